This is an optimization exercise on Yosys and OpenROAD, whose aim is small area, a short achievable clock period and few clock cycles, not a production implementation. Where RTL was checked, it was by simulation tests only, not by an equivalence proof against the original. Runs are listed by start time; runs that overlapped did not see each other's results, and the first one shown may already differ from the original design. Not every run is shown, and edits may drop behaviour that the tests do not exercise. Function not checked in runs 2, 15, 16, 18 to 22, 28 and 30: the RTL went through the layout flow alone. Power and IR drop assume default switching activity.

--- design.v ---
module bc_rx_engine (
    input  wire       clk,
    input  wire       rst,         
    input  wire       in_valid,
    output wire       in_ready,
    input  wire       in_kind,     
    input  wire [2:0] in_op,
    input  wire [7:0] in_data,
    output wire       out_valid,
    output wire [7:0] out_data,
    output wire       out_last,
    input  wire       out_ready
);
    localparam integer MAXW = 64;
    localparam integer CAP  = MAXW + 33;    
    localparam integer IW   = 7;            
    localparam integer CW   = 8;            
    localparam [7:0] MARKER = 8'h7A;
    localparam [7:0] ESCAPE = 8'h7B;
    localparam [2:0] OP_QFLAGS = 3'd0;
    localparam [2:0] OP_POPD   = 3'd1;
    localparam [2:0] OP_POPDT  = 3'd2;
    localparam [2:0] OP_POPF   = 3'd3;
    localparam [2:0] OP_CLRD   = 3'd4;
    localparam [2:0] OP_CLRF   = 3'd5;
    localparam [2:0] OP_CLRC   = 3'd6;
    localparam [2:0] OP_SETMODE = 3'd7;
    localparam [2:0] P_IDLE   = 3'd0;
    localparam [2:0] P_HDR    = 3'd1;
    localparam [2:0] P_LENHI  = 3'd2;
    localparam [2:0] P_LENLO  = 3'd3;
    localparam [2:0] P_STATUS = 3'd4;
    localparam [2:0] P_PAY    = 3'd5;
    reg [7:0]    ring [0:CAP-1];
    reg [IW-1:0] wr;
    reg [IW-1:0] start;
    reg [CW-1:0] cnt;
    reg [7:0]    last_raw;
    reg [IW-1:0] prev_start;
    reg [IW-1:0] prev_end;
    reg [CW-1:0] prev_count;
    reg          prev_valid;
    reg          fmt_rdy;
    reg          dat_rdy;
    reg          in_pkt;
    reg          ovl;
    reg          cmd_done;
    reg          tx_mode;
    reg [2:0]    phase;
    reg [7:0]    hdr_byte;
    reg          hdr_last;
    reg          pop_data;      
    reg [IW-1:0] rd_ptr;
    reg [CW-1:0] remaining;     
    function [IW-1:0] ring_inc;
        input [IW-1:0] a;
        begin
            ring_inc = (a == CAP - 1) ? {IW{1'b0}} : a + 1'b1;
        end
    endfunction
    function [IW-1:0] ring_bwd;
        input [IW-1:0] base;
        input [CW-1:0] k;
        reg   [CW:0]   t;
        begin
            t = {2'b00, base} + CAP - {1'b0, k};
            ring_bwd = (t >= CAP) ? t - CAP : t;
        end
    endfunction
    wire accept  = in_valid && in_ready;
    wire rx_step = accept && !in_kind;
    wire op_step = accept &&  in_kind;
    wire [7:0] b = in_data;
    wire is_marker = (b == MARKER);
    wire is_escape = (b == ESCAPE);
    wire last_was_marker = (last_raw == MARKER);
    wire last_was_escape = (last_raw == ESCAPE);
    wire [IW-1:0] wr_next    = ring_inc(wr);
    wire [CW-1:0] cnt_base   = in_pkt ? cnt : {CW{1'b0}};
    wire [CW-1:0] cnt_inc    = (cnt_base == CAP + 1) ? cnt_base : cnt_base + 1'b1;
    wire [7:0]    store_byte = last_was_escape ? (b & 8'h7F) : b;
    wire [IW-1:0] len_hi_idx = ring_bwd(wr, cnt - 8'd1);
    wire [IW-1:0] len_lo_idx = ring_bwd(wr, cnt - 8'd2);
    wire [15:0]   mk1_len    = {ring[len_hi_idx], ring[len_lo_idx]};
    wire [13:0]   mk1_need   = ({1'b0, mk1_len[15:3]} + (mk1_len[2:0] != 3'd0)) + 14'd3;
    wire          mk1_accept = !ovl && (cnt >= 3) && !ring[wr][7] &&
                               (mk1_len < 16'd4096) && (mk1_need == {6'd0, cnt});
    wire          mk2_fmt    = !ovl && (cnt == 8'd33);
    wire [CW:0]   fit_sum    = {1'b0, prev_count} + {1'b0, cnt};
    wire          mk2_reval  = prev_valid && (fit_sum <= CAP) && !ring[prev_end][7];
    wire          busy_q     = tx_mode ? !cmd_done : in_pkt;
    wire [CW-1:0] pay_count  = prev_count - 8'd3;
    assign in_ready  = (phase == P_IDLE);
    assign out_valid = (phase != P_IDLE);
    assign out_data  = (phase == P_HDR)    ? hdr_byte :
                       (phase == P_STATUS) ? ring[prev_end] :
                                             ring[rd_ptr];
    assign out_last  = ((phase == P_HDR) && hdr_last) ||
                       ((phase == P_STATUS) && (remaining == 0)) ||
                       ((phase == P_PAY) && (remaining == 1));
    wire out_fire = out_valid && out_ready;
    always @(posedge clk) begin
        if (!rst && rx_step && !tx_mode && !is_marker && !is_escape)
            ring[wr_next] <= store_byte;
    end
    always @(posedge clk) begin
        if (rst) begin
            wr         <= CAP - 1;
            start      <= 0;
            cnt        <= 0;
            last_raw   <= 8'h00;
            prev_start <= 0;
            prev_end   <= 0;
            prev_count <= 0;
            prev_valid <= 1'b0;
            fmt_rdy    <= 1'b0;
            dat_rdy    <= 1'b0;
            in_pkt     <= 1'b0;
            ovl        <= 1'b0;
            cmd_done   <= 1'b1;
            tx_mode    <= 1'b0;
            phase      <= P_IDLE;
            hdr_byte   <= 8'h00;
            hdr_last   <= 1'b0;
            pop_data   <= 1'b0;
            rd_ptr     <= 0;
            remaining  <= 0;
        end else begin
            if (rx_step) begin
                if (tx_mode) begin
                    if (is_marker)
                        cmd_done <= 1'b1;
                end else if (is_marker) begin
                    if (last_was_marker) begin
                        if (mk2_fmt)
                            fmt_rdy <= 1'b1;
                        if (mk2_reval)
                            dat_rdy <= 1'b1;
                    end else begin
                        if (mk1_accept) begin
                            dat_rdy    <= 1'b1;
                            prev_start <= start;
                            prev_end   <= wr;
                            prev_count <= cnt;
                            prev_valid <= 1'b1;
                        end
                    end
                    in_pkt <= 1'b0;
                end else begin
                    if (!in_pkt) begin
                        in_pkt  <= 1'b1;
                        dat_rdy <= 1'b0;
                        fmt_rdy <= 1'b0;
                        ovl     <= 1'b0;
                        start   <= wr_next;
                    end
                    if (is_escape) begin
                        cnt <= cnt_base;
                    end else begin
                        wr  <= wr_next;
                        cnt <= cnt_inc;
                        if (cnt_inc > CAP)
                            ovl <= 1'b1;
                    end
                end
                last_raw <= b;
            end
            if (op_step) begin
                case (in_op)
                    OP_QFLAGS: begin
                        hdr_byte <= {1'b0, busy_q, tx_mode, cmd_done, ovl, in_pkt, dat_rdy, fmt_rdy};
                        hdr_last <= 1'b1;
                        phase    <= P_HDR;
                    end
                    OP_POPD, OP_POPDT: begin
                        phase <= P_HDR;
                        if (dat_rdy) begin
                            hdr_byte   <= 8'h01;
                            hdr_last   <= 1'b0;
                            pop_data   <= 1'b1;
                            rd_ptr     <= prev_start;
                            if (in_op == OP_POPDT && {1'b0, in_data} < pay_count)
                                remaining <= {1'b0, in_data};
                            else
                                remaining <= pay_count;
                            dat_rdy    <= 1'b0;
                            prev_valid <= 1'b0;
                        end else begin
                            hdr_byte <= 8'h00;
                            hdr_last <= 1'b1;
                        end
                    end
                    OP_POPF: begin
                        phase <= P_HDR;
                        if (fmt_rdy) begin
                            hdr_byte  <= 8'h01;
                            hdr_last  <= 1'b0;
                            pop_data  <= 1'b0;
                            rd_ptr    <= start;
                            remaining <= 8'd33;
                            fmt_rdy   <= 1'b0;
                        end else begin
                            hdr_byte <= 8'h00;
                            hdr_last <= 1'b1;
                        end
                    end
                    OP_CLRD: dat_rdy  <= 1'b0;
                    OP_CLRF: fmt_rdy  <= 1'b0;
                    OP_CLRC: cmd_done <= 1'b0;
                    OP_SETMODE: begin
                        tx_mode  <= in_data[0];
                        cmd_done <= 1'b1;
                    end
                    default: ;
                endcase
            end
            if (out_fire) begin
                case (phase)
                    P_HDR: begin
                        if (hdr_last)
                            phase <= P_IDLE;
                        else if (pop_data)
                            phase <= P_LENHI;
                        else
                            phase <= P_PAY;
                    end
                    P_LENHI: begin
                        rd_ptr <= ring_inc(rd_ptr);
                        phase  <= P_LENLO;
                    end
                    P_LENLO: begin
                        rd_ptr <= ring_inc(rd_ptr);
                        phase  <= P_STATUS;
                    end
                    P_STATUS: begin
                        phase <= (remaining == 0) ? P_IDLE : P_PAY;
                    end
                    P_PAY: begin
                        rd_ptr    <= ring_inc(rd_ptr);
                        remaining <= remaining - 1'b1;
                        if (remaining == 1)
                            phase <= P_IDLE;
                    end
                    default: phase <= P_IDLE;
                endcase
            end
        end
    end
endmodule
--- run.sh ---
#!/bin/bash
# synth_recipe.tcl (not shown) runs the flow's synth.tcl, then flattens the netlist and writes it again
# the make line also repeats each setting of config.mk as NAME=value (left out here)
make -C /OpenROAD-flow-scripts/flow DESIGN_CONFIG=/design/flow/config.mk WORK_HOME=/design/flow/orfs CLKGATE_MAP_FILE= SYNTH_SCRIPT=/design/flow/synth_recipe.tcl finish
--- config.mk ---
export PLATFORM = sky130hd
export DESIGN_NAME = bc_rx_engine
export DESIGN_NICKNAME = bc_rx_engine
export VERILOG_FILES = /design/flow/design.v
export SDC_FILE = /design/flow/constraint.sdc
export NUM_CORES = 4
export LEC_CHECK = 0
export CAP_MARGIN = 20
export CORE_MARGIN = 2
export CORE_UTILIZATION = 40
export SLEW_MARGIN = 20
--- constraint.sdc ---
create_clock -name core_clock -period 12.0 [get_ports {clk}]
set_input_delay 2.4000 -clock core_clock [delete_from_list [all_inputs] [get_ports {clk}]]
set_output_delay 2.4000 -clock core_clock [all_outputs]
set_load 0.01 [all_outputs]
==> summary.txt, run 1 <==
CTS tree=done; main flop type after synthesis=edfxtp_1; Buf/Inv on CP=5; Tmin final=10540 ps; Post-CTS Setup Bufs=0; FF/Latch Area=0.0253 mm^2; DRT iter0 DRCs=11300; num rows=143; worst setup path startpoint=wr[0]$_SDFFE_PP0P_; synth-to-layout area growth=10.9%; GR Util All Layers=37.4%; Hold Path Origin=last_raw[7]$_SDFFE_PP0P_; chip width=395 um; Final Setup Violations=0; Worst R2R Setup Slack=1460 ps; commonest non-fill, non-tap cell in the layout=edfxtp_1; leading area contributor after synthesis=edfxtp_1; share of cells above drive strength 1=25.7%; most frequent cells in the layout=edfxtp_1 (776), mux4_2 (671), nand2_1 (446); launch point of the worst reg-to-reg path=wr[0]$_SDFFE_PP0P_; Detailed Routing Iterations Pass 1=7; initial antenna violation count=33; Antenna Nets Post-Route=0; drt total wl=300000 um; sequential area share after synthesis=41.3%; Peak supply drop=0.106 mV; worst endpoint required time=12650 ps; cells on worst reg2reg path=29; CTS Sinks=876; vias per std cell=7.72; worst stage delay on the critical path=1220 ps; cell area after synthesis=0.0613 mm^2; routability cong.=1.08; Gate Count Post-Synth=4948; H-tree depth=3; I/O pin count=27; Die Area=0.156 mm^2; Post-synth ARST share=0%; max frequency=94.9 MHz; PwrDens=143 mW/mm^2; number of port buffers=26; vias in the first global route=49600; RSZ-0062 raised after global routing=no; number of flops mapped to enable cells by yosys=776; Core ar.=0.152 mm^2; largest net degree at the start of global routing=108; CP top delay family=compound AO/OA/AOI/OAI gates; hold depth=2; Yosys reg bits=876; Hold Slack=450 ps; worst hold path class=reg2reg; Setup Crit Path Kind=reg2reg; data arrival time of the worst path=11190 ps; CP max FO=33; Filler cells=13900; Worst Hold End=last_raw[7]$_SDFFE_PP0P_; Root Driver=clkbuf_16; Clock Latency Late Sink=760 ps; Final Net Count=4947; via count=54100; Synth Area per Inst=12.4 um^2; CP Launch Type=register; Final Cycle Share=87.9%; Post-route DRC=0; initial core utilization=40.3%; Worst path slowest cell=fa_4; Final Hold Viols=0; DPL Wire Length=207000 um; Slew @ Worst Pin=1290 ps; max_slew headroom=11.2%; most used cell, CP=ha_1; yosys warns=1; Leak=21.1 nW; Multi-input gate area=0.0341 mm^2; setup TNS=0 ps; post-synth top area share=38.0%; Die Height=395 um; Max Cap Violations=0; Max clock buf depth=3; routed length per instance=42.8 um; clock skew=19.8 ps; status=timing/DRC/antenna clean; top post-synthesis cells by area=edfxtp_1 (38%), mux4_2 (25%), mux2i_1 (4.0%); Post-CTS Hold Buffers=0; post-CTS sizing=0; Reg clk slew, reported paths=60 ps; fin. max-slew vios=0; syn nets=5016; unique cell type count in the Yosys netlist=118; gr ovfl total=0; Num CTS Buffers=100; first-pass GRT wire length=410000 um; CP endpoint kind=register
==> worst register-to-register path, delay by kind of cell (launching register included) <==
kind                     cells  cell delay, ps
AND/OR/NAND/NOR              7            2190
flip-flops                   1             640
XOR/XNOR                     1             130
buffers and inverters        5            1630
multiplexers                 1             340
AO/OA/AOI/OAI               10            3050
adder cells (fa/ha/maj)      5            2480
==> synthesized netlist by cell type, drive strengths merged, types with 15 or more instances <==
cell and instances:
a221oi 39, and3 36, a21oi 193, xnor2 42, dfxtp 100, nand2b 50, nand3 148, mux4 671
nor4 125, nor2b 27, o31ai 17, a21o 22, a31oi 42, o2111ai 26, nor2 304, ha 49
clkbuf 256, a2111oi 47, o221ai 43, a311oi 29, a32oi 26, o32ai 15, nand2 451, xor2 15
nor3 122, o22ai 73, buf 199, a211oi 87, edfxtp 776, and2 16, o21ai 160, mux2 56
mux2i 243, nand4 25, o311ai 41, or3 41, o211ai 43, a22oi 31, inv 69
==> where the power goes <==
group | internal (mW) | leakage, nW | switching, mW
registers | 3.32 | 7.79 | 0.0158
clock network | 1.75 | 1.58 | 1.39
logic | 0.983 | 11.7 | 2.29
total | 6.05 | 21.1 | 3.70
==> cell type report <==
cell class	count	share of cell area (%)
antenna	11	0.0405
clock buffer	117	3.91
clock inverter	69	0.902
inverter	74	0.411
multi-input combinational	3543	50.2
sequential	876	37.3
tap	2030	3.74
timing repair buffer	284	3.50
==> flip-flops by register name, indices dropped and copies added (netlist names), named ones only <==
| signal | flops |
|---|---|
| cmd_done | 1 |
| cnt | 8 |
| dat_rdy | 1 |
| fmt_rdy | 1 |
| hdr_byte | 7 |
| hdr_last | 1 |
| in_pkt | 1 |
| last_raw | 8 |
| ovl | 1 |
| phase | 3 |
| pop_data | 1 |
| prev_count | 8 |
| prev_end | 7 |
| prev_start | 7 |
| prev_valid | 1 |
| rd_ptr | 7 |
| remaining | 8 |
| ring | 776 |
| start | 7 |
| tx_mode | 1 |
| wr | 7 |
==> worst max path at each step <==
stage | cells after the start | end | slack (ps)
floorplan | 36 | register | 3990
global placement | 29 | register | 2080
detailed placement | 29 | register | 1950
CTS | 29 | register | 1900
global route | 31 | register | 1030
finish | 29 | register | 1460
==> routing by layer <==
metal / GRT usage (%) / share of wire [%] / wire (um) / vias to the layer above
met1: 45.7 / 34 / 101000 / 26900
met2: 52.1 / 41 / 122000 / 5371
met4: 26.6 / 9.4 / 28100 / 48
met5: 0.616 / 0.13 / 396 / -
met3: 17.0 / 16 / 48500 / 1442
li1: - / - / - / 20300
==> through the flow <==
step           cells  setup slack [ps]  power (mW)  cell area (um^2)  util, %
5_1_grt         6995              1030        9.84             67900     44.7
2_1_floorplan   4948              3990        5.13             61300        -
4_1_cts         6992              1900        9.52             67900     44.6
3_5_place_dp    6806              1950        6.43             64600     42.5
3_3_place_gp    6803              2080        6.43             64500     42.4
6_report        7004              1460        9.75             68000     44.7
==> logic make-up (layout without fill, tap and decap cells) <==
kind of cell	count (synthesis)	count (layout)	synth area share, %
xor gates and xnor gates	59	59	0.912
DFF	876	876	41.3
muxes	970	970	29.6
other	0	11	0
AOI/OAI and AO/OA	1065	1065	12.5
and+or+nand+nor	1396	1396	10.9
buffers and inverters	529	544	3.62
adders and majority gates	53	53	1.11
Testbench counts, summed over its fixed seeds: cycles 19,528.
==> run 2: changes to the inputs <==
==> design.v (replaced) <==
module bc_rx_engine (
    input  wire       clk,
    input  wire       rst,         
    input  wire       in_valid,
    output wire       in_ready,
    input  wire       in_kind,     
    input  wire [2:0] in_op,
    input  wire [7:0] in_data,
    output wire       out_valid,
    output wire [7:0] out_data,
    output wire       out_last,
    input  wire       out_ready
);
    localparam integer CAP = 97;
    localparam integer IW  = 7;             
    localparam integer QD  = 3;             
    localparam integer QW  = 2;             
    localparam [7:0] MARKER = 8'h7A;
    localparam [7:0] ESCAPE = 8'h7B;
    localparam [2:0] OP_QFLAGS  = 3'd0;
    localparam [2:0] OP_POPD    = 3'd1;
    localparam [2:0] OP_POPDT   = 3'd2;
    localparam [2:0] OP_POPF    = 3'd3;
    localparam [2:0] OP_CLRD    = 3'd4;
    localparam [2:0] OP_CLRF    = 3'd5;
    localparam [2:0] OP_CLRC    = 3'd6;
    localparam [2:0] OP_SETMODE = 3'd7;
    localparam [1:0] K_ONE = 2'd0;          
    localparam [1:0] K_DAT = 2'd1;          
    localparam [1:0] K_FMT = 2'd2;          
    localparam [1:0] E_HDR = 2'd0;
    localparam [1:0] E_LEN = 2'd1;
    localparam [1:0] E_STA = 2'd2;
    localparam [1:0] E_PAY = 2'd3;
    function [IW-1:0] ring_inc;
        input [IW-1:0] a;
        begin
            ring_inc = (a == CAP - 1) ? {IW{1'b0}} : a + 1'b1;
        end
    endfunction
    function [IW-1:0] ring_dec;
        input [IW-1:0] a;
        begin
            ring_dec = (a == 0) ? CAP - 1 : a - 1'b1;
        end
    endfunction
    function in_range;
        input [IW-1:0] x;
        input [IW-1:0] p;
        input [IW-1:0] r;
        reg   [IW:0]   t;
        reg   [IW-1:0] d;
        begin
            t = {1'b0, x} - {1'b0, p};
            d = t[IW] ? t[IW-1:0] + CAP : t[IW-1:0];
            in_range = d < r;
        end
    endfunction
    reg [7:0] ring [0:CAP-1];
    reg       a_v, b_v;
    reg       a_kind, b_kind;
    reg [2:0] a_op, b_op;
    reg [7:0] a_d, b_d;
    wire      go;                           
    assign in_ready = !b_v;
    wire acc = in_valid && !b_v;
    always @(posedge clk) begin
        if (rst) begin
            a_v <= 1'b0;
            b_v <= 1'b0;
        end else begin
            if (!a_v || go) begin
                a_v <= b_v || acc;
                b_v <= 1'b0;
            end else if (acc) begin
                b_v <= 1'b1;
            end
        end
    end
    always @(posedge clk) begin
        if (!a_v || go) begin
            a_kind <= b_v ? b_kind : in_kind;
            a_op   <= b_v ? b_op   : in_op;
            a_d    <= b_v ? b_d    : in_data;
        end
        if (!b_v) begin
            b_kind <= in_kind;
            b_op   <= in_op;
            b_d    <= in_data;
        end
    end
    reg [IW-1:0] wrn;           
    reg [IW-1:0] start;
    reg [IW-1:0] cnt;           
    reg          lr_mk;         
    reg          lr_esc;        
    reg [IW-1:0] prev_start;
    reg [IW-1:0] prev_end;
    reg [IW-1:0] prev_count;
    reg          prev_valid;
    reg [7:0]    prev_st;       
    reg [7:0]    last_st;       
    reg [1:0]    len_hi;        
    reg          len_hi_ok;     
    reg [IW-1:0] need;          
    reg          need_ok;       
    reg          fmt_rdy, dat_rdy, in_pkt, ovl, cmd_done, tx_mode;
    wire is_marker = (a_d == MARKER);
    wire is_escape = (a_d == ESCAPE);
    wire rx_step   = !a_kind && !tx_mode;
    wire a_store   = rx_step && !is_marker && !is_escape;
    wire a_outop   = a_kind && (a_op[2] == 1'b0);
    wire [IW-1:0] cnt_base  = in_pkt ? cnt : {IW{1'b0}};
    wire [IW-1:0] cnt_inc   = (cnt_base == CAP + 1) ? cnt_base : cnt_base + 1'b1;
    wire [7:0]    st_byte   = lr_esc ? {1'b0, a_d[6:0]} : a_d;
    wire [7:0]    need8     = {1'b0, len_hi, st_byte[7:3]} + (st_byte[2:0] != 3'd0) + 8'd3;
    wire          mk1_accept = !ovl && (cnt >= 3) && !last_st[7] && need_ok && (need == cnt);
    wire          mk2_fmt    = !ovl && (cnt == 7'd33);
    wire [IW:0]   fit_sum    = {1'b0, prev_count} + {1'b0, cnt};
    wire          mk2_reval  = prev_valid && (fit_sum <= CAP) && !prev_st[7];
    wire          busy_q     = tx_mode ? !cmd_done : in_pkt;
    wire [IW-1:0] pay_count  = prev_count - 2'd3;
    wire [IW-1:0] pay_n      = (a_op == OP_POPDT && {1'b0, a_d} < {1'b0, pay_count}) ? a_d[IW-1:0] : pay_count;
    reg [1:0]    q_kind [0:QD-1];
    reg [7:0]    q_byte [0:QD-1];
    reg [IW-1:0] q_ptr  [0:QD-1];
    reg [IW-1:0] q_rem  [0:QD-1];
    reg [QD-1:0] q_val;
    reg [QW-1:0] q_wp, q_rp;
    reg          e_v;
    reg [1:0]    e_kind;
    reg [7:0]    e_byte;
    reg [IW-1:0] e_ptr;
    reg [IW-1:0] e_rem;         
    reg [1:0]    e_ph;
    reg          e_lc;          
    wire q_full = q_val[q_wp];
    reg haz;
    integer hi;
    always @(*) begin
        haz = e_v && in_range(wrn, e_ptr, e_rem);
        for (hi = 0; hi < QD; hi = hi + 1)
            if (q_val[hi] && in_range(wrn, q_ptr[hi], q_rem[hi]))
                haz = 1'b1;
    end
    assign go = a_v && !(a_store && haz) && !(a_outop && q_full);
    wire step   = go && !a_kind;
    wire opstep = go && a_kind;
    wire store  = step && a_store;
    reg [1:0]    n_kind;
    reg [7:0]    n_byte;
    reg [IW-1:0] n_ptr;
    reg [IW-1:0] n_rem;
    always @(*) begin
        n_kind = K_ONE;
        n_byte = 8'h00;
        n_ptr  = prev_start;
        n_rem  = {IW{1'b0}};
        case (a_op)
            OP_QFLAGS:
                n_byte = {1'b0, busy_q, tx_mode, cmd_done, ovl, in_pkt, dat_rdy, fmt_rdy};
            OP_POPD, OP_POPDT:
                if (dat_rdy) begin
                    n_kind = K_DAT;
                    n_byte = prev_st;
                    n_rem  = pay_n + 2'd2;
                end
            OP_POPF:
                if (fmt_rdy) begin
                    n_kind = K_FMT;
                    n_ptr  = start;
                    n_rem  = 7'd33;
                end
            default: ;
        endcase
    end
    always @(posedge clk) begin
        if (!rst && store)
            ring[wrn] <= st_byte;
    end
    always @(posedge clk) begin
        if (rst) begin
            wrn        <= 0;
            start      <= 0;
            cnt        <= 0;
            lr_mk      <= 1'b0;
            lr_esc     <= 1'b0;
            prev_start <= 0;
            prev_end   <= 0;
            prev_count <= 0;
            prev_valid <= 1'b0;
            fmt_rdy    <= 1'b0;
            dat_rdy    <= 1'b0;
            in_pkt     <= 1'b0;
            ovl        <= 1'b0;
            cmd_done   <= 1'b1;
            tx_mode    <= 1'b0;
        end else begin
            if (step) begin
                if (tx_mode) begin
                    if (is_marker)
                        cmd_done <= 1'b1;
                end else if (is_marker) begin
                    if (lr_mk) begin
                        if (mk2_fmt)
                            fmt_rdy <= 1'b1;
                        if (mk2_reval)
                            dat_rdy <= 1'b1;
                    end else if (mk1_accept) begin
                        dat_rdy    <= 1'b1;
                        prev_start <= start;
                        prev_end   <= ring_dec(wrn);
                        prev_count <= cnt;
                        prev_valid <= 1'b1;
                    end
                    in_pkt <= 1'b0;
                end else begin
                    if (!in_pkt) begin
                        in_pkt  <= 1'b1;
                        dat_rdy <= 1'b0;
                        fmt_rdy <= 1'b0;
                        ovl     <= 1'b0;
                        start   <= wrn;
                    end
                    if (is_escape) begin
                        cnt <= cnt_base;
                    end else begin
                        wrn <= ring_inc(wrn);
                        cnt <= cnt_inc;
                        if (cnt_inc > CAP)
                            ovl <= 1'b1;
                    end
                end
                lr_mk  <= is_marker;
                lr_esc <= is_escape;
            end
            if (opstep) begin
                case (a_op)
                    OP_POPD, OP_POPDT:
                        if (dat_rdy) begin
                            dat_rdy    <= 1'b0;
                            prev_valid <= 1'b0;
                        end
                    OP_POPF:    fmt_rdy  <= 1'b0;
                    OP_CLRD:    dat_rdy  <= 1'b0;
                    OP_CLRF:    fmt_rdy  <= 1'b0;
                    OP_CLRC:    cmd_done <= 1'b0;
                    OP_SETMODE: begin
                        tx_mode  <= a_d[0];
                        cmd_done <= 1'b1;
                    end
                    default: ;
                endcase
            end
        end
    end
    always @(posedge clk) begin
        if (store) begin
            last_st <= st_byte;
            if (wrn == prev_end)
                prev_st <= st_byte;
            if (cnt_base == 0) begin
                len_hi    <= st_byte[1:0];
                len_hi_ok <= (st_byte[7:2] == 6'd0);
            end
            if (cnt_base == 1) begin
                need    <= need8[IW-1:0];
                need_ok <= len_hi_ok && !need8[7];
            end
        end
        if (step && is_marker && !tx_mode && !lr_mk && mk1_accept)
            prev_st <= last_st;
    end
    reg       o_v, s_v;
    reg [7:0] o_d, s_d;
    reg       o_l, s_l;
    assign out_valid = o_v;
    assign out_data  = o_d;
    assign out_last  = o_l;
    wire pop  = o_v && out_ready;
    wire emit = e_v && !s_v;
    wire [7:0] rd_byte = ring[e_ptr];
    reg  [7:0] e_data;
    reg        e_last;
    always @(*) begin
        case (e_ph)
            E_HDR: begin
                e_data = (e_kind == K_ONE) ? e_byte : 8'h01;
                e_last = (e_kind == K_ONE);
            end
            E_STA: begin
                e_data = e_byte;
                e_last = (e_rem == 0);
            end
            default: begin
                e_data = rd_byte;
                e_last = (e_ph == E_PAY) && (e_rem == 1);
            end
        endcase
    end
    always @(posedge clk) begin
        if (rst) begin
            o_v <= 1'b0;
            s_v <= 1'b0;
        end else if (emit) begin
            if (!o_v || pop) begin
                o_v <= 1'b1;
            end else begin
                s_v <= 1'b1;
            end
        end else if (pop) begin
            o_v <= s_v;
            s_v <= 1'b0;
        end
    end
    always @(posedge clk) begin
        if (emit) begin
            if (!o_v || pop) begin
                o_d <= e_data;
                o_l <= e_last;
            end else begin
                s_d <= e_data;
                s_l <= e_last;
            end
        end else if (pop) begin
            o_d <= s_d;
            o_l <= s_l;
        end
    end
    wire push   = opstep && a_outop;
    wire e_done = emit && e_last;
    wire e_load = !e_v || e_done;
    wire q_take = e_load && q_val[q_rp];
    always @(posedge clk) begin
        if (rst) begin
            q_val <= {QD{1'b0}};
            q_wp  <= 0;
            q_rp  <= 0;
        end else begin
            if (push) begin
                q_val[q_wp] <= 1'b1;
                q_wp        <= (q_wp == QD - 1) ? 0 : q_wp + 1'b1;
            end
            if (q_take) begin
                q_val[q_rp] <= 1'b0;
                q_rp        <= (q_rp == QD - 1) ? 0 : q_rp + 1'b1;
            end
        end
    end
    always @(posedge clk) begin
        if (push) begin
            q_kind[q_wp] <= n_kind;
            q_byte[q_wp] <= n_byte;
            q_ptr[q_wp]  <= n_ptr;
            q_rem[q_wp]  <= n_rem;
        end
    end
    always @(posedge clk) begin
        if (rst) begin
            e_v <= 1'b0;
        end else if (e_load) begin
            e_v <= q_val[q_rp];
        end
    end
    always @(posedge clk) begin
        if (e_load) begin
            e_kind <= q_kind[q_rp];
            e_byte <= q_byte[q_rp];
            e_ptr  <= q_ptr[q_rp];
            e_rem  <= q_rem[q_rp];
            e_ph   <= E_HDR;
            e_lc   <= 1'b0;
        end else if (emit) begin
            case (e_ph)
                E_HDR: e_ph <= (e_kind == K_DAT) ? E_LEN : E_PAY;
                E_LEN: begin
                    e_ptr <= ring_inc(e_ptr);
                    e_rem <= e_rem - 1'b1;
                    e_lc  <= 1'b1;
                    if (e_lc)
                        e_ph <= E_STA;
                end
                E_STA: e_ph <= E_PAY;
                E_PAY: begin
                    e_ptr <= ring_inc(e_ptr);
                    e_rem <= e_rem - 1'b1;
                end
            endcase
        end
    end
endmodule
==> summary.txt, run 2 <==
max FFs per register=776; Worst Hold End=prev_start[6]$_SDFFE_PP0P_; cell with the most instances after synthesis=edfxtp_1; max frequency=139 MHz; unique cell type count in the Yosys netlist=76; Tmin final=7170 ps; PwrDens=155 mW/mm^2; Placed Cells=3962; routed length per instance=25.4 um; routability cong.=0.875; leading area contributor after synthesis=edfxtp_1; Root Driver=clkbuf_16; CTS tree=done; commonest non-fill, non-tap cell in the layout=edfxtp_1; Layout Cells excl Fill=4161; Yosys reg bits=1030; Final Setup Violations=0; chip width=335 um; Final Hold Viols=0; share of cells above drive strength 1=18.6%; Setup Crit Path Kind=reg2reg; CP endpoint kind=register; Tot Pwr=7.59 mW; vias in the first global route=24100; Hold Path Origin=prev_start[6]$_SDFFE_PP0P_; gr ovfl total=0; Clock Latency Late Sink=680 ps; max_slew headroom=24.3%; H-tree depth=3; ant diodes=0; Synth Area per Inst=16.7 um^2; Leak=16.1 nW; Slew @ Worst Pin=1140 ps; number of port buffers=26; CTS Sinks=1030; Post-CTS Hold Buffers=0; Post-synth ARST share=0%; launch point of the worst reg-to-reg path=wrn[1]$_SDFFE_PP0P_; final non-filler cell area=0.0491 mm^2; Core ar.=0.109 mm^2; Antenna Nets Post-Route=0; Post-route DRC=0; Multi-input gate area=0.0128 mm^2; Layout Utilization=45.1%; top post-synthesis cells by area=edfxtp_1 (65%), mux4_2 (13%), dfxtp_1 (4.0%); initial core utilization=40.2%; status=timing/DRC/antenna clean; Num CTS Buffers=104; post-synth top area share=64.8%; Final Cycle Share=59.8%; Max clock buf depth=3; Post-CTS Setup Bufs=0; drt total wl=106000 um; fin. max-slew vios=0; Post-synth top cells=edfxtp_1 (943), mux4_2 (252), nand2_1 (213); cell area after synthesis=0.0437 mm^2; main flop type after synthesis=edfxtp_1; cells on worst reg2reg path=17; first-pass GRT wire length=159000 um; worst hold path class=reg2reg; GR Util All Layers=19.0%; vias per std cell=5.70; clock skew=22.5 ps; I/O pin count=27; largest net degree at the start of global routing=122; most frequent cells in the layout=edfxtp_1 (943), mux4_2 (252), nand2_1 (213); post-CTS sizing=0; sequential area share after synthesis=68.8%; reg-to-reg endpoint=ring[51][4]$_DFFE_PP_; hold depth=2; data arrival time of the worst path=7470 ps; via count=23700; FF/Latch Area=0.0301 mm^2; Reg with most FFs=ring; initial antenna violation count=2; Final Net Count=2764; Max Cap Violations=0; CP max FO=20; synth-to-layout area growth=12.3%; Filler cells=9281; Detailed Routing Iterations Pass 1=6; DPL Wire Length=67000 um; yosys warns=1; Worst R2R Setup Slack=4830 ps; num rows=121; worst endpoint required time=12290 ps; Peak supply drop=0.135 mV; CP Launch Type=register; syn nets=2721; largest registers=ring (776), q_ptr (28), q_rem (28); DRT iter0 DRCs=2388; Die Height=335 um; RSZ-0062 raised after global routing=no; Post-DP Area=0.0455 mm^2; Gate Count Post-Synth=2612; setup TNS=0 ps; number of flops mapped to enable cells by yosys=943; Die Area=0.112 mm^2; Reg clk slew, reported paths=60 ps
==> run 2: changes by cell type after synthesis, sizes merged, moves of 146 or more <==
| cell | before | now |
|---|---|---|
| nand2 | 451 | 213 |
| clkbuf | 256 | 74 |
| buf | 199 | 53 |
| mux2i | 243 | 31 |
| edfxtp | 776 | 943 |
| mux4 | 671 | 252 |
==> run 2: through the flow <==
| step | hold slack, ps | worst slack [ps] |
|---|---|---|
| 2_1_floorplan | 432 | 6920 |
| 3_3_place_gp | 440 | 5000 |
| 3_5_place_dp | 455 | 4810 |
| 4_1_cts | 463 | 4770 |
| 6_report | 457 | 4830 |
| 5_1_grt | 479 | 4150 |
==> run 2: worst max-delay path by stage <==
stage | start | endpoint
2_1_floorplan | wrn[0]$_SDFFE_PP0P_ | ring[54][0]$_DFFE_PP_
3_3_place_gp | wrn[1]$_SDFFE_PP0P_ | ring[7][0]$_DFFE_PP_
3_5_place_dp | wrn[1]$_SDFFE_PP0P_ | ring[15][3]$_DFFE_PP_
4_1_cts | wrn[1]$_SDFFE_PP0P_ | ring[15][3]$_DFFE_PP_
5_1_grt | wrn[1]$_SDFFE_PP0P_ | ring[15][7]$_DFFE_PP_
6_report | wrn[1]$_SDFFE_PP0P_ | ring[51][4]$_DFFE_PP_
==> run 2: kinds of logic after synthesis <==
group | after synthesis | synth area share (%)
DFF | 1030 | 68.8
and+or+nand+nor | 571 | 5.95
muxes | 316 | 14.5
AOI/OAI and AO/OA | 286 | 4.07
buffers and inverters | 229 | 2.19
adders and majority gates | 93 | 2.75
xor gates and xnor gates | 87 | 1.74
==> run 2: report_power, final <==
| group | internal, mW | switching [mW] |
|---|---|---|
| clock network | 1.93 | 1.39 |
| registers | 3.93 | 0.0229 |
| logic | 0.128 | 0.197 |
| total | 5.99 | 1.60 |
==> run 2: layout make-up <==
class,instances,share of cell area (%)
clock buffer,130,5.68
clock inverter,68,1.47
multi-input combinational,1353,26.0
sequential,1030,61.3
tap,1414,3.61
timing repair buffer,64,1.17
inverter,102,0.780
==> run 2: metal layers <==
layer / GRT usage (%) / wire [um] / vias up
met4: 5.50 / 2870 / 2
met1: 26.6 / 45500 / 12300
met3: 3.64 / 7200 / 163
li1: - / - / 10300
met2: 30.3 / 50300 / 876
met5: 0 / 13 / -
==> run 2: worst max-delay path, stage by stage (launching register included) <==
cell,delay [ps]
dfxtp_1,960
ha_1,370
nor2b_1,150
o2111ai_1,210
a21oi_1,160
or2_2,360
nor3_1,240
xnor2_1,110
ha_1,330
inv_1,50
o21ai_0,360
o22ai_1,150
nor4b_1,360
o211a_1,320
nand3_1,450
inv_2,520
nand4_1,620
nor2_1,1050
==> run 3: changes to the inputs <==
==> design.v (replaced) <==
module bc_rx_engine (
    input  wire       clk,
    input  wire       rst,         
    input  wire       in_valid,
    output wire       in_ready,
    input  wire       in_kind,     
    input  wire [2:0] in_op,
    input  wire [7:0] in_data,
    output wire       out_valid,
    output wire [7:0] out_data,
    output wire       out_last,
    input  wire       out_ready
);
    localparam integer CAP = 97;
    localparam integer IW  = 7;             
    localparam integer QD  = 2;             
    localparam integer QW  = 1;             
    localparam [7:0] MARKER = 8'h7A;
    localparam [7:0] ESCAPE = 8'h7B;
    localparam [2:0] OP_QFLAGS  = 3'd0;
    localparam [2:0] OP_POPD    = 3'd1;
    localparam [2:0] OP_POPDT   = 3'd2;
    localparam [2:0] OP_POPF    = 3'd3;
    localparam [2:0] OP_CLRD    = 3'd4;
    localparam [2:0] OP_CLRF    = 3'd5;
    localparam [2:0] OP_CLRC    = 3'd6;
    localparam [2:0] OP_SETMODE = 3'd7;
    localparam [1:0] K_ONE = 2'd0;          
    localparam [1:0] K_DAT = 2'd1;          
    localparam [1:0] K_FMT = 2'd2;          
    localparam [1:0] E_HDR = 2'd0;
    localparam [1:0] E_LEN = 2'd1;
    localparam [1:0] E_STA = 2'd2;
    localparam [1:0] E_PAY = 2'd3;
    function [IW-1:0] ring_inc;
        input [IW-1:0] a;
        begin
            ring_inc = (a == CAP - 1) ? {IW{1'b0}} : a + 1'b1;
        end
    endfunction
    function [IW-1:0] ring_dec;
        input [IW-1:0] a;
        begin
            ring_dec = (a == 0) ? CAP - 1 : a - 1'b1;
        end
    endfunction
    function in_range;
        input [IW-1:0] x;
        input [IW-1:0] p;
        input [IW:0]   r;
        reg   [IW:0]   t;
        reg   [IW:0]   d;
        begin
            t = {1'b0, x} - {1'b0, p};
            d = t[IW] ? t + CAP : t;
            in_range = d < r;
        end
    endfunction
    reg [7:0]    ring [0:CAP-1];
    reg          w_v;
    reg [IW-1:0] w_slot;
    reg [7:0]    w_data;
    always @(posedge clk) begin
        if (w_v)
            ring[w_slot] <= w_data;
    end
    reg       a_v;
    reg       a_kind;
    reg [2:0] a_op;
    reg [7:0] a_d;
    reg       a_mk;             
    reg       a_esc;            
    reg       a_st;             
    reg       a_out;            
    reg          tx_mode;
    reg          haz;           
    wire         q_full;
    wire a_block = (a_st && !tx_mode && haz) || (a_out && q_full);
    wire go      = a_v && !a_block;
    assign in_ready = !a_v || !a_block;
    wire acc = in_valid && in_ready;
    always @(posedge clk) begin
        if (rst)
            a_v <= 1'b0;
        else
            a_v <= acc || (a_v && !go);
    end
    always @(posedge clk) begin
        if (acc) begin
            a_kind <= in_kind;
            a_op   <= in_op;
            a_d    <= in_data;
            a_mk   <= !in_kind && (in_data == MARKER);
            a_esc  <= !in_kind && (in_data == ESCAPE);
            a_st   <= !in_kind && (in_data != MARKER) && (in_data != ESCAPE);
            a_out  <= in_kind && !in_op[2];
        end
    end
    reg [IW-1:0] wrn;           
    reg [IW-1:0] start;
    reg [IW-1:0] cnt;           
    reg          lr_mk;         
    reg          lr_esc;        
    reg [IW-1:0] prev_start;
    reg [IW-1:0] prev_end;
    reg [IW-1:0] prev_n;        
    reg          prev_valid;
    reg [7:0]    prev_st;       
    reg [7:0]    last_st;       
    reg [1:0]    len_hi;        
    reg          len_hi_ok;     
    reg [IW-1:0] need;          
    reg          need_ok;       
    reg          fmt_rdy, dat_rdy, in_pkt, ovl, cmd_done;
    wire step   = go && !a_kind;
    wire opstep = go && a_kind;
    wire rx     = step && !tx_mode;
    wire store  = rx && a_st;
    wire [IW-1:0] cnt_base  = in_pkt ? cnt : {IW{1'b0}};
    wire [IW-1:0] cnt_inc   = (cnt_base == CAP + 1) ? cnt_base : cnt_base + 1'b1;
    wire [7:0]    st_byte   = lr_esc ? {1'b0, a_d[6:0]} : a_d;
    wire [IW-1:0] wrn_inc   = ring_inc(wrn);
    wire [7:0]    need8     = {1'b0, len_hi, st_byte[7:3]} + (st_byte[2:0] != 3'd0) + 8'd3;
    wire          mk1_accept = !ovl && (cnt >= 3) && !last_st[7] && need_ok && (need == cnt);
    wire          mk2_fmt    = !ovl && (cnt == 7'd33);
    wire [IW:0]   fit_sum    = {1'b0, prev_n} + {1'b0, cnt};
    wire          mk2_reval  = prev_valid && (fit_sum <= CAP - 3) && !prev_st[7];
    wire          busy_q     = tx_mode ? !cmd_done : in_pkt;
    wire [IW-1:0] pay_n      = (a_op == OP_POPDT && {1'b0, a_d} < {1'b0, prev_n}) ? a_d[IW-1:0] : prev_n;
    always @(posedge clk) begin
        if (rst) begin
            wrn        <= 0;
            start      <= 0;
            cnt        <= 0;
            lr_mk      <= 1'b0;
            lr_esc     <= 1'b0;
            prev_start <= 0;
            prev_end   <= 0;
            prev_n     <= 0;
            prev_valid <= 1'b0;
            fmt_rdy    <= 1'b0;
            dat_rdy    <= 1'b0;
            in_pkt     <= 1'b0;
            ovl        <= 1'b0;
            cmd_done   <= 1'b1;
            tx_mode    <= 1'b0;
        end else begin
            if (step) begin
                if (tx_mode) begin
                    if (a_mk)
                        cmd_done <= 1'b1;
                end else if (a_mk) begin
                    if (lr_mk) begin
                        if (mk2_fmt)
                            fmt_rdy <= 1'b1;
                        if (mk2_reval)
                            dat_rdy <= 1'b1;
                    end else if (mk1_accept) begin
                        dat_rdy    <= 1'b1;
                        prev_start <= start;
                        prev_end   <= ring_dec(wrn);
                        prev_n     <= cnt - 2'd3;
                        prev_valid <= 1'b1;
                    end
                    in_pkt <= 1'b0;
                end else begin
                    if (!in_pkt) begin
                        in_pkt  <= 1'b1;
                        dat_rdy <= 1'b0;
                        fmt_rdy <= 1'b0;
                        ovl     <= 1'b0;
                        start   <= wrn;
                    end
                    if (a_esc) begin
                        cnt <= cnt_base;
                    end else begin
                        wrn <= wrn_inc;
                        cnt <= cnt_inc;
                        if (cnt_inc > CAP)
                            ovl <= 1'b1;
                    end
                end
                lr_mk  <= a_mk;
                lr_esc <= a_esc;
            end
            if (opstep) begin
                case (a_op)
                    OP_POPD, OP_POPDT:
                        if (dat_rdy) begin
                            dat_rdy    <= 1'b0;
                            prev_valid <= 1'b0;
                        end
                    OP_POPF:    fmt_rdy  <= 1'b0;
                    OP_CLRD:    dat_rdy  <= 1'b0;
                    OP_CLRF:    fmt_rdy  <= 1'b0;
                    OP_CLRC:    cmd_done <= 1'b0;
                    OP_SETMODE: begin
                        tx_mode  <= a_d[0];
                        cmd_done <= 1'b1;
                    end
                    default: ;
                endcase
            end
        end
    end
    always @(posedge clk) begin
        if (rst)
            w_v <= 1'b0;
        else
            w_v <= store;
        w_slot <= wrn;
        w_data <= st_byte;
        if (store) begin
            last_st <= st_byte;
            if (wrn == prev_end)
                prev_st <= st_byte;
            if (cnt_base == 0) begin
                len_hi    <= st_byte[1:0];
                len_hi_ok <= (st_byte[7:2] == 6'd0);
            end
            if (cnt_base == 1) begin
                need    <= need8[IW-1:0];
                need_ok <= len_hi_ok && !need8[7];
            end
        end
        if (rx && a_mk && !lr_mk && mk1_accept)
            prev_st <= last_st;
    end
    reg [1:0]    n_kind;
    reg [7:0]    n_byte;
    reg [IW-1:0] n_ptr;
    reg [IW-1:0] n_cnt;         
    reg          n_blk;
    always @(*) begin
        n_kind = K_ONE;
        n_byte = 8'h00;
        n_ptr  = prev_start;
        n_cnt  = pay_n;
        n_blk  = 1'b0;
        case (a_op)
            OP_QFLAGS:
                n_byte = {1'b0, busy_q, tx_mode, cmd_done, ovl, in_pkt, dat_rdy, fmt_rdy};
            OP_POPD, OP_POPDT:
                if (dat_rdy) begin
                    n_kind = K_DAT;
                    n_byte = prev_st;
                    n_blk  = in_range(wrn, prev_start, {1'b0, prev_n} + 2'd2);
                end
            OP_POPF:
                if (fmt_rdy) begin
                    n_kind = K_FMT;
                    n_ptr  = start;
                    n_cnt  = 7'd33;
                end
            default: ;
        endcase
    end
    reg [1:0]    q_kind [0:QD-1];
    reg [7:0]    q_byte [0:QD-1];
    reg [IW-1:0] q_ptr  [0:QD-1];
    reg [IW-1:0] q_cnt  [0:QD-1];
    reg [QD-1:0] q_blk;
    reg [QD-1:0] q_val;
    reg [QW-1:0] q_wp, q_rp;
    reg          e_v;
    reg [1:0]    e_kind;
    reg [7:0]    e_byte;
    reg [IW-1:0] e_ptr;         
    reg [IW-1:0] e_cnt;         
    reg [1:0]    e_ph;
    reg          e_lc;          
    reg          e_blk;
    assign q_full = q_val[q_wp];
    reg       o_v, s_v;
    reg [7:0] o_d, s_d;
    reg       o_l, s_l;
    assign out_valid = o_v;
    assign out_data  = o_d;
    assign out_last  = o_l;
    wire pop  = o_v && out_ready;
    wire emit = e_v && !s_v;
    wire [7:0] rd_byte = ring[e_ptr];
    reg  [7:0] e_data;
    reg        e_last;
    reg        e_read;
    always @(*) begin
        e_read = 1'b0;
        case (e_ph)
            E_HDR: begin
                e_data = (e_kind == K_ONE) ? e_byte : 8'h01;
                e_last = (e_kind == K_ONE);
            end
            E_STA: begin
                e_data = e_byte;
                e_last = (e_cnt == 0);
            end
            E_LEN: begin
                e_data = rd_byte;
                e_last = 1'b0;
                e_read = 1'b1;
            end
            default: begin
                e_data = rd_byte;
                e_last = (e_cnt == 1);
                e_read = 1'b1;
            end
        endcase
    end
    wire e_rng = e_v && (e_kind != K_ONE) && ((e_ph == E_HDR) || (e_ph == E_LEN) || (e_cnt != 0));
    always @(posedge clk) begin
        if (rst) begin
            o_v <= 1'b0;
            s_v <= 1'b0;
        end else if (emit) begin
            if (!o_v || pop)
                o_v <= 1'b1;
            else
                s_v <= 1'b1;
        end else if (pop) begin
            o_v <= s_v;
            s_v <= 1'b0;
        end
    end
    always @(posedge clk) begin
        if (emit) begin
            if (!o_v || pop) begin
                o_d <= e_data;
                o_l <= e_last;
            end else begin
                s_d <= e_data;
                s_l <= e_last;
            end
        end else if (pop) begin
            o_d <= s_d;
            o_l <= s_l;
        end
    end
    wire push   = opstep && a_out;
    wire e_done = emit && e_last;
    wire e_load = !e_v || e_done;
    wire q_take = e_load && q_val[q_rp];
    reg [QD-1:0] q_blk_nx;
    integer qi;
    always @(*) begin
        for (qi = 0; qi < QD; qi = qi + 1)
            q_blk_nx[qi] = q_blk[qi] ||
                           (store && (q_kind[qi] != K_ONE) && (wrn_inc == q_ptr[qi]));
    end
    wire e_rd      = emit && e_read;
    wire e_blk_nx  = e_blk ? !(e_rd && (wrn == e_ptr))
                           : (store && !e_rd && e_rng && (wrn_inc == e_ptr));
    always @(posedge clk) begin
        if (rst) begin
            q_val <= {QD{1'b0}};
            q_wp  <= 0;
            q_rp  <= 0;
        end else begin
            if (push) begin
                q_val[q_wp] <= 1'b1;
                q_wp        <= (q_wp == QD - 1) ? 0 : q_wp + 1'b1;
            end
            if (q_take) begin
                q_val[q_rp] <= 1'b0;
                q_rp        <= (q_rp == QD - 1) ? 0 : q_rp + 1'b1;
            end
        end
    end
    always @(posedge clk) begin
        for (qi = 0; qi < QD; qi = qi + 1) begin
            if (push && q_wp == qi) begin
                q_kind[qi] <= n_kind;
                q_byte[qi] <= n_byte;
                q_ptr[qi]  <= n_ptr;
                q_cnt[qi]  <= n_cnt;
                q_blk[qi]  <= n_blk;
            end else begin
                q_blk[qi]  <= q_blk_nx[qi] && q_val[qi];
            end
        end
    end
    always @(posedge clk) begin
        if (rst) begin
            e_v   <= 1'b0;
            e_blk <= 1'b0;
        end else if (e_load) begin
            e_v   <= q_val[q_rp];
            e_blk <= q_val[q_rp] && q_blk_nx[q_rp];
        end else begin
            e_blk <= e_blk_nx;
        end
    end
    always @(posedge clk) begin
        if (rst)
            haz <= 1'b0;
        else
            haz <= |(q_blk_nx & q_val & ~({QD{q_take}} & (1 << q_rp))) ||
                   (push && n_blk) ||
                   (e_load ? (q_val[q_rp] && q_blk_nx[q_rp]) : e_blk_nx);
    end
    always @(posedge clk) begin
        if (e_load) begin
            e_kind <= q_kind[q_rp];
            e_byte <= q_byte[q_rp];
            e_ptr  <= q_ptr[q_rp];
            e_cnt  <= q_cnt[q_rp];
            e_ph   <= E_HDR;
            e_lc   <= 1'b0;
        end else if (emit) begin
            case (e_ph)
                E_HDR: e_ph <= (e_kind == K_DAT) ? E_LEN : E_PAY;
                E_LEN: begin
                    e_ptr <= ring_inc(e_ptr);
                    e_lc  <= 1'b1;
                    if (e_lc)
                        e_ph <= E_STA;
                end
                E_STA: e_ph <= E_PAY;
                E_PAY: begin
                    e_ptr <= ring_inc(e_ptr);
                    e_cnt <= e_cnt - 1'b1;
                end
            endcase
        end
    end
endmodule
==> summary.txt, run 3 <==
Post-route DRC=0; initial core utilization=40.4%; Antenna Nets Post-Route=0; share of cells above drive strength 1=18.3%; commonest non-fill, non-tap cell in the layout=edfxtp_1; cell with the most instances after synthesis=edfxtp_1; initial antenna violation count=0; max FFs per register=776; cell area after synthesis=0.0413 mm^2; Post-CTS Setup Bufs=0; Final Setup Violations=0; Slew @ Worst Pin=1130 ps; Layout Utilization=45.4%; Post-synth top cells=edfxtp_1 (909), mux4_2 (221), nor2_1 (191); worst endpoint required time=9600 ps; Max clock buf depth=3; setup TNS=0 ps; ant diodes=0; synth-to-layout area growth=12.3%; Worst R2R Setup Slack=7800 ps; Die Area=0.106 mm^2; Post-CTS Hold Buffers=0; top post-synthesis cells by area=edfxtp_1 (66%), mux4_2 (12%), dfxtp_1 (4.3%); DPL Wire Length=61200 um; Detailed Routing Iterations Pass 1=8; Gate Count Post-Synth=2419; vias per std cell=5.62; unique cell type count in the Yosys netlist=74; CP max FO=9; Tmin final=4920 ps; Root Driver=clkbuf_16; Final Net Count=2525; gr ovfl total=0; Final Cycle Share=41.0%; main flop type after synthesis=edfxtp_1; clock skew=41.6 ps; largest net degree at the start of global routing=153; vias in the first global route=22600; Peak supply drop=0.116 mV; syn nets=2485; Post-synth ARST share=0%; max_slew headroom=24.4%; number of flops mapped to enable cells by yosys=909; largest registers=ring (776), q_byte (16); routed length per instance=25.2 um; Num CTS Buffers=103; Leak=14.7 nW; CP Launch Type=register; Max Cap Violations=0; fin. max-slew vios=0; routability cong.=0.862; Reg with most FFs=ring; DRT iter0 DRCs=2186; Die Height=325 um; Synth Area per Inst=17.1 um^2; Clock Latency Late Sink=690 ps; post-synth top area share=66.1%; drt total wl=98600 um; Core ar.=0.102 mm^2; data arrival time of the worst path=2520 ps; number of port buffers=26; most frequent cells in the layout=edfxtp_1 (909), mux4_2 (221), nor2_1 (187); Final Hold Viols=0; Setup Crit Path Kind=reg2out; CP endpoint kind=output pin; num rows=117; CTS Sinks=998; sequential area share after synthesis=70.5%; Reg clk slew, reported paths=60 ps; status=timing/DRC/antenna clean; PwrDens=155 mW/mm^2; post-CTS sizing=0; CTS tree=done; Yosys reg bits=998; via count=22000; GR Util All Layers=18.6%; worst hold path class=reg2reg; I/O pin count=27; yosys warns=5; RSZ-0062 raised after global routing=no; chip width=325 um; leading area contributor after synthesis=edfxtp_1; max frequency=203 MHz; first-pass GRT wire length=148000 um; H-tree depth=3
## run 3: power breakdown
part | internal (mW) | leakage [nW] | total, mW | switching [mW]
combinational | 0.0864 | 4.08 | 0.209 | 0.123
sequential | 3.80 | 8.98 | 3.84 | 0.0419
clock | 1.77 | 1.61 | 3.11 | 1.34
## run 3: path summary, 6_finish.rpt
path / from / end / cells past startpoint
max: tx_mode$_SDFFE_PP0P_ / in_ready / 5
min: w_data[3]$_DFF_P_ / ring[66][3]$_DFFE_PP_ / 0
max reg2reg: register / o_d[1]$_DFFE_PP_ / 8
min reg2reg: w_data[3]$_DFF_P_ / ring[66][3]$_DFFE_PP_ / 0
## run 3: final cells by class
cell class                 instances  area, um^2
timing repair buffer              56         562
multi-input combinational       1254       11500
clock buffer                     133        2780
clock inverter                    54         513
tap                             1368        1710
fill                            8683       55700
sequential                       998       29100
inverter                          46         173
## run 3: worst max-delay path: stages, from the launching register on
cell             delay (ps)
dfxtp_1                 500
inv_1                   170
nand3_1                 140
a21boi_0                270
nand2b_1                190
clkdlybuf4s50_1         550
## run 3: through the flow
| stage | setup slack, ps | hold WS (ps) | power (mW) | std cells | area (um^2) |
|---|---|---|---|---|---|
| 2_1_floorplan | 8430 | 354 | 4.04 | 2419 | 41300 |
| 3_3_place_gp | 7760 | 434 | 4.12 | 3719 | 43000 |
| 3_5_place_dp | 7720 | 432 | 4.13 | 3719 | 43000 |
| 4_1_cts | 7080 | 434 | 7.22 | 3906 | 46300 |
| 5_1_grt | 6960 | 440 | 7.37 | 3909 | 46400 |
| 6_report | 7080 | 431 | 7.16 | 3909 | 46400 |
## run 3: routing by layer
| metal | up-vias | wire (um) | GRT usage [%] | share of wire (%) |
|---|---|---|---|---|
| met2 | 724 | 48000 | 30.4 | 49 |
| met3 | 197 | 5500 | 2.81 | 5.6 |
| met1 | 11400 | 41400 | 25.3 | 42 |
| li1 | 9647 | - | - | - |
| met4 | 0 | 3590 | 7.08 | 3.6 |
| met5 | - | 0 | 0 | 0 |
## run 3: kinds of logic (layout without fill, tap and decap cells)
group	after synthesis	after routing	share of synthesized area (%)
XOR/XNOR	87	87	1.85
adder cells (fa/ha/maj)	50	50	1.55
multiplexers	289	289	13.8
flip-flops	998	998	70.5
AND/OR/NAND/NOR	557	557	6.34
buffers and inverters	167	289	1.85
AO/OA/AOI/OAI	271	271	4.13
Testbench counts for the RTL of run 3, summed over its fixed seeds: cycles 12,035.
==> run 4: changes to the inputs <==
--- a/design.v
+++ b/design.v
@@ -58,8 +58,8 @@
     endfunction
     reg [7:0]    ring [0:CAP-1];
     reg          w_v;
-    reg [IW-1:0] w_slot;
-    reg [7:0]    w_data;
+    reg [IW-1:0] w_slot;        
+    reg [7:0]    w_data;        
     always @(posedge clk) begin
         if (w_v)
             ring[w_slot] <= w_data;
@@ -75,7 +75,7 @@
     reg          tx_mode;
     reg          haz;           
     wire         q_full;
-    wire a_block = (a_st && !tx_mode && haz) || (a_out && q_full);
+    wire a_block = (a_st && haz) || (a_out && q_full);
     wire go      = a_v && !a_block;
     assign in_ready = !a_v || !a_block;
     wire acc = in_valid && in_ready;
@@ -106,7 +106,6 @@
     reg [IW-1:0] prev_n;        
     reg          prev_valid;
     reg [7:0]    prev_st;       
-    reg [7:0]    last_st;       
     reg [1:0]    len_hi;        
     reg          len_hi_ok;     
     reg [IW-1:0] need;          
@@ -121,7 +120,7 @@
     wire [7:0]    st_byte   = lr_esc ? {1'b0, a_d[6:0]} : a_d;
     wire [IW-1:0] wrn_inc   = ring_inc(wrn);
     wire [7:0]    need8     = {1'b0, len_hi, st_byte[7:3]} + (st_byte[2:0] != 3'd0) + 8'd3;
-    wire          mk1_accept = !ovl && (cnt >= 3) && !last_st[7] && need_ok && (need == cnt);
+    wire          mk1_accept = !ovl && (cnt >= 3) && !w_data[7] && need_ok && (need == cnt);
     wire          mk2_fmt    = !ovl && (cnt == 7'd33);
     wire [IW:0]   fit_sum    = {1'b0, prev_n} + {1'b0, cnt};
     wire          mk2_reval  = prev_valid && (fit_sum <= CAP - 3) && !prev_st[7];
@@ -158,7 +157,7 @@
                     end else if (mk1_accept) begin
                         dat_rdy    <= 1'b1;
                         prev_start <= start;
-                        prev_end   <= ring_dec(wrn);
+                        prev_end   <= w_slot;
                         prev_n     <= cnt - 2'd3;
                         prev_valid <= 1'b1;
                     end
@@ -203,15 +202,18 @@
             end
         end
     end
+    reg pblk;
+    wire mk1_evt = rx && a_mk && !lr_mk && mk1_accept;
+    always @(posedge clk)
+        pblk <= !mk1_evt && in_range(wrn, prev_start, {1'b0, prev_n} + 2'd2);
     always @(posedge clk) begin
         if (rst)
             w_v <= 1'b0;
         else
             w_v <= store;
-        w_slot <= wrn;
-        w_data <= st_byte;
         if (store) begin
-            last_st <= st_byte;
+            w_slot  <= wrn;
+            w_data  <= st_byte;
             if (wrn == prev_end)
                 prev_st <= st_byte;
             if (cnt_base == 0) begin
@@ -223,8 +225,8 @@
                 need_ok <= len_hi_ok && !need8[7];
             end
         end
-        if (rx && a_mk && !lr_mk && mk1_accept)
-            prev_st <= last_st;
+        if (mk1_evt)
+            prev_st <= w_data;
     end
     reg [1:0]    n_kind;
     reg [7:0]    n_byte;
@@ -244,7 +246,7 @@
                 if (dat_rdy) begin
                     n_kind = K_DAT;
                     n_byte = prev_st;
-                    n_blk  = in_range(wrn, prev_start, {1'b0, prev_n} + 2'd2);
+                    n_blk  = pblk;
                 end
             OP_POPF:
                 if (fmt_rdy) begin
@@ -279,7 +281,13 @@
     assign out_last  = o_l;
     wire pop  = o_v && out_ready;
     wire emit = e_v && !s_v;
-    wire [7:0] rd_byte = ring[e_ptr];
+    reg  [7:0] rd_byte;
+    integer ri;
+    always @(*) begin
+        rd_byte = 8'h00;
+        for (ri = 0; ri < CAP; ri = ri + 1)
+            rd_byte = rd_byte | (ring[ri] & {8{e_ptr == ri}});
+    end
     reg  [7:0] e_data;
     reg        e_last;
     reg        e_read;
==> summary.txt, run 4 <==
Core ar.=0.100 mm^2; Leak=15.2 nW; max FFs per register=776; number of flops mapped to enable cells by yosys=916; DPL Wire Length=115000 um; launch point of the worst reg-to-reg path=e_ptr[3]$_DFFE_PP_; commonest non-fill, non-tap cell in the layout=edfxtp_1; Gate Count Post-Synth=2907; Antenna Nets Post-Route=0; post-CTS sizing=0; P_sw=1.52 mW; post-synth top area share=67.8%; top post-synthesis cells by area=edfxtp_1 (68%), a32oi_1 (3.7%), dfxtp_1 (3.4%); Reg with most FFs=ring; first-pass GRT wire length=232000 um; fin. max-slew vios=0; drt total wl=173000 um; I/O pin count=27; max_slew headroom=17.3%; yosys warns=5; Max Cap Violations=0; syn nets=2975; PwrDens=156 mW/mm^2; Worst path slowest cell=nor4_1; Die Height=323 um; setup TNS=0 ps; num rows=116; Slew @ Worst Pin=1240 ps; CTS Sinks=984; RSZ-0062 raised after global routing=no; initial antenna violation count=6; Post-route DRC=0; vias in the first global route=27600; hold depth=2; Layout Utilization=46.4%; Setup Crit Path Kind=reg2reg; Max clock buf depth=3; Num CTS Buffers=105; routed length per instance=39.3 um; data arrival time of the worst path=5940 ps; Detailed Routing Iterations Pass 1=9; crit path cell chain=and2_2 -> buf_4 -> buf_4 -> and2_1 -> a2111oi_0 -> nand3_1 -> nor4_1 -> nand3_1 -> a22o_1 -> mux2_2; Final Net Count=3014; cell area after synthesis=0.0406 mm^2; synth-to-layout area growth=14.5%; CP endpoint kind=register; Hold Slack=453 ps; Root Driver=clkbuf_16; Yosys reg bits=984; Final Setup Violations=0; clock group share of total power=46.3%; Post-synth ARST share=0%; unique cell type count in the Yosys netlist=72; gr ovfl total=0; Filler cells=8778; Final Hold Viols=0; Gate power share=2.2%; routability cong.=1.07; Buf/Inv on CP=2; CP top delay family=simple AND/OR/NAND/NOR gates; number of port buffers=26; worst endpoint required time=12460 ps; CP Launch Type=register; GR Util All Layers=32.8%; initial core utilization=40.5%; Hold Path Origin=prev_start[1]$_SDFFE_PP0P_; Post-CTS Hold Buffers=0; chip width=323 um; Die Area=0.104 mm^2; CTS tree=done; cell with the most instances after synthesis=edfxtp_1; status=timing/DRC/antenna clean; via count=29300; Worst R2R Setup Slack=6520 ps; largest net degree at the start of global routing=77; main flop type after synthesis=edfxtp_1; worst hold path class=reg2reg; Post-synth top cells=edfxtp_1 (916), nand3_1 (204), nand2_1 (190); cells on worst reg2reg path=10; worst stage delay on the critical path=1040 ps; max frequency=183 MHz; internal power=5.74 mW; Flop pwr share=51.5%; CP max FO=33; sequential area share after synthesis=71.1%; DRT iter0 DRCs=5323; Post-CTS Setup Bufs=0; Clock Latency Late Sink=720 ps; Net Sw Frac=21.0%; Worst Hold End=prev_start[1]$_SDFFE_PP0P_; most frequent cells in the layout=edfxtp_1 (916), nand3_1 (204), nand2_1 (190); Peak supply drop=0.105 mV; Final Cycle Share=45.7%; reg-to-reg endpoint=o_d[1]$_DFFE_PP_; vias per std cell=6.67; clock skew=38.9 ps; largest registers=ring (776), q_byte (16); share of cells above drive strength 1=12.0%; Reg clk slew, reported paths=60 ps; Synth Area per Inst=14.0 um^2; H-tree depth=3; Tmin final=5480 ps; leading area contributor after synthesis=edfxtp_1
-- run 4: changes by cell type after synthesis, sizes merged, moves of 20 or more --
cell / before / now
nand2: 149 / 190
a32oi: 4 / 170
and3: 10 / 82
nor4: 9 / 29
nand3: 40 / 204
and2: 5 / 58
dfxtp: 89 / 68
mux4: 221 / 0
nand4: 16 / 72
a2111oi: 3 / 23
a22oi: 14 / 77
clkbuf: 63 / 155
o21ai: 45 / 72
-- run 4: worst max path at each step --
stage                                  start  slack, ps                to  cells past startpoint
final                     e_ptr[3]$_DFFE_PP_       6520  o_d[1]$_DFFE_PP_                     10
after CTS                 e_ptr[3]$_DFFE_PP_       7000  o_d[1]$_DFFE_PP_                     10
after global placement    e_ptr[1]$_DFFE_PP_       6910  o_d[5]$_DFFE_PP_                     10
after floorplan                          rst       8650    a_v$_SDFF_PP0_                      4
after global routing      e_ptr[3]$_DFFE_PP_       6700  o_d[1]$_DFFE_PP_                     10
after detailed placement  e_ptr[3]$_DFFE_PP_       7060  o_d[1]$_DFFE_PP_                     10
-- run 4: tightest hold or removal path, cell delays in order, from the launching register on --
cell     delay [ps]
dfxtp_1         310
nand2_1          50
a21oi_1          50
-- run 4: cell families (layout without fill, tap and decap cells) --
logic type	after synthesis	after routing	share of synthesized area, %
AOI/OAI and AO/OA	542	542	9.91
xor gates and xnor gates	71	71	1.53
adders and majority gates	52	52	1.64
buffers and inverters	260	386	2.67
DFF	984	984	71.1
muxes	40	40	1.03
other	0	6	0
and+or+nand+nor	958	958	12.1
-- run 4: final cells by class --
| class | count | area, um^2 | share of cell area (%) |
|---|---|---|---|
| clock buffer | 135 | 2790 | 6.01 |
| clock inverter | 59 | 704 | 1.52 |
| timing repair buffer | 143 | 1150 | 2.47 |
| tap | 1357 | 1700 | 3.65 |
| sequential | 984 | 28900 | 62.1 |
| multi-input combinational | 1663 | 11100 | 23.8 |
| inverter | 49 | 184 | 0.396 |
| antenna | 6 | 15.0 | 0.0323 |
-- run 4: metal layers --
layer  share of wire [%]  wire (um)  GRT usage, %  vias up
li1                    -          -             -    11500
met1                  36      62500          41.8    14800
met2                  42      73200          47.9     2440
met3                  13      23200          10.8      577
met4                 7.9      13600          21.6        6
met5               0.025         43             0        -
-- run 4: power by group through the flow --
stage	Clock (mW)	Combinational, mW	Sequential [mW]
2_1_floorplan	0	0.0739	3.81
3_3_place_gp	0	0.152	3.81
3_5_place_dp	0	0.155	3.81
4_1_cts	3.36	0.155	3.74
5_1_grt	3.49	0.163	3.74
6_report	3.36	0.162	3.74
-- run 4: per-stage QoR --
step	power, mW	setup slack [ps]	area (um^2)	instances
2_1_floorplan	3.88	8650	40600	2907
3_3_place_gp	3.97	6910	42900	4191
3_5_place_dp	3.97	7060	42900	4195
4_1_cts	7.26	7000	46400	4389
5_1_grt	7.39	6700	46500	4390
6_report	7.26	6520	46500	4396
Testbench counts for the RTL of run 4, summed over its fixed seeds: cycles 12,035.
==> run 5: changes to the inputs <==
--- a/design.v
+++ b/design.v
@@ -64,10 +64,10 @@
         if (w_v)
             ring[w_slot] <= w_data;
     end
-    reg       a_v;
-    reg       a_kind;
-    reg [2:0] a_op;
-    reg [7:0] a_d;
+    reg       a_v, b_v;
+    reg       a_kind, b_kind;
+    reg [2:0] a_op, b_op;
+    reg [7:0] a_d, b_d;
     reg       a_mk;             
     reg       a_esc;            
     reg       a_st;             
@@ -75,25 +75,39 @@
     reg          tx_mode;
     reg          haz;           
     wire         q_full;
-    wire a_block = (a_st && haz) || (a_out && q_full);
+    wire a_block = (a_st && !tx_mode && haz) || (a_out && q_full);
     wire go      = a_v && !a_block;
-    assign in_ready = !a_v || !a_block;
-    wire acc = in_valid && in_ready;
+    wire a_free  = !a_v || go;
+    assign in_ready = !b_v;
+    wire acc = in_valid && !b_v;
     always @(posedge clk) begin
-        if (rst)
+        if (rst) begin
             a_v <= 1'b0;
-        else
-            a_v <= acc || (a_v && !go);
+            b_v <= 1'b0;
+        end else if (a_free) begin
+            a_v <= b_v || acc;
+            b_v <= 1'b0;
+        end else if (acc) begin
+            b_v <= 1'b1;
+        end
     end
+    wire       f_kind = b_v ? b_kind : in_kind;
+    wire [2:0] f_op   = b_v ? b_op   : in_op;
+    wire [7:0] f_d    = b_v ? b_d    : in_data;
     always @(posedge clk) begin
-        if (acc) begin
-            a_kind <= in_kind;
-            a_op   <= in_op;
-            a_d    <= in_data;
-            a_mk   <= !in_kind && (in_data == MARKER);
-            a_esc  <= !in_kind && (in_data == ESCAPE);
-            a_st   <= !in_kind && (in_data != MARKER) && (in_data != ESCAPE);
-            a_out  <= in_kind && !in_op[2];
+        if (!b_v) begin
+            b_kind <= in_kind;
+            b_op   <= in_op;
+            b_d    <= in_data;
+        end
+        if (a_free) begin
+            a_kind <= f_kind;
+            a_op   <= f_op;
+            a_d    <= f_d;
+            a_mk   <= !f_kind && (f_d == MARKER);
+            a_esc  <= !f_kind && (f_d == ESCAPE);
+            a_st   <= !f_kind && (f_d != MARKER) && (f_d != ESCAPE);
+            a_out  <= f_kind && !f_op[2];
         end
     end
     reg [IW-1:0] wrn;           
==> summary.txt, run 5 <==
post-synth top area share=66.0%; initial antenna violation count=8; Post-DP Area=0.0438 mm^2; gr ovfl total=0; Root Driver=clkbuf_16; CP Launch Type=register; most frequent cells in the layout=edfxtp_1 (916), nand3_1 (620), nand4_1 (175); top post-synthesis cells by area=edfxtp_1 (66%), nand3_1 (7.4%), dfxtp_1 (3.9%); Max clock buf depth=3; vias in the first global route=27600; Slew @ Worst Pin=1320 ps; Peak supply drop=0.170 mV; Post-synth ARST share=0%; chip width=327 um; sequential area share after synthesis=69.9%; Final Hold Viols=0; num rows=118; Layout Cells excl Fill=4644; Placed Cells=4451; I/O pin count=27; first-pass GRT wire length=210000 um; Final Cycle Share=39.8%; number of flops mapped to enable cells by yosys=916; RSZ-0062 raised after global routing=no; number of port buffers=26; data arrival time of the worst path=5180 ps; CTS tree=done; Max Cap Violations=0; drt total wl=150000 um; Hold Slack=454 ps; Tmin final=4770 ps; Post-CTS Hold Buffers=0; post-CTS sizing=0; final non-filler cell area=0.0472 mm^2; Filler cells=9105; Detailed Routing Iterations Pass 1=8; H-tree depth=3; Reg clk slew, reported paths=60 ps; Num CTS Buffers=103; Post-CTS Setup Bufs=0; fin. max-slew vios=0; Setup Crit Path Kind=reg2reg; PwrDens=151 mW/mm^2; Final Setup Violations=0; synth-to-layout area growth=13.1%; unique cell type count in the Yosys netlist=75; busiest grt layer=met2; syn nets=3245; initial core utilization=40.3%; leading area contributor after synthesis=edfxtp_1; Die Area=0.107 mm^2; CP endpoint kind=register; DRT iter0 DRCs=5125; Core ar.=0.103 mm^2; Reg with most FFs=ring; Clock Latency Late Sink=700 ps; M3 GR Usage=8.16%; setup TNS=0 ps; routability cong.=0.998; cell area after synthesis=0.0417 mm^2; GR Layer Usage met1=36.8%; Post-synth top cells=edfxtp_1 (916), nand3_1 (620), nand4_1 (175); Synth Area per Inst=13.1 um^2; via count=29600; DPL Wire Length=91800 um; Final Net Count=3245; main flop type after synthesis=edfxtp_1; M2 GR Usage=40.2%; Antenna Nets Post-Route=0; max FFs per register=776; Yosys reg bits=997; max_slew headroom=12.0%; commonest non-fill, non-tap cell in the layout=edfxtp_1; CP max FO=47; Die Height=327 um; Post-route DRC=0; Gate Count Post-Synth=3177; worst endpoint required time=12410 ps; cell with the most instances after synthesis=edfxtp_1; status=timing/DRC/antenna clean; Tot Pwr=7.12 mW; clock skew=74.9 ps; GR Util All Layers=27.6%; worst hold path class=reg2reg; vias per std cell=6.37; routed length per instance=32.3 um; yosys warns=5; CTS Sinks=997; max frequency=210 MHz; share of cells above drive strength 1=11.6%; largest net degree at the start of global routing=91; Leak=15.2 nW; largest registers=ring (776), q_byte (16)
[run 5: critical path, stage by stage (launching register included)]
cell      delay, ps
edfxtp_1       1050
and4b_2         310
buf_4           320
buf_4           340
nand3_1         100
nand4_1         160
nor4_1          880
nand4_1         640
o31ai_1         550
a31oi_1         140
[run 5: final timing paths]
path                              startpoint                         end  slack [ps]  cells after the start
setup / recovery          e_ptr[6]$_DFFE_PP_            o_d[3]$_DFFE_PP_        7230                      9
hold / removal    prev_start[6]$_SDFFE_PP0P_  prev_start[6]$_SDFFE_PP0P_         450                      2
setup reg to reg          e_ptr[6]$_DFFE_PP_            o_d[3]$_DFFE_PP_        7230                      9
hold reg to reg   prev_start[6]$_SDFFE_PP0P_  prev_start[6]$_SDFFE_PP0P_         450                      2
[run 5: per-layer routing]
| metal | part of all wire (%) | routed length [um] |
|---|---|---|
| met3 | 13 | 20100 |
| met2 | 43 | 64700 |
| met1 | 37 | 55500 |
| met4 | 6.3 | 9430 |
| met5 | 0.026 | 39 |
[run 5: cell families (layout without fill, tap and decap cells)]
kind of cell | after synthesis | after routing | share of synthesized area (%)
flops | 997 | 997 | 69.9
mux | 61 | 61 | 1.59
simple gates | 1354 | 1354 | 16.9
xor+xnor | 75 | 75 | 1.58
other cells | 0 | 2 | 0
compound gates | 348 | 348 | 5.51
fa+ha+maj | 53 | 53 | 1.62
buf+inv | 289 | 374 | 2.93
[run 5: per-stage QoR]
stage | util (%) | worst slack (ps)
CTS | 45.5 | 7410
floorplan | - | 8500
finish | 45.6 | 7230
global placement | 42.2 | 7380
global route | 45.6 | 7250
detailed placement | 42.3 | 7380
[run 5: final cells by class]
| type | count | area [um^2] | share of cell area, % |
|---|---|---|---|
| clock buffer | 138 | 2810 | 5.96 |
| clock inverter | 52 | 539 | 1.14 |
| antenna | 2 | 5.00 | 0.0106 |
| multi-input combinational | 1891 | 11700 | 24.8 |
| inverter | 60 | 225 | 0.478 |
| timing repair buffer | 124 | 1040 | 2.21 |
| sequential | 997 | 29100 | 61.8 |
| tap | 1380 | 1730 | 3.66 |
[run 5: where the power goes]
group          leakage [nW]  switching [mW]  internal, mW
combinational          4.63          0.0960        0.0346
sequential             8.98          0.0161          3.76
clock                  1.62            1.38          1.82
Testbench counts for the RTL of run 5, summed over its fixed seeds: cycles 12,035.
==> run 6: changes to the inputs <==
--- a/design.v
+++ b/design.v
@@ -295,13 +295,7 @@
     assign out_last  = o_l;
     wire pop  = o_v && out_ready;
     wire emit = e_v && !s_v;
-    reg  [7:0] rd_byte;
-    integer ri;
-    always @(*) begin
-        rd_byte = 8'h00;
-        for (ri = 0; ri < CAP; ri = ri + 1)
-            rd_byte = rd_byte | (ring[ri] & {8{e_ptr == ri}});
-    end
+    wire [7:0] rd_byte = ring[e_ptr];
     reg  [7:0] e_data;
     reg        e_last;
     reg        e_read;
==> summary.txt, run 6 <==
CTS tree=done; Final Cycle Share=36.2%; Slew @ Worst Pin=1150 ps; Num CTS Buffers=103; GR Util All Layers=18.8%; Core ar.=0.103 mm^2; Peak supply drop=0.103 mV; vias per std cell=5.66; sequential area share after synthesis=70.3%; share of cells above drive strength 1=17.8%; leading area contributor after synthesis=edfxtp_1; Gate Count Post-Synth=2460; Synth Area per Inst=16.9 um^2; max_slew headroom=23.3%; I/O pin count=27; syn nets=2526; yosys warns=5; Filler cells=8947; Antenna Nets Post-Route=0; vias in the first global route=22400; RSZ-0062 raised after global routing=no; initial antenna violation count=0; number of flops mapped to enable cells by yosys=916; status=timing/DRC/antenna clean; final worst slack=7660 ps; Max clock buf depth=3; max FFs per register=776; setup TNS=0 ps; DRT iter0 DRCs=2360; drt total wl=100000 um; DPL Wire Length=63000 um; Clock Latency Late Sink=700 ps; post-synth top area share=66.1%; worst hold path class=reg2reg; Reg clk slew, reported paths=60 ps; most frequent cells in the layout=edfxtp_1 (916), mux4_2 (214), nand2_1 (164); chip width=327 um; DP Worst Slack=7610 ps; CTS Sinks=1004; CP endpoint kind=register; H-tree depth=3; commonest non-fill, non-tap cell in the layout=edfxtp_1; via count=22500; Reg with most FFs=ring; Leak=14.8 nW; Detailed Routing Iterations Pass 1=6; Die Area=0.107 mm^2; routability cong.=0.863; Root Driver=clkbuf_16; Tmin final=4340 ps; Post-synth ARST share=0%; main flop type after synthesis=edfxtp_1; number of port buffers=26; routed length per instance=25.2 um; Max Cap Violations=0; synth-to-layout area growth=12.5%; FF/Latch Area=0.0293 mm^2; gr ovfl total=0; Post-CTS Hold Buffers=0; worst endpoint required time=12440 ps; Final Net Count=2571; first-pass GRT wire length=150000 um; Post-CTS Setup Bufs=0; Final Hold Viols=0; num rows=118; ant diodes=0; Multi-input gate area=0.0116 mm^2; data arrival time of the worst path=4780 ps; Setup Crit Path Kind=reg2reg; Tot Pwr=7.15 mW; fin. max-slew vios=0; unique cell type count in the Yosys netlist=68; clock skew=39.4 ps; cell with the most instances after synthesis=edfxtp_1; top post-synthesis cells by area=edfxtp_1 (66%), mux4_2 (12%), dfxtp_1 (4.2%); PwrDens=153 mW/mm^2; Hold Path Origin=prev_start[1]$_SDFFE_PP0P_; cell area after synthesis=0.0416 mm^2; Yosys reg bits=1004; largest registers=ring (776), q_byte (16); Post-route DRC=0; largest net degree at the start of global routing=99; Die Height=327 um; CP Launch Type=register; Final Setup Violations=0; post-CTS sizing=0; max frequency=230 MHz; CP max FO=59; initial core utilization=40.3%; Post-synth top cells=edfxtp_1 (916), mux4_2 (214), nand2_1 (164)
## run 6: routing by layer
layer  routed length, um  GRT usage [%]  up-vias
met5                   0              0        -
met4                2430           5.61        0
met3                6300           2.85      138
met2               48400           30.2      767
met1               43200           26.5    11700
li1                    -              -     9849
## run 6: stage by stage
stage               hold WS [ps]  cell area [um^2]  cells  util (%)
detailed placement           445             43400   3777      41.9
global placement             438             43300   3777      41.9
global route                 475             46800   3974      45.3
CTS                          454             46700   3971      45.2
finish                       453             46800   3974      45.3
floorplan                    432             41600   2460         -
## run 6: cells by family after synthesis
kind of cell	synth area share, %
xor gates and xnor gates	1.47
and+or+nand+nor	5.99
adders and majority gates	1.54
DFF	70.3
AOI/OAI and AO/OA	4.81
buffers and inverters	1.93
muxes	13.9
## run 6: worst paths after layout
| path | slack [ps] | end | cells past startpoint |
|---|---|---|---|
| worst max-delay path | 7660 | o_d[4]$_DFFE_PP_ | 9 |
| worst min-delay path | 450 | prev_start[1]$_SDFFE_PP0P_ | 2 |
| worst max register to register | 7660 | o_d[4]$_DFFE_PP_ | 9 |
| worst min register to register | 450 | prev_start[1]$_SDFFE_PP0P_ | 2 |
## run 6: critical path: stages (launching register included)
cell	delay (ps)
dfxtp_4	570
buf_4	680
buf_4	880
mux4_2	410
a22oi_1	230
nand2_1	70
o21ai_0	490
o211ai_1	160
a32o_1	250
mux2_2	260
## run 6: cell type report
class | count | share of cell area [%]
timing repair buffer | 65 | 1.33
sequential | 1004 | 62.5
tap | 1380 | 3.69
clock inverter | 66 | 1.48
multi-input combinational | 1270 | 24.7
clock buffer | 128 | 5.75
inverter | 61 | 0.489
## run 6: power by group
| group | internal, mW | switching (mW) |
|---|---|---|
| Clock | 1.84 | 1.35 |
| Sequential | 3.79 | 0.0198 |
| Combinational | 0.0627 | 0.0909 |
| Total | 5.69 | 1.46 |
Testbench counts for the RTL of run 6, summed over its fixed seeds: cycles 12,035.
==> run 7: changes to the inputs <==
--- a/config.mk
+++ b/config.mk
@@ -7,5 +7,5 @@
 export LEC_CHECK = 0
 export CAP_MARGIN = 20
 export CORE_MARGIN = 2
-export CORE_UTILIZATION = 40
+export CORE_UTILIZATION = 70
 export SLEW_MARGIN = 20
==> summary.txt, run 7 <==
yosys warns=5; Final Cycle Share=37.8%; cell area after synthesis=0.0416 mm^2; P_sw=1.40 mW; largest registers=ring (776), q_byte (16); max frequency=220 MHz; Post-DP Area=0.0426 mm^2; FF/Latch Area=0.0293 mm^2; Clock Latency Late Sink=660 ps; hold depth=2; initial antenna violation count=2; top post-synthesis cells by area=edfxtp_1 (66%), mux4_2 (12%), dfxtp_1 (4.2%); GR Util All Layers=33.3%; CP endpoint kind=register; worst endpoint required time=12400 ps; vias in the first global route=22600; Final Hold Viols=0; data arrival time of the worst path=4940 ps; Post-synth ARST share=0%; synth-to-layout area growth=9.93%; first-pass GRT wire length=147000 um; PwrDens=152 mW/mm^2; H-tree depth=3; RSZ-0062 raised after global routing=no; num rows=89; main flop type after synthesis=edfxtp_1; Post-route DRC=0; worst hold path class=reg2reg; worst stage delay on the critical path=900 ps; clock skew=22.5 ps; unique cell type count in the Yosys netlist=68; Leak=14.7 nW; Gate power share=2.2%; final non-filler cell area=0.0458 mm^2; Hold Path Origin=prev_start[2]$_SDFFE_PP0P_; chip width=248 um; cells on worst reg2reg path=9; Gate Count Post-Synth=2460; Reg with most FFs=ring; reg-to-reg endpoint=o_d[4]$_DFFE_PP_; syn nets=2526; number of port buffers=26; Num CTS Buffers=97; Layout Cells excl Fill=3354; Tot Pwr=6.96 mW; cell with the most instances after synthesis=edfxtp_1; Peak supply drop=0.150 mV; Yosys reg bits=1004; internal power=5.56 mW; leading area contributor after synthesis=edfxtp_1; Core ar.=0.0589 mm^2; crit path cell chain=buf_4 -> buf_4 -> mux4_2 -> mux4_2 -> mux2_2 -> nand2_1 -> o211ai_1 -> a32o_1 -> mux2_2; number of flops mapped to enable cells by yosys=916; setup TNS=0 ps; Antenna Nets Post-Route=0; Root Driver=clkbuf_16; DPL Wire Length=60400 um; most frequent cells in the layout=edfxtp_1 (916), mux4_2 (214), nand2_1 (164); ant diodes=0; drt total wl=99400 um; Hold Slack=458 ps; Multi-input gate area=0.0116 mm^2; Flop pwr share=54.7%; Final Net Count=2567; Detailed Routing Iterations Pass 1=6; sequential area share after synthesis=70.3%; Final Setup Violations=0; via count=23200; Worst Hold End=prev_start[2]$_SDFFE_PP0P_; Setup Crit Path Kind=reg2reg; status=timing/DRC/antenna clean; Post-CTS Setup Bufs=0; Max clock buf depth=3; CTS tree=done; Placed Cells=3174; Post-CTS Hold Buffers=0; vias per std cell=6.91; I/O pin count=27; Post-synth top cells=edfxtp_1 (916), mux4_2 (214), nand2_1 (164); max FFs per register=776; max_slew headroom=19.4%; Worst R2R Setup Slack=7460 ps; share of cells above drive strength 1=17.6%; DRT iter0 DRCs=3034; fin. max-slew vios=0; CTS Sinks=1004; Filler cells=3104; routability cong.=0.901; initial core utilization=70.7%; Max Cap Violations=0; Slew @ Worst Pin=1210 ps; largest net degree at the start of global routing=99; Tmin final=4540 ps; Die Area=0.0614 mm^2; post-CTS sizing=0; post-synth top area share=66.1%; CP Launch Type=register; Die Height=248 um; Worst path slowest cell=dfxtp_4; gr ovfl total=0; Reg clk slew, reported paths=60 ps; routed length per instance=29.6 um; commonest non-fill, non-tap cell in the layout=edfxtp_1; clock group share of total power=43.1%; CP max FO=59; Net Sw Frac=20.1%; Synth Area per Inst=16.9 um^2
[run 7: cell counts after synthesis]
Identical to the previous run, type by type.
[run 7: cell families (layout without fill, tap and decap cells)]
group | after synthesis | in the layout | share of synthesized area (%)
mux | 307 | 307 | 13.9
xor+xnor | 70 | 70 | 1.47
compound gates | 304 | 304 | 4.81
simple gates | 539 | 539 | 5.99
flops | 1004 | 1004 | 70.3
buf+inv | 186 | 307 | 1.93
fa+ha+maj | 50 | 50 | 1.54
[run 7: worst max-delay path: cells and delay by family (launching register included)]
kind / cells / cell delay (ps)
compound gates: 2 / 390
buf+inv: 2 / 1310
mux: 4 / 1450
flops: 1 / 900
simple gates: 1 / 100
[run 7: metal layers]
metal  vias to the layer above  share of wire (%)  track usage, %
met4                         2                3.5            11.1
met2                      1289                 48            51.6
met1                     11900                 39            47.7
met3                       224                 10            7.62
li1                       9810                  -               -
met5                         -              0.012               0
[run 7: how the worst max path moves through the flow]
stage / slack (ps) / depth (start not counted) / start / endpoint
detailed placement: 7480 / 9 / register / o_d[4]$_DFFE_PP_
floorplan: 8500 / 4 / in_data[2] / a_esc$_DFFE_PP_
finish: 7460 / 9 / register / o_d[4]$_DFFE_PP_
global placement: 7500 / 9 / register / o_d[4]$_DFFE_PP_
global route: 7260 / 9 / register / o_d[4]$_DFFE_PP_
CTS: 7470 / 9 / register / o_d[4]$_DFFE_PP_
[run 7: final cells by class]
class	count	area share [%]
Sequential cell	1004	64.0
Multi-Input combinational cell	1270	25.3
Clock buffer	125	5.71
Tap cell	773	2.11
Timing Repair Buffer	67	1.29
Clock inverter	54	1.07
Inverter	61	0.500
[run 7: power groups by stage]
stage,Clock (mW),Combinational (mW),Sequential [mW]
2_1_floorplan,0,0.103,3.88
3_3_place_gp,0,0.146,3.88
3_5_place_dp,0,0.150,3.88
4_1_cts,3.03,0.151,3.81
5_1_grt,3.15,0.162,3.81
6_report,3.00,0.152,3.81
[run 7: per-stage QoR]
stage                     worst slack [ps]  utilization [%]
after floorplan                       8500                -
after detailed placement              7480             72.3
after global placement                7500             72.3
after CTS                             7470             77.6
after global routing                  7260             77.7
final                                 7460             77.7
==> run 8: changes to the inputs <==
--- a/design.v
+++ b/design.v
@@ -287,14 +287,14 @@
     reg          e_lc;          
     reg          e_blk;
     assign q_full = q_val[q_wp];
-    reg       o_v, s_v;
-    reg [7:0] o_d, s_d;
-    reg       o_l, s_l;
+    reg       o_v;
+    reg [7:0] o_d;
+    reg       o_l;
     assign out_valid = o_v;
     assign out_data  = o_d;
     assign out_last  = o_l;
     wire pop  = o_v && out_ready;
-    wire emit = e_v && !s_v;
+    wire emit = e_v && (!o_v || out_ready);
     wire [7:0] rd_byte = ring[e_ptr];
     reg  [7:0] e_data;
     reg        e_last;
@@ -324,31 +324,17 @@
     end
     wire e_rng = e_v && (e_kind != K_ONE) && ((e_ph == E_HDR) || (e_ph == E_LEN) || (e_cnt != 0));
     always @(posedge clk) begin
-        if (rst) begin
+        if (rst)
+            o_v <= 1'b0;
+        else if (emit)
+            o_v <= 1'b1;
+        else if (pop)
             o_v <= 1'b0;
-            s_v <= 1'b0;
-        end else if (emit) begin
-            if (!o_v || pop)
-                o_v <= 1'b1;
-            else
-                s_v <= 1'b1;
-        end else if (pop) begin
-            o_v <= s_v;
-            s_v <= 1'b0;
-        end
     end
     always @(posedge clk) begin
         if (emit) begin
-            if (!o_v || pop) begin
-                o_d <= e_data;
-                o_l <= e_last;
-            end else begin
-                s_d <= e_data;
-                s_l <= e_last;
-            end
-        end else if (pop) begin
-            o_d <= s_d;
-            o_l <= s_l;
+            o_d <= e_data;
+            o_l <= e_last;
         end
     end
     wire push   = opstep && a_out;
--- a/config.mk
+++ b/config.mk
@@ -7,5 +7,5 @@
 export LEC_CHECK = 0
 export CAP_MARGIN = 20
 export CORE_MARGIN = 2
-export CORE_UTILIZATION = 70
+export CORE_UTILIZATION = 40
 export SLEW_MARGIN = 20
==> summary.txt, run 8 <==
via count=22000; Synth Area per Inst=17.2 um^2; share of cells above drive strength 1=19.5%; Max Cap Violations=0; GR Layer Usage met1=25.7%; initial core utilization=40.5%; initial antenna violation count=0; Filler cells=8697; Die Height=325 um; vias per std cell=5.65; M2 GR Usage=30.4%; Final Setup Violations=0; commonest non-fill, non-tap cell in the layout=edfxtp_1; synth-to-layout area growth=12.7%; Hold Path Origin=prev_start[2]$_SDFFE_PP0P_; Final Net Count=2503; CP Launch Type=register; cell with the most instances after synthesis=edfxtp_1; Core ar.=0.102 mm^2; chip width=325 um; Final Hold Viols=0; final worst slack=7510 ps; largest net degree at the start of global routing=107; Post-synth top cells=edfxtp_1 (907), mux4_2 (240), nor2_1 (188); Detailed Routing Iterations Pass 1=6; first-pass GRT wire length=148000 um; number of port buffers=26; Post-CTS Setup Bufs=0; Yosys reg bits=994; DPL Wire Length=60500 um; syn nets=2463; DP Worst Slack=7440 ps; gr ovfl total=0; Root Driver=clkbuf_16; I/O pin count=27; CTS tree=done; Clock Latency Late Sink=690 ps; worst hold path class=reg2reg; ant diodes=0; CTS Sinks=994; Leak=14.8 nW; RSZ-0062 raised after global routing=no; routed length per instance=25.2 um; M3 GR Usage=2.89%; max frequency=223 MHz; CP max FO=58; busiest grt layer=met2; CP endpoint kind=register; Tmin final=4490 ps; Post-DP Area=0.0430 mm^2; Reg clk slew, reported paths=60 ps; Final Cycle Share=37.4%; largest registers=ring (776), q_byte (16); most frequent cells in the layout=edfxtp_1 (907), mux4_2 (240), nor2_1 (186); post-CTS sizing=0; clock skew=37.2 ps; main flop type after synthesis=edfxtp_1; Num CTS Buffers=103; Post-route DRC=0; unique cell type count in the Yosys netlist=75; data arrival time of the worst path=4900 ps; worst endpoint required time=12410 ps; sequential area share after synthesis=70.2%; vias in the first global route=22600; PwrDens=153 mW/mm^2; cell area after synthesis=0.0413 mm^2; Antenna Nets Post-Route=0; leading area contributor after synthesis=edfxtp_1; GR Util All Layers=18.6%; final non-filler cell area=0.0465 mm^2; drt total wl=98200 um; Setup Crit Path Kind=reg2reg; routability cong.=0.845; post-synth top area share=66.0%; max_slew headroom=23.9%; Post-synth ARST share=0%; Gate Count Post-Synth=2397; number of flops mapped to enable cells by yosys=907; H-tree depth=3; DRT iter0 DRCs=2385; Post-CTS Hold Buffers=0; fin. max-slew vios=0; Peak supply drop=0.130 mV; Die Area=0.106 mm^2; setup TNS=0 ps; num rows=117; max FFs per register=776; Tot Pwr=7.12 mW; Slew @ Worst Pin=1140 ps; yosys warns=5; Reg with most FFs=ring; Max clock buf depth=3; status=timing/DRC/antenna clean; Hold Slack=452 ps; top post-synthesis cells by area=edfxtp_1 (66%), mux4_2 (13%), dfxtp_1 (4.2%)
==> run 8: cell types whose count changed after synthesis, moves of 11 or more <==
| cell | previous run | this run |
|---|---|---|
| buf_2 | 22 | 34 |
| nor2_1 | 163 | 188 |
| o21ai_0 | 63 | 52 |
| a22oi_1 | 30 | 0 |
| mux4_2 | 214 | 240 |
| nand2_1 | 164 | 140 |
==> run 8: final cells by class <==
type / instances / area [um^2] / area share (%)
Sequential cell: 994 / 29000 / 62.3
Clock inverter: 60 / 578 / 1.24
Timing Repair Buffer: 66 / 653 / 1.40
Tap cell: 1368 / 1710 / 3.68
Clock buffer: 130 / 2790 / 6.01
Multi-Input combinational cell: 1215 / 11600 / 24.9
Inverter: 57 / 214 / 0.460
==> run 8: final timing paths <==
| check | slack, ps | end | cells past startpoint |
|---|---|---|---|
| worst max-delay path | 7510 | o_d[4]$_DFFE_PP_ | 8 |
| worst min-delay path | 450 | prev_start[2]$_SDFFE_PP0P_ | 2 |
| worst max register to register | 7510 | o_d[4]$_DFFE_PP_ | 8 |
| worst min register to register | 450 | prev_start[2]$_SDFFE_PP0P_ | 2 |
==> run 8: power breakdown <==
group          total, mW  internal (mW)  leakage [nW]  switching [mW]
Sequential          3.77           3.75          8.94          0.0203
Clock               3.18           1.84          1.65            1.33
Combinational      0.171         0.0742          4.25          0.0967
==> run 8: worst max-delay path, stage by stage (launching register included) <==
cell and delay [ps]:
dfxtp_4 710, buf_4 740, buf_4 840, mux4_2 470
mux4_2 490, mux2i_1 340, o21ai_0 220, nand2_1 120
nand3_1 90
==> run 8: stage by stage <==
stage	std cells	util [%]
detailed placement	3696	42.2
CTS	3886	45.5
global placement	3694	42.1
floorplan	2397	-
finish	3890	45.6
global route	3890	45.6
==> run 8: per-layer routing <==
layer,part of all wire (%),vias to the layer above
met5,0,-
met4,2.5,0
met3,6.0,151
met2,49,764
met1,42,11500
li1,-,9556
==> run 8: cells by family after synthesis <==
logic type,Yosys count,share of synthesized area [%]
buffers and inverters,188,1.83
adders and majority gates,51,1.58
and+or+nand+nor,534,6.05
muxes,326,15.3
DFF,994,70.2
xor gates and xnor gates,70,1.49
AOI/OAI and AO/OA,234,3.55
Testbench counts for the RTL of run 8, summed over its fixed seeds: cycles 12,035.
==> run 9: changes to the inputs <==
--- a/config.mk
+++ b/config.mk
@@ -8,4 +8,5 @@
 export CAP_MARGIN = 20
 export CORE_MARGIN = 2
 export CORE_UTILIZATION = 40
+export CTS_BUF_LIST = sky130_fd_sc_hd__clkbuf_8
 export SLEW_MARGIN = 20
==> summary.txt, run 9 <==
status=timing/DRC/antenna clean; sequential area share after synthesis=70.2%; RSZ-0062 raised after global routing=no; worst hold path class=reg2reg; largest registers=ring (776), q_byte (16); data arrival time of the worst path=5000 ps; Tmin final=4460 ps; vias in the first global route=23100; number of port buffers=26; M3 GR Usage=3.65%; Final Setup Violations=0; GR Layer Usage met1=25.4%; Yosys reg bits=994; GR Util All Layers=18.8%; Final Cycle Share=37.1%; vias per std cell=5.58; Post-CTS Hold Buffers=0; drt total wl=99000 um; Die Area=0.106 mm^2; Post-synth top cells=edfxtp_1 (907), mux4_2 (240), nor2_1 (188); Reg with most FFs=ring; Num CTS Buffers=160; largest net degree at the start of global routing=107; cell with the most instances after synthesis=edfxtp_1; crit path cell chain=buf_4 -> buf_4 -> mux4_2 -> mux4_2 -> mux2i_1 -> o21ai_0 -> nand2_1 -> nand3_1; Peak supply drop=0.0985 mV; cell area after synthesis=0.0413 mm^2; Setup Crit Path Kind=reg2reg; PwrDens=146 mW/mm^2; Leak=14.9 nW; Max clock buf depth=3; num rows=117; CP max FO=58; commonest non-fill, non-tap cell in the layout=edfxtp_1; CTS tree=done; Worst path slowest cell=buf_4; Detailed Routing Iterations Pass 1=5; Post-route DRC=0; max_slew headroom=24.4%; DRT iter0 DRCs=2264; worst stage delay on the critical path=860 ps; Filler cells=8768; most frequent cells in the layout=edfxtp_1 (907), mux4_2 (240), nor2_1 (185); Layout Utilization=45.2%; Final Net Count=2560; Synth Area per Inst=17.2 um^2; Gate Count Post-Synth=2397; post-CTS sizing=0; Post-CTS Setup Bufs=0; M2 GR Usage=30.3%; routability cong.=0.845; worst endpoint required time=12540 ps; post-synth top area share=66.0%; synth-to-layout area growth=11.8%; busiest grt layer=met2; main flop type after synthesis=edfxtp_1; Hold Slack=456 ps; unique cell type count in the Yosys netlist=75; max frequency=224 MHz; max FFs per register=776; top post-synthesis cells by area=edfxtp_1 (66%), mux4_2 (13%), dfxtp_1 (4.2%); Reg clk slew, reported paths=60 ps; initial core utilization=40.5%; Antenna Nets Post-Route=0; Post-synth ARST share=0%; CTS Sinks=994; clock skew=53.6 ps; syn nets=2463; gr ovfl total=0; Clock Latency Late Sink=840 ps; share of cells above drive strength 1=20.9%; Max Cap Violations=0; first-pass GRT wire length=149000 um; yosys warns=5; number of flops mapped to enable cells by yosys=907; routed length per instance=24.8 um; Final Hold Viols=0; via count=22200; CP Launch Type=register; Root Driver=clkbuf_8; fin. max-slew vios=0; Core ar.=0.102 mm^2; H-tree depth=4; initial antenna violation count=1; Slew @ Worst Pin=1130 ps; Die Height=325 um; I/O pin count=27; setup TNS=0 ps; CP endpoint kind=register; leading area contributor after synthesis=edfxtp_1; DPL Wire Length=60500 um; chip width=325 um
## run 9: per-layer routing
metal / part of all wire (%) / vias up
met5: 0 / -
met4: 2.9 / 0
met3: 6.9 / 187
met2: 49 / 823
met1: 42 / 11500
li1: - / 9676
## run 9: layout make-up
class | count | area [um^2] | share of cell area, %
sequential | 994 | 29000 | 62.8
clock inverter | 112 | 659 | 1.43
tap | 1368 | 1710 | 3.71
inverter | 57 | 214 | 0.464
timing repair buffer | 66 | 661 | 1.43
clock buffer | 170 | 2340 | 5.07
antenna | 1 | 2.50 | 0.00542
multi-input combinational | 1215 | 11600 | 25.1
## run 9: logic make-up after synthesis
group,synth area share (%)
AOI/OAI and AO/OA,3.55
xor gates and xnor gates,1.49
adders and majority gates,1.58
buffers and inverters,1.83
DFF,70.2
muxes,15.3
and+or+nand+nor,6.05
## run 9: worst paths after layout
kind | from | to | slack [ps] | cells past startpoint
worst min register to register | prev_start[2]$_SDFFE_PP0P_ | prev_start[2]$_SDFFE_PP0P_ | 460 | 2
worst max register to register | register | o_d[5]$_DFFE_PP_ | 7540 | 8
worst max-delay path | register | o_d[5]$_DFFE_PP_ | 7540 | 8
worst min-delay path | prev_start[2]$_SDFFE_PP0P_ | prev_start[2]$_SDFFE_PP0P_ | 460 | 2
## run 9: where the power goes
part           total (mW)  internal, mW  switching, mW
Sequential           3.77          3.75         0.0204
Clock                2.77          1.44           1.34
Combinational       0.171        0.0743         0.0967
## run 9: per-stage QoR
stage                     std cells  setup slack (ps)  cell area (um^2)  total power [mW]
after floorplan                2397              8160             41300              3.96
after global placement         3694              7500             43000              4.01
after detailed placement       3696              7440             43000              4.02
after CTS                      3978              7440             46000              6.78
after global routing           3983              7340             46100              6.94
final                          3983              7540             46100              6.72
## run 9: worst max-delay path: cells and delay by family (launching register included)
family | cells | cell delay (ps)
buffers and inverters | 2 | 1590
AND/OR/NAND/NOR | 2 | 230
AO/OA/AOI/OAI | 1 | 250
flip-flops | 1 | 720
multiplexers | 3 | 1230
==> run 10: changes to the inputs <==
==> flow/run.sh (new file) <==
#!/bin/bash
set -euo pipefail
bash standard.sh \
  "BUFFER_PORTS_ARGS=-buffer_cell sky130_fd_sc_hd__buf_2" \
  "SETUP_SLACK_MARGIN=${FLOW_SETUP_MARGIN:-8.0}" \
  finish > standard_finish.log 2>&1
==> standard.sh (new file) <==
#!/bin/bash
# synth_recipe.tcl (not shown) runs the flow's synth.tcl, then flattens the netlist and writes it again
# the make line also repeats each setting of config.mk as NAME=value (left out here)
make -C /OpenROAD-flow-scripts/flow DESIGN_CONFIG=/design/flow/config.mk WORK_HOME=/design/flow/orfs CLKGATE_MAP_FILE= SYNTH_SCRIPT=/design/flow/synth_recipe.tcl "${@:-finish}"
--- a/config.mk
+++ b/config.mk
@@ -8,5 +8,4 @@
 export CAP_MARGIN = 20
 export CORE_MARGIN = 2
 export CORE_UTILIZATION = 40
-export CTS_BUF_LIST = sky130_fd_sc_hd__clkbuf_8
 export SLEW_MARGIN = 20
removed: run.sh
==> summary.txt, run 10 <==
status=timing/DRC/antenna clean; H-tree depth=3; routed length per instance=25.9 um; CP Launch Type=register; Max Cap Violations=0; Post-synth ARST share=0%; Net Sw Frac=20.2%; Num CTS Buffers=101; Worst Hold End=prev_start[2]$_SDFFE_PP0P_; Placed Cells=3694; M3 GR Usage=3.18%; vias in the first global route=22300; Peak supply drop=0.106 mV; I/O pin count=27; largest net degree at the start of global routing=99; Post-route DRC=0; gr ovfl total=0; commonest non-fill, non-tap cell in the layout=edfxtp_1; Die Area=0.106 mm^2; worst endpoint required time=12400 ps; num rows=117; Post-CTS Hold Buffers=0; cell area after synthesis=0.0413 mm^2; Yosys reg bits=994; Flop pwr share=53.2%; number of port buffers=26; sequential area share after synthesis=70.2%; initial antenna violation count=1; Layout Utilization=45.4%; Root Driver=clkbuf_16; final non-filler cell area=0.0463 mm^2; Antenna Nets Post-Route=0; CTS Sinks=994; clock skew=34.2 ps; Clock Latency Late Sink=670 ps; number of flops mapped to enable cells by yosys=907; syn nets=2463; internal power=5.66 mW; Synth Area per Inst=17.2 um^2; DRT iter0 DRCs=2462; largest registers=ring (776), q_byte (16); Slew @ Worst Pin=1160 ps; main flop type after synthesis=edfxtp_1; Final Net Count=2499; hold depth=2; initial core utilization=40.5%; setup TNS=0 ps; Leak=14.8 nW; M2 GR Usage=30.6%; RSZ-0062 raised after global routing=yes; synth-to-layout area growth=12.2%; Max clock buf depth=3; Post-DP Area=0.0429 mm^2; unique cell type count in the Yosys netlist=75; Post-synth top cells=edfxtp_1 (907), mux4_2 (240), nor2_1 (188); top post-synthesis cells by area=edfxtp_1 (66%), mux4_2 (13%), dfxtp_1 (4.2%); Reg clk slew, reported paths=60 ps; chip width=325 um; Setup Crit Path Kind=reg2reg; Final Setup Violations=0; DP Worst Slack=7020 ps; busiest grt layer=met2; yosys warns=5; P_sw=1.43 mW; via count=22000; reg-to-reg endpoint=o_d[7]$_DFFE_PP_; data arrival time of the worst path=4340 ps; first-pass GRT wire length=150000 um; GR Util All Layers=18.9%; Reg with most FFs=ring; max FFs per register=776; final worst slack=8060 ps; leading area contributor after synthesis=edfxtp_1; Layout Cells excl Fill=3888; fin. max-slew vios=0; Hold Path Origin=prev_start[2]$_SDFFE_PP0P_; PwrDens=153 mW/mm^2; Gate power share=2.4%; Final Cycle Share=32.8%; DPL Wire Length=62700 um; Die Height=325 um; cell with the most instances after synthesis=edfxtp_1; most frequent cells in the layout=edfxtp_1 (907), mux4_2 (240), nor2_1 (186); CTS tree=done; worst hold path class=reg2reg; post-synth top area share=66.0%; Tot Pwr=7.09 mW; max frequency=254 MHz; routability cong.=0.832; CP endpoint kind=register; cells on worst reg2reg path=9; Worst R2R Setup Slack=8060 ps; clock group share of total power=44.4%; Hold Slack=448 ps; drt total wl=101000 um; Core ar.=0.102 mm^2; GR Layer Usage met1=26.6%; Detailed Routing Iterations Pass 1=6; CP max FO=68; Final Hold Viols=0; max_slew headroom=22.3%; share of cells above drive strength 1=20.3%; Gate Count Post-Synth=2397; Tmin final=3940 ps; vias per std cell=5.67
==> run 10: cell types whose count changed in the layout (fill, tap and decap cells not counted), moves of 14 or more <==
cell             before  now
buf_2                 1   26
clkbuf_1              0   14
clkbuf_16             0  103
clkbuf_8            170    5
clkdlybuf4s50_1      25    0
inv_1               101   54
==> run 10: worst max-delay path, stage by stage, from the launching register on <==
cell and delay [ps]:
dfxtp_4 540, buf_8 500, buf_12 430, buf_6 460
mux4_2 380, mux4_2 540, mux2i_1 350, nand2_1 100
o211ai_1 160, nand3_1 110
==> run 10: worst max path at each step <==
| stage | from | endpoint | slack, ps | depth (start not counted) |
|---|---|---|---|---|
| after floorplan | out_ready | haz$_SDFF_PP0_ | 8160 | 7 |
| after global placement | register | o_d[7]$_DFFE_PP_ | 7030 | 9 |
| after detailed placement | register | o_d[7]$_DFFE_PP_ | 7020 | 9 |
| after CTS | register | o_d[7]$_DFFE_PP_ | 7940 | 9 |
| after global routing | register | o_d[7]$_DFFE_PP_ | 7970 | 9 |
| final | register | o_d[7]$_DFFE_PP_ | 8060 | 9 |
==> run 10: cell type report <==
type	count	area (um^2)
sequential	994	29000
multi-input combinational	1215	11600
fill	8678	55700
clock buffer	122	2700
antenna	1	2.50
inverter	57	214
clock inverter	67	627
timing repair buffer	64	512
tap	1368	1710
==> run 10: power by group through the flow <==
stage	Sequential, mW	Combinational, mW	Clock (mW)
after floorplan	3.84	0.116	0
after global placement	3.85	0.167	0
after detailed placement	3.85	0.170	0
after CTS	3.77	0.172	3.19
after global routing	3.77	0.183	3.33
final	3.77	0.171	3.15
==> run 10: metal layers <==
layer  share of wire (%)  up-vias
met4                 2.1        0
met2                  49      822
met5                   0        -
met1                  43    11500
li1                    -     9564
met3                 6.4      150
==> run 10: kinds of logic after synthesis <==
group	synth area share (%)
fa+ha+maj	1.58
compound gates	3.55
simple gates	6.05
xor+xnor	1.49
flops	70.2
buf+inv	1.83
mux	15.3
==> run 10: what timing repair did <==
item,in CTS,in global routing
endpoints found under the setup margin,9,6
resized for setup,9,2
gates cloned,0,0
setup buffers,1,0
hold endpoints to repair,0,0
==> run 11: changes to the inputs <==
--- a/design.v
+++ b/design.v
@@ -218,8 +218,10 @@
     end
     reg pblk;
     wire mk1_evt = rx && a_mk && !lr_mk && mk1_accept;
+    wire p_lo = (wrn >= prev_start);
+    wire p_hi = (wrn < prev_end);
     always @(posedge clk)
-        pblk <= !mk1_evt && in_range(wrn, prev_start, {1'b0, prev_n} + 2'd2);
+        pblk <= !mk1_evt && ((prev_start < prev_end) ? (p_lo && p_hi) : (p_lo || p_hi));
     always @(posedge clk) begin
         if (rst)
             w_v <= 1'b0;
@@ -296,30 +298,16 @@
     wire pop  = o_v && out_ready;
     wire emit = e_v && (!o_v || out_ready);
     wire [7:0] rd_byte = ring[e_ptr];
-    reg  [7:0] e_data;
+    wire       e_read = e_ph[0];
+    wire [7:0] e_alt  = (!e_ph[1] && e_kind != K_ONE) ? 8'h01 : e_byte;
+    wire [7:0] e_data = e_read ? rd_byte : e_alt;
     reg        e_last;
-    reg        e_read;
     always @(*) begin
-        e_read = 1'b0;
         case (e_ph)
-            E_HDR: begin
-                e_data = (e_kind == K_ONE) ? e_byte : 8'h01;
-                e_last = (e_kind == K_ONE);
-            end
-            E_STA: begin
-                e_data = e_byte;
-                e_last = (e_cnt == 0);
-            end
-            E_LEN: begin
-                e_data = rd_byte;
-                e_last = 1'b0;
-                e_read = 1'b1;
-            end
-            default: begin
-                e_data = rd_byte;
-                e_last = (e_cnt == 1);
-                e_read = 1'b1;
-            end
+            E_HDR:   e_last = (e_kind == K_ONE);
+            E_STA:   e_last = (e_cnt == 0);
+            E_LEN:   e_last = 1'b0;
+            default: e_last = (e_cnt == 1);
         endcase
     end
     wire e_rng = e_v && (e_kind != K_ONE) && ((e_ph == E_HDR) || (e_ph == E_LEN) || (e_cnt != 0));
--- a/config.mk
+++ b/config.mk
@@ -7,5 +7,6 @@
 export LEC_CHECK = 0
 export CAP_MARGIN = 20
 export CORE_MARGIN = 2
-export CORE_UTILIZATION = 40
+export CORE_UTILIZATION = 60
+export CTS_BUF_LIST = sky130_fd_sc_hd__clkbuf_8
 export SLEW_MARGIN = 20
==> summary.txt, run 11 <==
routability cong.=0.949; DRT iter0 DRCs=2531; Post-synth ARST share=0%; commonest non-fill, non-tap cell in the layout=edfxtp_1; data arrival time of the worst path=1520 ps; Final Hold Viols=0; I/O pin count=27; largest net degree at the start of global routing=99; vias per std cell=6.38; setup TNS=0 ps; Synth Area per Inst=17.6 um^2; Post-synth top cells=edfxtp_1 (907), mux4_2 (248), nor2_1 (193); Buf/Inv on CP=1; most frequent cells in the layout=edfxtp_1 (907), mux4_2 (248), nor2_1 (188); Final Setup Violations=0; Compound-Gate Fraction of Synth Area=3.58%; main combinational cell family by area after synthesis=multiplexers; Post-DP Area=0.0420 mm^2; RSZ-0062 raised after global routing=no; simple-gate portion of the synthesized area=5.58%; area share of fa/ha/maj cells after synthesis=1.66%; number of flops mapped to enable cells by yosys=907; leading area contributor after synthesis=edfxtp_1; H-tree depth=4; routed length per instance=28.3 um; number of port buffers=26; main flop type after synthesis=edfxtp_1; syn nets=2394; Tmin final=3920 ps; Final Net Count=2494; Post-route DRC=0; final worst slack=8080 ps; Die Area=0.0703 mm^2; Die Height=265 um; vias in the first global route=22000; initial antenna violation count=2; worst stage delay on the critical path=530 ps; Leak=14.7 nW; Max clock buf depth=3; CP max FO=1; Root Driver=clkbuf_8; largest registers=ring (776), q_byte (16); first-pass GRT wire length=143000 um; DP Worst Slack=7380 ps; final non-filler cell area=0.0450 mm^2; CTS tree=done; post-synth top area share=66.6%; yosys warns=5; CP top delay family=flip-flops; crit path cell chain=buf_2; Reg clk slew, reported paths=60 ps; gr ovfl total=0; Yosys reg bits=994; CTS Sinks=994; max_slew headroom=22.6%; synth-to-layout area growth=10.1%; Placed Cells=3139; Reg with most FFs=ring; Antenna Nets Post-Route=0; cell with the most instances after synthesis=edfxtp_1; CP Launch Type=register; cell area after synthesis=0.0409 mm^2; worst hold path class=reg2reg; initial core utilization=60.7%; Max Cap Violations=0; max FFs per register=776; share of cells above drive strength 1=22.7%; Peak supply drop=0.114 mV; drt total wl=96800 um; Clock Latency Late Sink=780 ps; Detailed Routing Iterations Pass 1=6; num rows=95; Setup Crit Path Kind=reg2out; DPL Wire Length=59400 um; chip width=265 um; clock skew=34.1 ps; Gate Count Post-Synth=2325; fin. max-slew vios=0; GR Util All Layers=28.2%; via count=21800; Slew @ Worst Pin=1160 ps; Core ar.=0.0674 mm^2; status=timing/DRC/antenna clean; Layout Cells excl Fill=3419; post-synthesis mux area share=15.5%; Worst path slowest cell=edfxtp_1; XOR/XNOR Fraction of Synth Area=1.05%; unique cell type count in the Yosys netlist=70; CP endpoint kind=output pin; sequential area share after synthesis=70.8%; max frequency=255 MHz; top post-synthesis cells by area=edfxtp_1 (67%), mux4_2 (14%), dfxtp_1 (4.3%); Final Cycle Share=32.6%; PwrDens=147 mW/mm^2; worst endpoint required time=9600 ps; Layout Utilization=66.8%; Num CTS Buffers=156
-- run 11: worst paths after layout --
path         slack [ps]                startpoint  cells after the start                       end
max reg2reg        8180                  register                      7          o_d[7]$_DFFE_PP_
max                8080          o_d[1]$_DFFE_PP_                      1               out_data[1]
min reg2reg         460  prev_end[3]$_SDFFE_PP0P_                      2  prev_end[3]$_SDFFE_PP0P_
min                 460  prev_end[3]$_SDFFE_PP0P_                      2  prev_end[3]$_SDFFE_PP0P_
-- run 11: layout make-up --
| class | count | area (um^2) |
|---|---|---|
| inverter | 58 | 218 |
| sequential | 994 | 29000 |
| clock buffer | 165 | 2270 |
| antenna | 2 | 5.00 |
| multi-input combinational | 1144 | 11300 |
| tap | 873 | 1090 |
| fill | 4477 | 22300 |
| timing repair buffer | 71 | 543 |
| clock inverter | 112 | 659 |
-- run 11: cell families (layout without fill, tap and decap cells) --
family / Yosys count / in the layout
and+or+nand+nor: 490 / 490
DFF: 994 / 994
other: 0 / 2
AOI/OAI and AO/OA: 231 / 231
adders and majority gates: 54 / 54
muxes: 320 / 320
xor gates and xnor gates: 49 / 49
buffers and inverters: 187 / 406
-- run 11: report_power, final --
group,total [mW],switching (mW),internal [mW]
registers,3.77,0.0220,3.75
clock network,2.69,1.32,1.37
logic,0.152,0.0860,0.0664
total,6.61,1.43,5.19
-- run 11: per-stage QoR --
stage          power, mW  hold slack [ps]
2_1_floorplan       3.94              432
3_3_place_gp        3.99              443
3_5_place_dp        4.00              450
6_report            6.61              462
5_1_grt             6.82              476
4_1_cts             6.66              459
-- run 11: what timing repair did --
| action | in CTS | in global routing |
|---|---|---|
| pin swaps | 0 | 0 |
| resized for setup | 7 | 9 |
| setup buffers | 0 | 0 |
| hold buffers | 0 | 0 |
| cloned | 1 | 0 |
| endpoints found under the setup margin | 9 | 10 |
-- run 11: per-layer routing --
metal | GRT usage (%) | vias up | share of wire [%]
met3 | 5.63 | 200 | 7.1
met1 | 40.5 | 11300 | 43
li1 | - | 9447 | -
met2 | 44.0 | 914 | 47
met5 | 0 | - | 0
met4 | 9.68 | 0 | 3.0
Testbench counts for the RTL of run 11, summed over its fixed seeds: cycles 12,035.
==> run 12: changes to the inputs <==
--- a/config.mk
+++ b/config.mk
@@ -7,6 +7,5 @@
 export LEC_CHECK = 0
 export CAP_MARGIN = 20
 export CORE_MARGIN = 2
-export CORE_UTILIZATION = 60
-export CTS_BUF_LIST = sky130_fd_sc_hd__clkbuf_8
+export CORE_UTILIZATION = 40
 export SLEW_MARGIN = 20
==> summary.txt, run 12 <==
GR Layer Usage met1=26.1%; Core ar.=0.102 mm^2; PwrDens=154 mW/mm^2; worst hold path class=reg2reg; Die Area=0.105 mm^2; post-synth top area share=66.6%; routed length per instance=25.0 um; largest net degree at the start of global routing=99; RSZ-0062 raised after global routing=no; max frequency=261 MHz; worst stage delay on the critical path=380 ps; share of cells above drive strength 1=21.5%; Max clock buf depth=3; Peak supply drop=0.0999 mV; CTS Sinks=994; top post-synthesis cells by area=edfxtp_1 (67%), mux4_2 (14%), dfxtp_1 (4.3%); Clock Latency Late Sink=680 ps; Tot Pwr=7.12 mW; most used cell, CP=nor2b_2; Reg with most FFs=ring; Detailed Routing Iterations Pass 1=5; initial antenna violation count=1; CTS tree=done; num rows=117; CP Launch Type=input port; data arrival time of the worst path=4420 ps; Final Net Count=2432; Yosys reg bits=994; sequential area share after synthesis=70.8%; main flop type after synthesis=edfxtp_1; leading area contributor after synthesis=edfxtp_1; cell with the most instances after synthesis=edfxtp_1; fin. max-slew vios=0; Placed Cells=3623; Die Height=324 um; Leak=14.7 nW; most frequent cells in the layout=edfxtp_1 (907), mux4_2 (248), nor2_1 (188); CP max FO=13; Post-DP Area=0.0426 mm^2; H-tree depth=3; Final Hold Viols=0; CP top delay family=compound AO/OA/AOI/OAI gates; max FFs per register=776; largest registers=ring (776), q_byte (16); routability cong.=0.872; number of port buffers=26; Slew @ Worst Pin=1130 ps; Tmin final=3820 ps; Setup Crit Path Kind=in2reg; Antenna Nets Post-Route=0; GR Util All Layers=18.2%; unique cell type count in the Yosys netlist=70; CP endpoint kind=register; vias per std cell=5.60; synth-to-layout area growth=12.8%; initial core utilization=40.3%; first-pass GRT wire length=141000 um; status=timing/DRC/antenna clean; Final Cycle Share=31.9%; final non-filler cell area=0.0462 mm^2; M2 GR Usage=29.2%; DRT iter0 DRCs=2178; Post-synth ARST share=0%; Root Driver=clkbuf_16; DP Worst Slack=7290 ps; setup TNS=0 ps; yosys warns=5; worst endpoint required time=12590 ps; via count=21400; Layout Cells excl Fill=3816; vias in the first global route=21400; Worst R2R Setup Slack=8210 ps; Synth Area per Inst=17.6 um^2; Worst path slowest cell=nor2b_2; Gate Count Post-Synth=2325; busiest grt layer=met2; number of flops mapped to enable cells by yosys=907; commonest non-fill, non-tap cell in the layout=edfxtp_1; crit path cell chain=buf_2 -> nor2b_2 -> nor2b_2 -> a221oi_1 -> and4_1 -> o2111ai_1 -> a211oi_1 -> a311o_2 -> o21bai_1; I/O pin count=27; DPL Wire Length=58800 um; Buf/Inv on CP=1; gr ovfl total=0; syn nets=2394; drt total wl=95200 um; Post-synth top cells=edfxtp_1 (907), mux4_2 (248), nor2_1 (193); Post-route DRC=0; final worst slack=8180 ps; chip width=324 um; Num CTS Buffers=99; Final Setup Violations=0; cell area after synthesis=0.0409 mm^2; clock skew=30.5 ps; Max Cap Violations=0; M3 GR Usage=2.35%; Reg clk slew, reported paths=60 ps; max_slew headroom=24.2%
==> run 12: cell counts after synthesis <==
Identical to the previous run, type by type.
==> run 12: final cells by class <==
type / instances / area, um^2
Clock inverter: 74 / 815
Fill cell: 8637 / 55400
Clock buffer: 111 / 2560
Inverter: 58 / 218
Antenna cell: 1 / 2.50
Timing Repair Buffer: 66 / 596
Sequential cell: 994 / 29000
Tap cell: 1368 / 1710
Multi-Input combinational cell: 1144 / 11300
==> run 12: through the flow <==
stage               util [%]  hold slack (ps)
finish                  45.4              465
global route            45.4              483
CTS                     45.3              462
detailed placement      41.9              448
global placement        41.9              450
floorplan                  -              432
==> run 12: worst min-delay path, cell delays in order (launching register included) <==
cell,delay [ps]
dfxtp_1,320
nand2_1,50
a21oi_1,50
==> run 12: where the power goes <==
group / internal, mW / leakage [nW] / switching, mW
clock: 1.85 / 1.63 / 1.34
combinational: 0.0677 / 4.11 / 0.0879
sequential: 3.75 / 8.95 / 0.0207
==> run 12: worst paths after layout <==
check,start,end,cells past startpoint
hold / removal,prev_end[2]$_SDFFE_PP0P_,prev_end[2]$_SDFFE_PP0P_,2
setup reg to reg,register,o_d[2]$_DFFE_PP_,6
hold reg to reg,prev_end[2]$_SDFFE_PP0P_,prev_end[2]$_SDFFE_PP0P_,2
setup / recovery,out_ready,haz$_SDFF_PP0_,9
==> run 12: kinds of logic (layout without fill, tap and decap cells) <==
| kind of cell | count (synthesis) | count (layout) | share of synthesized area (%) |
|---|---|---|---|
| buffers and inverters | 187 | 309 | 1.81 |
| and+or+nand+nor | 490 | 490 | 5.58 |
| DFF | 994 | 994 | 70.8 |
| muxes | 320 | 320 | 15.5 |
| AOI/OAI and AO/OA | 231 | 231 | 3.58 |
| other | 0 | 1 | 0 |
| xor gates and xnor gates | 49 | 49 | 1.05 |
| adders and majority gates | 54 | 54 | 1.66 |
==> run 12: layer usage <==
metal | vias up | part of all wire [%]
met1 | 11200 | 43
met5 | - | 0
li1 | 9314 | -
met4 | 0 | 2.6
met3 | 136 | 5.9
met2 | 723 | 48
==> run 12: what timing repair did <==
item	in CTS	in global routing
hold buffers	0	0
setup buffers	1	0
endpoints found under the setup margin	10	0
resized for setup	5	0
==> run 13: changes to the inputs <==
--- a/config.mk
+++ b/config.mk
@@ -7,5 +7,5 @@
 export LEC_CHECK = 0
 export CAP_MARGIN = 20
 export CORE_MARGIN = 2
-export CORE_UTILIZATION = 40
+export CORE_UTILIZATION = 60
 export SLEW_MARGIN = 20
==> summary.txt, run 13 <==
gr ovfl total=0; Tmin final=3840 ps; Antenna Nets Post-Route=0; I/O pin count=27; H-tree depth=3; routed length per instance=28.9 um; synth-to-layout area growth=10.5%; max frequency=260 MHz; cell with the most instances after synthesis=edfxtp_1; Num CTS Buffers=97; leading area contributor after synthesis=edfxtp_1; Setup Crit Path Kind=in2reg; Net Sw Frac=20.1%; Yosys reg bits=994; Synth Area per Inst=17.6 um^2; DP Worst Slack=7380 ps; initial core utilization=60.7%; Post-synth top cells=edfxtp_1 (907), mux4_2 (248), nor2_1 (193); main flop type after synthesis=edfxtp_1; commonest non-fill, non-tap cell in the layout=edfxtp_1; reg-to-reg endpoint=o_d[7]$_DFFE_PP_; Core ar.=0.0674 mm^2; cells on worst reg2reg path=7; vias per std cell=6.53; CP Launch Type=input port; Final Cycle Share=32.0%; Max Cap Violations=0; chip width=265 um; Post-CTS Setup Bufs=0; sequential area share after synthesis=70.8%; worst endpoint required time=12550 ps; P_sw=1.39 mW; worst hold path class=reg2reg; top post-synthesis cells by area=edfxtp_1 (67%), mux4_2 (14%), dfxtp_1 (4.3%); GR Util All Layers=27.9%; Final Net Count=2435; setup TNS=0 ps; RSZ-0062 raised after global routing=no; syn nets=2394; via count=21700; Gate Count Post-Synth=2325; Worst R2R Setup Slack=8180 ps; Final Setup Violations=0; post-synth top area share=66.6%; Filler cells=4415; routability cong.=0.949; final worst slack=8160 ps; Peak supply drop=0.133 mV; status=timing/DRC/antenna clean; clock group share of total power=43.2%; Die Height=265 um; Slew @ Worst Pin=1160 ps; fin. max-slew vios=0; largest net degree at the start of global routing=99; Hold Path Origin=prev_end[3]$_SDFFE_PP0P_; most frequent cells in the layout=edfxtp_1 (907), mux4_2 (248), nor2_1 (188); hold depth=2; cell area after synthesis=0.0409 mm^2; Worst path slowest cell=nor2b_1; crit path cell chain=buf_2 -> nor2b_1 -> nor2b_4 -> a221oi_1 -> and4_1 -> o2111ai_1 -> a211oi_1 -> a311o_2 -> o21bai_1; PwrDens=153 mW/mm^2; DPL Wire Length=59400 um; drt total wl=96000 um; max FFs per register=776; vias in the first global route=21500; num rows=95; first-pass GRT wire length=142000 um; CP endpoint kind=register; CP max FO=13; Post-route DRC=0; Reg with most FFs=ring; max_slew headroom=22.1%; Worst Hold End=prev_end[3]$_SDFFE_PP0P_; clock skew=31.9 ps; Max clock buf depth=3; initial antenna violation count=1; DRT iter0 DRCs=2471; CP top delay family=compound AO/OA/AOI/OAI gates; Root Driver=clkbuf_16; largest registers=ring (776), q_byte (16); Clock Latency Late Sink=660 ps; internal power=5.52 mW; number of flops mapped to enable cells by yosys=907; Die Area=0.0703 mm^2; CTS Sinks=994; Reg clk slew, reported paths=60 ps; CTS tree=done; Leak=14.5 nW; unique cell type count in the Yosys netlist=70; yosys warns=5; number of port buffers=26; data arrival time of the worst path=4400 ps; share of cells above drive strength 1=21.0%; Flop pwr share=54.6%; Final Hold Viols=0; Gate power share=2.2%; worst stage delay on the critical path=430 ps; Buf/Inv on CP=1; Post-synth ARST share=0%; Detailed Routing Iterations Pass 1=6
## run 13: cell counts after synthesis
No cell type changed its count.
## run 13: worst max path at each step
stage / cells past startpoint / slack (ps) / to / startpoint
after floorplan: 5 / 8030 / e_cnt[0]$_DFFE_PP_ / out_ready
after global placement: 7 / 7410 / o_d[7]$_DFFE_PP_ / register
final: 9 / 8160 / haz$_SDFF_PP0_ / out_ready
after CTS: 7 / 8010 / o_d[1]$_DFFE_PP_ / register
after global routing: 7 / 8010 / o_d[2]$_DFFE_PP_ / register
after detailed placement: 7 / 7380 / o_d[7]$_DFFE_PP_ / register
## run 13: per-stage QoR
| stage | instances | cell area, um^2 | utilization, % | total power, mW | hold WS [ps] |
|---|---|---|---|---|---|
| 2_1_floorplan | 2325 | 40900 | - | 3.94 | 432 |
| 3_3_place_gp | 3139 | 42000 | 62.4 | 3.99 | 443 |
| 3_5_place_dp | 3139 | 42000 | 62.4 | 4.00 | 450 |
| 4_1_cts | 3318 | 45200 | 67.1 | 6.95 | 459 |
| 5_1_grt | 3318 | 45200 | 67.1 | 7.09 | 475 |
| 6_report | 3319 | 45200 | 67.1 | 6.90 | 460 |
## run 13: kinds of logic after synthesis
group           count (synthesis)  synth area share [%]
flops                         994                  70.8
simple gates                  490                  5.58
mux                           320                  15.5
compound gates                231                  3.58
buf+inv                       187                  1.81
fa+ha+maj                      54                  1.66
xor+xnor                       49                  1.05
## run 13: worst register-to-register path, cell delays in order, from the launching register on
cell	delay (ps)
dfxtp_4	550
buf_6	570
buf_8	590
mux4_2	400
mux4_2	560
mux4_2	580
a22oi_1	200
o21ai_1	110
## run 13: final cells by class
cell class,instances,area [um^2],area share (%)
Sequential cell,994,29000,64.1
Multi-Input combinational cell,1144,11300,24.9
Clock buffer,120,2530,5.60
Tap cell,873,1090,2.42
Clock inverter,58,571,1.26
Timing Repair Buffer,71,539,1.19
Inverter,58,218,0.481
Antenna cell,1,2.50,0.00553
## run 13: power groups by stage
stage	sequential (mW)	clock, mW	combinational, mW
after floorplan	3.84	0	0.106
after global placement	3.85	0	0.148
after detailed placement	3.85	0	0.151
after CTS	3.77	3.02	0.153
after global routing	3.77	3.16	0.163
final	3.77	2.98	0.152
## run 13: per-layer routing
metal / up-vias / share of wire [%] / track usage, % / wire, um
met4: 0 / 3.0 / 8.51 / 2910
li1: 9330 / - / - / -
met3: 187 / 6.7 / 4.89 / 6400
met2: 865 / 48 / 43.8 / 45800
met5: - / 0 / 0 / 0
met1: 11300 / 43 / 40.7 / 41000
## run 13: repair_timing
| action | 4_1_cts | 5_1_grt |
|---|---|---|
| hold buffers | 0 | 0 |
| pin swaps | 0 | 0 |
| gates resized for setup | 6 | 8 |
| setup endpoints to repair | 8 | 10 |
| gates cloned | 1 | 0 |
==> run 14: changes to the inputs <==
--- a/config.mk
+++ b/config.mk
@@ -8,4 +8,7 @@
 export CAP_MARGIN = 20
 export CORE_MARGIN = 2
 export CORE_UTILIZATION = 60
+export CTS_BUF_LIST = sky130_fd_sc_hd__clkbuf_16
+export CTS_CLUSTER_DIAMETER = 100
+export CTS_CLUSTER_SIZE = 24
 export SLEW_MARGIN = 20
==> summary.txt, run 14 <==
status=timing/DRC/antenna clean; Slew @ Worst Pin=1130 ps; Clock Latency Late Sink=640 ps; Post-route DRC=0; Post-DP Area=0.0420 mm^2; Antenna Nets Post-Route=0; setup TNS=0 ps; Core ar.=0.0674 mm^2; Gate power share=2.7%; Filler cells=4581; CP max FO=13; cell area after synthesis=0.0409 mm^2; final worst slack=8090 ps; Final Setup Violations=0; GR Util All Layers=27.3%; worst hold path class=reg2reg; Tot Pwr=5.68 mW; clock group share of total power=31.0%; number of port buffers=26; post-synth top area share=66.6%; Layout Utilization=64.5%; DPL Wire Length=59400 um; Detailed Routing Iterations Pass 1=5; P_sw=1.14 mW; unique cell type count in the Yosys netlist=70; largest net degree at the start of global routing=99; Final Cycle Share=32.5%; Root Driver=clkbuf_16; first-pass GRT wire length=139000 um; Net Sw Frac=20.1%; synth-to-layout area growth=6.17%; fin. max-slew vios=0; Max Cap Violations=0; vias per std cell=6.57; Post-CTS Setup Bufs=0; CTS tree=done; max FFs per register=776; I/O pin count=27; routed length per instance=29.5 um; initial core utilization=60.7%; Peak supply drop=0.144 mV; initial antenna violation count=2; clock skew=21.6 ps; Leak=13.8 nW; routability cong.=0.949; max_slew headroom=24.4%; gr ovfl total=0; CP Launch Type=input port; Setup Crit Path Kind=in2reg; top post-synthesis cells by area=edfxtp_1 (67%), mux4_2 (14%), dfxtp_1 (4.3%); sequential area share after synthesis=70.8%; cells on worst reg2reg path=7; vias in the first global route=20900; Die Area=0.0703 mm^2; share of cells above drive strength 1=18.3%; hold depth=2; Flop pwr share=66.3%; Post-synth ARST share=0%; data arrival time of the worst path=4390 ps; Post-synth top cells=edfxtp_1 (907), mux4_2 (248), nor2_1 (193); DRT iter0 DRCs=2493; max frequency=256 MHz; cell with the most instances after synthesis=edfxtp_1; via count=21100; Final Hold Viols=0; PwrDens=131 mW/mm^2; drt total wl=94600 um; yosys warns=5; num rows=95; number of flops mapped to enable cells by yosys=907; Reg clk slew, reported paths=100 ps; DP Worst Slack=7380 ps; main flop type after synthesis=edfxtp_1; CTS Sinks=994; commonest non-fill, non-tap cell in the layout=edfxtp_1; H-tree depth=2; CP endpoint kind=register; leading area contributor after synthesis=edfxtp_1; RSZ-0062 raised after global routing=yes; largest registers=ring (776), q_byte (16); syn nets=2394; most frequent cells in the layout=edfxtp_1 (907), mux4_2 (248), nor2_1 (188); Die Height=265 um; worst endpoint required time=12490 ps; Final Net Count=2386; final non-filler cell area=0.0434 mm^2; Yosys reg bits=994; internal power=4.54 mW; Synth Area per Inst=17.6 um^2; chip width=265 um; Gate Count Post-Synth=2325; Reg with most FFs=ring; Max clock buf depth=3; Num CTS Buffers=47; Tmin final=3910 ps
run 14: cell counts after synthesis:
Identical to the previous run, type by type.
run 14: power groups by stage:
| stage | Combinational, mW | Clock [mW] | Sequential, mW |
|---|---|---|---|
| finish | 0.152 | 1.76 | 3.77 |
| global route | 0.163 | 1.91 | 3.77 |
| CTS | 0.153 | 1.79 | 3.77 |
| detailed placement | 0.151 | 0 | 3.85 |
| global placement | 0.148 | 0 | 3.85 |
| floorplan | 0.106 | 0 | 3.84 |
run 14: worst max-delay path: stages:
cell and delay (ps):
buf_2 80, nor2b_1 100, nor2b_2 640, nand4_1 180, o41ai_1 340, a211oi_1 140
a311o_2 350, o21bai_1 160
run 14: path summary, 6_finish.rpt:
check	startpoint	endpoint	slack, ps
worst max register to register	register	o_d[7]$_DFFE_PP_	8150
worst max-delay path	out_ready	haz$_SDFF_PP0_	8090
worst min-delay path	prev_end[3]$_SDFFE_PP0P_	prev_end[3]$_SDFFE_PP0P_	460
worst min register to register	prev_end[3]$_SDFFE_PP0P_	prev_end[3]$_SDFFE_PP0P_	460
run 14: per-layer routing:
layer | GRT usage (%) | part of all wire [%]
met4 | 7.57 | 2.8
met1 | 40.2 | 43
met3 | 3.91 | 6.1
met2 | 43.5 | 48
met5 | 0 | 0
run 14: cell families after synthesis:
kind of cell / Yosys count / share of synthesized area (%)
DFF: 994 / 70.8
and+or+nand+nor: 490 / 5.58
muxes: 320 / 15.5
AOI/OAI and AO/OA: 231 / 3.58
buffers and inverters: 187 / 1.81
adders and majority gates: 54 / 1.66
xor gates and xnor gates: 49 / 1.05
run 14: repair_timing:
| action | 4_1_cts | 5_1_grt |
|---|---|---|
| pin swaps | 0 | 0 |
| cloned | 1 | 0 |
| gates resized for setup | 8 | 7 |
| hold buffers | 0 | 0 |
| setup endpoints to repair | 9 | 7 |
| endpoints found under the hold margin | 0 | 0 |
run 14: stage by stage:
step	cells	hold slack, ps
detailed placement	3139	450
global placement	3139	443
floorplan	2325	432
CTS	3208	464
global route	3209	481
finish	3211	464
run 14: cell type report:
class                           count  area [um^2]  share of cell area (%)
Sequential cell                   994        29000                    66.7
Clock inverter                     20          105                   0.242
Timing Repair Buffer               72          571                    1.31
Clock buffer                       48         1200                    2.76
Multi-Input combinational cell   1144        11300                    25.9
Inverter                           58          218                   0.501
Tap cell                          873         1090                    2.51
Antenna cell                        2         5.00                  0.0115
==> run 15: changes to the inputs <==
--- a/design.v
+++ b/design.v
@@ -284,6 +284,7 @@
     reg [1:0]    e_kind;
     reg [7:0]    e_byte;
     reg [IW-1:0] e_ptr;         
+    reg [IW-1:0] e_ptr_b;       
     reg [IW-1:0] e_cnt;         
     reg [1:0]    e_ph;
     reg          e_lc;          
@@ -297,7 +298,9 @@
     assign out_last  = o_l;
     wire pop  = o_v && out_ready;
     wire emit = e_v && (!o_v || out_ready);
-    wire [7:0] rd_byte = ring[e_ptr];
+    wire [7:0] rd_lo   = ring[e_ptr];
+    wire [7:0] rd_hi   = ring[e_ptr_b];
+    wire [7:0] rd_byte = {rd_hi[7:4], rd_lo[3:0]};
     wire       e_read = e_ph[0];
     wire [7:0] e_alt  = (!e_ph[1] && e_kind != K_ONE) ? 8'h01 : e_byte;
     wire [7:0] e_data = e_read ? rd_byte : e_alt;
@@ -383,9 +386,17 @@
         if (rst)
             haz <= 1'b0;
         else
-            haz <= |(q_blk_nx & q_val & ~({QD{q_take}} & (1 << q_rp))) ||
+            haz <= |(q_blk_nx & q_val) ||
                    (push && n_blk) ||
-                   (e_load ? (q_val[q_rp] && q_blk_nx[q_rp]) : e_blk_nx);
+                   e_blk || (store && e_rng && (wrn_inc == e_ptr));
+    end
+    always @(posedge clk) begin
+        if (rst)
+            e_ptr_b <= 0;
+        else if (e_load)
+            e_ptr_b <= q_ptr[q_rp];
+        else if (emit && e_read)
+            e_ptr_b <= ring_inc(e_ptr_b);
     end
     always @(posedge clk) begin
         if (e_load) begin
==> flow/run.sh (replaced) <==
#!/bin/bash
set -euo pipefail
bash standard.sh \
  "BUFFER_PORTS_ARGS=-buffer_cell sky130_fd_sc_hd__buf_2" \
  "SETUP_SLACK_MARGIN=${FLOW_SETUP_MARGIN:-10.0}" \
  finish > standard_finish.log 2>&1
==> summary.txt, run 15 <==
unique cell type count in the Yosys netlist=79; CP Launch Type=register; cells on worst reg2reg path=7; Core ar.=0.0683 mm^2; post-synth top area share=65.9%; Post-synth top cells=edfxtp_1 (907), mux4_2 (240), nor2_1 (188); Compound-Gate Fraction of Synth Area=3.55%; DPL Wire Length=58900 um; Die Area=0.0710 mm^2; Peak supply drop=0.110 mV; fin. max-slew vios=0; largest net degree at the start of global routing=99; Max Cap Violations=0; Final Setup Violations=0; max frequency=270 MHz; area share of fa/ha/maj cells after synthesis=1.71%; share of cells above drive strength 1=41.1%; Reg with most FFs=ring; hold depth=2; most frequent cells in the layout=edfxtp_1 (907), mux4_2 (240), buf_4 (168); data arrival time of the worst path=1300 ps; Post-synth ARST share=0%; Placed Cells=3168; DP Worst Slack=7730 ps; Clock Latency Late Sink=630 ps; CP top delay family=flip-flops; Final Hold Viols=0; leading area contributor after synthesis=edfxtp_1; top post-synthesis cells by area=edfxtp_1 (66%), mux4_2 (13%), dfxtp_1 (4.9%); clock skew=16.4 ps; syn nets=2428; vias in the first global route=23500; cell area after synthesis=0.0413 mm^2; Synth Area per Inst=17.5 um^2; initial antenna violation count=1; worst hold path class=reg2reg; Worst R2R Setup Slack=9130 ps; largest registers=ring (776), q_byte (16); Tmin final=3700 ps; max_slew headroom=27.0%; Num CTS Buffers=47; main flop type after synthesis=edfxtp_1; CTS Sinks=1008; vias per std cell=6.60; CP endpoint kind=output pin; cell with the most instances after synthesis=edfxtp_1; setup TNS=0 ps; Yosys reg bits=1008; reg-to-reg endpoint=o_d[7]$_DFFE_PP_; crit path cell chain=buf_2; routed length per instance=30.6 um; PwrDens=114 mW/mm^2; initial core utilization=60.4%; RSZ-0062 raised after global routing=yes; Reg clk slew, reported paths=100 ps; Worst Hold End=e_lc$_SDFFE_PN0P_; max FFs per register=776; synth-to-layout area growth=24.4%; Root Driver=clkbuf_16; commonest non-fill, non-tap cell in the layout=edfxtp_1; simple-gate portion of the synthesized area=5.67%; yosys warns=5; routability cong.=0.870; worst endpoint required time=9600 ps; ant diodes=0; Antenna Nets Post-Route=0; number of flops mapped to enable cells by yosys=907; Worst path slowest cell=edfxtp_1; GR Util All Layers=30.7%; XOR/XNOR Fraction of Synth Area=1.18%; Post-DP Area=0.0426 mm^2; drt total wl=110000 um; H-tree depth=2; final non-filler cell area=0.0514 mm^2; Detailed Routing Iterations Pass 1=5; status=timing/DRC/antenna clean; final worst slack=8300 ps; I/O pin count=27; sequential area share after synthesis=70.8%; number of port buffers=26; first-pass GRT wire length=157000 um; Layout Cells excl Fill=3602; Post-route DRC=0; DRT iter0 DRCs=2619; Gate Count Post-Synth=2357; Final Net Count=2762; CP max FO=1; Final Cycle Share=30.9%; Filler cells=3807; Max clock buf depth=3; Hold Path Origin=e_lc$_SDFFE_PN0P_; num rows=96; CTS tree=done; Leak=16.7 nW; gr ovfl total=0; Buf/Inv on CP=1; chip width=266 um; via count=23800; Slew @ Worst Pin=1100 ps; Setup Crit Path Kind=reg2out; worst stage delay on the critical path=490 ps; Die Height=266 um; post-synthesis mux area share=15.2%; main combinational cell family by area after synthesis=multiplexers
run 15: metal layers:
layer  wire (um)  vias up  GRT usage, %
met2       53800     1117          49.9
li1            -     9990             -
met4        4860        0          11.7
met3        8350      250          5.39
met1       43100    12400          42.2
met5           0        -             0
run 15: kinds of logic (layout without fill, tap and decap cells):
family                     count (synthesis)  in the layout
DFF                                     1008           1008
muxes                                    324            324
and+or+nand+nor                          500            503
xor gates and xnor gates                  54             54
adders and majority gates                 56             56
buffers and inverters                    186            546
AOI/OAI and AO/OA                        229            229
run 15: worst max-delay path by stage:
stage / depth (start not counted) / slack (ps) / start / end
after floorplan: 6 / 8570 / out_ready / register
after global routing: 1 / 8280 / o_d[4]$_DFFE_PP_ / out_data[4]
after CTS: 1 / 8290 / o_d[4]$_DFFE_PP_ / out_data[4]
after detailed placement: 8 / 7730 / out_ready / register
final: 1 / 8300 / o_d[4]$_DFFE_PP_ / out_data[4]
after global placement: 8 / 7750 / out_ready / register
run 15: stage by stage:
step | total power [mW] | hold slack [ps] | util [%]
after floorplan | 4.03 | 437 | -
after detailed placement | 4.08 | 458 | 62.3
after global placement | 4.08 | 448 | 62.3
after CTS | 5.87 | 468 | 72.7
after global routing | 6.02 | 488 | 75.2
final | 5.87 | 466 | 75.2
run 15: what timing repair did:
action,CTS,global route
hold buffers,0,0
gates cloned,40,4
pin swaps,131,91
setup buffers,228,82
resized for setup,555,164
endpoints found under the setup margin,1094,1004
run 15: cell type report:
class	count	area [um^2]	area share, %
Sequential cell	1008	29300	57.1
Clock inverter	31	138	0.268
Timing Repair inverter	3	43.8	0.0852
Clock buffer	47	1180	2.29
Timing Repair Buffer	405	5580	10.9
Multi-Input combinational cell	1166	13700	26.7
Inverter	60	268	0.521
Tap cell	882	1100	2.15
run 15: report_power, final:
| part | switching, mW | internal, mW | total, mW |
|---|---|---|---|
| Clock | 1.05 | 0.721 | 1.77 |
| Sequential | 0.0180 | 3.79 | 3.81 |
| Combinational | 0.150 | 0.140 | 0.290 |
| Total | 1.22 | 4.65 | 5.87 |
==> run 16: changes to the inputs <==
==> flow/run.sh (replaced) <==
#!/bin/bash
set -euo pipefail
bash standard.sh \
  "BUFFER_PORTS_ARGS=-buffer_cell sky130_fd_sc_hd__buf_2" \
  "SETUP_SLACK_MARGIN=${FLOW_SETUP_MARGIN:-9.0}" \
  finish > standard_finish.log 2>&1
==> summary.txt, run 16 <==
Clock Latency Late Sink=650 ps; I/O pin count=27; largest net degree at the start of global routing=99; H-tree depth=2; worst hold path class=reg2reg; Stages on worst setup path=1; worst stage delay on the critical path=540 ps; chip width=266 um; share of cells above drive strength 1=23.0%; num rows=96; Net Sw Frac=20.7%; number of flops mapped to enable cells by yosys=907; Compound-Gate Fraction of Synth Area=3.55%; simple-gate portion of the synthesized area=5.67%; Worst path slowest cell=edfxtp_1; Core ar.=0.0683 mm^2; post-synth top area share=65.9%; routability cong.=0.863; Setup Crit Path Kind=reg2out; Max clock buf depth=3; largest registers=ring (776), q_byte (16); max_slew headroom=25.7%; vias per std cell=6.53; Tmin final=3790 ps; clock skew=38.4 ps; RSZ-0062 raised after global routing=yes; fin. max-slew vios=0; cell area after synthesis=0.0413 mm^2; unique cell type count in the Yosys netlist=79; Die Area=0.0710 mm^2; yosys warns=5; DRT iter0 DRCs=2565; Max Cap Violations=0; data arrival time of the worst path=1390 ps; Final Setup Violations=0; Post-synth top cells=edfxtp_1 (907), mux4_2 (240), nor2_1 (188); Flop pwr share=65.3%; syn nets=2428; XOR/XNOR Fraction of Synth Area=1.18%; Peak supply drop=0.128 mV; main flop type after synthesis=edfxtp_1; first-pass GRT wire length=142000 um; max FFs per register=776; crit path cell chain=buf_2; Yosys reg bits=1008; Post-synth ARST share=0%; Antenna Nets Post-Route=0; final non-filler cell area=0.0450 mm^2; CP endpoint kind=output pin; cells on worst reg2reg path=3; routed length per instance=29.1 um; main combinational cell family by area after synthesis=multiplexers; Gate power share=3.3%; CP Launch Type=register; Final Net Count=2453; Post-DP Area=0.0423 mm^2; setup TNS=0 ps; Detailed Routing Iterations Pass 1=5; clock group share of total power=31.4%; commonest non-fill, non-tap cell in the layout=edfxtp_1; initial antenna violation count=1; Leak=14.3 nW; most frequent cells in the layout=edfxtp_1 (907), mux4_2 (240), nor2_1 (147); area share of fa/ha/maj cells after synthesis=1.71%; hold depth=2; Die Height=266 um; gr ovfl total=0; sequential area share after synthesis=70.8%; DPL Wire Length=59000 um; post-synthesis mux area share=15.2%; max frequency=264 MHz; PwrDens=130 mW/mm^2; Reg clk slew, reported paths=100 ps; number of port buffers=26; GR Util All Layers=27.5%; CP max FO=1; Gate Count Post-Synth=2357; cell with the most instances after synthesis=edfxtp_1; synth-to-layout area growth=8.90%; via count=21600; P_sw=1.21 mW; Final Hold Viols=0; CTS Sinks=1008; leading area contributor after synthesis=edfxtp_1; CP top delay family=flip-flops; Post-route DRC=0; vias in the first global route=21500; Post-CTS Hold Buffers=0; Synth Area per Inst=17.5 um^2; top post-synthesis cells by area=edfxtp_1 (66%), mux4_2 (13%), dfxtp_1 (4.9%); worst endpoint required time=9600 ps; status=timing/DRC/antenna clean; Final Cycle Share=31.6%; initial core utilization=60.4%; CTS tree=done; Buf/Inv on CP=1; internal power=4.63 mW; Reg with most FFs=ring; ant diodes=0; drt total wl=96200 um; Root Driver=clkbuf_16; Slew @ Worst Pin=1110 ps; Num CTS Buffers=48
## run 16: changes by cell type in the layout (fill, tap and decap cells not counted), moves of 17 or more
cell / change
buf_4: -127
nor2_4: -124
nor2_1: +96
buf_12: -89
buf_6: -57
buf_16: -38
nor2_2: +27
mux2i_1: +22
nand2_1: +22
a21oi_1: +17
a21oi_2: -17
o21ai_0: +17
## run 16: timing repair
action / 4_1_cts / 5_1_grt
resized for setup: 89 / 85
endpoints found under the setup margin: 167 / 303
endpoints found under the hold margin: 0 / 0
cloned: 5 / 1
setup buffers: 21 / 18
pin swaps: 14 / 21
## run 16: final timing paths
| path | startpoint | endpoint | slack (ps) |
|---|---|---|---|
| worst max-delay path | o_d[6]$_DFFE_PP_ | out_data[6] | 8210 |
| worst min-delay path | e_lc$_SDFFE_PN0P_ | e_lc$_SDFFE_PN0P_ | 480 |
| worst max register to register | w_slot[1]$_DFFE_PP_ | ring[22][6]$_DFFE_PP_ | 8890 |
| worst min register to register | e_lc$_SDFFE_PN0P_ | e_lc$_SDFFE_PN0P_ | 480 |
## run 16: cells by family (layout without fill, tap and decap cells)
kind of cell | Yosys count | after routing
fa+ha+maj | 56 | 56
simple gates | 500 | 500
xor+xnor | 54 | 54
flops | 1008 | 1008
buf+inv | 186 | 251
mux | 324 | 324
compound gates | 229 | 229
## run 16: layout make-up
type                            count  area, um^2
Clock buffer                       49        1230
Clock inverter                     41         183
Fill cell                        4642       23400
Inverter                           60         255
Multi-Input combinational cell   1163       11800
Sequential cell                  1008       29300
Tap cell                          882        1100
Timing Repair Buffer               99        1040
Timing Repair inverter              2        32.5
## run 16: stage by stage
step                      utilization [%]  std cells  hold WS, ps  power, mW  worst slack (ps)
after floorplan                         -       2357          437       4.01              8560
after detailed placement             62.0       3168          456       4.08              7680
after CTS                            65.1       3284          474       5.87              8200
after global placement               62.0       3168          452       4.07              7730
final                                65.8       3304          475       5.84              8210
after global routing                 65.8       3304          505       6.00              8190
## run 16: power by group through the flow
stage,logic [mW],registers [mW],clock network (mW)
after detailed placement,0.174,3.90,0
after global routing,0.205,3.82,1.98
final,0.192,3.82,1.83
after global placement,0.171,3.90,0
after floorplan,0.127,3.89,0
after CTS,0.188,3.82,1.86
## run 16: layer usage
layer	routed length [um]	vias to the layer above	part of all wire, %	global-route usage (%)
li1	-	9318	-	-
met1	40700	11300	42	40.9
met2	46200	828	48	43.9
met3	7390	139	7.7	4.65
met4	1930	0	2.0	5.47
met5	0	-	0	0
==> run 17: changes to the inputs <==
--- a/design.v
+++ b/design.v
@@ -284,7 +284,6 @@
     reg [1:0]    e_kind;
     reg [7:0]    e_byte;
     reg [IW-1:0] e_ptr;         
-    reg [IW-1:0] e_ptr_b;       
     reg [IW-1:0] e_cnt;         
     reg [1:0]    e_ph;
     reg          e_lc;          
@@ -298,9 +297,7 @@
     assign out_last  = o_l;
     wire pop  = o_v && out_ready;
     wire emit = e_v && (!o_v || out_ready);
-    wire [7:0] rd_lo   = ring[e_ptr];
-    wire [7:0] rd_hi   = ring[e_ptr_b];
-    wire [7:0] rd_byte = {rd_hi[7:4], rd_lo[3:0]};
+    wire [7:0] rd_byte = ring[e_ptr];
     wire       e_read = e_ph[0];
     wire [7:0] e_alt  = (!e_ph[1] && e_kind != K_ONE) ? 8'h01 : e_byte;
     wire [7:0] e_data = e_read ? rd_byte : e_alt;
@@ -386,17 +383,9 @@
         if (rst)
             haz <= 1'b0;
         else
-            haz <= |(q_blk_nx & q_val) ||
+            haz <= |(q_blk_nx & q_val & ~({QD{q_take}} & (1 << q_rp))) ||
                    (push && n_blk) ||
-                   e_blk || (store && e_rng && (wrn_inc == e_ptr));
-    end
-    always @(posedge clk) begin
-        if (rst)
-            e_ptr_b <= 0;
-        else if (e_load)
-            e_ptr_b <= q_ptr[q_rp];
-        else if (emit && e_read)
-            e_ptr_b <= ring_inc(e_ptr_b);
+                   (e_load ? (q_val[q_rp] && q_blk_nx[q_rp]) : e_blk_nx);
     end
     always @(posedge clk) begin
         if (e_load) begin
==> summary.txt, run 17 <==
status=timing/DRC/antenna clean; Synth Area per Inst=17.6 um^2; post-synthesis mux area share=15.5%; CTS Sinks=994; max_slew headroom=21.2%; Peak supply drop=0.168 mV; unique cell type count in the Yosys netlist=70; Detailed Routing Iterations Pass 1=5; Leak=14.3 nW; Die Area=0.0703 mm^2; Hold Slack=463 ps; CP endpoint kind=output pin; RSZ-0062 raised after global routing=yes; ant diodes=0; area share of fa/ha/maj cells after synthesis=1.66%; routability cong.=0.894; worst endpoint required time=9600 ps; Final Hold Viols=0; Root Driver=clkbuf_16; Buf/Inv on CP=1; Core ar.=0.0674 mm^2; Reg clk slew, reported paths=100 ps; PwrDens=128 mW/mm^2; share of cells above drive strength 1=24.8%; XOR/XNOR Fraction of Synth Area=1.05%; Clock Latency Late Sink=630 ps; routed length per instance=31.7 um; largest net degree at the start of global routing=99; Antenna Nets Post-Route=0; main combinational cell family by area after synthesis=multiplexers; P_sw=1.15 mW; Net Sw Frac=20.1%; first-pass GRT wire length=149000 um; Setup Crit Path Kind=reg2out; Final Net Count=2433; cell with the most instances after synthesis=edfxtp_1; Worst path slowest cell=edfxtp_1; Post-synth top cells=edfxtp_1 (907), mux4_2 (248), nor2_1 (193); sequential area share after synthesis=70.8%; Final Cycle Share=30.8%; Yosys reg bits=994; Post-CTS Hold Buffers=0; Gate power share=3.2%; DRT iter0 DRCs=2936; max FFs per register=776; gr ovfl total=0; GR Util All Layers=29.5%; Slew @ Worst Pin=1180 ps; vias per std cell=6.77; post-synth top area share=66.6%; clock skew=23.0 ps; commonest non-fill, non-tap cell in the layout=edfxtp_1; number of port buffers=26; data arrival time of the worst path=1300 ps; Gate Count Post-Synth=2325; I/O pin count=27; CTS tree=done; worst hold path class=reg2reg; Num CTS Buffers=47; chip width=265 um; Layout Utilization=66.6%; yosys warns=5; initial antenna violation count=1; internal power=4.59 mW; drt total wl=103000 um; Reg with most FFs=ring; largest registers=ring (776), q_byte (16); Post-route DRC=0; DP Worst Slack=6970 ps; most frequent cells in the layout=edfxtp_1 (907), mux4_2 (248), nor2_1 (121); clock group share of total power=31.2%; Die Height=265 um; num rows=95; CP Launch Type=register; max frequency=270 MHz; CP top delay family=flip-flops; Flop pwr share=65.6%; Compound-Gate Fraction of Synth Area=3.58%; cell area after synthesis=0.0409 mm^2; initial core utilization=60.7%; crit path cell chain=buf_6; CP max FO=1; Max clock buf depth=3; top post-synthesis cells by area=edfxtp_1 (67%), mux4_2 (14%), dfxtp_1 (4.3%); leading area contributor after synthesis=edfxtp_1; Max Cap Violations=0; synth-to-layout area growth=9.71%; setup TNS=0 ps; DPL Wire Length=59800 um; Post-synth ARST share=0%; number of flops mapped to enable cells by yosys=907; H-tree depth=2; via count=22000; vias in the first global route=21200; simple-gate portion of the synthesized area=5.58%; Tmin final=3700 ps; final non-filler cell area=0.0449 mm^2; main flop type after synthesis=edfxtp_1; Final Setup Violations=0; Post-DP Area=0.0420 mm^2; syn nets=2394; worst stage delay on the critical path=490 ps; fin. max-slew vios=0; final worst slack=8300 ps
-- run 17: cell count changes after synthesis, moves of 7 or more --
| cell | delta |
|---|---|
| mux2i_1 | -8 |
| a21oi_1 | +16 |
| a22oi_1 | +7 |
| mux4_2 | +8 |
| a211oi_1 | -11 |
| dfxtp_1 | -14 |
| o21ai_0 | -13 |
| o211ai_1 | -8 |
| nand2_1 | -8 |
| nand3_1 | -19 |
| nand2b_1 | +9 |
| o21a_1 | -7 |
| o21ai_1 | +10 |
-- run 17: stage by stage --
stage	cells	power, mW
5_1_grt	3256	5.88
6_report	3256	5.74
3_5_place_dp	3126	4.00
2_1_floorplan	2325	3.95
3_3_place_gp	3125	3.99
4_1_cts	3243	5.76
-- run 17: final timing paths --
check | start | end | slack (ps) | depth (start not counted)
max reg2reg | wrn[1]$_SDFFE_PP0P_ | haz$_SDFF_PP0_ | 8830 | 9
max | o_d[1]$_DFFE_PP_ | out_data[1] | 8300 | 1
min reg2reg | prev_end[1]$_SDFFE_PP0P_ | prev_end[1]$_SDFFE_PP0P_ | 460 | 2
min | prev_end[1]$_SDFFE_PP0P_ | prev_end[1]$_SDFFE_PP0P_ | 460 | 2
-- run 17: cell type report --
cell class / count / area, um^2
sequential: 994 / 29000
fill: 4469 / 22500
multi-input combinational: 1147 / 11700
timing repair buffer: 116 / 1530
clock buffer: 49 / 1230
tap: 873 / 1090
inverter: 58 / 221
clock inverter: 19 / 103
-- run 17: power by group through the flow --
| stage | Combinational [mW] | Clock (mW) | Sequential, mW |
|---|---|---|---|
| after floorplan | 0.107 | 0 | 3.84 |
| after global placement | 0.147 | 0 | 3.85 |
| after detailed placement | 0.150 | 0 | 3.85 |
| after CTS | 0.179 | 1.81 | 3.76 |
| after global routing | 0.193 | 1.92 | 3.77 |
| final | 0.182 | 1.79 | 3.76 |
-- run 17: timing repair --
action / CTS / global route
setup endpoints to repair: 482 / 358
resized for setup: 129 / 64
pin swaps: 8 / 7
gates cloned: 20 / 3
setup buffers: 29 / 9
-- run 17: routing by layer --
metal | track usage (%) | part of all wire [%]
met5 | 0 | 0.013
met2 | 46.8 | 48
met4 | 6.95 | 2.3
met1 | 43.9 | 42
met3 | 4.73 | 8.0
-- run 17: cell families after synthesis --
family	after synthesis
AO/OA/AOI/OAI	231
buffers and inverters	187
flip-flops	994
AND/OR/NAND/NOR	490
multiplexers	320
XOR/XNOR	49
adder cells (fa/ha/maj)	54
-- run 17: worst reg2reg max path: cells and delay by family (launching register included) --
kind / cells / cell delay [ps]
fa+ha+maj: 1 / 450
simple gates: 3 / 770
compound gates: 5 / 1280
flops: 1 / 550
Testbench counts for the RTL of run 17, summed over its fixed seeds: cycles 12,035.
==> run 18: changes to the inputs <==
--- a/design.v
+++ b/design.v
@@ -383,9 +383,9 @@
         if (rst)
             haz <= 1'b0;
         else
-            haz <= |(q_blk_nx & q_val & ~({QD{q_take}} & (1 << q_rp))) ||
+            haz <= |(q_blk_nx & q_val) ||
                    (push && n_blk) ||
-                   (e_load ? (q_val[q_rp] && q_blk_nx[q_rp]) : e_blk_nx);
+                   e_blk || (store && e_rng && (wrn_inc == e_ptr));
     end
     always @(posedge clk) begin
         if (e_load) begin
--- a/config.mk
+++ b/config.mk
@@ -7,7 +7,7 @@
 export LEC_CHECK = 0
 export CAP_MARGIN = 20
 export CORE_MARGIN = 2
-export CORE_UTILIZATION = 60
+export CORE_UTILIZATION = 70
 export CTS_BUF_LIST = sky130_fd_sc_hd__clkbuf_16
 export CTS_CLUSTER_DIAMETER = 100
 export CTS_CLUSTER_SIZE = 24
==> summary.txt, run 18 <==
status=timing/DRC/antenna clean; final worst slack=8280 ps; Gate Count Post-Synth=2363; syn nets=2432; initial antenna violation count=3; main flop type after synthesis=edfxtp_1; Placed Cells=3056; Clock Latency Late Sink=640 ps; CP endpoint kind=output pin; Slew @ Worst Pin=1190 ps; top post-synthesis cells by area=edfxtp_1 (67%), mux4_2 (13%), dfxtp_1 (4.3%); CTS tree=done; max frequency=269 MHz; cell area after synthesis=0.0409 mm^2; Num CTS Buffers=47; CTS Sinks=994; via count=22500; Antenna Nets Post-Route=0; Yosys reg bits=994; CP Launch Type=register; clock skew=28.9 ps; Tmin final=3720 ps; vias in the first global route=21700; final non-filler cell area=0.0442 mm^2; DPL Wire Length=58400 um; Reg clk slew, reported paths=90 ps; commonest non-fill, non-tap cell in the layout=edfxtp_1; Detailed Routing Iterations Pass 1=10; share of cells above drive strength 1=21.5%; leading area contributor after synthesis=edfxtp_1; first-pass GRT wire length=144000 um; Final Cycle Share=31.0%; gr ovfl total=0; max_slew headroom=20.4%; vias per std cell=7.12; Hold Slack=466 ps; Max Cap Violations=0; drt total wl=101000 um; Die Height=246 um; crit path cell chain=buf_2; post-synth top area share=66.5%; synth-to-layout area growth=8.05%; fin. max-slew vios=0; worst stage delay on the critical path=510 ps; Synth Area per Inst=17.3 um^2; Worst path slowest cell=edfxtp_1; GR Util All Layers=33.2%; data arrival time of the worst path=1320 ps; sequential area share after synthesis=70.8%; Post-route DRC=0; DRT iter0 DRCs=3092; Die Area=0.0604 mm^2; max FFs per register=776; num rows=88; chip width=246 um; cell with the most instances after synthesis=edfxtp_1; CP top delay family=flip-flops; largest net degree at the start of global routing=99; worst hold path class=reg2reg; Post-CTS Hold Buffers=0; CP max FO=1; Post-synth top cells=edfxtp_1 (907), mux4_2 (232), nor2_1 (182); Peak supply drop=0.119 mV; RSZ-0062 raised after global routing=yes; PwrDens=128 mW/mm^2; Final Hold Viols=0; initial core utilization=70.8%; Post-synth ARST share=0%; Max clock buf depth=3; Layout Cells excl Fill=3162; H-tree depth=2; Post-DP Area=0.0418 mm^2; Final Net Count=2449; I/O pin count=27; worst endpoint required time=9600 ps; number of flops mapped to enable cells by yosys=907; Leak=14.1 nW; Layout Utilization=76.5%; DP Worst Slack=7060 ps; largest registers=ring (776), q_byte (16); routability cong.=0.914; Buf/Inv on CP=1; routed length per instance=31.9 um; Core ar.=0.0578 mm^2; Reg with most FFs=ring; most frequent cells in the layout=edfxtp_1 (907), mux4_2 (232), nand2_1 (138); Setup Crit Path Kind=reg2out; yosys warns=5; Final Setup Violations=0; Tot Pwr=5.68 mW; number of port buffers=26; unique cell type count in the Yosys netlist=73; setup TNS=0 ps; Root Driver=clkbuf_16
-- run 18: layer usage --
metal  part of all wire (%)  GRT usage, %  vias up
li1                       -             -     9326
met1                     36          47.1    11400
met2                     49          54.0     1565
met3                     10          5.61      235
met4                    4.1          10.4        4
met5                  0.030             0        -
-- run 18: what timing repair did --
item / CTS / global route
setup buffers: 11 / 11
pin swaps: 1 / 4
cloned: 9 / 8
setup endpoints to repair: 175 / 337
resized for setup: 65 / 67
-- run 18: cell families (layout without fill, tap and decap cells) --
kind of cell               Yosys count  in the layout  synth area share [%]
xor gates and xnor gates            50             50                  1.07
adders and majority gates           54             54                  1.66
DFF                                994            994                  70.8
other                                0              1                     0
buffers and inverters              190            221                  2.01
muxes                              304            304                  14.6
and+or+nand+nor                    501            501                  5.61
AOI/OAI and AO/OA                  270            272                  4.23
-- run 18: path summary, 6_finish.rpt --
path | from | end | slack [ps] | cells past startpoint
worst min-delay path | prev_end[6]$_SDFFE_PP0P_ | prev_end[6]$_SDFFE_PP0P_ | 470 | 2
worst max-delay path | o_d[1]$_DFFE_PP_ | out_data[1] | 8280 | 1
worst max register to register | w_slot[0]$_DFFE_PP_ | ring[29][6]$_DFFE_PP_ | 8770 | 3
worst min register to register | prev_end[6]$_SDFFE_PP0P_ | prev_end[6]$_SDFFE_PP0P_ | 470 | 2
-- run 18: cell type report --
| cell class | instances | area [um^2] |
|---|---|---|
| clock inverter | 18 | 85.1 |
| timing repair buffer | 91 | 1230 |
| inverter | 65 | 253 |
| clock buffer | 47 | 1180 |
| multi-input combinational | 1181 | 11500 |
| sequential | 994 | 29000 |
| tap | 765 | 957 |
| antenna | 1 | 2.50 |
| fill | 3188 | 13600 |
-- run 18: worst reg2reg max path: stages, from the launching register on --
cell      delay, ps
edfxtp_1        800
nor2b_1         280
nand3_1         870
nor2_2          910
-- run 18: power breakdown --
group          internal (mW)  switching (mW)  total (mW)
logic                 0.0795           0.102       0.182
clock network          0.714            1.02        1.73
registers               3.75          0.0204        3.77
total                   4.54            1.14        5.68
==> run 19: changes to the inputs <==
==> flow/run.sh (replaced) <==
#!/bin/bash
set -euo pipefail
bash standard.sh \
  "BUFFER_PORTS_ARGS=-buffer_cell sky130_fd_sc_hd__buf_2" \
  "SETUP_SLACK_MARGIN=${FLOW_SETUP_MARGIN:-8.5}" \
  finish > standard_finish.log 2>&1
==> summary.txt, run 19 <==
status=timing/DRC/antenna clean; RSZ-0062 raised after global routing=yes; Worst Hold End=prev_end[4]$_SDFFE_PP0P_; max FFs per register=776; Gate Count Post-Synth=2363; CTS Sinks=994; worst hold path class=reg2reg; Die Height=246 um; vias in the first global route=21600; largest net degree at the start of global routing=99; reg-to-reg endpoint=e_blk$_SDFF_PP0_; launch point of the worst reg-to-reg path=wrn[0]$_SDFFE_PP0P_; max_slew headroom=22.0%; most frequent cells in the layout=edfxtp_1 (907), mux4_2 (232), nor2_1 (177); main flop type after synthesis=edfxtp_1; busiest grt layer=met2; CP endpoint kind=output pin; Core ar.=0.0578 mm^2; CTS tree=done; GR Layer Usage met1=48.5%; yosys warns=5; drt total wl=96500 um; routability cong.=0.895; CP Launch Type=register; Buf/Inv on CP=1; H-tree depth=2; fin. max-slew vios=0; gr ovfl total=0; Num CTS Buffers=47; Tmin final=3740 ps; DP Worst Slack=7290 ps; Max Cap Violations=0; cell area after synthesis=0.0409 mm^2; synth-to-layout area growth=6.24%; number of port buffers=26; Reg with most FFs=ring; share of cells above drive strength 1=17.7%; Setup Crit Path Kind=reg2out; post-synth top area share=66.5%; commonest non-fill, non-tap cell in the layout=edfxtp_1; I/O pin count=27; unique cell type count in the Yosys netlist=73; Placed Cells=3057; Synth Area per Inst=17.3 um^2; Leak=13.9 nW; GR Util All Layers=33.0%; via count=22100; max frequency=268 MHz; number of flops mapped to enable cells by yosys=907; largest registers=ring (776), q_byte (16); Post-synth top cells=edfxtp_1 (907), mux4_2 (232), nor2_1 (182); Final Hold Viols=0; cell with the most instances after synthesis=edfxtp_1; data arrival time of the worst path=1340 ps; hold depth=2; syn nets=2432; Post-route DRC=0; sequential area share after synthesis=70.8%; final worst slack=8260 ps; initial antenna violation count=1; worst setup path startpoint=o_d[1]$_DFFE_PP_; top post-synthesis cells by area=edfxtp_1 (67%), mux4_2 (13%), dfxtp_1 (4.3%); first-pass GRT wire length=143000 um; crit path cell chain=buf_6; final non-filler cell area=0.0435 mm^2; Antenna Nets Post-Route=0; Worst R2R Setup Slack=8530 ps; cells on worst reg2reg path=9; chip width=246 um; Worst path slowest cell=edfxtp_1; DPL Wire Length=58400 um; worst stage delay on the critical path=520 ps; leading area contributor after synthesis=edfxtp_1; vias per std cell=7.00; Hold Slack=460 ps; Reg clk slew, reported paths=100 ps; PwrDens=131 mW/mm^2; ant diodes=0; Max clock buf depth=3; Root Driver=clkbuf_16; routed length per instance=30.6 um; setup TNS=0 ps; Final Cycle Share=31.1%; Final Net Count=2429; Post-CTS Hold Buffers=0; initial core utilization=70.8%; num rows=88; worst endpoint required time=9600 ps; Final Setup Violations=0; CP top delay family=flip-flops; Hold Path Origin=prev_end[4]$_SDFFE_PP0P_; Layout Cells excl Fill=3152; DRT iter0 DRCs=2737; Slew @ Worst Pin=1170 ps; CP max FO=1; clock skew=26.0 ps; M3 GR Usage=6.10%; Yosys reg bits=994; Detailed Routing Iterations Pass 1=6; M2 GR Usage=51.9%; Post-synth ARST share=0%; Die Area=0.0604 mm^2; Peak supply drop=0.145 mV; Post-DP Area=0.0417 mm^2; Clock Latency Late Sink=640 ps
[run 19: cell counts after synthesis]
Identical to the previous run, type by type.
[run 19: what timing repair did]
item	in CTS	in global routing
gates resized for setup	32	5
cloned	1	0
setup buffers	6	7
endpoints found under the setup margin	21	26
[run 19: cell type report]
| class | count | area (um^2) |
|---|---|---|
| flip-flops and latches | 994 | 29000 |
| fillers | 3266 | 14300 |
| multi-input cells | 1179 | 11200 |
| clock buffers | 48 | 1200 |
| well taps | 765 | 957 |
| repair buffers | 73 | 772 |
| inverters | 65 | 244 |
| clock inverters | 28 | 135 |
[run 19: routing by layer]
| metal | vias up | part of all wire (%) |
|---|---|---|
| met1 | 11300 | 39 |
| met3 | 171 | 9.7 |
| li1 | 9278 | - |
| met5 | - | 0 |
| met4 | 0 | 3.1 |
| met2 | 1268 | 48 |
[run 19: logic make-up (layout without fill, tap and decap cells)]
group / after synthesis / in the layout / synth area share (%)
fa+ha+maj: 54 / 54 / 1.66
xor+xnor: 50 / 50 / 1.07
flops: 994 / 994 / 70.8
buf+inv: 190 / 214 / 2.01
simple gates: 501 / 501 / 5.61
compound gates: 270 / 270 / 4.23
mux: 304 / 304 / 14.6
[run 19: how the worst max path moves through the flow]
stage                  endpoint  slack, ps  depth (start not counted)
2_1_floorplan  e_blk$_SDFF_PP0_       8490                          6
3_3_place_gp   o_d[0]$_DFFE_PP_       7360                          9
3_5_place_dp   o_d[6]$_DFFE_PP_       7290                          8
4_1_cts             out_data[1]       8220                          1
5_1_grt             out_data[1]       8230                          1
6_report            out_data[1]       8260                          1
[run 19: report_power, final]
group          switching, mW  internal, mW  leakage (nW)
sequential            0.0185          3.75          8.94
combinational         0.0949        0.0687          4.18
clock                   1.03         0.734         0.743
total                   1.14          4.55          13.9
[run 19: metrics by stage]
step / power, mW / utilization [%]
global placement: 3.99 / 72.1
finish: 5.69 / 75.2
global route: 5.82 / 75.2
CTS: 5.70 / 74.9
floorplan: 3.95 / -
detailed placement: 4.00 / 72.1
==> run 20: changes to the inputs <==
==> flow/run.sh (replaced) <==
#!/bin/bash
set -euo pipefail
bash standard.sh \
  "BUFFER_PORTS_ARGS=-buffer_cell sky130_fd_sc_hd__buf_2" \
  "SETUP_SLACK_MARGIN=${FLOW_SETUP_MARGIN:-9.0}" \
  finish > standard_finish.log 2>&1
--- a/config.mk
+++ b/config.mk
@@ -5,10 +5,10 @@
 export SDC_FILE = /design/flow/constraint.sdc
 export NUM_CORES = 4
 export LEC_CHECK = 0
-export CAP_MARGIN = 20
+export CAP_MARGIN = 5
 export CORE_MARGIN = 2
 export CORE_UTILIZATION = 70
 export CTS_BUF_LIST = sky130_fd_sc_hd__clkbuf_16
 export CTS_CLUSTER_DIAMETER = 100
 export CTS_CLUSTER_SIZE = 24
-export SLEW_MARGIN = 20
+export SLEW_MARGIN = 5
==> summary.txt, run 20 <==
status=timing/DRC/antenna clean; Die Area=0.0604 mm^2; Worst Hold End=prev_end[6]$_SDFFE_PP0P_; fin. max-slew vios=0; initial core utilization=70.8%; vias in the first global route=21700; max_slew headroom=20.8%; reg-to-reg endpoint=ring[29][3]$_DFFE_PP_; crit path cell chain=buf_2; leading area contributor after synthesis=edfxtp_1; RSZ-0062 raised after global routing=yes; syn nets=2432; sequential area share after synthesis=70.8%; Die Height=246 um; number of flops mapped to enable cells by yosys=907; final worst slack=8270 ps; CP endpoint kind=output pin; cells on worst reg2reg path=3; Tmin final=3730 ps; worst endpoint required time=9600 ps; num rows=88; chip width=246 um; FF/Latch Area=0.0290 mm^2; Post-CTS Hold Buffers=0; hold depth=2; Setup Crit Path Kind=reg2out; CP max FO=1; Buf/Inv on CP=1; Filler cells=3183; DP Worst Slack=7060 ps; routed length per instance=31.9 um; initial antenna violation count=3; Worst path slowest cell=edfxtp_1; Final Setup Violations=0; CP Launch Type=register; worst hold path class=reg2reg; top post-synthesis cells by area=edfxtp_1 (67%), mux4_2 (13%), dfxtp_1 (4.3%); number of port buffers=26; Yosys reg bits=994; Layout Utilization=76.4%; DPL Wire Length=58400 um; commonest non-fill, non-tap cell in the layout=edfxtp_1; routability cong.=0.914; Post-synth ARST share=0%; I/O pin count=27; drt total wl=101000 um; Hold Path Origin=prev_end[6]$_SDFFE_PP0P_; yosys warns=5; synth-to-layout area growth=7.94%; vias per std cell=7.11; Reg clk slew, reported paths=100 ps; max frequency=268 MHz; launch point of the worst reg-to-reg path=w_slot[0]$_DFFE_PP_; Final Net Count=2452; Worst R2R Setup Slack=8870 ps; max FFs per register=776; Antenna Nets Post-Route=0; Max Cap Violations=0; Post-route DRC=0; share of cells above drive strength 1=21.2%; clock skew=27.4 ps; Final Cycle Share=31.1%; main flop type after synthesis=edfxtp_1; via count=22500; H-tree depth=2; worst stage delay on the critical path=510 ps; Detailed Routing Iterations Pass 1=6; Final Hold Viols=0; Num CTS Buffers=47; Max clock buf depth=3; Multi-input gate area=0.0115 mm^2; largest registers=ring (776), q_byte (16); setup TNS=0 ps; CP top delay family=flip-flops; data arrival time of the worst path=1330 ps; cell area after synthesis=0.0409 mm^2; CTS tree=done; Peak supply drop=0.119 mV; unique cell type count in the Yosys netlist=73; Slew @ Worst Pin=1190 ps; CTS Sinks=994; gr ovfl total=0; Leak=14.1 nW; Tot Pwr=5.68 mW; cell with the most instances after synthesis=edfxtp_1; Synth Area per Inst=17.3 um^2; Gate Count Post-Synth=2363; Core ar.=0.0578 mm^2; most frequent cells in the layout=edfxtp_1 (907), mux4_2 (232), nor2_1 (144); post-synth top area share=66.5%; largest net degree at the start of global routing=99; Post-synth top cells=edfxtp_1 (907), mux4_2 (232), nor2_1 (182); PwrDens=129 mW/mm^2; DRT iter0 DRCs=3151; Root Driver=clkbuf_16; Clock Latency Late Sink=640 ps; ant diodes=0; GR Util All Layers=33.2%; first-pass GRT wire length=144000 um; Reg with most FFs=ring
run 20: cell counts after synthesis:
No cell type changed its count.
run 20: repair_timing:
action / CTS / global route
cloned: 9 / 8
pin swaps: 1 / 5
endpoints found under the setup margin: 175 / 357
hold endpoints to repair: 0 / 0
resized for setup: 65 / 56
setup buffers: 11 / 15
run 20: worst max-delay path by stage:
stage,startpoint,end,slack (ps),cells after the start
floorplan,out_ready,e_cnt[4]$_DFFE_PP_,8600,6
global placement,register,o_d[2]$_DFFE_PP_,7110,9
detailed placement,register,o_d[0]$_DFFE_PP_,7060,9
CTS,o_d[0]$_DFFE_PP_,out_data[0],8250,1
global route,o_d[4]$_DFFE_PP_,out_data[4],8250,1
finish,o_d[1]$_DFFE_PP_,out_data[1],8270,1
run 20: cell families after synthesis:
kind of cell	after synthesis	share of synthesized area [%]
fa+ha+maj	54	1.66
buf+inv	190	2.01
simple gates	501	5.61
flops	994	70.8
xor+xnor	50	1.07
mux	304	14.6
compound gates	270	4.23
run 20: per-layer routing:
layer	track usage [%]	vias to the layer above	wire [um]
li1	-	9333	-
met1	47.1	11500	37200
met2	54.0	1465	49900
met3	5.61	233	9670
met4	10.4	6	4130
met5	0	-	38
run 20: tightest hold or removal path: stages (launching register included):
cell     delay [ps]
dfxtp_1         330
nand2_1          50
a21oi_1          50
run 20: final cells by class:
| type | count | share of cell area, % |
|---|---|---|
| multi-input combinational | 1181 | 26.0 |
| clock buffer | 47 | 2.66 |
| tap | 765 | 2.17 |
| inverter | 65 | 0.572 |
| sequential | 994 | 65.6 |
| timing repair buffer | 94 | 2.80 |
| clock inverter | 18 | 0.193 |
run 20: through the flow:
stage,hold WS (ps),cells,instance area (um^2)
final,466,3164,44200
after detailed placement,445,3056,41800
after CTS,462,3141,43700
after global placement,443,3056,41800
after floorplan,432,2363,41100
after global routing,491,3164,44200
run 20: power by group:
| part | internal [mW] | total [mW] | switching (mW) |
|---|---|---|---|
| clock network | 0.714 | 1.73 | 1.02 |
| logic | 0.0790 | 0.181 | 0.102 |
| registers | 3.75 | 3.77 | 0.0204 |
| total | 4.54 | 5.68 | 1.14 |
==> run 21: changes to the inputs <==
--- a/design.v
+++ b/design.v
@@ -292,6 +292,8 @@
     reg       o_v;
     reg [7:0] o_d;
     reg       o_l;
+    reg [7:0] h_d;
+    reg       h_l;
     assign out_valid = o_v;
     assign out_data  = o_d;
     assign out_last  = o_l;
@@ -320,9 +322,16 @@
             o_v <= 1'b0;
     end
     always @(posedge clk) begin
-        if (emit) begin
-            o_d <= e_data;
-            o_l <= e_last;
+        o_d <= emit ? e_data : h_d;
+        o_l <= emit ? e_last : h_l;
+    end
+    always @(posedge clk) begin
+        if (rst) begin
+            h_d <= 8'h00;
+            h_l <= 1'b0;
+        end else if (emit) begin
+            h_d <= e_data;
+            h_l <= e_last;
         end
     end
     wire push   = opstep && a_out;
--- a/config.mk
+++ b/config.mk
@@ -5,10 +5,10 @@
 export SDC_FILE = /design/flow/constraint.sdc
 export NUM_CORES = 4
 export LEC_CHECK = 0
-export CAP_MARGIN = 5
+export CAP_MARGIN = 20
 export CORE_MARGIN = 2
 export CORE_UTILIZATION = 70
 export CTS_BUF_LIST = sky130_fd_sc_hd__clkbuf_16
 export CTS_CLUSTER_DIAMETER = 100
 export CTS_CLUSTER_SIZE = 24
-export SLEW_MARGIN = 5
+export SLEW_MARGIN = 20
==> summary.txt, run 21 <==
Hold Slack=468 ps; Worst path slowest cell=dfxtp_4; share of cells above drive strength 1=22.4%; worst stage delay on the critical path=400 ps; CTS tree=done; Num CTS Buffers=47; Detailed Routing Iterations Pass 1=6; PwrDens=127 mW/mm^2; clock skew=26.2 ps; vias in the first global route=22600; Post-CTS Hold Buffers=0; gr ovfl total=0; max FFs per register=776; CP Launch Type=register; max_slew headroom=23.3%; main flop type after synthesis=edfxtp_1; GR Util All Layers=34.5%; final worst slack=8450 ps; number of flops mapped to enable cells by yosys=898; largest net degree at the start of global routing=99; status=timing/DRC/antenna clean; Tot Pwr=5.77 mW; DRT iter0 DRCs=3061; CP max FO=1; ant diodes=0; Die Height=247 um; Reg with most FFs=ring; largest registers=ring (776), q_byte (16); Clock Latency Late Sink=630 ps; RSZ-0062 raised after global routing=yes; Gate Count Post-Synth=2457; routability cong.=0.915; DP Worst Slack=7050 ps; sequential area share after synthesis=70.2%; data arrival time of the worst path=1150 ps; first-pass GRT wire length=150000 um; vias per std cell=7.03; cell with the most instances after synthesis=edfxtp_1; Max Cap Violations=0; Layout Cells excl Fill=3321; CP endpoint kind=output pin; Reg clk slew, reported paths=100 ps; Slew @ Worst Pin=1150 ps; Peak supply drop=0.138 mV; commonest non-fill, non-tap cell in the layout=edfxtp_1; Placed Cells=3168; number of port buffers=26; worst endpoint required time=9600 ps; synth-to-layout area growth=9.56%; Buf/Inv on CP=1; Final Cycle Share=29.6%; Hold Path Origin=h_d[2]$_SDFF_PP0_; syn nets=2526; crit path cell chain=buf_6; leading area contributor after synthesis=edfxtp_1; worst hold path class=reg2reg; Die Area=0.0611 mm^2; cells on worst reg2reg path=8; post-synth top area share=65.1%; setup TNS=0 ps; CTS Sinks=1003; unique cell type count in the Yosys netlist=81; Max clock buf depth=3; Final Setup Violations=0; Final Net Count=2579; H-tree depth=2; Worst Hold End=o_d[2]$_DFF_P_; Post-route DRC=0; cell area after synthesis=0.0414 mm^2; hold depth=1; routed length per instance=31.4 um; top post-synthesis cells by area=edfxtp_1 (65%), mux4_2 (12%), dfxtp_1 (5.1%); I/O pin count=27; Final Hold Viols=0; Post-synth ARST share=0%; Synth Area per Inst=16.9 um^2; via count=23300; DPL Wire Length=60800 um; initial core utilization=70.4%; max frequency=282 MHz; Leak=14.5 nW; Worst R2R Setup Slack=8870 ps; fin. max-slew vios=0; Root Driver=clkbuf_16; Core ar.=0.0588 mm^2; launch point of the worst reg-to-reg path=e_cnt[2]$_DFFE_PP_; Post-synth top cells=edfxtp_1 (898), nor2_1 (215), mux4_2 (212); chip width=247 um; most frequent cells in the layout=edfxtp_1 (898), mux4_2 (212), nor2_1 (159); initial antenna violation count=1; CP top delay family=flip-flops; yosys warns=5; Setup Crit Path Kind=reg2out; Tmin final=3550 ps; Yosys reg bits=1003; num rows=89; drt total wl=104000 um; Antenna Nets Post-Route=0
==> run 21: cell count changes in the layout (fill, tap and decap cells not counted), sizes merged, moves of 14 or more <==
cell / before / now
dfxtp: 87 / 105
mux4: 232 / 212
a21oi: 89 / 74
buf: 84 / 123
nand3: 32 / 47
a22oi: 19 / 33
nor2: 183 / 215
inv: 80 / 103
mux2i: 40 / 64
==> run 21: final cells by class <==
type                    instances  area, um^2
fillers                      3231       13400
repair buffers                125        1390
well taps                     773         967
inverters                      67         251
clock inverters                38         144
clock buffers                  49        1230
flip-flops and latches       1003       29100
multi-input cells            1266       12300
==> run 21: power breakdown <==
group	internal (mW)	total, mW	switching [mW]
clock	0.746	1.77	1.03
sequential	3.77	3.79	0.0208
combinational	0.0839	0.207	0.123
==> run 21: metrics by stage <==
stage / cell area, um^2 / utilization (%)
after floorplan: 41600 / -
after global placement: 42300 / 72.0
after detailed placement: 42300 / 72.0
after global routing: 45400 / 77.2
final: 45400 / 77.2
after CTS: 44800 / 76.2
==> run 21: cells by family (layout without fill, tap and decap cells) <==
group / count (synthesis) / count (layout) / share of synthesized area (%)
compound gates: 294 / 299 / 4.74
xor+xnor: 49 / 49 / 1.14
fa+ha+maj: 54 / 54 / 1.64
buf+inv: 194 / 279 / 2.11
flops: 1003 / 1003 / 70.2
mux: 310 / 310 / 14.0
simple gates: 553 / 554 / 6.17
==> run 21: how the worst max path moves through the flow <==
stage,end,slack (ps),start,depth (start not counted)
3_5_place_dp,register,7050,out_ready,6
5_1_grt,in_ready,8430,b_v$_SDFFE_PP0P_,2
2_1_floorplan,e_cnt[5]$_DFFE_PP_,8350,out_ready,8
3_3_place_gp,register,7190,out_ready,6
6_report,out_data[4],8450,o_d[4]$_DFF_P_,1
4_1_cts,in_ready,8430,b_v$_SDFFE_PP0P_,2
==> run 21: layer usage <==
metal / vias up / global-route usage [%] / routed length, um
met2: 1459 / 54.4 / 50300
met4: 2 / 12.3 / 4440
li1: 9768 / - / -
met3: 236 / 7.37 / 10600
met5: - / 0 / 11
met1: 11900 / 48.6 / 38700
==> run 21: what timing repair did <==
action	4_1_cts	5_1_grt
pin swaps	21	20
setup buffers	35	18
resized for setup	140	97
gates cloned	12	0
setup endpoints to repair	200	366
endpoints found under the hold margin	0	0
==> run 22: changes to the inputs <==
==> flow/run.sh (replaced) <==
#!/bin/bash
set -euo pipefail
bash standard.sh \
  "BUFFER_PORTS_ARGS=-buffer_cell sky130_fd_sc_hd__buf_2" \
  "SETUP_SLACK_MARGIN=${FLOW_SETUP_MARGIN:-8.5}" \
  finish > standard_finish.log 2>&1
==> summary.txt, run 22 <==
Final Net Count=2528; number of flops mapped to enable cells by yosys=898; fin. max-slew vios=0; Gate power share=3.3%; initial core utilization=70.4%; sequential area share after synthesis=70.2%; vias in the first global route=22300; CTS tree=done; Leak=14.1 nW; Flop pwr share=65.8%; Root Driver=clkbuf_16; Worst path slowest cell=dfxtp_4; crit path cell chain=inv_2 -> buf_6; Die Area=0.0611 mm^2; setup TNS=0 ps; Antenna Nets Post-Route=0; drt total wl=101000 um; Gate Count Post-Synth=2457; main flop type after synthesis=edfxtp_1; first-pass GRT wire length=148000 um; Final Setup Violations=0; PwrDens=131 mW/mm^2; Reg clk slew, reported paths=90 ps; Synth Area per Inst=16.9 um^2; Worst Hold End=o_d[7]$_DFF_P_; Post-synth ARST share=0%; launch point of the worst reg-to-reg path=w_slot[2]$_DFFE_PP_; via count=22900; Hold Slack=464 ps; RSZ-0062 raised after global routing=yes; Post-synth top cells=edfxtp_1 (898), nor2_1 (215), mux4_2 (212); cells on worst reg2reg path=2; area share of fa/ha/maj cells after synthesis=1.64%; leading area contributor after synthesis=edfxtp_1; Buf/Inv on CP=2; Max Cap Violations=0; I/O pin count=27; CP endpoint kind=output pin; top post-synthesis cells by area=edfxtp_1 (65%), mux4_2 (12%), dfxtp_1 (5.1%); final non-filler cell area=0.0441 mm^2; CP max FO=2; internal power=4.58 mW; max_slew headroom=22.9%; Post-CTS Hold Buffers=0; XOR/XNOR Fraction of Synth Area=1.14%; Stages on worst setup path=2; P_sw=1.17 mW; Final Cycle Share=29.6%; gr ovfl total=0; Final Hold Viols=0; clock skew=30.2 ps; Setup Crit Path Kind=reg2out; routed length per instance=31.0 um; Post-route DRC=0; syn nets=2526; Die Height=247 um; share of cells above drive strength 1=16.6%; worst stage delay on the critical path=380 ps; routability cong.=0.939; clock group share of total power=30.9%; yosys warns=5; vias per std cell=6.99; Core ar.=0.0588 mm^2; simple-gate portion of the synthesized area=6.17%; most frequent cells in the layout=edfxtp_1 (898), nor2_1 (214), mux4_2 (212); Net Sw Frac=20.4%; worst hold path class=reg2reg; unique cell type count in the Yosys netlist=81; commonest non-fill, non-tap cell in the layout=edfxtp_1; DPL Wire Length=62600 um; cell with the most instances after synthesis=edfxtp_1; ant diodes=0; CP Launch Type=register; max frequency=281 MHz; DRT iter0 DRCs=2689; chip width=247 um; Detailed Routing Iterations Pass 1=6; main combinational cell family by area after synthesis=multiplexers; Hold Path Origin=h_d[7]$_SDFF_PP0_; H-tree depth=2; synth-to-layout area growth=6.44%; GR Util All Layers=34.0%; initial antenna violation count=0; Worst R2R Setup Slack=8570 ps; max FFs per register=776; Max clock buf depth=3; post-synthesis mux area share=14.0%; Tmin final=3560 ps; Clock Latency Late Sink=650 ps; Reg with most FFs=ring; data arrival time of the worst path=1160 ps; Compound-Gate Fraction of Synth Area=4.74%; largest net degree at the start of global routing=99; status=timing/DRC/antenna clean; CTS Sinks=1003; Post-DP Area=0.0423 mm^2; Num CTS Buffers=47; cell area after synthesis=0.0414 mm^2; worst endpoint required time=9600 ps; Slew @ Worst Pin=1150 ps; num rows=89; Yosys reg bits=1003; reg-to-reg endpoint=ring[7][3]$_DFFE_PP_; number of port buffers=26; hold depth=2; post-synth top area share=65.1%; largest registers=ring (776), q_byte (16); CP top delay family=flip-flops; Peak supply drop=0.133 mV
run 22: worst reg2reg max path, stage by stage (launching register included):
cell and delay [ps]:
edfxtp_1 840, nand4_1 1070, nor2_1 1160
run 22: worst max-delay path by stage:
stage                                   start            endpoint  slack (ps)
after floorplan                     out_ready  e_cnt[5]$_DFFE_PP_        8350
after global placement              out_ready            register        7240
after detailed placement            out_ready            register        7130
after CTS                    b_v$_SDFFE_PP0P_            in_ready        8420
after global routing      wrn[0]$_SDFFE_PP0P_    e_blk$_SDFF_PP0_        8340
final                        b_v$_SDFFE_PP0P_            in_ready        8440
run 22: what timing repair did:
item                       in CTS  in global routing
resized for setup              45                 12
pin swaps                       1                  0
setup endpoints to repair      65                 54
cloned                          3                  1
setup buffers                   3                  6
run 22: power groups by stage:
stage | sequential [mW] | combinational [mW] | clock, mW
CTS | 3.79 | 0.185 | 1.78
detailed placement | 3.87 | 0.177 | 0
global placement | 3.87 | 0.172 | 0
floorplan | 3.87 | 0.123 | 0
finish | 3.79 | 0.189 | 1.78
global route | 3.79 | 0.199 | 1.89
run 22: layer usage:
metal	global-route usage (%)	vias to the layer above	share of wire, %
met5	0	-	0
met2	55.8	1344	49
met3	6.02	207	9.2
met1	47.0	11700	37
li1	-	9654	-
met4	11.2	0	3.9
run 22: cell type report:
class / count / area [um^2]
Clock inverter: 40 / 169
Clock buffer: 48 / 1200
Inverter: 67 / 251
Tap cell: 773 / 967
Sequential cell: 1003 / 29100
Multi-Input combinational cell: 1262 / 11600
Fill cell: 3371 / 14700
Timing Repair Buffer: 78 / 781
run 22: kinds of logic after synthesis:
logic type      after synthesis
compound gates              294
xor+xnor                     49
fa+ha+maj                    54
buf+inv                     194
flops                      1003
mux                         310
simple gates                553
run 22: stage by stage:
stage / setup WS, ps / util, % / instances / power, mW
after floorplan: 8350 / - / 2457 / 3.99
after global placement: 7240 / 71.9 / 3168 / 4.04
after detailed placement: 7130 / 71.9 / 3168 / 4.05
after CTS: 8420 / 74.7 / 3262 / 5.76
after global routing: 8340 / 75.0 / 3271 / 5.88
final: 8440 / 75.0 / 3271 / 5.76
==> run 23: changes to the inputs <==
--- a/design.v
+++ b/design.v
@@ -64,7 +64,9 @@
         if (w_v)
             ring[w_slot] <= w_data;
     end
-    reg       a_v, b_v;
+    reg       a_v;
+    reg       b_free;           
+    wire      b_v = !b_free;
     reg       a_kind, b_kind;
     reg [2:0] a_op, b_op;
     reg [7:0] a_d, b_d;
@@ -78,17 +80,17 @@
     wire a_block = (a_st && !tx_mode && haz) || (a_out && q_full);
     wire go      = a_v && !a_block;
     wire a_free  = !a_v || go;
-    assign in_ready = !b_v;
-    wire acc = in_valid && !b_v;
+    assign in_ready = b_free;
+    wire acc = in_valid && b_free;
     always @(posedge clk) begin
         if (rst) begin
-            a_v <= 1'b0;
-            b_v <= 1'b0;
+            a_v    <= 1'b0;
+            b_free <= 1'b1;
         end else if (a_free) begin
-            a_v <= b_v || acc;
-            b_v <= 1'b0;
+            a_v    <= b_v || acc;
+            b_free <= 1'b1;
         end else if (acc) begin
-            b_v <= 1'b1;
+            b_free <= 1'b0;
         end
     end
     wire       f_kind = b_v ? b_kind : in_kind;
--- a/config.mk
+++ b/config.mk
@@ -9,6 +9,6 @@
 export CORE_MARGIN = 2
 export CORE_UTILIZATION = 70
 export CTS_BUF_LIST = sky130_fd_sc_hd__clkbuf_16
-export CTS_CLUSTER_DIAMETER = 100
-export CTS_CLUSTER_SIZE = 24
+export CTS_CLUSTER_DIAMETER = 120
+export CTS_CLUSTER_SIZE = 30
 export SLEW_MARGIN = 20
==> summary.txt, run 23 <==
number of port buffers=26; H-tree depth=2; CP endpoint kind=output pin; DP Worst Slack=7570 ps; vias per std cell=6.96; Max clock buf depth=3; syn nets=2531; initial antenna violation count=0; Tot Pwr=5.61 mW; DPL Wire Length=60100 um; Die Height=248 um; CTS tree=done; Synth Area per Inst=16.9 um^2; Core ar.=0.0589 mm^2; vias in the first global route=21800; Post-CTS Hold Buffers=0; P_sw=1.14 mW; max frequency=281 MHz; CP max FO=1; DRT iter0 DRCs=2873; unique cell type count in the Yosys netlist=78; first-pass GRT wire length=142000 um; final worst slack=8440 ps; drt total wl=95700 um; max_slew headroom=19.4%; Buf/Inv on CP=1; worst stage delay on the critical path=420 ps; Final Hold Viols=0; Post-route DRC=0; Detailed Routing Iterations Pass 1=6; Reg clk slew, reported paths=110 ps; main flop type after synthesis=edfxtp_1; num rows=89; Gate power share=3.3%; data arrival time of the worst path=1160 ps; Max Cap Violations=0; FF/Latch Area=0.0291 mm^2; worst setup path startpoint=o_d[0]$_DFF_P_; crit path cell chain=buf_6; leading area contributor after synthesis=edfxtp_1; cell with the most instances after synthesis=edfxtp_1; RSZ-0062 raised after global routing=yes; share of cells above drive strength 1=16.1%; Final Setup Violations=0; synth-to-layout area growth=5.19%; clock group share of total power=29.1%; Yosys reg bits=1003; Final Net Count=2505; cells on worst reg2reg path=7; Die Area=0.0614 mm^2; status=timing/DRC/antenna clean; Layout Cells excl Fill=3233; top post-synthesis cells by area=edfxtp_1 (65%), mux4_2 (11%), dfxtp_1 (5.1%); Worst Hold End=o_l$_DFF_P_; Final Cycle Share=29.6%; Post-synth top cells=edfxtp_1 (898), nor2_1 (222), mux4_2 (209); initial core utilization=70.6%; internal power=4.47 mW; gr ovfl total=0; routed length per instance=29.6 um; Filler cells=3493; sequential area share after synthesis=69.9%; Clock Latency Late Sink=620 ps; reg-to-reg endpoint=h_d[3]$_SDFF_PP0_; Net Sw Frac=20.3%; launch point of the worst reg-to-reg path=e_ph[0]$_SDFFE_PN0P_; worst endpoint required time=9600 ps; Hold Path Origin=h_l$_SDFF_PP0_; post-synth top area share=64.9%; Antenna Nets Post-Route=0; yosys warns=5; CP Launch Type=register; Num CTS Buffers=39; Multi-input gate area=0.0117 mm^2; max FFs per register=776; clock skew=28.6 ps; CP top delay family=flip-flops; ant diodes=0; Peak supply drop=0.159 mV; Placed Cells=3156; chip width=248 um; routability cong.=0.919; Tmin final=3560 ps; largest net degree at the start of global routing=99; Slew @ Worst Pin=1200 ps; Setup Crit Path Kind=reg2out; commonest non-fill, non-tap cell in the layout=edfxtp_1; Root Driver=clkbuf_16; Worst R2R Setup Slack=8500 ps; Reg with most FFs=ring; Leak=14.1 nW; most frequent cells in the layout=edfxtp_1 (898), nor2_1 (219), mux4_2 (209); CTS Sinks=1003; number of flops mapped to enable cells by yosys=898; Post-synth ARST share=0%; largest registers=ring (776), q_byte (16); setup TNS=0 ps; fin. max-slew vios=0; Worst path slowest cell=dfxtp_4; GR Util All Layers=32.1%; Flop pwr share=67.6%; Gate Count Post-Synth=2462; cell area after synthesis=0.0416 mm^2; I/O pin count=27; PwrDens=128 mW/mm^2; via count=22500; worst hold path class=reg2reg; hold depth=2
run 23: logic make-up (layout without fill, tap and decap cells):
group                      Yosys count  in the layout  share of synthesized area (%)
muxes                              338            338                           14.5
buffers and inverters              193            191                           2.13
AOI/OAI and AO/OA                  271            271                           4.41
and+or+nand+nor                    549            549                           6.22
adders and majority gates           54             54                           1.64
xor gates and xnor gates            54             54                           1.14
DFF                               1003           1003                           69.9
run 23: power groups by stage:
stage,Sequential (mW),Clock (mW),Combinational (mW)
floorplan,3.87,0,0.128
global placement,3.87,0,0.174
detailed placement,3.87,0,0.177
CTS,3.79,1.64,0.186
global route,3.79,1.75,0.199
finish,3.79,1.63,0.186
run 23: metrics by stage:
step	hold slack [ps]	utilization, %	instance area, um^2
after CTS	462	74.1	43700
final	462	74.2	43700
after global routing	479	74.2	43700
after global placement	426	71.8	42300
after floorplan	405	-	41600
after detailed placement	441	71.8	42300
run 23: worst min-delay path: cells and delay by family (launching register included):
family           cells  cell delay (ps)
DFF                  1              320
and+or+nand+nor      2              120
run 23: layout make-up:
cell class / count / share of cell area, %
clock inverters: 25 / 0.292
repair buffers: 61 / 1.40
well taps: 773 / 2.21
inverters: 65 / 0.569
clock buffers: 40 / 2.29
multi-input cells: 1266 / 26.7
flip-flops and latches: 1003 / 66.6
run 23: metal layers:
layer,track usage [%],vias up,routed length (um)
li1,-,9579,-
met3,5.33,164,9200
met5,0,-,0
met4,8.65,0,2970
met1,47.5,11500,38100
met2,50.6,1229,45500
run 23: how the worst max path moves through the flow:
stage          depth (start not counted)  slack [ps]                to
2_1_floorplan                         12        8290  e_blk$_SDFF_PP0_
3_3_place_gp                           9        7650          register
3_5_place_dp                           9        7570          register
4_1_cts                                1        8440       out_data[0]
5_1_grt                                1        8410       out_data[0]
6_report                               1        8440       out_data[0]
run 23: what timing repair did:
action                     in CTS  in global routing
cloned                          2                  0
setup endpoints to repair      48                 24
setup buffers                   8                  1
pin swaps                       0                  0
gates resized for setup        36                  5
Testbench counts for the RTL of run 23, summed over its fixed seeds: cycles 12,035.
==> run 24: changes to the inputs <==
--- a/config.mk
+++ b/config.mk
@@ -9,6 +9,6 @@
 export CORE_MARGIN = 2
 export CORE_UTILIZATION = 70
 export CTS_BUF_LIST = sky130_fd_sc_hd__clkbuf_16
-export CTS_CLUSTER_DIAMETER = 120
-export CTS_CLUSTER_SIZE = 30
+export CTS_CLUSTER_DIAMETER = 100
+export CTS_CLUSTER_SIZE = 24
 export SLEW_MARGIN = 20
==> summary.txt, run 24 <==
status=timing/DRC/antenna clean; final worst slack=8440 ps; Final Setup Violations=0; Die Area=0.0614 mm^2; area share of fa/ha/maj cells after synthesis=1.64%; Detailed Routing Iterations Pass 1=6; DRT iter0 DRCs=2907; Compound-Gate Fraction of Synth Area=4.41%; max FFs per register=776; chip width=248 um; Post-DP Area=0.0423 mm^2; syn nets=2531; largest registers=ring (776), q_byte (16); Post-CTS Hold Buffers=0; Final Cycle Share=29.7%; Final Hold Viols=0; Post-route DRC=0; Gate Count Post-Synth=2462; main flop type after synthesis=edfxtp_1; clock group share of total power=30.6%; number of flops mapped to enable cells by yosys=898; vias per std cell=6.90; Tmin final=3560 ps; Final Net Count=2512; XOR/XNOR Fraction of Synth Area=1.14%; Net Sw Frac=20.3%; sequential area share after synthesis=69.9%; Max Cap Violations=0; clock skew=27.1 ps; I/O pin count=27; unique cell type count in the Yosys netlist=78; most frequent cells in the layout=edfxtp_1 (898), nor2_1 (218), mux4_2 (209); Layout Utilization=74.6%; Reg with most FFs=ring; Gate power share=3.2%; worst endpoint required time=9600 ps; routed length per instance=29.5 um; PwrDens=130 mW/mm^2; Multi-input gate area=0.0117 mm^2; Setup Crit Path Kind=reg2out; Antenna Nets Post-Route=0; Peak supply drop=0.124 mV; gr ovfl total=0; P_sw=1.16 mW; cell area after synthesis=0.0416 mm^2; first-pass GRT wire length=143000 um; GR Util All Layers=32.2%; CP Launch Type=register; RSZ-0062 raised after global routing=yes; routability cong.=0.919; top post-synthesis cells by area=edfxtp_1 (65%), mux4_2 (11%), dfxtp_1 (5.1%); setup TNS=0 ps; fin. max-slew vios=0; num rows=89; Post-synth ARST share=0%; Buf/Inv on CP=1; Hold Slack=463 ps; Synth Area per Inst=16.9 um^2; initial core utilization=70.6%; drt total wl=96100 um; share of cells above drive strength 1=16.2%; Core ar.=0.0589 mm^2; CTS tree=done; post-synth top area share=64.9%; main combinational cell family by area after synthesis=multiplexers; yosys warns=5; FF/Latch Area=0.0291 mm^2; CP top delay family=flip-flops; Worst path slowest cell=dfxtp_4; Leak=14.3 nW; Post-synth top cells=edfxtp_1 (898), nor2_1 (222), mux4_2 (209); H-tree depth=2; commonest non-fill, non-tap cell in the layout=edfxtp_1; number of port buffers=26; Num CTS Buffers=47; largest net degree at the start of global routing=99; Flop pwr share=66.2%; max_slew headroom=23.8%; internal power=4.57 mW; Filler cells=3472; synth-to-layout area growth=5.70%; data arrival time of the worst path=1160 ps; Clock Latency Late Sink=630 ps; final non-filler cell area=0.0439 mm^2; Slew @ Worst Pin=1140 ps; max frequency=281 MHz; leading area contributor after synthesis=edfxtp_1; CTS Sinks=1003; DP Worst Slack=7570 ps; via count=22500; crit path cell chain=buf_6; simple-gate portion of the synthesized area=6.22%; vias in the first global route=21900; ant diodes=0; Yosys reg bits=1003; post-synthesis mux area share=14.5%; Max clock buf depth=3; Die Height=248 um; initial antenna violation count=0; CP max FO=1; worst hold path class=reg2reg; CP endpoint kind=output pin; worst stage delay on the critical path=420 ps; DPL Wire Length=60100 um; Root Driver=clkbuf_16; Reg clk slew, reported paths=100 ps; cell with the most instances after synthesis=edfxtp_1
==> run 24: cell counts after synthesis <==
No cell type changed its count.
==> run 24: worst paths after layout <==
kind         depth (start not counted)            from  slack [ps]                end
min                                  2  h_l$_SDFF_PP0_         460        o_l$_DFF_P_
max                                  1  o_d[0]$_DFF_P_        8440        out_data[0]
max reg2reg                          9        register        8630  h_d[3]$_SDFF_PP0_
min reg2reg                          2  h_l$_SDFF_PP0_         460        o_l$_DFF_P_
==> run 24: logic make-up (layout without fill, tap and decap cells) <==
kind of cell    Yosys count  in the layout
xor+xnor                 54             54
compound gates          271            271
flops                  1003           1003
buf+inv                 193            210
mux                     338            338
fa+ha+maj                54             54
simple gates            549            549
==> run 24: through the flow <==
step           power, mW  std cells
5_1_grt             5.87       3252
4_1_cts             5.74       3249
6_report            5.73       3252
3_3_place_gp        4.05       3156
3_5_place_dp        4.05       3156
2_1_floorplan       3.99       2462
==> run 24: layout make-up <==
class,count,share of cell area (%)
clock buffer,47,2.68
clock inverter,38,0.342
inverter,65,0.567
multi-input combinational,1266,26.6
sequential,1003,66.2
tap,773,2.20
timing repair buffer,60,1.42
==> run 24: power by group through the flow <==
stage / Sequential, mW / Combinational (mW) / Clock (mW)
6_report: 3.79 / 0.186 / 1.75
5_1_grt: 3.79 / 0.198 / 1.88
4_1_cts: 3.79 / 0.185 / 1.77
3_5_place_dp: 3.87 / 0.177 / 0
3_3_place_gp: 3.87 / 0.174 / 0
2_1_floorplan: 3.87 / 0.128 / 0
==> run 24: metal layers <==
| metal | GRT usage [%] | part of all wire (%) | routed length [um] | up-vias |
|---|---|---|---|---|
| met2 | 51.1 | 48 | 46000 | 1198 |
| met5 | 0 | 0 | 0 | - |
| li1 | - | - | - | 9598 |
| met4 | 8.96 | 3.2 | 3080 | 0 |
| met1 | 47.3 | 40 | 38100 | 11500 |
| met3 | 5.34 | 9.2 | 8880 | 183 |
==> run 24: what timing repair did <==
| action | CTS | global route |
|---|---|---|
| cloned | 2 | 0 |
| setup buffers | 6 | 1 |
| gates resized for setup | 36 | 5 |
| endpoints found under the setup margin | 47 | 24 |
==> run 25: changes to the inputs <==
==> flow/run.sh (replaced) <==
#!/bin/bash
set -euo pipefail
bash standard.sh \
  "BUFFER_PORTS_ARGS=-buffer_cell sky130_fd_sc_hd__buf_2" \
  "SETUP_SLACK_MARGIN=${FLOW_SETUP_MARGIN:-8.0}" \
  finish > standard_finish.log 2>&1
==> summary.txt, run 25 <==
CP Launch Type=register; Die Area=0.0614 mm^2; Layout Utilization=74.4%; max FFs per register=776; Setup Crit Path Kind=reg2reg; post-synth top area share=64.9%; chip width=248 um; Worst Hold End=o_d[7]$_DFF_P_; RSZ-0062 raised after global routing=no; synth-to-layout area growth=5.45%; Reg clk slew, reported paths=100 ps; Max Cap Violations=0; clock skew=24.9 ps; Multi-input gate area=0.0116 mm^2; Buf/Inv on CP=2; GR Util All Layers=31.3%; most frequent cells in the layout=edfxtp_1 (898), nor2_1 (221), mux4_2 (209); ant diodes=0; max_slew headroom=25.5%; Synth Area per Inst=16.9 um^2; Tmin final=3870 ps; Reg with most FFs=ring; Slew @ Worst Pin=1110 ps; routability cong.=0.894; Placed Cells=3159; vias in the first global route=21700; main flop type after synthesis=edfxtp_1; final non-filler cell area=0.0438 mm^2; CP endpoint kind=register; number of port buffers=26; Hold Path Origin=h_d[7]$_SDFF_PP0_; DPL Wire Length=58700 um; hold depth=2; Yosys reg bits=1003; Num CTS Buffers=47; Core ar.=0.0589 mm^2; worst endpoint required time=12470 ps; simple-gate portion of the synthesized area=6.22%; Die Height=248 um; Peak supply drop=0.136 mV; I/O pin count=27; via count=22300; Clock Latency Late Sink=630 ps; Detailed Routing Iterations Pass 1=6; Post-synth ARST share=0%; leading area contributor after synthesis=edfxtp_1; commonest non-fill, non-tap cell in the layout=edfxtp_1; Final Hold Viols=0; cell with the most instances after synthesis=edfxtp_1; DRT iter0 DRCs=2942; syn nets=2531; area share of fa/ha/maj cells after synthesis=1.64%; max frequency=258 MHz; Antenna Nets Post-Route=0; Worst R2R Setup Slack=8130 ps; Final Setup Violations=0; initial core utilization=70.6%; gr ovfl total=0; largest registers=ring (776), q_byte (16); status=timing/DRC/antenna clean; Post-DP Area=0.0423 mm^2; post-synthesis mux area share=14.5%; Root Driver=clkbuf_16; share of cells above drive strength 1=15.5%; final worst slack=8130 ps; number of flops mapped to enable cells by yosys=898; Leak=14.2 nW; Post-route DRC=0; top post-synthesis cells by area=edfxtp_1 (65%), mux4_2 (11%), dfxtp_1 (5.1%); fin. max-slew vios=0; Worst path slowest cell=dfxtp_4; XOR/XNOR Fraction of Synth Area=1.14%; CTS Sinks=1003; PwrDens=131 mW/mm^2; worst stage delay on the critical path=650 ps; cell area after synthesis=0.0416 mm^2; data arrival time of the worst path=4340 ps; vias per std cell=6.85; FF/Latch Area=0.0291 mm^2; Final Net Count=2511; Post-synth top cells=edfxtp_1 (898), nor2_1 (222), mux4_2 (209); initial antenna violation count=0; cells on worst reg2reg path=9; CTS tree=done; Compound-Gate Fraction of Synth Area=4.41%; num rows=89; Filler cells=3461; first-pass GRT wire length=139000 um; main combinational cell family by area after synthesis=multiplexers; drt total wl=94000 um; largest net degree at the start of global routing=99; CP max FO=62; yosys warns=5; Gate Count Post-Synth=2462; Final Cycle Share=32.3%; H-tree depth=2; reg-to-reg endpoint=h_d[0]$_SDFF_PP0_; DP Worst Slack=7130 ps; worst hold path class=reg2reg; routed length per instance=28.9 um; setup TNS=0 ps; sequential area share after synthesis=69.9%; CP top delay family=buffers and inverters; Layout Cells excl Fill=3253; crit path cell chain=buf_6 -> buf_6 -> mux4_2 -> mux4_2 -> and2_1 -> a211oi_1 -> a21oi_1 -> nor4_1 -> nor4_1; Max clock buf depth=3; unique cell type count in the Yosys netlist=78
run 25: cell counts after synthesis:
No cell type changed its count.
run 25: worst max path at each step:
stage                     slack (ps)                 end  cells past startpoint      start
after detailed placement        7130            register                      9  out_ready
after floorplan                 8040  e_cnt[2]$_DFFE_PP_                     10  out_ready
after global routing            8010   h_d[0]$_SDFF_PP0_                      9   register
after global placement          7260            register                      9  out_ready
after CTS                       8090   h_d[0]$_SDFF_PP0_                      9   register
final                           8130   h_d[0]$_SDFF_PP0_                      9   register
run 25: what timing repair did:
item | 4_1_cts | 5_1_grt
endpoints found under the hold margin | 0 | 0
endpoints found under the setup margin | 28 | 4
cloned | 1 | 0
gates resized for setup | 7 | 3
hold buffers | 0 | 0
setup buffers | 1 | 0
run 25: where the power goes:
part	switching, mW	internal (mW)
Clock	1.03	0.747
Combinational	0.106	0.0757
Sequential	0.0217	3.77
run 25: logic make-up (layout without fill, tap and decap cells):
logic type | Yosys count | after routing
AOI/OAI and AO/OA | 271 | 271
xor gates and xnor gates | 54 | 54
adders and majority gates | 54 | 54
and+or+nand+nor | 549 | 549
muxes | 338 | 338
buffers and inverters | 193 | 211
DFF | 1003 | 1003
run 25: layout make-up:
type / instances / share of cell area, %
timing repair buffer: 59 / 1.25
tap: 773 / 2.21
multi-input combinational: 1266 / 26.5
clock buffer: 49 / 2.80
inverter: 65 / 0.562
sequential: 1003 / 66.3
clock inverter: 38 / 0.331
run 25: tightest hold or removal path, cell delays in order (launching register included):
cell     delay [ps]
dfxtp_1         310
nand2_1          50
nand2_1          50
run 25: metrics by stage:
| stage | hold slack (ps) | total power, mW |
|---|---|---|
| global placement | 421 | 4.05 |
| detailed placement | 431 | 4.05 |
| floorplan | 405 | 3.99 |
| finish | 453 | 5.76 |
| global route | 478 | 5.90 |
| CTS | 452 | 5.77 |
run 25: layer usage:
| layer | global-route usage [%] | up-vias | part of all wire [%] |
|---|---|---|---|
| li1 | - | 9614 | - |
| met1 | 46.7 | 11400 | 40 |
| met2 | 48.7 | 1079 | 47 |
| met3 | 5.36 | 172 | 8.8 |
| met4 | 9.40 | 0 | 3.4 |
| met5 | 0 | - | 0 |
==> run 26: changes to the inputs <==
==> flow/run.sh (replaced) <==
#!/bin/bash
set -euo pipefail
bash standard.sh \
  "BUFFER_PORTS_ARGS=-buffer_cell sky130_fd_sc_hd__buf_2" \
  "SETUP_SLACK_MARGIN=${FLOW_SETUP_MARGIN:-8.5}" \
  finish > standard_finish.log 2>&1
--- a/config.mk
+++ b/config.mk
@@ -9,6 +9,6 @@
 export CORE_MARGIN = 2
 export CORE_UTILIZATION = 70
 export CTS_BUF_LIST = sky130_fd_sc_hd__clkbuf_16
-export CTS_CLUSTER_DIAMETER = 100
-export CTS_CLUSTER_SIZE = 24
+export CTS_CLUSTER_DIAMETER = 80
+export CTS_CLUSTER_SIZE = 20
 export SLEW_MARGIN = 20
==> summary.txt, run 26 <==
Flop pwr share=64.2%; Core ar.=0.0589 mm^2; Reg clk slew, reported paths=80 ps; share of cells above drive strength 1=16.5%; initial antenna violation count=0; CP top delay family=flip-flops; Net Sw Frac=20.4%; Post-synth top cells=edfxtp_1 (898), nor2_1 (222), mux4_2 (209); main combinational cell family by area after synthesis=multiplexers; Tot Pwr=5.91 mW; area share of fa/ha/maj cells after synthesis=1.64%; Setup Crit Path Kind=reg2out; Final Hold Viols=0; post-synthesis mux area share=14.5%; synth-to-layout area growth=6.36%; via count=22700; setup TNS=0 ps; top post-synthesis cells by area=edfxtp_1 (65%), mux4_2 (11%), dfxtp_1 (5.1%); CP max FO=1; Slew @ Worst Pin=1190 ps; Final Net Count=2521; GR Util All Layers=32.5%; Post-synth ARST share=0%; Antenna Nets Post-Route=0; RSZ-0062 raised after global routing=yes; DPL Wire Length=60100 um; Worst path slowest cell=dfxtp_4; number of port buffers=26; Layout Cells excl Fill=3272; vias per std cell=6.93; worst hold path class=reg2reg; crit path cell chain=buf_6; commonest non-fill, non-tap cell in the layout=edfxtp_1; max FFs per register=776; worst stage delay on the critical path=410 ps; cell with the most instances after synthesis=edfxtp_1; vias in the first global route=22000; cell area after synthesis=0.0416 mm^2; first-pass GRT wire length=144000 um; CTS Sinks=1003; Max clock buf depth=3; syn nets=2531; leading area contributor after synthesis=edfxtp_1; DP Worst Slack=7570 ps; Tmin final=3560 ps; Num CTS Buffers=56; number of flops mapped to enable cells by yosys=898; unique cell type count in the Yosys netlist=78; largest registers=ring (776), q_byte (16); final non-filler cell area=0.0442 mm^2; Gate Count Post-Synth=2462; main flop type after synthesis=edfxtp_1; gr ovfl total=0; Clock Latency Late Sink=640 ps; PwrDens=134 mW/mm^2; DRT iter0 DRCs=2842; Detailed Routing Iterations Pass 1=6; chip width=248 um; CTS tree=done; yosys warns=5; Layout Utilization=75.1%; data arrival time of the worst path=1160 ps; routed length per instance=29.6 um; Max Cap Violations=0; Worst R2R Setup Slack=8580 ps; Peak supply drop=0.148 mV; Placed Cells=3156; post-synth top area share=64.9%; drt total wl=96700 um; num rows=89; worst endpoint required time=9600 ps; routability cong.=0.919; simple-gate portion of the synthesized area=6.22%; internal power=4.70 mW; CP Launch Type=register; Yosys reg bits=1003; final worst slack=8440 ps; Post-route DRC=0; largest net degree at the start of global routing=99; H-tree depth=2; I/O pin count=27; clock skew=22.1 ps; max_slew headroom=19.8%; fin. max-slew vios=0; Root Driver=clkbuf_16; status=timing/DRC/antenna clean; Die Area=0.0614 mm^2; Post-DP Area=0.0423 mm^2; Final Cycle Share=29.7%; P_sw=1.21 mW; max frequency=281 MHz; Gate power share=3.2%; most frequent cells in the layout=edfxtp_1 (898), nor2_1 (218), mux4_2 (209); clock group share of total power=32.7%; Hold Slack=453 ps; Reg with most FFs=ring; Buf/Inv on CP=1; Die Height=248 um; initial core utilization=70.6%; Final Setup Violations=0; Compound-Gate Fraction of Synth Area=4.41%; ant diodes=0; CP endpoint kind=output pin; Leak=14.4 nW; XOR/XNOR Fraction of Synth Area=1.14%; Synth Area per Inst=16.9 um^2; sequential area share after synthesis=69.9%
[run 26: changes by cell type in the layout (fill, tap and decap cells not counted), sizes merged]
cell and delta:
clkinv +3, bufbuf +1, clkbuf +7, inv +8
[run 26: cells by family (layout without fill, tap and decap cells)]
logic type | count (synthesis) | in the layout
xor+xnor | 54 | 54
flops | 1003 | 1003
buf+inv | 193 | 230
fa+ha+maj | 54 | 54
mux | 338 | 338
simple gates | 549 | 549
compound gates | 271 | 271
[run 26: timing repair]
action / 4_1_cts / 5_1_grt
gates resized for setup: 37 / 4
gates cloned: 2 / 0
hold endpoints to repair: 0 / 0
setup endpoints to repair: 43 / 21
hold buffers: 0 / 0
setup buffers: 8 / 0
[run 26: path summary, 6_finish.rpt]
kind	start	endpoint	cells past startpoint
setup / recovery	o_d[0]$_DFF_P_	out_data[0]	1
hold / removal	h_l$_SDFF_PP0_	o_l$_DFF_P_	2
setup reg to reg	e_ph[0]$_SDFFE_PN0P_	h_d[3]$_SDFF_PP0_	7
hold reg to reg	h_l$_SDFF_PP0_	o_l$_DFF_P_	2
[run 26: cell type report]
| type | instances | area (um^2) |
|---|---|---|
| repair buffers | 60 | 604 |
| fillers | 3447 | 14700 |
| clock buffers | 56 | 1400 |
| inverters | 65 | 249 |
| multi-input cells | 1266 | 11700 |
| clock inverters | 49 | 219 |
| flip-flops and latches | 1003 | 29100 |
| well taps | 773 | 967 |
[run 26: power groups by stage]
| stage | logic [mW] | registers [mW] | clock network [mW] |
|---|---|---|---|
| 4_1_cts | 0.186 | 3.79 | 1.95 |
| 2_1_floorplan | 0.128 | 3.87 | 0 |
| 6_report | 0.186 | 3.79 | 1.93 |
| 3_3_place_gp | 0.174 | 3.87 | 0 |
| 3_5_place_dp | 0.177 | 3.87 | 0 |
| 5_1_grt | 0.198 | 3.79 | 2.08 |
[run 26: per-layer routing]
metal / GRT usage, % / wire length [um] / part of all wire [%] / up-vias
met3: 5.85 / 9320 / 9.6 / 179
met5: 0 / 0 / 0 / -
li1: - / - / - / 9630
met1: 48.0 / 38500 / 40 / 11600
met2: 51.1 / 46000 / 48 / 1227
met4: 8.72 / 2940 / 3.0 / 0
==> run 27: changes to the inputs <==
==> flow/run.sh (replaced) <==
#!/bin/bash
set -euo pipefail
bash standard.sh \
  "BUFFER_PORTS_ARGS=-buffer_cell sky130_fd_sc_hd__buf_2" \
  "SETUP_SLACK_MARGIN=8.5" \
  "CTS_ARGS=-sink_clustering_enable -repair_clock_nets -sink_clustering_size 24 -sink_clustering_max_diameter 100 -buf_list sky130_fd_sc_hd__clkbuf_16 -apply_ndr half" \
  finish > standard_finish.log 2>&1
--- a/config.mk
+++ b/config.mk
@@ -9,6 +9,6 @@
 export CORE_MARGIN = 2
 export CORE_UTILIZATION = 70
 export CTS_BUF_LIST = sky130_fd_sc_hd__clkbuf_16
-export CTS_CLUSTER_DIAMETER = 80
-export CTS_CLUSTER_SIZE = 20
+export CTS_CLUSTER_DIAMETER = 100
+export CTS_CLUSTER_SIZE = 24
 export SLEW_MARGIN = 20
==> summary.txt, run 27 <==
CP top delay family=flip-flops; data arrival time of the worst path=1160 ps; internal power=4.57 mW; routability cong.=0.919; Antenna Nets Post-Route=0; clock skew=27.1 ps; Final Setup Violations=0; initial core utilization=70.6%; vias in the first global route=21900; CP endpoint kind=output pin; final worst slack=8440 ps; area share of fa/ha/maj cells after synthesis=1.64%; Clock Latency Late Sink=630 ps; Final Hold Viols=0; max frequency=281 MHz; P_sw=1.16 mW; FF/Latch Area=0.0291 mm^2; Post-route DRC=0; number of flops mapped to enable cells by yosys=898; Worst Hold End=o_l$_DFF_P_; Post-CTS Hold Buffers=0; Worst R2R Setup Slack=8630 ps; routed length per instance=29.5 um; CP Launch Type=register; Reg with most FFs=ring; reg-to-reg endpoint=h_d[3]$_SDFF_PP0_; Root Driver=clkbuf_16; Buf/Inv on CP=1; setup TNS=0 ps; cell area after synthesis=0.0416 mm^2; GR Util All Layers=32.2%; Gate power share=3.2%; Final Net Count=2512; max FFs per register=776; yosys warns=5; clock group share of total power=30.6%; crit path cell chain=buf_6; DRT iter0 DRCs=2907; vias per std cell=6.90; Detailed Routing Iterations Pass 1=6; Max Cap Violations=0; Net Sw Frac=20.3%; largest registers=ring (776), q_byte (16); Layout Cells excl Fill=3252; H-tree depth=2; Num CTS Buffers=47; num rows=89; initial antenna violation count=0; Yosys reg bits=1003; Tot Pwr=5.73 mW; RSZ-0062 raised after global routing=yes; Reg clk slew, reported paths=100 ps; simple-gate portion of the synthesized area=6.22%; number of port buffers=26; DP Worst Slack=7570 ps; post-synthesis mux area share=14.5%; final non-filler cell area=0.0439 mm^2; Layout Utilization=74.6%; Gate Count Post-Synth=2462; fin. max-slew vios=0; Setup Crit Path Kind=reg2out; main flop type after synthesis=edfxtp_1; CTS Sinks=1003; Worst path slowest cell=dfxtp_4; max_slew headroom=23.8%; worst setup path startpoint=o_d[0]$_DFF_P_; Multi-input gate area=0.0117 mm^2; gr ovfl total=0; drt total wl=96100 um; Hold Path Origin=h_l$_SDFF_PP0_; first-pass GRT wire length=143000 um; cell with the most instances after synthesis=edfxtp_1; leading area contributor after synthesis=edfxtp_1; worst stage delay on the critical path=420 ps; hold depth=2; CTS tree=done; largest net degree at the start of global routing=99; post-synth top area share=64.9%; Post-synth ARST share=0%; status=timing/DRC/antenna clean; cells on worst reg2reg path=9; Flop pwr share=66.2%; worst endpoint required time=9600 ps; Peak supply drop=0.124 mV; syn nets=2531; Slew @ Worst Pin=1140 ps; I/O pin count=27; unique cell type count in the Yosys netlist=78; share of cells above drive strength 1=16.2%; XOR/XNOR Fraction of Synth Area=1.14%; sequential area share after synthesis=69.9%; Tmin final=3560 ps; CP max FO=1; Compound-Gate Fraction of Synth Area=4.41%; Synth Area per Inst=16.9 um^2; PwrDens=130 mW/mm^2; Final Cycle Share=29.7%; Max clock buf depth=3; Die Area=0.0614 mm^2; ant diodes=0; Hold Slack=463 ps; Die Height=248 um; via count=22500; Core ar.=0.0589 mm^2; chip width=248 um; Leak=14.3 nW; commonest non-fill, non-tap cell in the layout=edfxtp_1; most frequent cells in the layout=edfxtp_1 (898), nor2_1 (218), mux4_2 (209); Post-DP Area=0.0423 mm^2; DPL Wire Length=60100 um; main combinational cell family by area after synthesis=multiplexers; worst hold path class=reg2reg; Post-synth top cells=edfxtp_1 (898), nor2_1 (222), mux4_2 (209); top post-synthesis cells by area=edfxtp_1 (65%), mux4_2 (11%), dfxtp_1 (5.1%); synth-to-layout area growth=5.70%; Placed Cells=3156; Filler cells=3472
[run 27: layout make-up]
| cell class | instances | share of cell area [%] |
|---|---|---|
| flip-flops and latches | 1003 | 66.2 |
| multi-input cells | 1266 | 26.6 |
| clock buffers | 47 | 2.68 |
| well taps | 773 | 2.20 |
| repair buffers | 60 | 1.42 |
| inverters | 65 | 0.567 |
| clock inverters | 38 | 0.342 |
[run 27: routing by layer]
layer,global-route usage (%),share of wire (%),vias to the layer above
li1,-,-,9598
met1,47.3,40,11500
met2,51.1,48,1198
met3,5.34,9.2,183
met4,8.96,3.2,0
met5,0,0,-
[run 27: worst max path at each step]
stage                             endpoint  slack (ps)  cells after the start
after floorplan           e_blk$_SDFF_PP0_        8290                     12
after global placement            register        7650                      9
after detailed placement          register        7570                      9
after CTS                      out_data[0]        8430                      1
after global routing           out_data[0]        8410                      1
final                          out_data[0]        8440                      1
[run 27: cell families (layout without fill, tap and decap cells)]
family,after synthesis,in the layout
XOR/XNOR,54,54
flip-flops,1003,1003
buffers and inverters,193,210
AND/OR/NAND/NOR,549,549
multiplexers,338,338
adder cells (fa/ha/maj),54,54
AO/OA/AOI/OAI,271,271
[run 27: repair_timing]
| item | in CTS | in global routing |
|---|---|---|
| setup buffers | 6 | 1 |
| gates cloned | 2 | 0 |
| pin swaps | 0 | 0 |
| endpoints found under the setup margin | 47 | 24 |
| gates resized for setup | 36 | 5 |
[run 27: tightest hold or removal path, stage by stage (launching register included)]
cell and delay, ps:
dfxtp_1 310, nand2_1 60, nand2_1 60
[run 27: power by group through the flow]
stage | Clock, mW | Sequential [mW] | Combinational (mW)
after floorplan | 0 | 3.87 | 0.128
after global placement | 0 | 3.87 | 0.174
after detailed placement | 0 | 3.87 | 0.177
after CTS | 1.77 | 3.79 | 0.185
after global routing | 1.88 | 3.79 | 0.198
final | 1.75 | 3.79 | 0.186
==> run 28: changes to the inputs <==
--- a/design.v
+++ b/design.v
@@ -65,11 +65,10 @@
             ring[w_slot] <= w_data;
     end
     reg       a_v;
-    reg       b_free;           
-    wire      b_v = !b_free;
-    reg       a_kind, b_kind;
-    reg [2:0] a_op, b_op;
-    reg [7:0] a_d, b_d;
+    reg       ir;               
+    reg       a_kind;
+    reg [2:0] a_op;
+    reg [7:0] a_d;
     reg       a_mk;             
     reg       a_esc;            
     reg       a_st;             
@@ -79,37 +78,31 @@
     wire         q_full;
     wire a_block = (a_st && !tx_mode && haz) || (a_out && q_full);
     wire go      = a_v && !a_block;
-    wire a_free  = !a_v || go;
-    assign in_ready = b_free;
-    wire acc = in_valid && b_free;
+    assign in_ready = ir;
+    wire acc = in_valid && ir;      
     always @(posedge clk) begin
-        if (rst) begin
-            a_v    <= 1'b0;
-            b_free <= 1'b1;
-        end else if (a_free) begin
-            a_v    <= b_v || acc;
-            b_free <= 1'b1;
-        end else if (acc) begin
-            b_free <= 1'b0;
+        if (acc) begin
+            a_kind <= in_kind;
+            a_op   <= in_op;
+            a_d    <= in_data;
+            a_mk   <= !in_kind && (in_data == MARKER);
+            a_esc  <= !in_kind && (in_data == ESCAPE);
+            a_st   <= !in_kind && (in_data != MARKER) && (in_data != ESCAPE);
+            a_out  <= in_kind && !in_op[2];
         end
     end
-    wire       f_kind = b_v ? b_kind : in_kind;
-    wire [2:0] f_op   = b_v ? b_op   : in_op;
-    wire [7:0] f_d    = b_v ? b_d    : in_data;
-    always @(posedge clk) begin
-        if (!b_v) begin
-            b_kind <= in_kind;
-            b_op   <= in_op;
-            b_d    <= in_data;
-        end
-        if (a_free) begin
-            a_kind <= f_kind;
-            a_op   <= f_op;
-            a_d    <= f_d;
-            a_mk   <= !f_kind && (f_d == MARKER);
-            a_esc  <= !f_kind && (f_d == ESCAPE);
-            a_st   <= !f_kind && (f_d != MARKER) && (f_d != ESCAPE);
-            a_out  <= f_kind && !f_op[2];
+    wire haz_nx;
+    wire q_full_nx;
+    wire a_v_nx  = acc || (a_v && !go);
+    wire a_st_nx = acc ? (!in_kind && (in_data != MARKER) && (in_data != ESCAPE)) : a_st;
+    wire a_out_nx = acc ? (in_kind && !in_op[2]) : a_out;
+    always @(posedge clk) begin
+        if (rst) begin
+            a_v <= 1'b0;
+            ir  <= 1'b1;
+        end else begin
+            a_v <= a_v_nx;
+            ir  <= !a_v_nx || !((a_st_nx && haz_nx) || (a_out_nx && q_full_nx));
         end
     end
     reg [IW-1:0] wrn;           
@@ -390,14 +383,17 @@
             e_blk <= e_blk_nx;
         end
     end
+    assign haz_nx = |(q_blk_nx & q_val) ||
+                    (push && n_blk) ||
+                    e_blk || (store && e_rng && (wrn_inc == e_ptr));
     always @(posedge clk) begin
         if (rst)
             haz <= 1'b0;
         else
-            haz <= |(q_blk_nx & q_val) ||
-                   (push && n_blk) ||
-                   e_blk || (store && e_rng && (wrn_inc == e_ptr));
+            haz <= haz_nx;
     end
+    wire [1:0] q_n  = q_val[0] + q_val[1];
+    assign q_full_nx = (q_n + push - q_take) == 2'd2;
     always @(posedge clk) begin
         if (e_load) begin
             e_kind <= q_kind[q_rp];
==> flow/run.sh (replaced) <==
#!/bin/bash
set -euo pipefail
bash standard.sh \
  "BUFFER_PORTS_ARGS=-buffer_cell sky130_fd_sc_hd__buf_2" \
  "SETUP_SLACK_MARGIN=${FLOW_SETUP_MARGIN:-8.5}" \
  finish > standard_finish.log 2>&1
==> summary.txt, run 28 <==
CP Capture Point=ir$_SDFF_PP1_; Worst R2R Setup Slack=8540 ps; RSZ-0062 raised after global routing=yes; Num CTS Buffers=47; CTS Sinks=991; Leak=14.1 nW; GR Util All Layers=31.5%; Max clock buf depth=3; Layout Utilization=74.7%; max FFs per register=776; Post-synth ARST share=0%; syn nets=2521; leading area contributor after synthesis=edfxtp_1; Setup Crit Path Kind=in2reg; Max Cap Violations=0; cell with the most instances after synthesis=edfxtp_1; commonest non-fill, non-tap cell in the layout=edfxtp_1; Gate Count Post-Synth=2450; clock skew=23.5 ps; FF/Latch Area=0.0289 mm^2; gr ovfl total=0; DRT iter0 DRCs=2663; Post-CTS Hold Buffers=0; launch point of the worst reg-to-reg path=e_cnt[0]$_DFFE_PP_; routability cong.=0.877; setup TNS=0 ps; Antenna Nets Post-Route=0; Tot Pwr=5.70 mW; Final Cycle Share=31.1%; GR Layer Usage met1=45.8%; sequential area share after synthesis=69.7%; Tmin final=3730 ps; M2 GR Usage=50.8%; initial antenna violation count=0; max frequency=268 MHz; Peak supply drop=0.135 mV; Clock Latency Late Sink=620 ps; fin. max-slew vios=0; largest net degree at the start of global routing=127; first-pass GRT wire length=140000 um; Die Area=0.0610 mm^2; ant diodes=0; yosys warns=5; post-synth top area share=65.1%; Detailed Routing Iterations Pass 1=6; Filler cells=3389; Multi-input gate area=0.0117 mm^2; CTS tree=done; routed length per instance=29.1 um; unique cell type count in the Yosys netlist=84; cells on worst reg2reg path=15; top post-synthesis cells by area=edfxtp_1 (65%), mux4_2 (11%), dfxtp_1 (4.6%); PwrDens=130 mW/mm^2; worst endpoint required time=12510 ps; number of port buffers=26; data arrival time of the worst path=4240 ps; CP Launch Type=input port; Final Hold Viols=0; Root Driver=clkbuf_16; Reg clk slew, reported paths=100 ps; initial core utilization=70.4%; Slew @ Worst Pin=1230 ps; num rows=89; Yosys reg bits=991; number of flops mapped to enable cells by yosys=896; share of cells above drive strength 1=16.7%; Post-route DRC=0; status=timing/DRC/antenna clean; max_slew headroom=17.8%; worst hold path class=reg2reg; busiest grt layer=met2; CP endpoint kind=register; Core ar.=0.0587 mm^2; reg-to-reg endpoint=ir$_SDFF_PP1_; Final Setup Violations=0; largest registers=ring (776), q_byte (16); cell area after synthesis=0.0413 mm^2; vias per std cell=6.88; chip width=247 um; worst setup path startpoint=out_ready; DPL Wire Length=58000 um; I/O pin count=27; H-tree depth=2; M3 GR Usage=4.66%; hold depth=2; CP max FO=4; Die Height=247 um; synth-to-layout area growth=6.16%; Synth Area per Inst=16.9 um^2; main flop type after synthesis=edfxtp_1; Reg with most FFs=ring; Post-synth top cells=edfxtp_1 (896), mux4_2 (205), nor2_1 (201); most frequent cells in the layout=edfxtp_1 (896), mux4_2 (205), nor2_1 (196); drt total wl=94700 um; Final Net Count=2518; vias in the first global route=21900; via count=22400
## run 28: cell count changes after synthesis, sizes merged, moves of 10 or more
cell    change
a211oi     +18
a21oi      +14
and2       +12
dfxtp      -10
mux2       -15
mux2i      -13
nand2      +11
nor2       -21
## run 28: timing repair
| item | 4_1_cts | 5_1_grt |
|---|---|---|
| setup endpoints to repair | 60 | 43 |
| cloned | 2 | 2 |
| hold endpoints to repair | 0 | 0 |
| gates resized for setup | 51 | 18 |
| setup buffers | 6 | 15 |
| pin swaps | 1 | 5 |
## run 28: layout make-up
cell class,count,share of cell area [%]
multi-input combinational,1271,26.7
timing repair buffer,75,1.66
timing repair inverter,2,0.0228
clock buffer,47,2.68
inverter,59,0.531
tap,773,2.21
sequential,991,65.8
clock inverter,39,0.377
## run 28: power breakdown
part	total [mW]	internal (mW)	switching, mW	leakage (nW)
combinational	0.198	0.0837	0.114	4.38
clock	1.75	0.723	1.02	0.787
sequential	3.76	3.73	0.0262	8.89
## run 28: stage by stage
step / setup WS [ps] / area, um^2 / hold WS [ps] / std cells
4_1_cts: 8280 / 43500 / 482 / 3238
3_3_place_gp: 6950 / 41900 / 453 / 3144
5_1_grt: 8190 / 43800 / 508 / 3257
3_5_place_dp: 6940 / 41900 / 466 / 3144
2_1_floorplan: 7580 / 41400 / 417 / 2450
6_report: 8270 / 43800 / 478 / 3257
## run 28: critical path, stage by stage
cell and delay [ps]:
buf_6 60, nand2b_4 170, nand2_8 60, o21a_4 240, nor2_2 80, ha_1 220, inv_1 70, fa_2 430
nor2_2 80, nand2_1 70, nand2b_1 80, nand2_1 50, a31o_2 210
## run 28: worst min path at each step
stage	from	to
floorplan	h_l$_SDFF_PP0_	o_l$_DFF_P_
global placement	e_lc$_SDFFE_PN0P_	e_lc$_SDFFE_PN0P_
detailed placement	start[3]$_SDFFE_PP0P_	start[3]$_SDFFE_PP0P_
CTS	h_l$_SDFF_PP0_	h_l$_SDFF_PP0_
global route	h_l$_SDFF_PP0_	h_l$_SDFF_PP0_
finish	h_l$_SDFF_PP0_	h_l$_SDFF_PP0_
## run 28: metal layers
layer | share of wire, % | vias to the layer above
met5 | 0 | -
met4 | 3.3 | 0
met3 | 8.1 | 168
met2 | 49 | 1124
met1 | 40 | 11500
li1 | - | 9629
## run 28: cells by family (layout without fill, tap and decap cells)
logic type / after synthesis / after routing / synth area share [%]
fa+ha+maj: 55 / 55 / 1.70
mux: 306 / 306 / 13.7
compound gates: 312 / 313 / 5.05
simple gates: 543 / 543 / 6.31
xor+xnor: 54 / 54 / 1.21
flops: 991 / 991 / 69.7
buf+inv: 189 / 222 / 2.28
==> run 29: changes to the inputs <==
--- a/design.v
+++ b/design.v
@@ -13,8 +13,8 @@
 );
     localparam integer CAP = 97;
     localparam integer IW  = 7;             
-    localparam integer QD  = 2;             
-    localparam integer QW  = 1;             
+    localparam integer QD  = 3;             
+    localparam integer QW  = 2;             
     localparam [7:0] MARKER = 8'h7A;
     localparam [7:0] ESCAPE = 8'h7B;
     localparam [2:0] OP_QFLAGS  = 3'd0;
@@ -65,10 +65,11 @@
             ring[w_slot] <= w_data;
     end
     reg       a_v;
-    reg       ir;               
-    reg       a_kind;
-    reg [2:0] a_op;
-    reg [7:0] a_d;
+    reg       b_free;           
+    wire      b_v = !b_free;
+    reg       a_kind, b_kind;
+    reg [2:0] a_op, b_op;
+    reg [7:0] a_d, b_d;
     reg       a_mk;             
     reg       a_esc;            
     reg       a_st;             
@@ -78,31 +79,37 @@
     wire         q_full;
     wire a_block = (a_st && !tx_mode && haz) || (a_out && q_full);
     wire go      = a_v && !a_block;
-    assign in_ready = ir;
-    wire acc = in_valid && ir;      
-    always @(posedge clk) begin
-        if (acc) begin
-            a_kind <= in_kind;
-            a_op   <= in_op;
-            a_d    <= in_data;
-            a_mk   <= !in_kind && (in_data == MARKER);
-            a_esc  <= !in_kind && (in_data == ESCAPE);
-            a_st   <= !in_kind && (in_data != MARKER) && (in_data != ESCAPE);
-            a_out  <= in_kind && !in_op[2];
-        end
-    end
-    wire haz_nx;
-    wire q_full_nx;
-    wire a_v_nx  = acc || (a_v && !go);
-    wire a_st_nx = acc ? (!in_kind && (in_data != MARKER) && (in_data != ESCAPE)) : a_st;
-    wire a_out_nx = acc ? (in_kind && !in_op[2]) : a_out;
+    wire a_free  = !a_v || go;
+    assign in_ready = b_free;
+    wire acc = in_valid && b_free;
     always @(posedge clk) begin
         if (rst) begin
-            a_v <= 1'b0;
-            ir  <= 1'b1;
-        end else begin
-            a_v <= a_v_nx;
-            ir  <= !a_v_nx || !((a_st_nx && haz_nx) || (a_out_nx && q_full_nx));
+            a_v    <= 1'b0;
+            b_free <= 1'b1;
+        end else if (a_free) begin
+            a_v    <= b_v || acc;
+            b_free <= 1'b1;
+        end else if (acc) begin
+            b_free <= 1'b0;
+        end
+    end
+    wire       f_kind = b_v ? b_kind : in_kind;
+    wire [2:0] f_op   = b_v ? b_op   : in_op;
+    wire [7:0] f_d    = b_v ? b_d    : in_data;
+    always @(posedge clk) begin
+        if (!b_v) begin
+            b_kind <= in_kind;
+            b_op   <= in_op;
+            b_d    <= in_data;
+        end
+        if (a_free) begin
+            a_kind <= f_kind;
+            a_op   <= f_op;
+            a_d    <= f_d;
+            a_mk   <= !f_kind && (f_d == MARKER);
+            a_esc  <= !f_kind && (f_d == ESCAPE);
+            a_st   <= !f_kind && (f_d != MARKER) && (f_d != ESCAPE);
+            a_out  <= f_kind && !f_op[2];
         end
     end
     reg [IW-1:0] wrn;           
@@ -383,17 +390,14 @@
             e_blk <= e_blk_nx;
         end
     end
-    assign haz_nx = |(q_blk_nx & q_val) ||
-                    (push && n_blk) ||
-                    e_blk || (store && e_rng && (wrn_inc == e_ptr));
     always @(posedge clk) begin
         if (rst)
             haz <= 1'b0;
         else
-            haz <= haz_nx;
+            haz <= |(q_blk_nx & q_val) ||
+                   (push && n_blk) ||
+                   e_blk || (store && e_rng && (wrn_inc == e_ptr));
     end
-    wire [1:0] q_n  = q_val[0] + q_val[1];
-    assign q_full_nx = (q_n + push - q_take) == 2'd2;
     always @(posedge clk) begin
         if (e_load) begin
             e_kind <= q_kind[q_rp];
==> summary.txt, run 29 <==
Max clock buf depth=3; CP top delay family=flip-flops; crit path cell chain=buf_6; worst stage delay on the critical path=400 ps; Final Cycle Share=29.5%; max frequency=283 MHz; vias in the first global route=22400; GR Util All Layers=32.2%; post-synth top area share=65.2%; final worst slack=8460 ps; Gate power share=5.8%; Reg clk slew, reported paths=90 ps; first-pass GRT wire length=147000 um; worst endpoint required time=9600 ps; Synth Area per Inst=16.9 um^2; main flop type after synthesis=edfxtp_1; clock group share of total power=29.7%; cell area after synthesis=0.0424 mm^2; Clock Latency Late Sink=630 ps; Die Area=0.0626 mm^2; DPL Wire Length=62800 um; CP Launch Type=register; vias per std cell=6.90; setup TNS=0 ps; Net Sw Frac=21.1%; DRT iter0 DRCs=2779; PwrDens=134 mW/mm^2; number of flops mapped to enable cells by yosys=922; Final Net Count=2590; Slew @ Worst Pin=1180 ps; leading area contributor after synthesis=edfxtp_1; Max Cap Violations=0; CP endpoint kind=output pin; Post-route DRC=0; Setup Crit Path Kind=reg2out; Detailed Routing Iterations Pass 1=5; max FFs per register=776; unique cell type count in the Yosys netlist=73; largest registers=ring (776), q_byte (24); data arrival time of the worst path=1140 ps; Reg with most FFs=ring; P_sw=1.29 mW; Layout Utilization=75.2%; chip width=250 um; Tmin final=3540 ps; Final Setup Violations=0; commonest non-fill, non-tap cell in the layout=edfxtp_1; CTS Sinks=1031; Final Hold Viols=0; top post-synthesis cells by area=edfxtp_1 (65%), mux4_2 (12%), dfxtp_1 (5.1%); Antenna Nets Post-Route=0; Gate Count Post-Synth=2517; yosys warns=5; via count=23000; Core ar.=0.0601 mm^2; RSZ-0062 raised after global routing=yes; max_slew headroom=21.6%; routability cong.=0.895; number of port buffers=26; largest net degree at the start of global routing=99; Post-synth ARST share=0%; status=timing/DRC/antenna clean; Post-synth top cells=edfxtp_1 (922), mux4_2 (222), nor2_1 (195); Hold Slack=468 ps; DP Worst Slack=7190 ps; internal power=4.79 mW; I/O pin count=27; initial core utilization=70.6%; fin. max-slew vios=0; Yosys reg bits=1031; synth-to-layout area growth=6.58%; share of cells above drive strength 1=17.3%; Flop pwr share=64.5%; Peak supply drop=0.116 mV; initial antenna violation count=3; Leak=14.5 nW; Worst path slowest cell=dfxtp_4; Root Driver=clkbuf_16; syn nets=2591; num rows=90; CP max FO=1; worst hold path class=reg2reg; sequential area share after synthesis=70.4%; Num CTS Buffers=48; Die Height=250 um; Tot Pwr=6.08 mW; gr ovfl total=0; Buf/Inv on CP=1; H-tree depth=2; most frequent cells in the layout=edfxtp_1 (922), mux4_2 (222), nor2_1 (191); routed length per instance=29.8 um; drt total wl=99300 um; clock skew=29.3 ps; cell with the most instances after synthesis=edfxtp_1; CTS tree=done
==> run 29: cell count changes after synthesis, moves of 16 or more <==
cell	change
edfxtp_1	+26
mux4_2	+17
nand2_1	+29
a22oi_1	+22
mux2i_1	-35
clkbuf_1	+17
a21oi_1	+16
==> run 29: final timing paths <==
path	from	to	slack [ps]	cells after the start
max reg2reg	register	h_d[5]$_SDFF_PP0_	8610	9
max	o_d[7]$_DFF_P_	out_data[7]	8460	1
min	prev_end[6]$_SDFFE_PP0P_	prev_end[6]$_SDFFE_PP0P_	470	2
min reg2reg	prev_end[6]$_SDFFE_PP0P_	prev_end[6]$_SDFFE_PP0P_	470	2
==> run 29: routing by layer <==
layer	GRT usage [%]	up-vias	wire length (um)
met3	4.79	188	8160
li1	-	9847	-
met1	45.3	11800	37900
met2	51.9	1213	48700
met5	0	-	13
met4	12.9	2	4510
==> run 29: stage by stage <==
step | instance area [um^2] | std cells
floorplan | 42600 | 2517
finish | 45200 | 3336
global route | 45200 | 3335
CTS | 45000 | 3314
detailed placement | 43300 | 3223
global placement | 43300 | 3223
==> run 29: cell families (layout without fill, tap and decap cells) <==
| logic type | after synthesis | count (layout) | share of synthesized area, % |
|---|---|---|---|
| buffers and inverters | 183 | 219 | 1.91 |
| flip-flops | 1031 | 1031 | 70.4 |
| other | 0 | 1 | 0 |
| AO/OA/AOI/OAI | 322 | 322 | 4.87 |
| AND/OR/NAND/NOR | 563 | 563 | 6.20 |
| multiplexers | 294 | 294 | 13.6 |
| XOR/XNOR | 66 | 66 | 1.36 |
| adder cells (fa/ha/maj) | 58 | 58 | 1.73 |
==> run 29: layout make-up <==
| class | count | area [um^2] |
|---|---|---|
| Tap cell | 782 | 978 |
| Sequential cell | 1031 | 29900 |
| Inverter | 49 | 191 |
| Antenna cell | 1 | 2.50 |
| Clock inverter | 38 | 143 |
| Clock buffer | 49 | 1230 |
| Timing Repair Buffer | 83 | 823 |
| Multi-Input combinational cell | 1303 | 12000 |
| Fill cell | 3498 | 14900 |
==> run 29: what timing repair did <==
action                                  in CTS  in global routing
endpoints found under the hold margin        0                  0
endpoints found under the setup margin      48                 35
gates cloned                                 1                  0
setup buffers                                3                 19
hold buffers                                 0                  0
gates resized for setup                     56                 13
pin swaps                                    0                  1
==> run 29: power groups by stage <==
| stage | Combinational [mW] | Clock (mW) | Sequential (mW) |
|---|---|---|---|
| finish | 0.354 | 1.80 | 3.92 |
| global route | 0.375 | 1.93 | 3.92 |
| CTS | 0.348 | 1.81 | 3.92 |
| detailed placement | 0.333 | 0 | 4.01 |
| global placement | 0.328 | 0 | 4.01 |
| floorplan | 0.253 | 0 | 3.98 |
Testbench counts for the RTL of run 29, summed over its fixed seeds: cycles 11,545.
==> run 30: changes to the inputs <==
--- a/design.v
+++ b/design.v
@@ -13,7 +13,7 @@
 );
     localparam integer CAP = 97;
     localparam integer IW  = 7;             
-    localparam integer QD  = 3;             
+    localparam integer QD  = 4;             
     localparam integer QW  = 2;             
     localparam [7:0] MARKER = 8'h7A;
     localparam [7:0] ESCAPE = 8'h7B;
==> summary.txt, run 30 <==
main flop type after synthesis=edfxtp_1; Num CTS Buffers=50; initial core utilization=70.7%; vias per std cell=7.03; chip width=254 um; CP max FO=16; Final Hold Viols=0; Root Driver=clkbuf_16; leading area contributor after synthesis=edfxtp_1; CTS tree=done; Yosys reg bits=1057; Reg with most FFs=ring; Gate power share=6.0%; Multi-input gate area=0.0123 mm^2; Hold Path Origin=h_d[1]$_SDFF_PP0_; Post-route DRC=0; commonest non-fill, non-tap cell in the layout=edfxtp_1; vias in the first global route=23100; Peak supply drop=0.162 mV; Final Cycle Share=29.7%; top post-synthesis cells by area=edfxtp_1 (65%), mux4_2 (12%), dfxtp_1 (5.1%); Hold Slack=467 ps; initial antenna violation count=3; largest registers=ring (776), q_byte (32); PwrDens=134 mW/mm^2; CTS Sinks=1057; worst endpoint required time=12240 ps; synth-to-layout area growth=6.62%; Net Sw Frac=21.4%; Gate Count Post-Synth=2584; number of flops mapped to enable cells by yosys=946; Post-synth ARST share=0%; Worst path slowest cell=nor2_1; routed length per instance=30.6 um; Setup Crit Path Kind=reg2reg; simple-gate portion of the synthesized area=6.00%; post-synthesis mux area share=13.5%; gr ovfl total=0; setup TNS=0 ps; syn nets=2666; Compound-Gate Fraction of Synth Area=5.41%; area share of fa/ha/maj cells after synthesis=1.91%; DRT iter0 DRCs=3587; routability cong.=0.969; cell area after synthesis=0.0436 mm^2; Max Cap Violations=0; number of port buffers=26; Slew @ Worst Pin=1170 ps; cell with the most instances after synthesis=edfxtp_1; Filler cells=3598; max_slew headroom=21.9%; Flop pwr share=64.2%; fin. max-slew vios=0; data arrival time of the worst path=3810 ps; Synth Area per Inst=16.9 um^2; clock group share of total power=29.9%; yosys warns=5; worst setup path startpoint=w_slot[2]$_DFFE_PP_; post-synth top area share=65.1%; Antenna Nets Post-Route=0; RSZ-0062 raised after global routing=yes; Detailed Routing Iterations Pass 1=6; CP endpoint kind=register; XOR/XNOR Fraction of Synth Area=1.10%; max FFs per register=776; DPL Wire Length=64400 um; worst hold path class=reg2reg; first-pass GRT wire length=153000 um; largest net degree at the start of global routing=99; clock skew=39.3 ps; FF/Latch Area=0.0307 mm^2; H-tree depth=2; Post-synth top cells=edfxtp_1 (946), mux4_2 (238), nor2_1 (192); P_sw=1.34 mW; Final Setup Violations=0; Die Area=0.0644 mm^2; via count=24200; Clock Latency Late Sink=650 ps; Core ar.=0.0617 mm^2; Leak=14.8 nW; share of cells above drive strength 1=18.1%; Post-CTS Hold Buffers=0; Final Net Count=2660; sequential area share after synthesis=70.2%; num rows=91; status=timing/DRC/antenna clean; unique cell type count in the Yosys netlist=83; Tmin final=3570 ps; Reg clk slew, reported paths=100 ps; I/O pin count=27; internal power=4.92 mW; GR Util All Layers=33.1%; launch point of the worst reg-to-reg path=w_slot[2]$_DFFE_PP_; CP Launch Type=register; most frequent cells in the layout=edfxtp_1 (946), mux4_2 (238), nor2_1 (190); drt total wl=106000 um; main combinational cell family by area after synthesis=multiplexers; Max clock buf depth=3; worst stage delay on the critical path=1270 ps; max frequency=280 MHz; crit path cell chain=nand4_1 -> nor2_1; Die Height=254 um
[run 30: final timing paths]
kind	slack, ps	endpoint	depth (start not counted)
worst max-delay path	8430	ring[23][3]$_DFFE_PP_	2
worst min-delay path	470	o_d[1]$_DFF_P_	2
worst max register to register	8430	ring[23][3]$_DFFE_PP_	2
worst min register to register	470	o_d[1]$_DFF_P_	2
[run 30: worst max-delay path: cells and delay by family (launching register included)]
family / cells / cell delay, ps
flip-flops: 1 / 840
AND/OR/NAND/NOR: 2 / 2320
[run 30: what timing repair did]
item,CTS,global route
setup buffers,7,7
gates resized for setup,49,13
pin swaps,1,0
gates cloned,4,1
endpoints found under the hold margin,0,0
setup endpoints to repair,103,35
[run 30: kinds of logic (layout without fill, tap and decap cells)]
logic type,after synthesis,count (layout)
buffers and inverters,202,225
adders and majority gates,66,66
other,0,1
xor gates and xnor gates,55,55
DFF,1057,1057
and+or+nand+nor,566,568
muxes,286,286
AOI/OAI and AO/OA,352,352
[run 30: layout make-up]
cell class                 count  area share, %
clock inverter                33          0.371
multi-input combinational   1327           26.5
clock buffer                  50           2.69
sequential                  1057           65.9
antenna                        1        0.00538
inverter                      60          0.495
tap                          837           2.25
timing repair buffer          82           1.80
[run 30: per-stage QoR]
step | setup slack [ps] | instance area (um^2) | util, % | power, mW | cells
after global routing | 8440 | 46500 | 75.4 | 6.40 | 3446
after floorplan | 8370 | 43800 | - | 4.34 | 2584
after CTS | 8440 | 46400 | 75.1 | 6.26 | 3436
after detailed placement | 7060 | 44600 | 72.3 | 4.44 | 3342
final | 8430 | 46500 | 75.4 | 6.26 | 3447
after global placement | 7120 | 44600 | 72.3 | 4.44 | 3342
[run 30: routing by layer]
| metal | track usage [%] | routed length (um) | vias up |
|---|---|---|---|
| met5 | 0 | 0 | - |
| met4 | 9.98 | 3510 | 0 |
| met3 | 4.61 | 10300 | 195 |
| met2 | 52.2 | 50900 | 1485 |
| met1 | 49.5 | 40800 | 12400 |
| li1 | - | - | 10200 |
[run 30: power groups by stage]
stage | logic (mW) | clock network, mW | registers, mW
after CTS | 0.363 | 1.88 | 4.01
after global placement | 0.334 | 0 | 4.10
after floorplan | 0.252 | 0 | 4.08
after global routing | 0.391 | 1.99 | 4.02
after detailed placement | 0.340 | 0 | 4.10
final | 0.372 | 1.87 | 4.01
==> run 31: changes to the inputs <==
--- a/design.v
+++ b/design.v
@@ -13,7 +13,7 @@
 );
     localparam integer CAP = 97;
     localparam integer IW  = 7;             
-    localparam integer QD  = 4;             
+    localparam integer QD  = 3;             
     localparam integer QW  = 2;             
     localparam [7:0] MARKER = 8'h7A;
     localparam [7:0] ESCAPE = 8'h7B;
--- a/config.mk
+++ b/config.mk
@@ -7,7 +7,7 @@
 export LEC_CHECK = 0
 export CAP_MARGIN = 20
 export CORE_MARGIN = 2
-export CORE_UTILIZATION = 70
+export CORE_UTILIZATION = 65
 export CTS_BUF_LIST = sky130_fd_sc_hd__clkbuf_16
 export CTS_CLUSTER_DIAMETER = 100
 export CTS_CLUSTER_SIZE = 24
==> summary.txt, run 31 <==
status=timing/DRC/antenna clean; post-synth top area share=65.2%; Gate Count Post-Synth=2517; Tmin final=3550 ps; Post-CTS Hold Buffers=0; top post-synthesis cells by area=edfxtp_1 (65%), mux4_2 (12%), dfxtp_1 (5.1%); I/O pin count=27; largest net degree at the start of global routing=129; Post-synth top cells=edfxtp_1 (922), mux4_2 (222), nor2_1 (195); CP max FO=1; sequential area share after synthesis=70.4%; fin. max-slew vios=0; share of cells above drive strength 1=17.3%; max_slew headroom=22.3%; drt total wl=99300 um; via count=22800; Detailed Routing Iterations Pass 1=7; Setup Crit Path Kind=reg2out; CP top delay family=flip-flops; worst setup path startpoint=o_d[7]$_DFF_P_; CP endpoint kind=output pin; Hold Slack=466 ps; chip width=260 um; largest registers=ring (776), q_byte (24); vias in the first global route=22200; number of flops mapped to enable cells by yosys=922; Filler cells=4127; DRT iter0 DRCs=2558; crit path cell chain=buf_6; Die Height=260 um; CP Capture Point=out_data[7]; routed length per instance=29.2 um; Max clock buf depth=3; Final Setup Violations=0; Reg clk slew, reported paths=100 ps; worst stage delay on the critical path=390 ps; setup TNS=0 ps; Reg with most FFs=ring; vias per std cell=6.71; Final Cycle Share=29.6%; Clock Latency Late Sink=650 ps; Final Hold Viols=0; CTS Sinks=1031; Worst R2R Setup Slack=8530 ps; Post-synth ARST share=0%; GR Util All Layers=30.0%; PwrDens=134 mW/mm^2; cell area after synthesis=0.0424 mm^2; Post-route DRC=0; Peak supply drop=0.142 mV; reg-to-reg endpoint=h_d[4]$_SDFF_PP0_; worst endpoint required time=9600 ps; Worst path slowest cell=dfxtp_4; num rows=93; cell with the most instances after synthesis=edfxtp_1; max frequency=281 MHz; main flop type after synthesis=edfxtp_1; Synth Area per Inst=16.9 um^2; leading area contributor after synthesis=edfxtp_1; Stages on worst setup path=1; RSZ-0062 raised after global routing=yes; H-tree depth=2; most frequent cells in the layout=edfxtp_1 (922), mux4_2 (222), nor2_1 (182); routability cong.=0.881; CP Launch Type=register; Leak=14.4 nW; first-pass GRT wire length=147000 um; ant diodes=0; Antenna Nets Post-Route=0; Root Driver=clkbuf_16; max FFs per register=776; commonest non-fill, non-tap cell in the layout=edfxtp_1; gr ovfl total=0; Layout Utilization=70.2%; synth-to-layout area growth=6.66%; clock skew=27.9 ps; Buf/Inv on CP=1; Die Area=0.0674 mm^2; unique cell type count in the Yosys netlist=73; initial antenna violation count=1; DPL Wire Length=61500 um; data arrival time of the worst path=1150 ps; worst hold path class=reg2reg; number of port buffers=26; cells on worst reg2reg path=8; Core ar.=0.0645 mm^2; Max Cap Violations=0; initial core utilization=65.8%; Slew @ Worst Pin=1160 ps; yosys warns=5; Num CTS Buffers=48; Yosys reg bits=1031; CTS tree=done; Final Net Count=2576; syn nets=2591
run 31: cell count changes in the layout (fill, tap and decap cells not counted), sizes merged, moves of 11 or more:
cell	change
mux4	-16
a222oi	-24
mux2i	+20
buf	-12
nand2	-15
a22oi	+28
nor3	-12
edfxtp	-24
xor2	+11
run 31: cell type report:
class	count	area (um^2)	area share [%]
Timing Repair Buffer	69	723	1.60
Clock buffer	49	1230	2.71
Multi-Input combinational cell	1303	12000	26.5
Inverter	49	188	0.415
Sequential cell	1031	29900	66.1
Tap cell	855	1070	2.36
Clock inverter	41	164	0.362
run 31: worst min path at each step:
stage | slack, ps | startpoint | endpoint | depth (start not counted)
after floorplan | 420 | h_l$_SDFF_PP0_ | o_l$_DFF_P_ | 1
after global placement | 440 | prev_end[4]$_SDFFE_PP0P_ | prev_end[4]$_SDFFE_PP0P_ | 2
after detailed placement | 450 | prev_end[6]$_SDFFE_PP0P_ | prev_end[6]$_SDFFE_PP0P_ | 2
after CTS | 470 | prev_end[5]$_SDFFE_PP0P_ | prev_end[5]$_SDFFE_PP0P_ | 2
after global routing | 490 | prev_end[5]$_SDFFE_PP0P_ | prev_end[5]$_SDFFE_PP0P_ | 2
final | 470 | prev_end[5]$_SDFFE_PP0P_ | prev_end[5]$_SDFFE_PP0P_ | 2
run 31: metal layers:
layer	vias to the layer above	GRT usage, %	share of wire (%)
li1	9832	-	-
met1	11800	42.5	39
met2	1005	49.0	50
met3	147	3.27	7.3
met4	0	11.3	3.9
met5	-	0	0
run 31: cells by family (layout without fill, tap and decap cells):
kind of cell / Yosys count / after routing / synth area share, %
AO/OA/AOI/OAI: 322 / 322 / 4.87
XOR/XNOR: 66 / 66 / 1.36
adder cells (fa/ha/maj): 58 / 58 / 1.73
buffers and inverters: 183 / 208 / 1.91
flip-flops: 1031 / 1031 / 70.4
multiplexers: 294 / 294 / 13.6
AND/OR/NAND/NOR: 563 / 563 / 6.20
run 31: what timing repair did:
item | 4_1_cts | 5_1_grt
endpoints found under the setup margin | 36 | 30
gates cloned | 0 | 2
setup buffers | 5 | 5
hold endpoints to repair | 0 | 0
resized for setup | 54 | 12
run 31: metrics by stage:
step                      instances  instance area [um^2]  power, mW  setup slack (ps)
final                          3397                 45300       6.09              8450
after global routing           3397                 45300       6.25              8420
after CTS                      3390                 45100       6.11              8410
after detailed placement       3295                 43400       4.33              7110
after global placement         3295                 43400       4.33              7190
after floorplan                2517                 42600       4.24              8300
run 31: report_power, final:
part,internal [mW],switching [mW],leakage [nW]
logic,0.163,0.188,4.37
registers,3.88,0.0337,9.25
clock network,0.750,1.07,0.821
total,4.80,1.29,14.4
Testbench counts for the RTL of run 31, summed over its fixed seeds: cycles 11,545.
==> run 32: changes to the inputs <==
==> flow/run.sh (replaced) <==
#!/bin/bash
set -euo pipefail
bash standard.sh \
  "BUFFER_PORTS_ARGS=-buffer_cell sky130_fd_sc_hd__buf_2" \
  "SETUP_SLACK_MARGIN=${FLOW_SETUP_MARGIN:-8.75}" \
  finish > standard_finish.log 2>&1
--- a/config.mk
+++ b/config.mk
@@ -7,7 +7,7 @@
 export LEC_CHECK = 0
 export CAP_MARGIN = 20
 export CORE_MARGIN = 2
-export CORE_UTILIZATION = 65
+export CORE_UTILIZATION = 70
 export CTS_BUF_LIST = sky130_fd_sc_hd__clkbuf_16
 export CTS_CLUSTER_DIAMETER = 100
 export CTS_CLUSTER_SIZE = 24
==> summary.txt, run 32 <==
num rows=90; CP max FO=1; Final Net Count=2600; Filler cells=3451; CP top delay family=flip-flops; Yosys reg bits=1031; Tot Pwr=6.10 mW; max_slew headroom=24.1%; PwrDens=134 mW/mm^2; I/O pin count=27; Peak supply drop=0.114 mV; initial core utilization=70.6%; Reg clk slew, reported paths=100 ps; max FFs per register=776; DRT iter0 DRCs=3018; unique cell type count in the Yosys netlist=73; Buf/Inv on CP=1; Max clock buf depth=3; Root Driver=clkbuf_16; post-synth top area share=65.2%; number of port buffers=26; number of flops mapped to enable cells by yosys=922; synth-to-layout area growth=7.50%; data arrival time of the worst path=1120 ps; top post-synthesis cells by area=edfxtp_1 (65%), mux4_2 (12%), dfxtp_1 (5.1%); Gate Count Post-Synth=2517; simple-gate portion of the synthesized area=6.20%; main flop type after synthesis=edfxtp_1; Final Hold Viols=0; leading area contributor after synthesis=edfxtp_1; Slew @ Worst Pin=1140 ps; syn nets=2591; ant diodes=0; main combinational cell family by area after synthesis=multiplexers; fin. max-slew vios=0; setup TNS=0 ps; Final Setup Violations=0; RSZ-0062 raised after global routing=yes; routability cong.=0.965; first-pass GRT wire length=147000 um; commonest non-fill, non-tap cell in the layout=edfxtp_1; WL met2=49100 um; most frequent cells in the layout=edfxtp_1 (922), mux4_2 (222), nor2_1 (189); vias per std cell=6.93; Max Cap Violations=0; worst endpoint required time=9600 ps; DPL Wire Length=60400 um; share of cells above drive strength 1=18.6%; cell with the most instances after synthesis=edfxtp_1; Synth Area per Inst=16.9 um^2; routed length per instance=29.7 um; worst stage delay on the critical path=380 ps; CP endpoint kind=output pin; Post-route DRC=0; Reg with most FFs=ring; largest registers=ring (776), q_byte (24); area share of fa/ha/maj cells after synthesis=1.73%; cell area after synthesis=0.0424 mm^2; Compound-Gate Fraction of Synth Area=4.87%; Clock Latency Late Sink=640 ps; worst hold path class=reg2reg; crit path cell chain=buf_6; CTS tree=done; via count=23100; Post-synth top cells=edfxtp_1 (922), mux4_2 (222), nor2_1 (195); Met1 Routed Length=38000 um; Tmin final=3520 ps; Setup Crit Path Kind=reg2out; Detailed Routing Iterations Pass 1=6; largest net degree at the start of global routing=99; H-tree depth=2; Final Cycle Share=29.4%; initial antenna violation count=0; Worst path slowest cell=dfxtp_2; Die Area=0.0626 mm^2; Leak=14.6 nW; status=timing/DRC/antenna clean; vias in the first global route=22800; Die Height=250 um; max frequency=284 MHz; drt total wl=99200 um; GR Util All Layers=32.0%; Post-synth ARST share=0%; Post-CTS Hold Buffers=0; yosys warns=5; CP Launch Type=register; XOR/XNOR Fraction of Synth Area=1.36%; CTS Sinks=1031; Antenna Nets Post-Route=0; post-synthesis mux area share=13.6%; Num CTS Buffers=48; Core ar.=0.0601 mm^2; clock skew=28.7 ps; sequential area share after synthesis=70.4%; Top Metal Used=met4; Met3 Wirelength=7870 um; gr ovfl total=0; chip width=250 um
## run 32: path summary, 6_finish.rpt
kind / from / endpoint / slack, ps / cells after the start
setup / recovery: o_d[7]$_DFF_P_ / out_data[7] / 8480 / 1
hold / removal: prev_end[5]$_SDFFE_PP0P_ / prev_end[5]$_SDFFE_PP0P_ / 460 / 2
setup reg to reg: w_slot[2]$_DFFE_PP_ / ring[39][2]$_DFFE_PP_ / 8680 / 2
hold reg to reg: prev_end[5]$_SDFFE_PP0P_ / prev_end[5]$_SDFFE_PP0P_ / 460 / 2
## run 32: cells by family after synthesis
logic type	after synthesis
AOI/OAI and AO/OA	322
adders and majority gates	58
DFF	1031
and+or+nand+nor	563
buffers and inverters	183
xor gates and xnor gates	66
muxes	294
## run 32: layer usage
layer	vias up	global-route usage (%)
li1	9873	-
met4	0	11.9
met3	207	4.34
met1	11900	44.7
met5	-	0
met2	1178	52.8
## run 32: metrics by stage
| stage | hold WS (ps) | setup WS [ps] | util [%] | instance area, um^2 | std cells |
|---|---|---|---|---|---|
| after floorplan | 417 | 8300 | - | 42600 | 2517 |
| after global placement | 443 | 7080 | 72.1 | 43300 | 3221 |
| after detailed placement | 450 | 6990 | 72.1 | 43300 | 3221 |
| after CTS | 464 | 8440 | 75.2 | 45200 | 3321 |
| after global routing | 488 | 8450 | 75.9 | 45600 | 3337 |
| final | 464 | 8480 | 75.9 | 45600 | 3337 |
## run 32: cell type report
cell class	instances	area [um^2]	share of cell area, %
multi-input cells	1304	12200	26.6
clock buffers	49	1230	2.69
inverters	49	198	0.433
clock inverters	30	123	0.269
repair buffers	92	1050	2.31
well taps	782	978	2.14
flip-flops and latches	1031	29900	65.5
## run 32: where the power goes
part | internal (mW) | switching, mW | leakage, nW
combinational | 0.172 | 0.206 | 4.59
sequential | 3.88 | 0.0310 | 9.25
clock | 0.745 | 1.06 | 0.762
## run 32: what timing repair did
action | in CTS | in global routing
cloned | 3 | 4
gates resized for setup | 61 | 42
setup buffers | 18 | 10
pin swaps | 3 | 5
setup endpoints to repair | 103 | 88
==> run 33: changes to the inputs <==
==> flow/run.sh (replaced) <==
#!/bin/bash
set -euo pipefail
bash standard.sh \
  "BUFFER_PORTS_ARGS=-buffer_cell sky130_fd_sc_hd__buf_2" \
  "SETUP_SLACK_MARGIN=${FLOW_SETUP_MARGIN:-8.5}" \
  finish > standard_finish.log 2>&1
--- a/config.mk
+++ b/config.mk
@@ -11,4 +11,5 @@
 export CTS_BUF_LIST = sky130_fd_sc_hd__clkbuf_16
 export CTS_CLUSTER_DIAMETER = 100
 export CTS_CLUSTER_SIZE = 24
+export PLACE_DENSITY = 0.5
 export SLEW_MARGIN = 20
==> summary.txt, run 33 <==
worst endpoint required time=9600 ps; Post-synth top cells=edfxtp_1 (922), mux4_2 (222), nor2_1 (195); Post-synth ARST share=0%; Final Net Count=2590; vias per std cell=6.90; Tot Pwr=6.08 mW; Final Hold Viols=0; data arrival time of the worst path=1140 ps; CP Launch Type=register; number of flops mapped to enable cells by yosys=922; worst setup path startpoint=o_d[7]$_DFF_P_; CP endpoint kind=output pin; unique cell type count in the Yosys netlist=73; initial antenna violation count=3; routed length per instance=29.8 um; GR Util All Layers=32.2%; Post-route DRC=0; main flop type after synthesis=edfxtp_1; PwrDens=134 mW/mm^2; num rows=90; RSZ-0062 raised after global routing=yes; Setup Crit Path Kind=reg2out; H-tree depth=2; DRT iter0 DRCs=2779; Max clock buf depth=3; synth-to-layout area growth=6.58%; syn nets=2591; Die Area=0.0626 mm^2; worst hold path class=reg2reg; share of cells above drive strength 1=17.3%; Peak supply drop=0.116 mV; most frequent cells in the layout=edfxtp_1 (922), mux4_2 (222), nor2_1 (191); leading area contributor after synthesis=edfxtp_1; sequential area share after synthesis=70.4%; Worst path slowest cell=dfxtp_4; CTS Sinks=1031; Leak=14.5 nW; Layout Utilization=75.2%; Core ar.=0.0601 mm^2; Final Cycle Share=29.5%; CP max FO=1; Yosys reg bits=1031; worst stage delay on the critical path=400 ps; vias in the first global route=22400; setup TNS=0 ps; Root Driver=clkbuf_16; Die Height=250 um; first-pass GRT wire length=147000 um; Max Cap Violations=0; final non-filler cell area=0.0452 mm^2; Antenna Nets Post-Route=0; commonest non-fill, non-tap cell in the layout=edfxtp_1; gr ovfl total=0; cell with the most instances after synthesis=edfxtp_1; CTS tree=done; Slew @ Worst Pin=1180 ps; CP top delay family=flip-flops; max frequency=283 MHz; max FFs per register=776; via count=23000; DPL Wire Length=62800 um; Buf/Inv on CP=1; clock skew=29.3 ps; I/O pin count=27; number of port buffers=26; Post-DP Area=0.0433 mm^2; Gate Count Post-Synth=2517; chip width=250 um; top post-synthesis cells by area=edfxtp_1 (65%), mux4_2 (12%), dfxtp_1 (5.1%); crit path cell chain=buf_6; Clock Latency Late Sink=630 ps; Num CTS Buffers=48; yosys warns=5; initial core utilization=70.6%; fin. max-slew vios=0; Hold Path Origin=prev_end[6]$_SDFFE_PP0P_; status=timing/DRC/antenna clean; Detailed Routing Iterations Pass 1=5; max_slew headroom=21.6%; routability cong.=0.895; Final Setup Violations=0; Synth Area per Inst=16.9 um^2; largest net degree at the start of global routing=99; largest registers=ring (776), q_byte (24); Reg clk slew, reported paths=90 ps; Hold Slack=468 ps; drt total wl=99300 um; Tmin final=3540 ps; Reg with most FFs=ring; post-synth top area share=65.2%; cell area after synthesis=0.0424 mm^2
[run 33: cell types whose count changed in the layout (fill, tap and decap cells not counted), moves of 4 or more]
cell       before  now
buf_12          8    3
mux2_2         27   31
dfxtp_4         5   13
mux2_4          4    0
clkbuf_16      53   49
dfxtp_2        14    4
inv_1          71   82
[run 33: cell families after synthesis]
logic type	count (synthesis)	synth area share, %
flops	1031	70.4
mux	294	13.6
simple gates	563	6.20
compound gates	322	4.87
fa+ha+maj	58	1.73
xor+xnor	66	1.36
buf+inv	183	1.91
[run 33: timing repair]
| item | in CTS | in global routing |
|---|---|---|
| endpoints found under the hold margin | 0 | 0 |
| setup endpoints to repair | 48 | 35 |
| gates cloned | 1 | 0 |
| setup buffers | 3 | 19 |
| gates resized for setup | 56 | 13 |
| pin swaps | 0 | 1 |
| hold buffers | 0 | 0 |
[run 33: final cells by class]
| cell class | count | area (um^2) |
|---|---|---|
| inverter | 49 | 191 |
| clock buffer | 49 | 1230 |
| tap | 782 | 978 |
| clock inverter | 38 | 143 |
| sequential | 1031 | 29900 |
| timing repair buffer | 83 | 823 |
| fill | 3498 | 14900 |
| multi-input combinational | 1303 | 12000 |
| antenna | 1 | 2.50 |
[run 33: per-layer routing]
layer / GRT usage (%) / vias to the layer above / wire length, um
met4: 12.9 / 2 / 4510
met1: 45.3 / 11800 / 37900
met5: 0 / - / 13
met3: 4.79 / 188 / 8160
met2: 51.9 / 1213 / 48700
li1: - / 9847 / -
[run 33: worst paths after layout]
check        depth (start not counted)  slack, ps                  endpoint
max                                  1       8460               out_data[7]
min                                  2        470  prev_end[6]$_SDFFE_PP0P_
max reg2reg                          9       8610         h_d[5]$_SDFF_PP0_
min reg2reg                          2        470  prev_end[6]$_SDFFE_PP0P_
[run 33: metrics by stage]
step                setup slack, ps  cells
finish                         8460   3336
global route                   8440   3335
CTS                            8430   3314
detailed placement             7190   3223
global placement               7230   3223
floorplan                      8300   2517
[run 33: power by group]
part	internal (mW)	switching [mW]	total, mW
sequential	3.88	0.0383	3.92
combinational	0.164	0.190	0.354
clock	0.747	1.06	1.80
total	4.79	1.29	6.08
==> run 34: changes to the inputs <==
--- a/config.mk
+++ b/config.mk
@@ -11,5 +11,5 @@
 export CTS_BUF_LIST = sky130_fd_sc_hd__clkbuf_16
 export CTS_CLUSTER_DIAMETER = 100
 export CTS_CLUSTER_SIZE = 24
-export PLACE_DENSITY = 0.5
+export PLACE_DENSITY = 0.8
 export SLEW_MARGIN = 20
==> summary.txt, run 34 <==
num rows=90; commonest non-fill, non-tap cell in the layout=edfxtp_1; Antenna Nets Post-Route=0; Tmin final=3540 ps; reg-to-reg endpoint=h_d[7]$_SDFF_PP0_; CTS tree=done; chip width=250 um; crit path cell chain=buf_6; unique cell type count in the Yosys netlist=73; worst hold path class=reg2reg; CP Launch Type=register; I/O pin count=27; max frequency=282 MHz; routed length per instance=30.4 um; Detailed Routing Iterations Pass 1=7; Post-synth ARST share=0%; Die Height=250 um; Post-DP Area=0.0433 mm^2; max FFs per register=776; H-tree depth=2; main flop type after synthesis=edfxtp_1; cell area after synthesis=0.0424 mm^2; cells on worst reg2reg path=8; Max Cap Violations=0; DPL Wire Length=60900 um; GR Util All Layers=33.0%; Buf/Inv on CP=1; first-pass GRT wire length=151000 um; Max clock buf depth=3; Root Driver=clkbuf_16; vias in the first global route=23200; initial core utilization=70.6%; number of port buffers=26; leading area contributor after synthesis=edfxtp_1; share of cells above drive strength 1=16.6%; Post-synth top cells=edfxtp_1 (922), mux4_2 (222), nor2_1 (195); worst stage delay on the critical path=380 ps; post-synth top area share=65.2%; Num CTS Buffers=48; number of flops mapped to enable cells by yosys=922; Reg with most FFs=ring; Gate Count Post-Synth=2517; sequential area share after synthesis=70.4%; initial antenna violation count=0; worst endpoint required time=9600 ps; most frequent cells in the layout=edfxtp_1 (922), mux4_2 (222), nor2_1 (195); Reg clk slew, reported paths=110 ps; Stages on worst setup path=1; Slew @ Worst Pin=1140 ps; Final Net Count=2576; Clock Latency Late Sink=640 ps; largest net degree at the start of global routing=99; vias per std cell=7.06; M3 GR Usage=5.35%; drt total wl=101000 um; GR Layer Usage met1=44.9%; Worst path slowest cell=dfxtp_4; CP top delay family=flip-flops; PwrDens=135 mW/mm^2; Yosys reg bits=1031; Worst R2R Setup Slack=8570 ps; Final Cycle Share=29.5%; syn nets=2591; worst setup path startpoint=o_d[1]$_DFF_P_; Peak supply drop=0.133 mV; CTS Sinks=1031; Die Area=0.0626 mm^2; DRT iter0 DRCs=3093; data arrival time of the worst path=1140 ps; Leak=14.4 nW; setup TNS=0 ps; busiest grt layer=met2; CP max FO=1; final non-filler cell area=0.0450 mm^2; Synth Area per Inst=16.9 um^2; ant diodes=0; RSZ-0062 raised after global routing=yes; largest registers=ring (776), q_byte (24); Post-CTS Hold Buffers=0; yosys warns=5; gr ovfl total=0; Final Setup Violations=0; M2 GR Usage=54.4%; top post-synthesis cells by area=edfxtp_1 (65%), mux4_2 (12%), dfxtp_1 (5.1%); fin. max-slew vios=0; Filler cells=3426; Post-route DRC=0; Setup Crit Path Kind=reg2out; clock skew=27.0 ps; Final Hold Viols=0; CP endpoint kind=output pin; CP Capture Point=out_data[1]; via count=23500; synth-to-layout area growth=6.07%; cell with the most instances after synthesis=edfxtp_1; Core ar.=0.0601 mm^2; max_slew headroom=24.2%; status=timing/DRC/antenna clean; routability cong.=0.924
-- run 34: cell count changes in the layout (fill, tap and decap cells not counted), moves of 4 or more --
| cell | previous run | this run |
|---|---|---|
| nor2_2 | 4 | 0 |
| nor3_2 | 7 | 3 |
| buf_16 | 5 | 1 |
| nor2_1 | 191 | 195 |
| buf_4 | 41 | 33 |
-- run 34: where the power goes --
part | switching (mW) | internal, mW | leakage, nW
sequential | 0.0352 | 3.88 | 9.25
clock | 1.06 | 0.750 | 0.821
combinational | 0.201 | 0.158 | 4.32
-- run 34: metal layers --
layer | routed length (um) | share of wire, %
met1 | 36400 | 36
met2 | 50100 | 50
met3 | 9700 | 9.6
met4 | 4980 | 4.9
met5 | 0 | 0
-- run 34: repair_timing --
| action | 4_1_cts | 5_1_grt |
|---|---|---|
| gates cloned | 1 | 0 |
| gates resized for setup | 39 | 13 |
| setup buffers | 6 | 0 |
| setup endpoints to repair | 28 | 31 |
-- run 34: kinds of logic (layout without fill, tap and decap cells) --
logic type      after synthesis  after routing  synth area share [%]
mux                         294            294                  13.6
simple gates                563            563                  6.20
flops                      1031           1031                  70.4
compound gates              322            322                  4.87
buf+inv                     183            208                  1.91
xor+xnor                     66             66                  1.36
fa+ha+maj                    58             58                  1.73
-- run 34: cell type report --
class,instances,area (um^2),area share (%)
sequential,1031,29900,66.4
multi-input combinational,1303,11900,26.5
clock buffer,49,1230,2.72
tap,782,978,2.17
timing repair buffer,69,623,1.38
inverter,49,186,0.414
clock inverter,41,164,0.364
-- run 34: how the worst min path moves through the flow --
stage / cells after the start / to / slack, ps / start
after global routing: 2 / prev_end[2]$_SDFFE_PP0P_ / 480 / prev_end[2]$_SDFFE_PP0P_
after global placement: 2 / prev_end[1]$_SDFFE_PP0P_ / 440 / prev_end[1]$_SDFFE_PP0P_
after detailed placement: 2 / prev_end[6]$_SDFFE_PP0P_ / 450 / prev_end[6]$_SDFFE_PP0P_
final: 2 / prev_end[3]$_SDFFE_PP0P_ / 470 / prev_end[3]$_SDFFE_PP0P_
after CTS: 2 / prev_end[6]$_SDFFE_PP0P_ / 460 / prev_end[6]$_SDFFE_PP0P_
after floorplan: 1 / o_l$_DFF_P_ / 420 / h_l$_SDFF_PP0_
-- run 34: per-stage QoR --
step	cells	hold slack [ps]	power, mW	utilization [%]	worst slack, ps
finish	3324	467	6.09	74.9	8460
global route	3324	483	6.22	74.9	8440
CTS	3323	461	6.09	74.8	8440
detailed placement	3226	447	4.34	72.1	7830
global placement	3226	442	4.33	72.1	7850
floorplan	2517	417	4.24	-	8300

separate check: timing with driven ports:
The flow's constraints put no driver on any port. The routed layouts listed below were extracted and timed again, unchanged, in two steps. Step 1, drivers: a clkbuf_16 drives clk and a buf_2 each remaining input, both assumed. Step 2 times the ports against the registers' clock, not the clock port: input delays grow and output delays shrink by t, the midpoint of the rising clock arrivals with the driver on. Three values: ideal ports, drivers, drivers and shift; two values: the first two.
| run | t (ns) | setup slack, ns | worst setup path at the end | latest minus earliest clock arrival (ns) | cell pins on the clock port's net |
|---|---|---|---|---|---|
| run 1 | 0.822 | 1.457 / 1.457 / 1.457 | register to register | 0.023 / 0.024 | 1 |
| run 2 | 0.739 | 4.826 / 4.826 / 4.826 | register to register | 0.024 / 0.024 | 1 |
| run 3 | 0.730 | 7.077 / 7.013 / 7.744 | register to output | 0.044 / 0.045 | 1 |
| run 4 | 0.766 | 6.522 / 6.522 / 6.522 | register to register | 0.040 / 0.040 | 1 |
| run 5 | 0.742 | 7.229 / 7.229 / 7.229 | register to register | 0.075 / 0.075 | 1 |
| run 6 | 0.742 | 7.659 / 7.597 / 7.659 | register to register | 0.042 / 0.041 | 1 |
| run 7 | 0.709 | 7.463 / 7.463 / 7.463 | register to register | 0.032 / 0.032 | 1 |
| run 8 | 0.733 | 7.513 / 7.513 / 7.407 | input to register | 0.038 / 0.038 | 1 |
| run 9 | 0.877 | 7.544 / 7.490 / 7.372 | input to register | 0.053 / 0.054 | 1 |
| run 10 | 0.720 | 8.065 / 8.065 / 7.681 | input to register | 0.035 / 0.035 | 1 |
| run 11 | 0.841 | 8.083 / 8.017 / 7.482 | input to register | 0.048 / 0.047 | 1 |
| run 12 | 0.732 | 8.175 / 8.149 / 7.488 | input to register | 0.032 / 0.031 | 1 |
| run 13 | 0.710 | 8.158 / 8.160 / 7.491 | input to register | 0.034 / 0.034 | 1 |
| run 14 | 0.692 | 8.095 / 8.131 / 7.439 | input to register | 0.023 / 0.024 | 1 |
| run 15 | 0.692 | 8.297 / 8.229 / 8.234 | input to register | 0.019 / 0.020 | 1 |
| run 16 | 0.694 | 8.207 / 8.144 / 8.156 | input to register | 0.040 / 0.040 | 1 |
| run 17 | 0.683 | 8.300 / 8.232 / 7.985 | input to register | 0.026 / 0.025 | 1 |
| run 18 | 0.685 | 8.277 / 8.212 / 8.411 | input to register | 0.029 / 0.030 | 1 |
| run 19 | 0.692 | 8.263 / 8.201 / 7.944 | input to register | 0.030 / 0.029 | 1 |
| run 20 | 0.687 | 8.269 / 8.203 / 8.412 | input to register | 0.029 / 0.028 | 1 |
| run 21 | 0.680 | 8.453 / 8.393 / 7.958 | input to register | 0.028 / 0.028 | 1 |
| run 22 | 0.698 | 8.443 / 8.376 / 7.965 | input to register | 0.031 / 0.030 | 1 |
| run 23 | 0.671 | 8.445 / 8.383 / 7.961 | input to register | 0.032 / 0.032 | 1 |
| run 24 | 0.674 | 8.438 / 8.377 / 7.938 | input to register | 0.029 / 0.030 | 1 |
| run 25 | 0.685 | 8.129 / 8.129 / 7.540 | input to register | 0.025 / 0.025 | 1 |
| run 26 | 0.696 | 8.437 / 8.373 / 7.929 | input to register | 0.025 / 0.024 | 1 |
| run 27 | 0.674 | 8.438 / 8.377 / 7.938 | input to register | 0.029 / 0.030 | 1 |
| run 28 | 0.671 | 8.270 / 8.293 / 7.623 | input to register | 0.026 / 0.025 | 1 |
| run 29 | 0.679 | 8.462 / 8.399 / 7.925 | input to register | 0.029 / 0.030 | 1 |
| run 30 | 0.693 | 8.431 / 8.395 / 7.922 | input to register | 0.040 / 0.040 | 1 |
| run 31 | 0.698 | 8.447 / 8.382 / 7.914 | input to register | 0.031 / 0.031 | 1 |
| run 32 | 0.689 | 8.477 / 8.409 / 8.042 | input to register | 0.034 / 0.034 | 1 |
| run 33 | 0.679 | 8.462 / 8.399 / 7.925 | input to register | 0.029 / 0.030 | 1 |
| run 34 | 0.696 | 8.455 / 8.388 / 7.884 | input to register | 0.030 / 0.031 | 1 |
After both steps setup and hold are still met in every run listed. The setup slack of run 12, which loses most, moves by -0.026 ns with the drivers and by -0.687 ns with both steps.
